This is an optimization exercise on Yosys and OpenROAD, whose aim is small area, a short achievable clock period and few clock cycles, not a production implementation.
The RTL was checked by simulation tests, not by an equivalence proof against the original design.
The runs stand in the order in which they began. Some may have run side by side, so a run need not build on the results above it, and the first need not be the original design.
Not every run is shown, and edits may drop behaviour that the tests do not exercise.
Power is estimated from default activity; no workload was simulated.

$ cat flow/constraint.sdc
create_clock -name core_clock -period 10.0 [get_ports {clk}]
set_input_delay 2.0000 -clock core_clock [delete_from_list [all_inputs] [get_ports {clk}]]
set_output_delay 2.0000 -clock core_clock [all_outputs]
set_load 0.01 [all_outputs]
$ cat flow/design.v
module gf128_mul (
    input  wire         clk,
    input  wire         rst_n,
    input  wire         start,
    input  wire [127:0] x,
    input  wire [127:0] y,
    output reg          done,
    output reg  [127:0] z
);
    localparam [127:0] RC = 128'hE1000000000000000000000000000000;
    reg [127:0] v;
    reg [127:0] ysh;
    reg [7:0]   cnt;
    reg         run;
    always @(posedge clk) begin
        if (!rst_n) begin
            run  <= 1'b0;
            done <= 1'b0;
            cnt  <= 8'd0;
            z    <= 128'd0;
            v    <= 128'd0;
            ysh  <= 128'd0;
        end else begin
            done <= 1'b0;
            if (start) begin
                z   <= 128'd0;
                v   <= x;
                ysh <= y;
                cnt <= 8'd128;
                run <= 1'b1;
            end else if (run) begin
                if (ysh[127])
                    z <= z ^ v;
                if (v[0])
                    v <= (v >> 1) ^ RC;
                else
                    v <= v >> 1;
                ysh <= ysh << 1;
                cnt <= cnt - 8'd1;
                if (cnt == 8'd1) begin
                    run  <= 1'b0;
                    done <= 1'b1;
                end
            end
        end
    end
endmodule
module gf128_exp (
    input  wire         clk,
    input  wire         rst_n,
    input  wire         start,
    input  wire [127:0] base,
    input  wire [127:0] expo,
    output reg          done,
    output reg  [127:0] result
);
    localparam [127:0] ONE = 128'h80000000000000000000000000000000;
    localparam S_IDLE = 3'd0;
    localparam S_SCAN = 3'd1;
    localparam S_NEXT = 3'd2;
    localparam S_SQ   = 3'd3;
    localparam S_MUL  = 3'd4;
    reg [2:0]   state;
    reg [127:0] x;
    reg [127:0] n;
    reg [7:0]   left;
    reg         mul_start;
    reg [127:0] mul_y;
    wire        mul_done;
    wire [127:0] mul_z;
    gf128_mul u_mul (
        .clk   (clk),
        .rst_n (rst_n),
        .start (mul_start),
        .x     (result),
        .y     (mul_y),
        .done  (mul_done),
        .z     (mul_z)
    );
    always @(posedge clk) begin
        if (!rst_n) begin
            state     <= S_IDLE;
            done      <= 1'b0;
            result    <= 128'd0;
            x         <= 128'd0;
            n         <= 128'd0;
            left      <= 8'd0;
            mul_start <= 1'b0;
            mul_y     <= 128'd0;
        end else begin
            done      <= 1'b0;
            mul_start <= 1'b0;
            case (state)
                S_IDLE: begin
                    if (start) begin
                        x     <= base;
                        n     <= expo;
                        left  <= 8'd128;
                        state <= S_SCAN;
                    end
                end
                S_SCAN: begin
                    if (left == 8'd0) begin
                        result <= ONE;
                        done   <= 1'b1;
                        state  <= S_IDLE;
                    end else begin
                        if (n[127]) begin
                            result <= x;
                            state  <= S_NEXT;
                        end
                        n    <= n << 1;
                        left <= left - 8'd1;
                    end
                end
                S_NEXT: begin
                    if (left == 8'd0) begin
                        done  <= 1'b1;
                        state <= S_IDLE;
                    end else begin
                        mul_y     <= result;
                        mul_start <= 1'b1;
                        state     <= S_SQ;
                    end
                end
                S_SQ: begin
                    if (mul_done) begin
                        result <= mul_z;
                        if (n[127]) begin
                            mul_y     <= x;
                            mul_start <= 1'b1;
                            state     <= S_MUL;
                        end else begin
                            state <= S_NEXT;
                        end
                        n    <= n << 1;
                        left <= left - 8'd1;
                    end
                end
                S_MUL: begin
                    if (mul_done) begin
                        result <= mul_z;
                        state  <= S_NEXT;
                    end
                end
                default: state <= S_IDLE;
            endcase
        end
    end
endmodule
module gf128_order (
    input  wire         clk,
    input  wire         rst_n,
    input  wire         start,
    input  wire [127:0] elem,
    output reg          done,
    output reg  [127:0] order
);
    localparam [127:0] ONE = 128'h80000000000000000000000000000000;
    localparam S_IDLE = 3'd0;
    localparam S_EXP  = 3'd1;
    localparam S_WAIT = 3'd2;
    localparam S_IMUL = 3'd3;
    localparam S_NEXT = 3'd4;
    reg [2:0]   state;
    reg [3:0]   k;
    reg [127:0] x;
    reg [127:0] m;       
    reg [47:0]  psh;     
    reg [127:0] exponent_k;
    reg [47:0]  factor_k;
    always @(*) begin
        case (k)
            4'd0: begin factor_k = 48'd3;              exponent_k = 128'h55555555555555555555555555555555; end
            4'd1: begin factor_k = 48'd5;              exponent_k = 128'h33333333333333333333333333333333; end
            4'd2: begin factor_k = 48'd17;             exponent_k = 128'h0F0F0F0F0F0F0F0F0F0F0F0F0F0F0F0F; end
            4'd3: begin factor_k = 48'd257;            exponent_k = 128'h00FF00FF00FF00FF00FF00FF00FF00FF; end
            4'd4: begin factor_k = 48'd641;            exponent_k = 128'h00663D80FF99C27F00663D80FF99C27F; end
            4'd5: begin factor_k = 48'd65537;          exponent_k = 128'h0000FFFF0000FFFF0000FFFF0000FFFF; end
            4'd6: begin factor_k = 48'd274177;         exponent_k = 128'h00003D30F19CD100FFFFC2CF0E632EFF; end
            4'd7: begin factor_k = 48'd6700417;        exponent_k = 128'h00000280FFFFFD7F00000280FFFFFD7F; end
            default: begin factor_k = 48'd67280421310721; exponent_k = 128'h0000000000042F00FFFFFFFFFFFBD0FF; end
        endcase
    end
    reg          exp_start;
    wire         exp_done;
    wire [127:0] exp_result;
    gf128_exp u_exp (
        .clk    (clk),
        .rst_n  (rst_n),
        .start  (exp_start),
        .base   (x),
        .expo   (exponent_k),
        .done   (exp_done),
        .result (exp_result)
    );
    always @(posedge clk) begin
        if (!rst_n) begin
            state     <= S_IDLE;
            done      <= 1'b0;
            order     <= 128'd0;
            k         <= 4'd0;
            x         <= 128'd0;
            m         <= 128'd0;
            psh       <= 48'd0;
            exp_start <= 1'b0;
        end else begin
            done      <= 1'b0;
            exp_start <= 1'b0;
            case (state)
                S_IDLE: begin
                    if (start) begin
                        x     <= elem;
                        k     <= 4'd0;
                        order <= 128'd1;
                        state <= S_EXP;
                    end
                end
                S_EXP: begin
                    exp_start <= 1'b1;
                    state     <= S_WAIT;
                end
                S_WAIT: begin
                    if (exp_done) begin
                        if (exp_result != ONE) begin
                            m     <= order;
                            psh   <= factor_k;
                            order <= 128'd0;
                            state <= S_IMUL;
                        end else begin
                            state <= S_NEXT;
                        end
                    end
                end
                S_IMUL: begin
                    if (psh == 48'd0) begin
                        state <= S_NEXT;
                    end else begin
                        if (psh[0])
                            order <= order + m;
                        m   <= m << 1;
                        psh <= psh >> 1;
                    end
                end
                S_NEXT: begin
                    if (k == 4'd8) begin
                        done  <= 1'b1;
                        state <= S_IDLE;
                    end else begin
                        k     <= k + 4'd1;
                        state <= S_EXP;
                    end
                end
                default: state <= S_IDLE;
            endcase
        end
    end
endmodule
module gf128_core (
    input  wire        clk,
    input  wire        rst_n,
    input  wire        bus_req,
    input  wire        bus_we,
    input  wire [1:0]  bus_size,    
    input  wire [7:0]  bus_addr,
    input  wire [31:0] bus_wdata,
    output reg  [31:0] bus_rdata,
    output reg         bus_err,
    output wire        irq
);
    localparam [31:0]  ID_VALUE = 32'h47463132;
    localparam [127:0] VW = 128'h4EBB4ECC7128973C9B889C8BDF980D7A;
    localparam [127:0] VS = 128'hFDE4FBAE4A09E020EFF722969F83832B;
    localparam [3:0] OK               = 4'd0;
    localparam [3:0] ERR_ILLEGAL      = 4'd1;
    localparam [3:0] ERR_THRESH       = 4'd2;
    localparam [3:0] ERR_ZERO         = 4'd3;
    localparam [3:0] ERR_SELFTEST     = 4'd4;
    localparam [3:0] ERR_NOT_VERIFIED = 4'd5;
    localparam [3:0] OP_NOP   = 4'd0;
    localparam [3:0] OP_MUL   = 4'd1;
    localparam [3:0] OP_SQR   = 4'd2;
    localparam [3:0] OP_EXP   = 4'd3;
    localparam [3:0] OP_ORD   = 4'd4;
    localparam [3:0] OP_JDG   = 4'd6;
    localparam [3:0] OP_SELFT = 4'd7;
    reg         ctrl_ie;
    reg         busy;
    reg         done;
    reg         stp;
    reg         stf;
    reg         werr;
    reg [3:0]   errcode;
    reg [31:0]  cmd;
    reg [7:0]   thresh;
    reg [7:0]   strength;
    reg         safe;
    reg [127:0] reg_a;
    reg [127:0] reg_b;
    reg [127:0] reg_e;
    reg [127:0] reg_r;
    reg [127:0] reg_ord;
    assign irq = ctrl_ie & done;
    wire [1:0] widx = bus_addr[3:2];
    wire aligned = (bus_size == 2'd2) && (bus_addr[1:0] == 2'b00);
    wire mapped  = (bus_addr < 8'h1C) || ((bus_addr >= 8'h20) && (bus_addr < 8'h70));
    wire legal   = aligned && mapped;
    wire [31:0] status_word = {20'd0, errcode, 2'b00, werr, stf, stp,
                               (errcode != 4'd0), done, busy};
    function [31:0] word_of;
        input [127:0] v;
        input [1:0]   j;
        begin
            case (j)
                2'd0: word_of = v[127:96];
                2'd1: word_of = v[95:64];
                2'd2: word_of = v[63:32];
                default: word_of = v[31:0];
            endcase
        end
    endfunction
    reg [31:0] read_value;
    always @(*) begin
        read_value = 32'd0;
        case (bus_addr[7:4])
            4'h0: begin
                case (widx)
                    2'd0: read_value = ID_VALUE;
                    2'd1: read_value = {31'd0, ctrl_ie};
                    2'd2: read_value = status_word;
                    default: read_value = cmd;
                endcase
            end
            4'h1: begin
                case (widx)
                    2'd0: read_value = {24'd0, thresh};
                    2'd1: read_value = {24'd0, strength};
                    2'd2: read_value = {31'd0, safe};
                    default: read_value = 32'd0;
                endcase
            end
            4'h2: read_value = word_of(reg_a, widx);
            4'h3: read_value = word_of(reg_b, widx);
            4'h4: read_value = word_of(reg_e, widx);
            4'h5: read_value = word_of(reg_r, widx);
            4'h6: read_value = word_of(reg_ord, widx);
            default: read_value = 32'd0;
        endcase
    end
    reg          mul_start;
    wire         mul_done;
    wire [127:0] mul_z;
    reg [127:0]  mul_y;
    gf128_mul u_mul (
        .clk   (clk),
        .rst_n (rst_n),
        .start (mul_start),
        .x     (reg_a),
        .y     (mul_y),
        .done  (mul_done),
        .z     (mul_z)
    );
    reg          exp_start;
    wire         exp_done;
    wire [127:0] exp_result;
    gf128_exp u_exp (
        .clk    (clk),
        .rst_n  (rst_n),
        .start  (exp_start),
        .base   (reg_a),
        .expo   (reg_e),
        .done   (exp_done),
        .result (exp_result)
    );
    reg          ord_start;
    reg [127:0]  ord_elem;
    wire         ord_done;
    wire [127:0] ord_result;
    gf128_order u_ord (
        .clk   (clk),
        .rst_n (rst_n),
        .start (ord_start),
        .elem  (ord_elem),
        .done  (ord_done),
        .order (ord_result)
    );
    reg [7:0] ord_strength;
    integer i;
    always @(*) begin
        ord_strength = 8'd0;
        for (i = 0; i < 128; i = i + 1)
            if (ord_result[i])
                ord_strength = i[7:0];
    end
    localparam E_IDLE   = 3'd0;
    localparam E_DECODE = 3'd1;
    localparam E_MUL    = 3'd2;
    localparam E_EXP    = 3'd3;
    localparam E_ORD    = 3'd4;
    localparam E_ST_W   = 3'd5;
    localparam E_ST_S   = 3'd6;
    reg [2:0] estate;
    reg       st_weak_ok;
    wire [3:0] op      = cmd[3:0];
    wire       illegal = (cmd[31:4] != 28'd0) || cmd[3];
    wire       thr_bad = (thresh == 8'd0) || (thresh > 8'd128);
    wire acc_rd = bus_req && !bus_we;
    wire acc_wr = bus_req && bus_we && legal;
    always @(posedge clk) begin
        if (!rst_n) begin
            ctrl_ie    <= 1'b0;
            busy       <= 1'b0;
            done       <= 1'b0;
            stp        <= 1'b0;
            stf        <= 1'b0;
            werr       <= 1'b0;
            errcode    <= 4'd0;
            cmd        <= 32'd0;
            thresh     <= 8'd126;
            strength   <= 8'd0;
            safe       <= 1'b0;
            reg_a      <= 128'd0;
            reg_b      <= 128'd0;
            reg_e      <= 128'd0;
            reg_r      <= 128'd0;
            reg_ord    <= 128'd0;
            bus_rdata  <= 32'd0;
            bus_err    <= 1'b0;
            estate     <= E_IDLE;
            st_weak_ok <= 1'b0;
            mul_start  <= 1'b0;
            mul_y      <= 128'd0;
            exp_start  <= 1'b0;
            ord_start  <= 1'b0;
            ord_elem   <= 128'd0;
        end else begin
            mul_start <= 1'b0;
            exp_start <= 1'b0;
            ord_start <= 1'b0;
            if (bus_req) begin
                bus_err   <= !legal;
                bus_rdata <= (acc_rd && legal) ? read_value : 32'd0;
            end
            if (acc_wr) begin
                case (bus_addr[7:4])
                    4'h0: begin
                        case (widx)
                            2'd1: ctrl_ie <= bus_wdata[0];
                            2'd2: begin
                                if (bus_wdata[1]) done <= 1'b0;
                                if (bus_wdata[5]) werr <= 1'b0;
                            end
                            2'd3: begin
                                if (busy) begin
                                    werr <= 1'b1;
                                end else begin
                                    cmd     <= bus_wdata;
                                    busy    <= 1'b1;
                                    done    <= 1'b0;
                                    errcode <= 4'd0;
                                    estate  <= E_DECODE;
                                end
                            end
                            default: ;
                        endcase
                    end
                    4'h1: begin
                        if (widx == 2'd0) begin
                            if (busy) werr <= 1'b1;
                            else      thresh <= bus_wdata[7:0];
                        end
                    end
                    4'h2: begin
                        if (busy) werr <= 1'b1;
                        else case (widx)
                            2'd0: reg_a[127:96] <= bus_wdata;
                            2'd1: reg_a[95:64]  <= bus_wdata;
                            2'd2: reg_a[63:32]  <= bus_wdata;
                            default: reg_a[31:0] <= bus_wdata;
                        endcase
                    end
                    4'h3: begin
                        if (busy) werr <= 1'b1;
                        else case (widx)
                            2'd0: reg_b[127:96] <= bus_wdata;
                            2'd1: reg_b[95:64]  <= bus_wdata;
                            2'd2: reg_b[63:32]  <= bus_wdata;
                            default: reg_b[31:0] <= bus_wdata;
                        endcase
                    end
                    4'h4: begin
                        if (busy) werr <= 1'b1;
                        else case (widx)
                            2'd0: reg_e[127:96] <= bus_wdata;
                            2'd1: reg_e[95:64]  <= bus_wdata;
                            2'd2: reg_e[63:32]  <= bus_wdata;
                            default: reg_e[31:0] <= bus_wdata;
                        endcase
                    end
                    default: ;    
                endcase
            end
            case (estate)
                E_DECODE: begin
                    if (illegal) begin
                        errcode <= ERR_ILLEGAL; done <= 1'b1; busy <= 1'b0; estate <= E_IDLE;
                    end else begin
                        case (op)
                            OP_NOP: begin
                                errcode <= OK; done <= 1'b1; busy <= 1'b0; estate <= E_IDLE;
                            end
                            OP_MUL, OP_SQR: begin
                                mul_y     <= (op == OP_MUL) ? reg_b : reg_a;
                                mul_start <= 1'b1;
                                estate    <= E_MUL;
                            end
                            OP_EXP: begin
                                exp_start <= 1'b1;
                                estate    <= E_EXP;
                            end
                            OP_SELFT: begin
                                if (stf) begin
                                    errcode <= ERR_SELFTEST; done <= 1'b1; busy <= 1'b0; estate <= E_IDLE;
                                end else begin
                                    ord_elem  <= VW;
                                    ord_start <= 1'b1;
                                    estate    <= E_ST_W;
                                end
                            end
                            default: begin  
                                if (stf) begin
                                    errcode <= ERR_SELFTEST; done <= 1'b1; busy <= 1'b0; estate <= E_IDLE;
                                end else if (!stp) begin
                                    errcode <= ERR_NOT_VERIFIED; done <= 1'b1; busy <= 1'b0; estate <= E_IDLE;
                                end else if (op == OP_JDG && thr_bad) begin
                                    errcode <= ERR_THRESH; done <= 1'b1; busy <= 1'b0; estate <= E_IDLE;
                                end else if (reg_a == 128'd0) begin
                                    errcode <= ERR_ZERO; done <= 1'b1; busy <= 1'b0; estate <= E_IDLE;
                                end else begin
                                    ord_elem  <= reg_a;
                                    ord_start <= 1'b1;
                                    estate    <= E_ORD;
                                end
                            end
                        endcase
                    end
                end
                E_MUL: begin
                    if (mul_done) begin
                        reg_r   <= mul_z;
                        errcode <= OK; done <= 1'b1; busy <= 1'b0; estate <= E_IDLE;
                    end
                end
                E_EXP: begin
                    if (exp_done) begin
                        reg_r   <= exp_result;
                        errcode <= OK; done <= 1'b1; busy <= 1'b0; estate <= E_IDLE;
                    end
                end
                E_ORD: begin
                    if (ord_done) begin
                        reg_ord <= ord_result;
                        if (op != OP_ORD)
                            strength <= ord_strength;
                        if (op == OP_JDG)
                            safe <= (ord_strength >= thresh);
                        errcode <= OK; done <= 1'b1; busy <= 1'b0; estate <= E_IDLE;
                    end
                end
                E_ST_W: begin
                    if (ord_done) begin
                        st_weak_ok <= (ord_strength < 8'd126);
                        ord_elem   <= VS;
                        ord_start  <= 1'b1;
                        estate     <= E_ST_S;
                    end
                end
                E_ST_S: begin
                    if (ord_done) begin
                        if (st_weak_ok && (ord_strength >= 8'd126)) begin
                            stp     <= 1'b1;
                            errcode <= OK;
                        end else begin
                            stp     <= 1'b0;
                            stf     <= 1'b1;
                            errcode <= ERR_SELFTEST;
                        end
                        done <= 1'b1; busy <= 1'b0; estate <= E_IDLE;
                    end
                end
                default: ;
            endcase
        end
    end
endmodule
$ cat flow/config.mk
export PLATFORM = sky130hd
export DESIGN_NAME = gf128_core
export DESIGN_NICKNAME = gf128_core
export VERILOG_FILES = /design/flow/design.v
export SDC_FILE = /design/flow/constraint.sdc
export NUM_CORES = 4
export LEC_CHECK = 0
export CAP_MARGIN = 20
export CORE_MARGIN = 2
export CORE_UTILIZATION = 25
export PLACE_DENSITY = 0.45
export SLEW_MARGIN = 20
$ cat flow/run.sh
#!/bin/bash
# synth_recipe.tcl (not shown) runs the flow's synth.tcl, then flattens the netlist and writes it again
# the make line also repeats each setting of config.mk as NAME=value (left out here)
make -C /OpenROAD-flow-scripts/flow DESIGN_CONFIG=/design/flow/config.mk WORK_HOME=/design/flow/orfs CLKGATE_MAP_FILE= SYNTH_SCRIPT=/design/flow/synth_recipe.tcl finish
==> results of run 1 <==
per-stage QoR:
step                      instances  cell area (sq um)  utilization [%]  power, mW  setup WS [ns]
final                         28400             187000             28.6       34.1           4.56
after global routing          28400             187000             28.6       35.2           4.36
after CTS                     28400             187000             28.6       34.4           4.37
after detailed placement      27600             173000             26.5       18.5           3.85
after global placement        27600             173000             26.5       18.4           3.82
after floorplan               20100             164000                -       17.5           5.59
layout make-up:
cell class                 count  area, sq um
antenna                       23         57.6
clock buffer                 658        12800
clock inverter               110         1280
fill                       69800       467000
inverter                     127          484
multi-input combinational  14600        81700
sequential                  3795        76000
tap                         8671        10800
timing repair buffer         448         3890
layout by cell type, fill, tap and decap left out, types with 62 or more instances in the layout:
| cell | n |
|---|---|
| a211oi_1 | 495 |
| a21o_1 | 69 |
| a21oi_1 | 2206 |
| a221oi_1 | 159 |
| a22oi_1 | 283 |
| a311oi_1 | 490 |
| a31oi_1 | 62 |
| buf_4 | 339 |
| clkbuf_1 | 107 |
| clkbuf_16 | 426 |
| clkbuf_8 | 125 |
| clkdlybuf4s50_1 | 67 |
| clkinv_2 | 64 |
| dfxtp_1 | 3780 |
| ha_1 | 153 |
| inv_1 | 123 |
| mux2i_1 | 1062 |
| mux4_2 | 130 |
| nand2_1 | 3501 |
| nand3_1 | 244 |
| nor2_1 | 3580 |
| nor3_1 | 485 |
| nor3b_1 | 79 |
| nor4_1 | 132 |
| o21ai_0 | 253 |
| xnor2_1 | 89 |
| xor2_1 | 438 |
cell families (layout without fill, tap and decap cells):
group / after synthesis / count (layout) / synth area share, %
and+or+nand+nor: 8361 / 8361 / 20.6
muxes: 1194 / 1194 / 8.28
DFF: 3795 / 3795 / 46.3
AOI/OAI and AO/OA: 4320 / 4320 / 16.7
xor gates and xnor gates: 527 / 527 / 2.81
buffers and inverters: 1789 / 1343 / 4.13
other: 0 / 23 / 0
adders and majority gates: 154 / 154 / 1.18
where the power goes:
part / internal [mW] / switching (mW)
clock network: 9.16 / 6.82
registers: 15.5 / 0.346
logic: 0.554 / 1.77
per-layer routing:
layer,GRT usage [%],wire [um]
met5,0,150
met3,3.36,46100
met1,26.7,302000
met2,29.5,288000
met4,7.16,27000
path summary, 6_finish.rpt:
kind / endpoint / slack [ns]
max: u_ord.m[35] / 4.56
min: u_ord.u_exp.x[46] / 0.44
max reg2reg: u_ord.m[35] / 4.56
min reg2reg: u_ord.u_exp.x[46] / 0.44
cell usage after synthesis (247+ instances only):
master / n
a21oi_1: 2210
a211oi_1: 497
dfxtp_1: 3795
nand3_1: 247
mux2i_1: 1062
a311oi_1: 490
nor2_1: 3592
nand2_1: 3520
xor2_1: 438
o21ai_0: 254
clkbuf_1: 1478
a22oi_1: 283
nor3_1: 498
worst max-delay path, cell delays in order (launching register included):
cell and delay, ns:
dfxtp_1 0.33, nor4_1 0.80, nand4_1 0.29, nor4_2 0.80, nand2_1 0.64, inv_1 0.27
nand3_1 0.16, buf_4 0.25, o21a_4 0.30, buf_4 0.49, buf_4 0.50, a311oi_1 0.32
==> results by group, run 1 <==
Status
  • Status: complete, no violations

Drt
  • Drt drc: 0
  • Vias post-DR: 143,000
  • DRT iter0 DRCs: roughly 14,000
  • WL per Instance: 23.4 um
  • Routed wire length: roughly 660,000 um
  • Via density: just over 5
  • Drt first pass iters: 8
  • Remaining antenna violation count: 0

Critical path
  • Worst Path Arrival: 6.36 ns
  • CP Class: reg -> reg
  • Max Fanout on Critical Path: 85
  • Critical Path Start Type: flop
  • R2R Path Start: u_ord.u_exp.result[93]
  • Required time of the worst setup path: ~11 ns
  • Critical Path Sink Type: flop
  • Path depth of the worst reg2reg path: 11
  • Setup crit start: u_ord.u_exp.result[93]

Synth
  • Synthesis warning total: 4
  • Syn Nets: 20,300
  • #FFs+latches synth: 3,795
  • Synth area leaders: dfxtp_1, nor2_1, nand2_1
  • Avg Inst Size Synth: 8.14 sq um
  • Yosys top cell by area: dfxtp_1
  • Synth top area share: 46.3%
  • Async set or reset register ratio after synthesis: 0%
  • Most used DFF post-synth: dfxtp_1
  • Unique masters post-synth: 105
  • Sequential element share of the synthesized area: roughly 46%
  • Post-synth EDFFs: 0
  • Synth Instances: 20,100
  • Mapped Area: 164,000 sq um

Place
  • PortBufs: 79
  • GPL Wtd Cong: between 0.8 and 0.9
  • DPL Wire Length: 421,000 um

Clock tree
  • Longest Clk Path Bufs: 4
  • CTS Root Cell: clkbuf_16
  • CTS sink cnt: 3,795
  • H-tree Lvls: 5
  • Num CTS Buffers: 421
  • Hold_buf cts: 0
  • Post-CTS sizing: 0
  • Reg clk slew, reported paths: around 0.060 ns
  • Clk Latency, worst-skew pair: approximately 1.1 ns
  • Number of post-CTS setup repair buffers: 0
  • CTS tree: built

Timing
  • Clock skew: 0.0780 ns
  • Final sum of negative setup slack: 0 ns
  • Final Hold Vio Count: 0
  • Crit share post-route: 54.4%
  • Final setup fails: 0
  • Worst hold slack: between 0.4 and 0.5 ns
  • Max Freq: approximately 0.18 GHz
  • RSZ-0062 raised after global routing: false
  • Fin crit period: 5.44 ns
  • Worst-Margin Slew: approximately 1.2 ns
  • Fin. max-slew vios: 0
  • Worst relative slew slack: 17.2%

Floorplan
  • Die area: 662,000 sq um
  • Chip height: 814 um
  • Initial Util: 25.1%
  • Rows: 297
  • Die X: roughly 810 um
  • Core area: ~650,000 sq um
  • # IOs: 80

Final layout
  • Nets: 19,500
  • Share of cells above drive strength 1: roughly 6.7%
  • Area Overhead vs Synth: 14.1%

Run
  • Max capacitance violation total: 0

Power and ir drop
  • Worst ir drop on vdd: 0.788 mV
  • Pwr dens: 182 nW/um^2
  • Leakage: about 62 nW

Global routing
  • First-pass GRT wire length: 963,000 um
  • Antenna violations before repair: 74
  • Largest net degree at the start of global routing: 205
  • Overflow after GRT: 0
  • Vias in the first global route: 133,000
  • GRT Total Usage: 19.2%

Min path
  • Hold path startpoint: u_ord.x[46]
  • Hold Path Class: reg -> reg
  • Hold path depth: 2
Testbench counts, summed over its fixed seeds: cycles 6,325,150.
==> run 2, diff against run 1 <==
==> flow/design.v (replaced) <==
module gf128_clmul8 (input wire [7:0] a, input wire [7:0] b, output wire [14:0] c);
    assign c[0] = (a[0] & b[0]);
    assign c[1] = (a[0] & b[1]) ^ (a[1] & b[0]);
    assign c[2] = (a[0] & b[2]) ^ (a[1] & b[1]) ^ (a[2] & b[0]);
    assign c[3] = (a[0] & b[3]) ^ (a[1] & b[2]) ^ (a[2] & b[1]) ^ (a[3] & b[0]);
    assign c[4] = (a[0] & b[4]) ^ (a[1] & b[3]) ^ (a[2] & b[2]) ^ (a[3] & b[1]) ^ (a[4] & b[0]);
    assign c[5] = (a[0] & b[5]) ^ (a[1] & b[4]) ^ (a[2] & b[3]) ^ (a[3] & b[2]) ^ (a[4] & b[1]) ^ (a[5] & b[0]);
    assign c[6] = (a[0] & b[6]) ^ (a[1] & b[5]) ^ (a[2] & b[4]) ^ (a[3] & b[3]) ^ (a[4] & b[2]) ^ (a[5] & b[1]) ^ (a[6] & b[0]);
    assign c[7] = (a[0] & b[7]) ^ (a[1] & b[6]) ^ (a[2] & b[5]) ^ (a[3] & b[4]) ^ (a[4] & b[3]) ^ (a[5] & b[2]) ^ (a[6] & b[1]) ^ (a[7] & b[0]);
    assign c[8] = (a[1] & b[7]) ^ (a[2] & b[6]) ^ (a[3] & b[5]) ^ (a[4] & b[4]) ^ (a[5] & b[3]) ^ (a[6] & b[2]) ^ (a[7] & b[1]);
    assign c[9] = (a[2] & b[7]) ^ (a[3] & b[6]) ^ (a[4] & b[5]) ^ (a[5] & b[4]) ^ (a[6] & b[3]) ^ (a[7] & b[2]);
    assign c[10] = (a[3] & b[7]) ^ (a[4] & b[6]) ^ (a[5] & b[5]) ^ (a[6] & b[4]) ^ (a[7] & b[3]);
    assign c[11] = (a[4] & b[7]) ^ (a[5] & b[6]) ^ (a[6] & b[5]) ^ (a[7] & b[4]);
    assign c[12] = (a[5] & b[7]) ^ (a[6] & b[6]) ^ (a[7] & b[5]);
    assign c[13] = (a[6] & b[7]) ^ (a[7] & b[6]);
    assign c[14] = (a[7] & b[7]);
endmodule
module gf128_kmul16 (input wire [15:0] a, input wire [15:0] b, output wire [30:0] c);
    wire [14:0] lo, hi, md;
    gf128_clmul8 u_lo (.a(a[7:0]), .b(b[7:0]), .c(lo));
    gf128_clmul8 u_hi (.a(a[15:8]), .b(b[15:8]), .c(hi));
    gf128_clmul8 u_md (.a(a[7:0] ^ a[15:8]), .b(b[7:0] ^ b[15:8]), .c(md));
    wire [14:0] m = md ^ lo ^ hi;
    assign c = {{16{1'b0}}, lo} ^ ({{16{1'b0}}, m} << 8) ^ ({{16{1'b0}}, hi} << 16);
endmodule
module gf128_kmul32 (input wire [31:0] a, input wire [31:0] b, output wire [62:0] c);
    wire [30:0] lo, hi, md;
    gf128_kmul16 u_lo (.a(a[15:0]), .b(b[15:0]), .c(lo));
    gf128_kmul16 u_hi (.a(a[31:16]), .b(b[31:16]), .c(hi));
    gf128_kmul16 u_md (.a(a[15:0] ^ a[31:16]), .b(b[15:0] ^ b[31:16]), .c(md));
    wire [30:0] m = md ^ lo ^ hi;
    assign c = {{32{1'b0}}, lo} ^ ({{32{1'b0}}, m} << 16) ^ ({{32{1'b0}}, hi} << 32);
endmodule
module gf128_kmul64 (input wire [63:0] a, input wire [63:0] b, output wire [126:0] c);
    wire [62:0] lo, hi, md;
    gf128_kmul32 u_lo (.a(a[31:0]), .b(b[31:0]), .c(lo));
    gf128_kmul32 u_hi (.a(a[63:32]), .b(b[63:32]), .c(hi));
    gf128_kmul32 u_md (.a(a[31:0] ^ a[63:32]), .b(b[31:0] ^ b[63:32]), .c(md));
    wire [62:0] m = md ^ lo ^ hi;
    assign c = {{64{1'b0}}, lo} ^ ({{64{1'b0}}, m} << 32) ^ ({{64{1'b0}}, hi} << 64);
endmodule
module gf128_kmul128 (input wire [127:0] a, input wire [127:0] b, output wire [254:0] c);
    wire [126:0] lo, hi, md;
    gf128_kmul64 u_lo (.a(a[63:0]), .b(b[63:0]), .c(lo));
    gf128_kmul64 u_hi (.a(a[127:64]), .b(b[127:64]), .c(hi));
    gf128_kmul64 u_md (.a(a[63:0] ^ a[127:64]), .b(b[63:0] ^ b[127:64]), .c(md));
    wire [126:0] m = md ^ lo ^ hi;
    assign c = {{128{1'b0}}, lo} ^ ({{128{1'b0}}, m} << 64) ^ ({{128{1'b0}}, hi} << 128);
endmodule
module gf128_mul (
    input  wire [127:0] x,
    input  wire [127:0] y,
    output wire [127:0] z
);
    wire [127:0] a, b;
    wire [254:0] c;
    genvar i;
    generate for (i = 0; i < 128; i = i + 1) begin : g_rev
        assign a[i] = x[127-i];
        assign b[i] = y[127-i];
    end endgenerate
    gf128_kmul128 u_clmul (.a(a), .b(b), .c(c));
    assign z[127] = c[0] ^ c[128] ^ c[249] ^ c[254];
    assign z[126] = c[1] ^ c[128] ^ c[129] ^ c[249] ^ c[250] ^ c[254];
    assign z[125] = c[2] ^ c[128] ^ c[129] ^ c[130] ^ c[249] ^ c[250] ^ c[251] ^ c[254];
    assign z[124] = c[3] ^ c[129] ^ c[130] ^ c[131] ^ c[250] ^ c[251] ^ c[252];
    assign z[123] = c[4] ^ c[130] ^ c[131] ^ c[132] ^ c[251] ^ c[252] ^ c[253];
    assign z[122] = c[5] ^ c[131] ^ c[132] ^ c[133] ^ c[252] ^ c[253] ^ c[254];
    assign z[121] = c[6] ^ c[132] ^ c[133] ^ c[134] ^ c[253] ^ c[254];
    assign z[120] = c[7] ^ c[128] ^ c[133] ^ c[134] ^ c[135] ^ c[249];
    assign z[119] = c[8] ^ c[129] ^ c[134] ^ c[135] ^ c[136] ^ c[250];
    assign z[118] = c[9] ^ c[130] ^ c[135] ^ c[136] ^ c[137] ^ c[251];
    assign z[117] = c[10] ^ c[131] ^ c[136] ^ c[137] ^ c[138] ^ c[252];
    assign z[116] = c[11] ^ c[132] ^ c[137] ^ c[138] ^ c[139] ^ c[253];
    assign z[115] = c[12] ^ c[133] ^ c[138] ^ c[139] ^ c[140] ^ c[254];
    assign z[114] = c[13] ^ c[134] ^ c[139] ^ c[140] ^ c[141];
    assign z[113] = c[14] ^ c[135] ^ c[140] ^ c[141] ^ c[142];
    assign z[112] = c[15] ^ c[136] ^ c[141] ^ c[142] ^ c[143];
    assign z[111] = c[16] ^ c[137] ^ c[142] ^ c[143] ^ c[144];
    assign z[110] = c[17] ^ c[138] ^ c[143] ^ c[144] ^ c[145];
    assign z[109] = c[18] ^ c[139] ^ c[144] ^ c[145] ^ c[146];
    assign z[108] = c[19] ^ c[140] ^ c[145] ^ c[146] ^ c[147];
    assign z[107] = c[20] ^ c[141] ^ c[146] ^ c[147] ^ c[148];
    assign z[106] = c[21] ^ c[142] ^ c[147] ^ c[148] ^ c[149];
    assign z[105] = c[22] ^ c[143] ^ c[148] ^ c[149] ^ c[150];
    assign z[104] = c[23] ^ c[144] ^ c[149] ^ c[150] ^ c[151];
    assign z[103] = c[24] ^ c[145] ^ c[150] ^ c[151] ^ c[152];
    assign z[102] = c[25] ^ c[146] ^ c[151] ^ c[152] ^ c[153];
    assign z[101] = c[26] ^ c[147] ^ c[152] ^ c[153] ^ c[154];
    assign z[100] = c[27] ^ c[148] ^ c[153] ^ c[154] ^ c[155];
    assign z[99] = c[28] ^ c[149] ^ c[154] ^ c[155] ^ c[156];
    assign z[98] = c[29] ^ c[150] ^ c[155] ^ c[156] ^ c[157];
    assign z[97] = c[30] ^ c[151] ^ c[156] ^ c[157] ^ c[158];
    assign z[96] = c[31] ^ c[152] ^ c[157] ^ c[158] ^ c[159];
    assign z[95] = c[32] ^ c[153] ^ c[158] ^ c[159] ^ c[160];
    assign z[94] = c[33] ^ c[154] ^ c[159] ^ c[160] ^ c[161];
    assign z[93] = c[34] ^ c[155] ^ c[160] ^ c[161] ^ c[162];
    assign z[92] = c[35] ^ c[156] ^ c[161] ^ c[162] ^ c[163];
    assign z[91] = c[36] ^ c[157] ^ c[162] ^ c[163] ^ c[164];
    assign z[90] = c[37] ^ c[158] ^ c[163] ^ c[164] ^ c[165];
    assign z[89] = c[38] ^ c[159] ^ c[164] ^ c[165] ^ c[166];
    assign z[88] = c[39] ^ c[160] ^ c[165] ^ c[166] ^ c[167];
    assign z[87] = c[40] ^ c[161] ^ c[166] ^ c[167] ^ c[168];
    assign z[86] = c[41] ^ c[162] ^ c[167] ^ c[168] ^ c[169];
    assign z[85] = c[42] ^ c[163] ^ c[168] ^ c[169] ^ c[170];
    assign z[84] = c[43] ^ c[164] ^ c[169] ^ c[170] ^ c[171];
    assign z[83] = c[44] ^ c[165] ^ c[170] ^ c[171] ^ c[172];
    assign z[82] = c[45] ^ c[166] ^ c[171] ^ c[172] ^ c[173];
    assign z[81] = c[46] ^ c[167] ^ c[172] ^ c[173] ^ c[174];
    assign z[80] = c[47] ^ c[168] ^ c[173] ^ c[174] ^ c[175];
    assign z[79] = c[48] ^ c[169] ^ c[174] ^ c[175] ^ c[176];
    assign z[78] = c[49] ^ c[170] ^ c[175] ^ c[176] ^ c[177];
    assign z[77] = c[50] ^ c[171] ^ c[176] ^ c[177] ^ c[178];
    assign z[76] = c[51] ^ c[172] ^ c[177] ^ c[178] ^ c[179];
    assign z[75] = c[52] ^ c[173] ^ c[178] ^ c[179] ^ c[180];
    assign z[74] = c[53] ^ c[174] ^ c[179] ^ c[180] ^ c[181];
    assign z[73] = c[54] ^ c[175] ^ c[180] ^ c[181] ^ c[182];
    assign z[72] = c[55] ^ c[176] ^ c[181] ^ c[182] ^ c[183];
    assign z[71] = c[56] ^ c[177] ^ c[182] ^ c[183] ^ c[184];
    assign z[70] = c[57] ^ c[178] ^ c[183] ^ c[184] ^ c[185];
    assign z[69] = c[58] ^ c[179] ^ c[184] ^ c[185] ^ c[186];
    assign z[68] = c[59] ^ c[180] ^ c[185] ^ c[186] ^ c[187];
    assign z[67] = c[60] ^ c[181] ^ c[186] ^ c[187] ^ c[188];
    assign z[66] = c[61] ^ c[182] ^ c[187] ^ c[188] ^ c[189];
    assign z[65] = c[62] ^ c[183] ^ c[188] ^ c[189] ^ c[190];
    assign z[64] = c[63] ^ c[184] ^ c[189] ^ c[190] ^ c[191];
    assign z[63] = c[64] ^ c[185] ^ c[190] ^ c[191] ^ c[192];
    assign z[62] = c[65] ^ c[186] ^ c[191] ^ c[192] ^ c[193];
    assign z[61] = c[66] ^ c[187] ^ c[192] ^ c[193] ^ c[194];
    assign z[60] = c[67] ^ c[188] ^ c[193] ^ c[194] ^ c[195];
    assign z[59] = c[68] ^ c[189] ^ c[194] ^ c[195] ^ c[196];
    assign z[58] = c[69] ^ c[190] ^ c[195] ^ c[196] ^ c[197];
    assign z[57] = c[70] ^ c[191] ^ c[196] ^ c[197] ^ c[198];
    assign z[56] = c[71] ^ c[192] ^ c[197] ^ c[198] ^ c[199];
    assign z[55] = c[72] ^ c[193] ^ c[198] ^ c[199] ^ c[200];
    assign z[54] = c[73] ^ c[194] ^ c[199] ^ c[200] ^ c[201];
    assign z[53] = c[74] ^ c[195] ^ c[200] ^ c[201] ^ c[202];
    assign z[52] = c[75] ^ c[196] ^ c[201] ^ c[202] ^ c[203];
    assign z[51] = c[76] ^ c[197] ^ c[202] ^ c[203] ^ c[204];
    assign z[50] = c[77] ^ c[198] ^ c[203] ^ c[204] ^ c[205];
    assign z[49] = c[78] ^ c[199] ^ c[204] ^ c[205] ^ c[206];
    assign z[48] = c[79] ^ c[200] ^ c[205] ^ c[206] ^ c[207];
    assign z[47] = c[80] ^ c[201] ^ c[206] ^ c[207] ^ c[208];
    assign z[46] = c[81] ^ c[202] ^ c[207] ^ c[208] ^ c[209];
    assign z[45] = c[82] ^ c[203] ^ c[208] ^ c[209] ^ c[210];
    assign z[44] = c[83] ^ c[204] ^ c[209] ^ c[210] ^ c[211];
    assign z[43] = c[84] ^ c[205] ^ c[210] ^ c[211] ^ c[212];
    assign z[42] = c[85] ^ c[206] ^ c[211] ^ c[212] ^ c[213];
    assign z[41] = c[86] ^ c[207] ^ c[212] ^ c[213] ^ c[214];
    assign z[40] = c[87] ^ c[208] ^ c[213] ^ c[214] ^ c[215];
    assign z[39] = c[88] ^ c[209] ^ c[214] ^ c[215] ^ c[216];
    assign z[38] = c[89] ^ c[210] ^ c[215] ^ c[216] ^ c[217];
    assign z[37] = c[90] ^ c[211] ^ c[216] ^ c[217] ^ c[218];
    assign z[36] = c[91] ^ c[212] ^ c[217] ^ c[218] ^ c[219];
    assign z[35] = c[92] ^ c[213] ^ c[218] ^ c[219] ^ c[220];
    assign z[34] = c[93] ^ c[214] ^ c[219] ^ c[220] ^ c[221];
    assign z[33] = c[94] ^ c[215] ^ c[220] ^ c[221] ^ c[222];
    assign z[32] = c[95] ^ c[216] ^ c[221] ^ c[222] ^ c[223];
    assign z[31] = c[96] ^ c[217] ^ c[222] ^ c[223] ^ c[224];
    assign z[30] = c[97] ^ c[218] ^ c[223] ^ c[224] ^ c[225];
    assign z[29] = c[98] ^ c[219] ^ c[224] ^ c[225] ^ c[226];
    assign z[28] = c[99] ^ c[220] ^ c[225] ^ c[226] ^ c[227];
    assign z[27] = c[100] ^ c[221] ^ c[226] ^ c[227] ^ c[228];
    assign z[26] = c[101] ^ c[222] ^ c[227] ^ c[228] ^ c[229];
    assign z[25] = c[102] ^ c[223] ^ c[228] ^ c[229] ^ c[230];
    assign z[24] = c[103] ^ c[224] ^ c[229] ^ c[230] ^ c[231];
    assign z[23] = c[104] ^ c[225] ^ c[230] ^ c[231] ^ c[232];
    assign z[22] = c[105] ^ c[226] ^ c[231] ^ c[232] ^ c[233];
    assign z[21] = c[106] ^ c[227] ^ c[232] ^ c[233] ^ c[234];
    assign z[20] = c[107] ^ c[228] ^ c[233] ^ c[234] ^ c[235];
    assign z[19] = c[108] ^ c[229] ^ c[234] ^ c[235] ^ c[236];
    assign z[18] = c[109] ^ c[230] ^ c[235] ^ c[236] ^ c[237];
    assign z[17] = c[110] ^ c[231] ^ c[236] ^ c[237] ^ c[238];
    assign z[16] = c[111] ^ c[232] ^ c[237] ^ c[238] ^ c[239];
    assign z[15] = c[112] ^ c[233] ^ c[238] ^ c[239] ^ c[240];
    assign z[14] = c[113] ^ c[234] ^ c[239] ^ c[240] ^ c[241];
    assign z[13] = c[114] ^ c[235] ^ c[240] ^ c[241] ^ c[242];
    assign z[12] = c[115] ^ c[236] ^ c[241] ^ c[242] ^ c[243];
    assign z[11] = c[116] ^ c[237] ^ c[242] ^ c[243] ^ c[244];
    assign z[10] = c[117] ^ c[238] ^ c[243] ^ c[244] ^ c[245];
    assign z[9] = c[118] ^ c[239] ^ c[244] ^ c[245] ^ c[246];
    assign z[8] = c[119] ^ c[240] ^ c[245] ^ c[246] ^ c[247];
    assign z[7] = c[120] ^ c[241] ^ c[246] ^ c[247] ^ c[248];
    assign z[6] = c[121] ^ c[242] ^ c[247] ^ c[248] ^ c[249];
    assign z[5] = c[122] ^ c[243] ^ c[248] ^ c[249] ^ c[250];
    assign z[4] = c[123] ^ c[244] ^ c[249] ^ c[250] ^ c[251];
    assign z[3] = c[124] ^ c[245] ^ c[250] ^ c[251] ^ c[252];
    assign z[2] = c[125] ^ c[246] ^ c[251] ^ c[252] ^ c[253];
    assign z[1] = c[126] ^ c[247] ^ c[252] ^ c[253] ^ c[254];
    assign z[0] = c[127] ^ c[248] ^ c[253] ^ c[254];
endmodule
module gf128_sq (
    input  wire [127:0] x,
    output wire [127:0] y
);
    assign y[0] = x[0] ^ x[3];
    assign y[1] = x[0] ^ x[1] ^ x[64];
    assign y[2] = x[1] ^ x[4];
    assign y[3] = x[1] ^ x[2] ^ x[65];
    assign y[4] = x[2] ^ x[5];
    assign y[5] = x[2] ^ x[3] ^ x[66];
    assign y[6] = x[3] ^ x[6];
    assign y[7] = x[3] ^ x[4] ^ x[67];
    assign y[8] = x[4] ^ x[7];
    assign y[9] = x[4] ^ x[5] ^ x[68];
    assign y[10] = x[5] ^ x[8];
    assign y[11] = x[5] ^ x[6] ^ x[69];
    assign y[12] = x[6] ^ x[9];
    assign y[13] = x[6] ^ x[7] ^ x[70];
    assign y[14] = x[7] ^ x[10];
    assign y[15] = x[7] ^ x[8] ^ x[71];
    assign y[16] = x[8] ^ x[11];
    assign y[17] = x[8] ^ x[9] ^ x[72];
    assign y[18] = x[9] ^ x[12];
    assign y[19] = x[9] ^ x[10] ^ x[73];
    assign y[20] = x[10] ^ x[13];
    assign y[21] = x[10] ^ x[11] ^ x[74];
    assign y[22] = x[11] ^ x[14];
    assign y[23] = x[11] ^ x[12] ^ x[75];
    assign y[24] = x[12] ^ x[15];
    assign y[25] = x[12] ^ x[13] ^ x[76];
    assign y[26] = x[13] ^ x[16];
    assign y[27] = x[13] ^ x[14] ^ x[77];
    assign y[28] = x[14] ^ x[17];
    assign y[29] = x[14] ^ x[15] ^ x[78];
    assign y[30] = x[15] ^ x[18];
    assign y[31] = x[15] ^ x[16] ^ x[79];
    assign y[32] = x[16] ^ x[19];
    assign y[33] = x[16] ^ x[17] ^ x[80];
    assign y[34] = x[17] ^ x[20];
    assign y[35] = x[17] ^ x[18] ^ x[81];
    assign y[36] = x[18] ^ x[21];
    assign y[37] = x[18] ^ x[19] ^ x[82];
    assign y[38] = x[19] ^ x[22];
    assign y[39] = x[19] ^ x[20] ^ x[83];
    assign y[40] = x[20] ^ x[23];
    assign y[41] = x[20] ^ x[21] ^ x[84];
    assign y[42] = x[21] ^ x[24];
    assign y[43] = x[21] ^ x[22] ^ x[85];
    assign y[44] = x[22] ^ x[25];
    assign y[45] = x[22] ^ x[23] ^ x[86];
    assign y[46] = x[23] ^ x[26];
    assign y[47] = x[23] ^ x[24] ^ x[87];
    assign y[48] = x[24] ^ x[27];
    assign y[49] = x[24] ^ x[25] ^ x[88];
    assign y[50] = x[25] ^ x[28];
    assign y[51] = x[25] ^ x[26] ^ x[89];
    assign y[52] = x[26] ^ x[29];
    assign y[53] = x[26] ^ x[27] ^ x[90];
    assign y[54] = x[27] ^ x[30];
    assign y[55] = x[27] ^ x[28] ^ x[91];
    assign y[56] = x[28] ^ x[31];
    assign y[57] = x[28] ^ x[29] ^ x[92];
    assign y[58] = x[29] ^ x[32];
    assign y[59] = x[29] ^ x[30] ^ x[93];
    assign y[60] = x[30] ^ x[33];
    assign y[61] = x[30] ^ x[31] ^ x[94];
    assign y[62] = x[31] ^ x[34];
    assign y[63] = x[31] ^ x[32] ^ x[95];
    assign y[64] = x[32] ^ x[35];
    assign y[65] = x[32] ^ x[33] ^ x[96];
    assign y[66] = x[33] ^ x[36];
    assign y[67] = x[33] ^ x[34] ^ x[97];
    assign y[68] = x[34] ^ x[37];
    assign y[69] = x[34] ^ x[35] ^ x[98];
    assign y[70] = x[35] ^ x[38];
    assign y[71] = x[35] ^ x[36] ^ x[99];
    assign y[72] = x[36] ^ x[39];
    assign y[73] = x[36] ^ x[37] ^ x[100];
    assign y[74] = x[37] ^ x[40];
    assign y[75] = x[37] ^ x[38] ^ x[101];
    assign y[76] = x[38] ^ x[41];
    assign y[77] = x[38] ^ x[39] ^ x[102];
    assign y[78] = x[39] ^ x[42];
    assign y[79] = x[39] ^ x[40] ^ x[103];
    assign y[80] = x[40] ^ x[43];
    assign y[81] = x[40] ^ x[41] ^ x[104];
    assign y[82] = x[41] ^ x[44];
    assign y[83] = x[41] ^ x[42] ^ x[105];
    assign y[84] = x[42] ^ x[45];
    assign y[85] = x[42] ^ x[43] ^ x[106];
    assign y[86] = x[43] ^ x[46];
    assign y[87] = x[43] ^ x[44] ^ x[107];
    assign y[88] = x[44] ^ x[47];
    assign y[89] = x[44] ^ x[45] ^ x[108];
    assign y[90] = x[45] ^ x[48];
    assign y[91] = x[45] ^ x[46] ^ x[109];
    assign y[92] = x[46] ^ x[49];
    assign y[93] = x[46] ^ x[47] ^ x[110];
    assign y[94] = x[47] ^ x[50];
    assign y[95] = x[47] ^ x[48] ^ x[111];
    assign y[96] = x[48] ^ x[51];
    assign y[97] = x[48] ^ x[49] ^ x[112];
    assign y[98] = x[49] ^ x[52];
    assign y[99] = x[49] ^ x[50] ^ x[113];
    assign y[100] = x[50] ^ x[53];
    assign y[101] = x[50] ^ x[51] ^ x[114];
    assign y[102] = x[51] ^ x[54];
    assign y[103] = x[51] ^ x[52] ^ x[115];
    assign y[104] = x[52] ^ x[55];
    assign y[105] = x[52] ^ x[53] ^ x[116];
    assign y[106] = x[53] ^ x[56];
    assign y[107] = x[53] ^ x[54] ^ x[117];
    assign y[108] = x[54] ^ x[57];
    assign y[109] = x[54] ^ x[55] ^ x[118];
    assign y[110] = x[55] ^ x[58];
    assign y[111] = x[55] ^ x[56] ^ x[119];
    assign y[112] = x[56] ^ x[59];
    assign y[113] = x[56] ^ x[57] ^ x[120];
    assign y[114] = x[57] ^ x[60];
    assign y[115] = x[0] ^ x[57] ^ x[58] ^ x[121];
    assign y[116] = x[58] ^ x[61];
    assign y[117] = x[1] ^ x[58] ^ x[59] ^ x[122];
    assign y[118] = x[59] ^ x[62];
    assign y[119] = x[2] ^ x[59] ^ x[60] ^ x[123];
    assign y[120] = x[60] ^ x[63];
    assign y[121] = x[0] ^ x[60] ^ x[61] ^ x[124];
    assign y[122] = x[0] ^ x[1] ^ x[61];
    assign y[123] = x[1] ^ x[61] ^ x[62] ^ x[125];
    assign y[124] = x[1] ^ x[2] ^ x[62];
    assign y[125] = x[0] ^ x[2] ^ x[62] ^ x[63] ^ x[126];
    assign y[126] = x[0] ^ x[2] ^ x[63];
    assign y[127] = x[0] ^ x[63] ^ x[127];
endmodule
module gf128_frob (
    input  wire [127:0] x,
    input  wire [3:0]   j,
    output reg  [127:0] y
);
    wire [1151:0] p;
    assign p[127:0] = x;
    genvar k;
    generate for (k = 0; k < 8; k = k + 1) begin : g_sq
        gf128_sq u_sq (.x(p[128*k +: 128]), .y(p[128*(k+1) +: 128]));
    end endgenerate
    always @(*) begin
        case (j)
            4'd0: y = p[127:0];
            4'd1: y = p[255:128];
            4'd2: y = p[383:256];
            4'd3: y = p[511:384];
            4'd4: y = p[639:512];
            4'd5: y = p[767:640];
            4'd6: y = p[895:768];
            4'd7: y = p[1023:896];
            4'd8: y = p[1151:1024];
            default: y = x;
        endcase
    end
endmodule
module gf128_ucode (
    input  wire [6:0]  pc,
    output reg  [19:0] w
);
    always @(*) begin
        case (pc)
            7'd0: w = 20'h01076;
            7'd1: w = 20'h00046;
            7'd2: w = 20'h00248;
            7'd3: w = 20'h00474;
            7'd4: w = 20'h00022;
            7'd5: w = 20'h00814;
            7'd6: w = 20'h00010;
            7'd7: w = 20'h00034;
            7'd8: w = 20'h00035;
            7'd9: w = 20'h00044;
            7'd10: w = 20'h00032;
            7'd11: w = 20'h00032;
            7'd12: w = 20'h00042;
            7'd13: w = 20'h00043;
            7'd14: w = 20'h00042;
            7'd15: w = 20'h00031;
            7'd16: w = 20'h00178;
            7'd17: w = 20'h00071;
            7'd18: w = 20'h00036;
            7'd19: w = 20'h00036;
            7'd20: w = 20'h00020;
            7'd21: w = 20'h00038;
            7'd22: w = 20'h00014;
            7'd23: w = 20'h00012;
            7'd24: w = 20'h00020;
            7'd25: w = 20'h00044;
            7'd26: w = 20'h00020;
            7'd27: w = 20'h00044;
            7'd28: w = 20'h00045;
            7'd29: w = 20'h00034;
            7'd30: w = 20'h00042;
            7'd31: w = 20'h00042;
            7'd32: w = 20'h00032;
            7'd33: w = 20'h00033;
            7'd34: w = 20'h00032;
            7'd35: w = 20'h00041;
            7'd36: w = 20'h02080;
            7'd37: w = 20'h00a77;
            7'd38: w = 20'h01012;
            7'd39: w = 20'h00010;
            7'd40: w = 20'h00045;
            7'd41: w = 20'h00033;
            7'd42: w = 20'h00042;
            7'd43: w = 20'h00032;
            7'd44: w = 20'h00042;
            7'd45: w = 20'h00031;
            7'd46: w = 20'h00178;
            7'd47: w = 20'h00447;
            7'd48: w = 20'h00020;
            7'd49: w = 20'h00032;
            7'd50: w = 20'h00020;
            7'd51: w = 20'h00035;
            7'd52: w = 20'h00043;
            7'd53: w = 20'h00032;
            7'd54: w = 20'h00042;
            7'd55: w = 20'h00032;
            7'd56: w = 20'h00041;
            7'd57: w = 20'h04080;
            7'd58: w = 20'h00078;
            7'd59: w = 20'h00078;
            7'd60: w = 20'h28080;
            7'd61: w = 20'h00078;
            7'd62: w = 20'h18080;
            7'd63: w = 20'h00074;
            7'd64: w = 20'h10080;
            7'd65: w = 20'h00072;
            7'd66: w = 20'h08080;
            7'd67: w = 20'h80070;
            default: w = 20'h80000;
        endcase
    end
endmodule
module gf128_ordtab (
    input  wire [8:0]   f,
    output reg  [127:0] ord,
    output reg  [7:0]   str
);
    always @(*) begin
        case (f)
            9'd0: begin ord = 128'h1; str = 8'd0; end
            9'd1: begin ord = 128'h3; str = 8'd1; end
            9'd2: begin ord = 128'h5; str = 8'd2; end
            9'd3: begin ord = 128'hf; str = 8'd3; end
            9'd4: begin ord = 128'h11; str = 8'd4; end
            9'd5: begin ord = 128'h33; str = 8'd5; end
            9'd6: begin ord = 128'h55; str = 8'd6; end
            9'd7: begin ord = 128'hff; str = 8'd7; end
            9'd8: begin ord = 128'h101; str = 8'd8; end
            9'd9: begin ord = 128'h303; str = 8'd9; end
            9'd10: begin ord = 128'h505; str = 8'd10; end
            9'd11: begin ord = 128'hf0f; str = 8'd11; end
            9'd12: begin ord = 128'h1111; str = 8'd12; end
            9'd13: begin ord = 128'h3333; str = 8'd13; end
            9'd14: begin ord = 128'h5555; str = 8'd14; end
            9'd15: begin ord = 128'hffff; str = 8'd15; end
            9'd16: begin ord = 128'h281; str = 8'd9; end
            9'd17: begin ord = 128'h783; str = 8'd10; end
            9'd18: begin ord = 128'hc85; str = 8'd11; end
            9'd19: begin ord = 128'h258f; str = 8'd13; end
            9'd20: begin ord = 128'h2a91; str = 8'd13; end
            9'd21: begin ord = 128'h7fb3; str = 8'd14; end
            9'd22: begin ord = 128'hd4d5; str = 8'd15; end
            9'd23: begin ord = 128'h27e7f; str = 8'd17; end
            9'd24: begin ord = 128'h28381; str = 8'd17; end
            9'd25: begin ord = 128'h78a83; str = 8'd18; end
            9'd26: begin ord = 128'hc9185; str = 8'd19; end
            9'd27: begin ord = 128'h25b48f; str = 8'd21; end
            9'd28: begin ord = 128'h2abb91; str = 8'd21; end
            9'd29: begin ord = 128'h8032b3; str = 8'd23; end
            9'd30: begin ord = 128'hd5a9d5; str = 8'd23; end
            9'd31: begin ord = 128'h280fd7f; str = 8'd25; end
            9'd32: begin ord = 128'h10001; str = 8'd16; end
            9'd33: begin ord = 128'h30003; str = 8'd17; end
            9'd34: begin ord = 128'h50005; str = 8'd18; end
            9'd35: begin ord = 128'hf000f; str = 8'd19; end
            9'd36: begin ord = 128'h110011; str = 8'd20; end
            9'd37: begin ord = 128'h330033; str = 8'd21; end
            9'd38: begin ord = 128'h550055; str = 8'd22; end
            9'd39: begin ord = 128'hff00ff; str = 8'd23; end
            9'd40: begin ord = 128'h1010101; str = 8'd24; end
            9'd41: begin ord = 128'h3030303; str = 8'd25; end
            9'd42: begin ord = 128'h5050505; str = 8'd26; end
            9'd43: begin ord = 128'hf0f0f0f; str = 8'd27; end
            9'd44: begin ord = 128'h11111111; str = 8'd28; end
            9'd45: begin ord = 128'h33333333; str = 8'd29; end
            9'd46: begin ord = 128'h55555555; str = 8'd30; end
            9'd47: begin ord = 128'hffffffff; str = 8'd31; end
            9'd48: begin ord = 128'h2810281; str = 8'd25; end
            9'd49: begin ord = 128'h7830783; str = 8'd26; end
            9'd50: begin ord = 128'hc850c85; str = 8'd27; end
            9'd51: begin ord = 128'h258f258f; str = 8'd29; end
            9'd52: begin ord = 128'h2a912a91; str = 8'd29; end
            9'd53: begin ord = 128'h7fb37fb3; str = 8'd30; end
            9'd54: begin ord = 128'hd4d5d4d5; str = 8'd31; end
            9'd55: begin ord = 128'h27e817e7f; str = 8'd33; end
            9'd56: begin ord = 128'h283838381; str = 8'd33; end
            9'd57: begin ord = 128'h78a8a8a83; str = 8'd34; end
            9'd58: begin ord = 128'hc91919185; str = 8'd35; end
            9'd59: begin ord = 128'h25b4b4b48f; str = 8'd37; end
            9'd60: begin ord = 128'h2abbbbbb91; str = 8'd37; end
            9'd61: begin ord = 128'h80333332b3; str = 8'd39; end
            9'd62: begin ord = 128'hd5aaaaa9d5; str = 8'd39; end
            9'd63: begin ord = 128'h280fffffd7f; str = 8'd41; end
            9'd64: begin ord = 128'h42f01; str = 8'd18; end
            9'd65: begin ord = 128'hc8d03; str = 8'd19; end
            9'd66: begin ord = 128'h14eb05; str = 8'd20; end
            9'd67: begin ord = 128'h3ec10f; str = 8'd21; end
            9'd68: begin ord = 128'h471f11; str = 8'd22; end
            9'd69: begin ord = 128'hd55d33; str = 8'd23; end
            9'd70: begin ord = 128'h1639b55; str = 8'd24; end
            9'd71: begin ord = 128'h42ad1ff; str = 8'd26; end
            9'd72: begin ord = 128'h4333001; str = 8'd26; end
            9'd73: begin ord = 128'hc999003; str = 8'd27; end
            9'd74: begin ord = 128'h14fff005; str = 8'd28; end
            9'd75: begin ord = 128'h3effd00f; str = 8'd29; end
            9'd76: begin ord = 128'h47663011; str = 8'd30; end
            9'd77: begin ord = 128'hd6329033; str = 8'd31; end
            9'd78: begin ord = 128'h164fef055; str = 8'd32; end
            9'd79: begin ord = 128'h42efcd0ff; str = 8'd34; end
            9'd80: begin ord = 128'ha79b181; str = 8'd27; end
            9'd81: begin ord = 128'h1f6d1483; str = 8'd28; end
            9'd82: begin ord = 128'h34607785; str = 8'd29; end
            9'd83: begin ord = 128'h9d21668f; str = 8'd31; end
            9'd84: begin ord = 128'hb214c991; str = 8'd31; end
            9'd85: begin ord = 128'h2163e5cb3; str = 8'd33; end
            9'd86: begin ord = 128'h37a67efd5; str = 8'd33; end
            9'd87: begin ord = 128'ha6f37cf7f; str = 8'd35; end
            9'd88: begin ord = 128'ha842b3281; str = 8'd35; end
            9'd89: begin ord = 128'h1f8c819783; str = 8'd36; end
            9'd90: begin ord = 128'h3494d7fc85; str = 8'd37; end
            9'd91: begin ord = 128'h9dbe87f58f; str = 8'd39; end
            9'd92: begin ord = 128'hb2c6de5a91; str = 8'd39; end
            9'd93: begin ord = 128'h218549b0fb3; str = 8'd41; end
            9'd94: begin ord = 128'h37de257c4d5; str = 8'd41; end
            9'd95: begin ord = 128'ha79a7074e7f; str = 8'd43; end
            9'd96: begin ord = 128'h42f052f01; str = 8'd34; end
            9'd97: begin ord = 128'hc8d0f8d03; str = 8'd35; end
            9'd98: begin ord = 128'h14eb19eb05; str = 8'd36; end
            9'd99: begin ord = 128'h3ec14dc10f; str = 8'd37; end
            9'd100: begin ord = 128'h471f581f11; str = 8'd38; end
            9'd101: begin ord = 128'hd55e085d33; str = 8'd39; end
            9'd102: begin ord = 128'h1639cb89b55; str = 8'd40; end
            9'd103: begin ord = 128'h42ad629d1ff; str = 8'd42; end
            9'd104: begin ord = 128'h43334343001; str = 8'd42; end
            9'd105: begin ord = 128'hc999c9c9003; str = 8'd43; end
            9'd106: begin ord = 128'h15000504f005; str = 8'd44; end
            9'd107: begin ord = 128'h3f000f0ed00f; str = 8'd45; end
            9'd108: begin ord = 128'h476677773011; str = 8'd46; end
            9'd109: begin ord = 128'hd63366659033; str = 8'd47; end
            9'd110: begin ord = 128'h165005553f055; str = 8'd48; end
            9'd111: begin ord = 128'h42f00fffbd0ff; str = 8'd50; end
            9'd112: begin ord = 128'ha79bbfab181; str = 8'd43; end
            9'd113: begin ord = 128'h1f6d33f01483; str = 8'd44; end
            9'd114: begin ord = 128'h3460abe57785; str = 8'd45; end
            9'd115: begin ord = 128'h9d2203b0668f; str = 8'd47; end
            9'd116: begin ord = 128'hb2157ba5c991; str = 8'd47; end
            9'd117: begin ord = 128'h2164072f15cb3; str = 8'd49; end
            9'd118: begin ord = 128'h37a6b6a3cefd5; str = 8'd49; end
            9'd119: begin ord = 128'ha6f423eb6cf7f; str = 8'd51; end
            9'd120: begin ord = 128'ha8435b6ac3281; str = 8'd51; end
            9'd121: begin ord = 128'h1f8ca124049783; str = 8'd52; end
            9'd122: begin ord = 128'h34950c915cfc85; str = 8'd53; end
            9'd123: begin ord = 128'h9dbf25b416f58f; str = 8'd55; end
            9'd124: begin ord = 128'hb2c791216f5a91; str = 8'd55; end
            9'd125: begin ord = 128'h21856b3644e0fb3; str = 8'd57; end
            9'd126: begin ord = 128'h37de5d5a72cc4d5; str = 8'd57; end
            9'd127: begin ord = 128'ha79b180f5864e7f; str = 8'd59; end
            9'd128: begin ord = 128'h663d81; str = 8'd22; end
            9'd129: begin ord = 128'h132b883; str = 8'd24; end
            9'd130: begin ord = 128'h1ff3385; str = 8'd24; end
            9'd131: begin ord = 128'h5fd9a8f; str = 8'd26; end
            9'd132: begin ord = 128'h6ca1591; str = 8'd26; end
            9'd133: begin ord = 128'h145e40b3; str = 8'd28; end
            9'd134: begin ord = 128'h21f26bd5; str = 8'd29; end
            9'd135: begin ord = 128'h65d7437f; str = 8'd30; end
            9'd136: begin ord = 128'h66a3be81; str = 8'd30; end
            9'd137: begin ord = 128'h133eb3b83; str = 8'd32; end
            9'd138: begin ord = 128'h20132b885; str = 8'd33; end
            9'd139: begin ord = 128'h60398298f; str = 8'd34; end
            9'd140: begin ord = 128'h6d0dfa691; str = 8'd34; end
            9'd141: begin ord = 128'h14729ef3b3; str = 8'd36; end
            9'd142: begin ord = 128'h22145e40d5; str = 8'd37; end
            9'd143: begin ord = 128'h663d1ac27f; str = 8'd38; end
            9'd144: begin ord = 128'h100000001; str = 8'd32; end
            9'd145: begin ord = 128'h300000003; str = 8'd33; end
            9'd146: begin ord = 128'h500000005; str = 8'd34; end
            9'd147: begin ord = 128'hf0000000f; str = 8'd35; end
            9'd148: begin ord = 128'h1100000011; str = 8'd36; end
            9'd149: begin ord = 128'h3300000033; str = 8'd37; end
            9'd150: begin ord = 128'h5500000055; str = 8'd38; end
            9'd151: begin ord = 128'hff000000ff; str = 8'd39; end
            9'd152: begin ord = 128'h10100000101; str = 8'd40; end
            9'd153: begin ord = 128'h30300000303; str = 8'd41; end
            9'd154: begin ord = 128'h50500000505; str = 8'd42; end
            9'd155: begin ord = 128'hf0f00000f0f; str = 8'd43; end
            9'd156: begin ord = 128'h111100001111; str = 8'd44; end
            9'd157: begin ord = 128'h333300003333; str = 8'd45; end
            9'd158: begin ord = 128'h555500005555; str = 8'd46; end
            9'd159: begin ord = 128'hffff0000ffff; str = 8'd47; end
            9'd160: begin ord = 128'h663de73d81; str = 8'd38; end
            9'd161: begin ord = 128'h132b9b5b883; str = 8'd40; end
            9'd162: begin ord = 128'h1ff35843385; str = 8'd40; end
            9'd163: begin ord = 128'h5fda08c9a8f; str = 8'd42; end
            9'd164: begin ord = 128'h6ca1c5b1591; str = 8'd42; end
            9'd165: begin ord = 128'h145e551140b3; str = 8'd44; end
            9'd166: begin ord = 128'h21f28dc76bd5; str = 8'd45; end
            9'd167: begin ord = 128'h65d7a956437f; str = 8'd46; end
            9'd168: begin ord = 128'h66a42524be81; str = 8'd46; end
            9'd169: begin ord = 128'h133ec6f6e3b83; str = 8'd48; end
            9'd170: begin ord = 128'h20134b9b7b885; str = 8'd49; end
            9'd171: begin ord = 128'h6039e2d27298f; str = 8'd50; end
            9'd172: begin ord = 128'h6d0e67770a691; str = 8'd50; end
            9'd173: begin ord = 128'h1472b36651f3b3; str = 8'd52; end
            9'd174: begin ord = 128'h221480553340d5; str = 8'd53; end
            9'd175: begin ord = 128'h663d80ff99c27f; str = 8'd54; end
            9'd176: begin ord = 128'h1000100010001; str = 8'd48; end
            9'd177: begin ord = 128'h3000300030003; str = 8'd49; end
            9'd178: begin ord = 128'h5000500050005; str = 8'd50; end
            9'd179: begin ord = 128'hf000f000f000f; str = 8'd51; end
            9'd180: begin ord = 128'h11001100110011; str = 8'd52; end
            9'd181: begin ord = 128'h33003300330033; str = 8'd53; end
            9'd182: begin ord = 128'h55005500550055; str = 8'd54; end
            9'd183: begin ord = 128'hff00ff00ff00ff; str = 8'd55; end
            9'd184: begin ord = 128'h101010101010101; str = 8'd56; end
            9'd185: begin ord = 128'h303030303030303; str = 8'd57; end
            9'd186: begin ord = 128'h505050505050505; str = 8'd58; end
            9'd187: begin ord = 128'hf0f0f0f0f0f0f0f; str = 8'd59; end
            9'd188: begin ord = 128'h1111111111111111; str = 8'd60; end
            9'd189: begin ord = 128'h3333333333333333; str = 8'd61; end
            9'd190: begin ord = 128'h5555555555555555; str = 8'd62; end
            9'd191: begin ord = 128'hffffffffffffffff; str = 8'd63; end
            9'd192: begin ord = 128'h1abbbb4ec81; str = 8'd40; end
            9'd193: begin ord = 128'h503331ec583; str = 8'd42; end
            9'd194: begin ord = 128'h85aaa889e85; str = 8'd43; end
            9'd195: begin ord = 128'h190fff99db8f; str = 8'd44; end
            9'd196: begin ord = 128'h1c677703b491; str = 8'd44; end
            9'd197: begin ord = 128'h5536650b1db3; str = 8'd46; end
            9'd198: begin ord = 128'h8e05531286d5; str = 8'd47; end
            9'd199: begin ord = 128'h1aa0ff937947f; str = 8'd48; end
            9'd200: begin ord = 128'h1ad6770a16d81; str = 8'd48; end
            9'd201: begin ord = 128'h5083651e44883; str = 8'd50; end
            9'd202: begin ord = 128'h8630533272385; str = 8'd51; end
            9'd203: begin ord = 128'h19290f99756a8f; str = 8'd52; end
            9'd204: begin ord = 128'h1c83de7ab84591; str = 8'd52; end
            9'd205: begin ord = 128'h558b9b7028d0b3; str = 8'd54; end
            9'd206: begin ord = 128'h8e935865995bd5; str = 8'd55; end
            9'd207: begin ord = 128'h1abba0930cc137f; str = 8'd56; end
            9'd208: begin ord = 128'h42f0100042f01; str = 8'd50; end
            9'd209: begin ord = 128'hc8d03000c8d03; str = 8'd51; end
            9'd210: begin ord = 128'h14eb050014eb05; str = 8'd52; end
            9'd211: begin ord = 128'h3ec10f003ec10f; str = 8'd53; end
            9'd212: begin ord = 128'h471f1100471f11; str = 8'd54; end
            9'd213: begin ord = 128'hd55d3300d55d33; str = 8'd55; end
            9'd214: begin ord = 128'h1639b5501639b55; str = 8'd56; end
            9'd215: begin ord = 128'h42ad1ff042ad1ff; str = 8'd58; end
            9'd216: begin ord = 128'h433300104333001; str = 8'd58; end
            9'd217: begin ord = 128'hc9990030c999003; str = 8'd59; end
            9'd218: begin ord = 128'h14fff00514fff005; str = 8'd60; end
            9'd219: begin ord = 128'h3effd00f3effd00f; str = 8'd61; end
            9'd220: begin ord = 128'h4766301147663011; str = 8'd62; end
            9'd221: begin ord = 128'hd6329033d6329033; str = 8'd63; end
            9'd222: begin ord = 128'h164fef05664fef055; str = 8'd64; end
            9'd223: begin ord = 128'h42efcd1032efcd0ff; str = 8'd66; end
            9'd224: begin ord = 128'h1abbd60a835ec81; str = 8'd56; end
            9'd225: begin ord = 128'h5033821f8a1c583; str = 8'd58; end
            9'd226: begin ord = 128'h85ab2e3490d9e85; str = 8'd59; end
            9'd227: begin ord = 128'h191018a9db28db8f; str = 8'd60; end
            9'd228: begin ord = 128'h1c67936b2b94b491; str = 8'd60; end
            9'd229: begin ord = 128'h5536ba4182be1db3; str = 8'd62; end
            9'd230: begin ord = 128'h8e05e117d9e786d5; str = 8'd63; end
            9'd231: begin ord = 128'h1aa11a3478db6947f; str = 8'd64; end
            9'd232: begin ord = 128'h1ad691e08de226d81; str = 8'd64; end
            9'd233: begin ord = 128'h5083b5a1a9a674883; str = 8'd66; end
            9'd234: begin ord = 128'h8630d962c56ac2385; str = 8'd67; end
            9'd235: begin ord = 128'h192928c28504046a8f; str = 8'd68; end
            9'd236: begin ord = 128'h1c83fafe96c0494591; str = 8'd68; end
            9'd237: begin ord = 128'h558bf0fbc440dbd0b3; str = 8'd70; end
            9'd238: begin ord = 128'h8e93e6f8f1c16e5bd5; str = 8'd71; end
            9'd239: begin ord = 128'h1abbbb4ead5444b137f; str = 8'd72; end
            9'd240: begin ord = 128'h42f052f052f052f01; str = 8'd66; end
            9'd241: begin ord = 128'hc8d0f8d0f8d0f8d03; str = 8'd67; end
            9'd242: begin ord = 128'h14eb19eb19eb19eb05; str = 8'd68; end
            9'd243: begin ord = 128'h3ec14dc14dc14dc10f; str = 8'd69; end
            9'd244: begin ord = 128'h471f581f581f581f11; str = 8'd70; end
            9'd245: begin ord = 128'hd55e085e085e085d33; str = 8'd71; end
            9'd246: begin ord = 128'h1639cb89cb89cb89b55; str = 8'd72; end
            9'd247: begin ord = 128'h42ad629d629d629d1ff; str = 8'd74; end
            9'd248: begin ord = 128'h4333434343434343001; str = 8'd74; end
            9'd249: begin ord = 128'hc999c9c9c9c9c9c9003; str = 8'd75; end
            9'd250: begin ord = 128'h1500050505050504f005; str = 8'd76; end
            9'd251: begin ord = 128'h3f000f0f0f0f0f0ed00f; str = 8'd77; end
            9'd252: begin ord = 128'h47667777777777773011; str = 8'd78; end
            9'd253: begin ord = 128'hd6336666666666659033; str = 8'd79; end
            9'd254: begin ord = 128'h16500555555555553f055; str = 8'd80; end
            9'd255: begin ord = 128'h42f00fffffffffffbd0ff; str = 8'd82; end
            9'd256: begin ord = 128'h3d30f19cd101; str = 8'd45; end
            9'd257: begin ord = 128'hb792d4d67303; str = 8'd47; end
            9'd258: begin ord = 128'h131f4b8101505; str = 8'd48; end
            9'd259: begin ord = 128'h395de28303f0f; str = 8'd49; end
            9'd260: begin ord = 128'h410400b69e111; str = 8'd50; end
            9'd261: begin ord = 128'hc30c0223da333; str = 8'd51; end
            9'd262: begin ord = 128'h14514039116555; str = 8'd52; end
            9'd263: begin ord = 128'h3cf3c0ab342fff; str = 8'd53; end
            9'd264: begin ord = 128'h3d6e228e6dd201; str = 8'd53; end
            9'd265: begin ord = 128'hb84a67ab497603; str = 8'd55; end
            9'd266: begin ord = 128'h13326acc8251a05; str = 8'd56; end
            9'd267: begin ord = 128'h3997406586f4e0f; str = 8'd57; end
            9'd268: begin ord = 128'h414504b754af211; str = 8'd58; end
            9'd269: begin ord = 128'hc3cf0e25fe0d633; str = 8'd59; end
            9'd270: begin ord = 128'h146591794a76ba55; str = 8'd60; end
            9'd271: begin ord = 128'h3d30b46bdf642eff; str = 8'd61; end
            9'd272: begin ord = 128'h99378cf9a75381; str = 8'd55; end
            9'd273: begin ord = 128'h1cba6a6ecf5fa83; str = 8'd56; end
            9'd274: begin ord = 128'h2fe15c0e044a185; str = 8'd57; end
            9'd275: begin ord = 128'h8fa4142a0cde48f; str = 8'd59; end
            9'd276: begin ord = 128'ha2cb05c941c8b91; str = 8'd59; end
            9'd277: begin ord = 128'h1e861115bc55a2b3; str = 8'd60; end
            9'd278: begin ord = 128'h32df71cee48eb9d5; str = 8'd61; end
            9'd279: begin ord = 128'h989e556cadac2d7f; str = 8'd63; end
            9'd280: begin ord = 128'h99d0c486a0fad481; str = 8'd63; end
            9'd281: begin ord = 128'h1cd724d93e2f07d83; str = 8'd64; end
            9'd282: begin ord = 128'h30113d6a124e62685; str = 8'd65; end
            9'd283: begin ord = 128'h9033b83e36eb2738f; str = 8'd67; end
            9'd284: begin ord = 128'ha36dd0cf0b0a81c91; str = 8'd67; end
            9'd285: begin ord = 128'h1ea49726d211f855b3; str = 8'd68; end
            9'd286: begin ord = 128'h33125140b373488ed5; str = 8'd69; end
            9'd287: begin ord = 128'h9936f3c21a59d9ac7f; str = 8'd71; end
            9'd288: begin ord = 128'h3d312ecdc29dd101; str = 8'd61; end
            9'd289: begin ord = 128'hb7938c6947d97303; str = 8'd63; end
            9'd290: begin ord = 128'h131f5ea04cd151505; str = 8'd64; end
            9'd291: begin ord = 128'h395e1be0e673f3f0f; str = 8'd65; end
            9'd292: begin ord = 128'h410441ba9ec7ae111; str = 8'd66; end
            9'd293: begin ord = 128'hc30cc52fdc570a333; str = 8'd67; end
            9'd294: begin ord = 128'h1451548a519e666555; str = 8'd68; end
            9'd295: begin ord = 128'h3cf3fd9ef4db332fff; str = 8'd69; end
            9'd296: begin ord = 128'h3d6e5ffc90606ed201; str = 8'd69; end
            9'd297: begin ord = 128'hb84b1ff5b1214c7603; str = 8'd71; end
            9'd298: begin ord = 128'h13327dfeed1e22a1a05; str = 8'd72; end
            9'd299: begin ord = 128'h399779fcc75a67e4e0f; str = 8'd73; end
            9'd300: begin ord = 128'h414545fc596675bf211; str = 8'd74; end
            9'd301: begin ord = 128'hc3cfd1f50c33613d633; str = 8'd75; end
            9'd302: begin ord = 128'h1465a5dedbf004cbba55; str = 8'd76; end
            9'd303: begin ord = 128'h3d30f19c93d00e632eff; str = 8'd77; end
            9'd304: begin ord = 128'h99382631344d285381; str = 8'd71; end
            9'd305: begin ord = 128'h1cba872939ce778fa83; str = 8'd72; end
            9'd306: begin ord = 128'h2fe18bef60581c9a185; str = 8'd73; end
            9'd307: begin ord = 128'h8fa4a3ce210855ce48f; str = 8'd75; end
            9'd308: begin ord = 128'ha2cba8944791fad8b91; str = 8'd75; end
            9'd309: begin ord = 128'h1e862f9bcd6b5f08a2b3; str = 8'd76; end
            9'd310: begin ord = 128'h32dfa4ae565d9e63b9d5; str = 8'd77; end
            9'd311: begin ord = 128'h989eee0b0318db2b2d7f; str = 8'd79; end
            9'd312: begin ord = 128'h99d15e576581757bd481; str = 8'd79; end
            9'd313: begin ord = 128'h1cd741b06308460737d83; str = 8'd80; end
            9'd314: begin ord = 128'h30116d7b4fb874b6b2685; str = 8'd81; end
            9'd315: begin ord = 128'h90344871ef295e241738f; str = 8'd83; end
            9'd316: begin ord = 128'ha36e743cdbd98cd391c91; str = 8'd83; end
            9'd317: begin ord = 128'h1ea4b5cb6938ca67ab55b3; str = 8'd84; end
            9'd318: begin ord = 128'h3312845304b3fc021d8ed5; str = 8'd85; end
            9'd319: begin ord = 128'h99378cf90e1bf40658ac7f; str = 8'd87; end
            9'd320: begin ord = 128'h10000000000000001; str = 8'd64; end
            9'd321: begin ord = 128'h30000000000000003; str = 8'd65; end
            9'd322: begin ord = 128'h50000000000000005; str = 8'd66; end
            9'd323: begin ord = 128'hf000000000000000f; str = 8'd67; end
            9'd324: begin ord = 128'h110000000000000011; str = 8'd68; end
            9'd325: begin ord = 128'h330000000000000033; str = 8'd69; end
            9'd326: begin ord = 128'h550000000000000055; str = 8'd70; end
            9'd327: begin ord = 128'hff00000000000000ff; str = 8'd71; end
            9'd328: begin ord = 128'h1010000000000000101; str = 8'd72; end
            9'd329: begin ord = 128'h3030000000000000303; str = 8'd73; end
            9'd330: begin ord = 128'h5050000000000000505; str = 8'd74; end
            9'd331: begin ord = 128'hf0f0000000000000f0f; str = 8'd75; end
            9'd332: begin ord = 128'h11110000000000001111; str = 8'd76; end
            9'd333: begin ord = 128'h33330000000000003333; str = 8'd77; end
            9'd334: begin ord = 128'h55550000000000005555; str = 8'd78; end
            9'd335: begin ord = 128'hffff000000000000ffff; str = 8'd79; end
            9'd336: begin ord = 128'h2810000000000000281; str = 8'd73; end
            9'd337: begin ord = 128'h7830000000000000783; str = 8'd74; end
            9'd338: begin ord = 128'hc850000000000000c85; str = 8'd75; end
            9'd339: begin ord = 128'h258f000000000000258f; str = 8'd77; end
            9'd340: begin ord = 128'h2a910000000000002a91; str = 8'd77; end
            9'd341: begin ord = 128'h7fb30000000000007fb3; str = 8'd78; end
            9'd342: begin ord = 128'hd4d5000000000000d4d5; str = 8'd79; end
            9'd343: begin ord = 128'h27e7f0000000000027e7f; str = 8'd81; end
            9'd344: begin ord = 128'h283810000000000028381; str = 8'd81; end
            9'd345: begin ord = 128'h78a830000000000078a83; str = 8'd82; end
            9'd346: begin ord = 128'hc918500000000000c9185; str = 8'd83; end
            9'd347: begin ord = 128'h25b48f000000000025b48f; str = 8'd85; end
            9'd348: begin ord = 128'h2abb9100000000002abb91; str = 8'd85; end
            9'd349: begin ord = 128'h8032b300000000008032b3; str = 8'd87; end
            9'd350: begin ord = 128'hd5a9d50000000000d5a9d5; str = 8'd87; end
            9'd351: begin ord = 128'h280fd7f000000000280fd7f; str = 8'd89; end
            9'd352: begin ord = 128'h100010000000000010001; str = 8'd80; end
            9'd353: begin ord = 128'h300030000000000030003; str = 8'd81; end
            9'd354: begin ord = 128'h500050000000000050005; str = 8'd82; end
            9'd355: begin ord = 128'hf000f00000000000f000f; str = 8'd83; end
            9'd356: begin ord = 128'h1100110000000000110011; str = 8'd84; end
            9'd357: begin ord = 128'h3300330000000000330033; str = 8'd85; end
            9'd358: begin ord = 128'h5500550000000000550055; str = 8'd86; end
            9'd359: begin ord = 128'hff00ff0000000000ff00ff; str = 8'd87; end
            9'd360: begin ord = 128'h10101010000000001010101; str = 8'd88; end
            9'd361: begin ord = 128'h30303030000000003030303; str = 8'd89; end
            9'd362: begin ord = 128'h50505050000000005050505; str = 8'd90; end
            9'd363: begin ord = 128'hf0f0f0f000000000f0f0f0f; str = 8'd91; end
            9'd364: begin ord = 128'h111111110000000011111111; str = 8'd92; end
            9'd365: begin ord = 128'h333333330000000033333333; str = 8'd93; end
            9'd366: begin ord = 128'h555555550000000055555555; str = 8'd94; end
            9'd367: begin ord = 128'hffffffff00000000ffffffff; str = 8'd95; end
            9'd368: begin ord = 128'h28102810000000002810281; str = 8'd89; end
            9'd369: begin ord = 128'h78307830000000007830783; str = 8'd90; end
            9'd370: begin ord = 128'hc850c85000000000c850c85; str = 8'd91; end
            9'd371: begin ord = 128'h258f258f00000000258f258f; str = 8'd93; end
            9'd372: begin ord = 128'h2a912a91000000002a912a91; str = 8'd93; end
            9'd373: begin ord = 128'h7fb37fb3000000007fb37fb3; str = 8'd94; end
            9'd374: begin ord = 128'hd4d5d4d500000000d4d5d4d5; str = 8'd95; end
            9'd375: begin ord = 128'h27e817e7f000000027e817e7f; str = 8'd97; end
            9'd376: begin ord = 128'h2838383810000000283838381; str = 8'd97; end
            9'd377: begin ord = 128'h78a8a8a83000000078a8a8a83; str = 8'd98; end
            9'd378: begin ord = 128'hc919191850000000c91919185; str = 8'd99; end
            9'd379: begin ord = 128'h25b4b4b48f00000025b4b4b48f; str = 8'd101; end
            9'd380: begin ord = 128'h2abbbbbb910000002abbbbbb91; str = 8'd101; end
            9'd381: begin ord = 128'h80333332b300000080333332b3; str = 8'd103; end
            9'd382: begin ord = 128'hd5aaaaa9d5000000d5aaaaa9d5; str = 8'd103; end
            9'd383: begin ord = 128'h280fffffd7f00000280fffffd7f; str = 8'd105; end
            9'd384: begin ord = 128'h187033c3b764388e81; str = 8'd68; end
            9'd385: begin ord = 128'h49509b4b262ca9ab83; str = 8'd70; end
            9'd386: begin ord = 128'h7a3102d294f51ac885; str = 8'd70; end
            9'd387: begin ord = 128'h16e930877bedf50598f; str = 8'd72; end
            9'd388: begin ord = 128'h19f736fff2da7c17691; str = 8'd72; end
            9'd389: begin ord = 128'h4de5a4ffd88f74463b3; str = 8'd74; end
            9'd390: begin ord = 128'h81d412ffbe446c750d5; str = 8'd75; end
            9'd391: begin ord = 128'h1857c38ff3acd455f27f; str = 8'd76; end
            9'd392: begin ord = 128'h1888a3f77b1b9cc70f81; str = 8'd76; end
            9'd393: begin ord = 128'h4999ebe67152d6552e83; str = 8'd78; end
            9'd394: begin ord = 128'h7aab33d5678a0fe34d85; str = 8'd78; end
            9'd395: begin ord = 128'h170019b80369e2fa9e88f; str = 8'd80; end
            9'd396: begin ord = 128'h1a112e36f2cd569380791; str = 8'd80; end
            9'd397: begin ord = 128'h4e338aa4d86803ba816b3; str = 8'd82; end
            9'd398: begin ord = 128'h8255e712be02b0e1825d5; str = 8'd83; end
            9'd399: begin ord = 128'h18701b5383a0812a48717f; str = 8'd84; end
            9'd400: begin ord = 128'h3d30f19d0e31f19cd101; str = 8'd77; end
            9'd401: begin ord = 128'hb792d4d72a95d4d67303; str = 8'd79; end
            9'd402: begin ord = 128'h131f4b81146f9b8101505; str = 8'd80; end
            9'd403: begin ord = 128'h395de2833d4ed28303f0f; str = 8'd81; end
            9'd404: begin ord = 128'h410400b6df1510b69e111; str = 8'd82; end
            9'd405: begin ord = 128'hc30c02249d3f3223da333; str = 8'd83; end
            9'd406: begin ord = 128'h1451403925b69539116555; str = 8'd84; end
            9'd407: begin ord = 128'h3cf3c0ab7123bfab342fff; str = 8'd85; end
            9'd408: begin ord = 128'h3d6e228eab40238e6dd201; str = 8'd85; end
            9'd409: begin ord = 128'hb84a67ac01c06aab497603; str = 8'd87; end
            9'd410: begin ord = 128'h13326acc95840b1c8251a05; str = 8'd88; end
            9'd411: begin ord = 128'h39974065c08c215586f4e0f; str = 8'd89; end
            9'd412: begin ord = 128'h414504b795f425c754af211; str = 8'd90; end
            9'd413: begin ord = 128'hc3cf0e26c1dc7155fe0d633; str = 8'd91; end
            9'd414: begin ord = 128'h146591795edc4bce4a76ba55; str = 8'd92; end
            9'd415: begin ord = 128'h3d30b46c1c94e36adf642eff; str = 8'd93; end
            9'd416: begin ord = 128'h18704c33eb27eff2b98e81; str = 8'd84; end
            9'd417: begin ord = 128'h4950e49bc177cfd82cab83; str = 8'd86; end
            9'd418: begin ord = 128'h7a317d0397c7afbd9fc885; str = 8'd86; end
            9'd419: begin ord = 128'h16e94770ac7570f38df598f; str = 8'd88; end
            9'd420: begin ord = 128'h19f750f729da6ef1e527691; str = 8'd88; end
            9'd421: begin ord = 128'h4de5f2e57d8f4cd5af763b3; str = 8'd90; end
            9'd422: begin ord = 128'h81d494d3d1442ab979c50d5; str = 8'd91; end
            9'd423: begin ord = 128'h1857dbe7b73cc802c6d4f27f; str = 8'd92; end
            9'd424: begin ord = 128'h1888bc801f1317e2ac480f81; str = 8'd92; end
            9'd425: begin ord = 128'h499a35805d3947a804d82e83; str = 8'd94; end
            9'd426: begin ord = 128'h7aabae809b5f776d5d684d85; str = 8'd94; end
            9'd427: begin ord = 128'h170030b81d21e66481838e88f; str = 8'd96; end
            9'd428: begin ord = 128'h1a11484821044960d70c90791; str = 8'd96; end
            9'd429: begin ord = 128'h4e33d8d8630cdc228525b16b3; str = 8'd98; end
            9'd430: begin ord = 128'h82566968a5156ee4333ed25d5; str = 8'd99; end
            9'd431: begin ord = 128'h187033c39ef404cac99bc7717f; str = 8'd100; end
            9'd432: begin ord = 128'h3d312ecdffceffcec29dd101; str = 8'd93; end
            9'd433: begin ord = 128'hb7938c69ff6cff6c47d97303; str = 8'd95; end
            9'd434: begin ord = 128'h131f5ea05ff0aff09cd151505; str = 8'd96; end
            9'd435: begin ord = 128'h395e1be11fd20fd1d673f3f0f; str = 8'd97; end
            9'd436: begin ord = 128'h410441badfcbefcbaec7ae111; str = 8'd98; end
            9'd437: begin ord = 128'hc30cc5309f63cf630c570a333; str = 8'd99; end
            9'd438: begin ord = 128'h1451548a65efbaefa69e666555; str = 8'd100; end
            9'd439: begin ord = 128'h3cf3fd9f31cf30cef3db332fff; str = 8'd101; end
            9'd440: begin ord = 128'h3d6e5ffccdcecece91606ed201; str = 8'd101; end
            9'd441: begin ord = 128'hb84b1ff6696c6c6bb4214c7603; str = 8'd103; end
            9'd442: begin ord = 128'h13327dff0050a0a08d6e22a1a05; str = 8'd104; end
            9'd443: begin ord = 128'h399779fd00f1e1e1a84a67e4e0f; str = 8'd105; end
            9'd444: begin ord = 128'h414545fc9aabbbbb7a7675bf211; str = 8'd106; end
            9'd445: begin ord = 128'hc3cfd1f5d00333326f63613d633; str = 8'd107; end
            9'd446: begin ord = 128'h1465a5def055aaaa964504cbba55; str = 8'd108; end
            9'd447: begin ord = 128'h3d30f19cd100ffffc2cf0e632eff; str = 8'd109; end
            9'd448: begin ord = 128'h663d810000000000663d81; str = 8'd86; end
            9'd449: begin ord = 128'h132b883000000000132b883; str = 8'd88; end
            9'd450: begin ord = 128'h1ff33850000000001ff3385; str = 8'd88; end
            9'd451: begin ord = 128'h5fd9a8f0000000005fd9a8f; str = 8'd90; end
            9'd452: begin ord = 128'h6ca15910000000006ca1591; str = 8'd90; end
            9'd453: begin ord = 128'h145e40b300000000145e40b3; str = 8'd92; end
            9'd454: begin ord = 128'h21f26bd50000000021f26bd5; str = 8'd93; end
            9'd455: begin ord = 128'h65d7437f0000000065d7437f; str = 8'd94; end
            9'd456: begin ord = 128'h66a3be810000000066a3be81; str = 8'd94; end
            9'd457: begin ord = 128'h133eb3b830000000133eb3b83; str = 8'd96; end
            9'd458: begin ord = 128'h20132b885000000020132b885; str = 8'd97; end
            9'd459: begin ord = 128'h60398298f000000060398298f; str = 8'd98; end
            9'd460: begin ord = 128'h6d0dfa69100000006d0dfa691; str = 8'd98; end
            9'd461: begin ord = 128'h14729ef3b300000014729ef3b3; str = 8'd100; end
            9'd462: begin ord = 128'h22145e40d500000022145e40d5; str = 8'd101; end
            9'd463: begin ord = 128'h663d1ac27f000000663d1ac27f; str = 8'd102; end
            9'd464: begin ord = 128'h1000000010000000100000001; str = 8'd96; end
            9'd465: begin ord = 128'h3000000030000000300000003; str = 8'd97; end
            9'd466: begin ord = 128'h5000000050000000500000005; str = 8'd98; end
            9'd467: begin ord = 128'hf0000000f0000000f0000000f; str = 8'd99; end
            9'd468: begin ord = 128'h11000000110000001100000011; str = 8'd100; end
            9'd469: begin ord = 128'h33000000330000003300000033; str = 8'd101; end
            9'd470: begin ord = 128'h55000000550000005500000055; str = 8'd102; end
            9'd471: begin ord = 128'hff000000ff000000ff000000ff; str = 8'd103; end
            9'd472: begin ord = 128'h101000001010000010100000101; str = 8'd104; end
            9'd473: begin ord = 128'h303000003030000030300000303; str = 8'd105; end
            9'd474: begin ord = 128'h505000005050000050500000505; str = 8'd106; end
            9'd475: begin ord = 128'hf0f00000f0f00000f0f00000f0f; str = 8'd107; end
            9'd476: begin ord = 128'h1111000011110000111100001111; str = 8'd108; end
            9'd477: begin ord = 128'h3333000033330000333300003333; str = 8'd109; end
            9'd478: begin ord = 128'h5555000055550000555500005555; str = 8'd110; end
            9'd479: begin ord = 128'hffff0000ffff0000ffff0000ffff; str = 8'd111; end
            9'd480: begin ord = 128'h663de73d81000000663de73d81; str = 8'd102; end
            9'd481: begin ord = 128'h132b9b5b88300000132b9b5b883; str = 8'd104; end
            9'd482: begin ord = 128'h1ff35843385000001ff35843385; str = 8'd104; end
            9'd483: begin ord = 128'h5fda08c9a8f000005fda08c9a8f; str = 8'd106; end
            9'd484: begin ord = 128'h6ca1c5b1591000006ca1c5b1591; str = 8'd106; end
            9'd485: begin ord = 128'h145e551140b30000145e551140b3; str = 8'd108; end
            9'd486: begin ord = 128'h21f28dc76bd5000021f28dc76bd5; str = 8'd109; end
            9'd487: begin ord = 128'h65d7a956437f000065d7a956437f; str = 8'd110; end
            9'd488: begin ord = 128'h66a42524be81000066a42524be81; str = 8'd110; end
            9'd489: begin ord = 128'h133ec6f6e3b83000133ec6f6e3b83; str = 8'd112; end
            9'd490: begin ord = 128'h20134b9b7b88500020134b9b7b885; str = 8'd113; end
            9'd491: begin ord = 128'h6039e2d27298f0006039e2d27298f; str = 8'd114; end
            9'd492: begin ord = 128'h6d0e67770a6910006d0e67770a691; str = 8'd114; end
            9'd493: begin ord = 128'h1472b36651f3b3001472b36651f3b3; str = 8'd116; end
            9'd494: begin ord = 128'h221480553340d500221480553340d5; str = 8'd117; end
            9'd495: begin ord = 128'h663d80ff99c27f00663d80ff99c27f; str = 8'd118; end
            9'd496: begin ord = 128'h10001000100010001000100010001; str = 8'd112; end
            9'd497: begin ord = 128'h30003000300030003000300030003; str = 8'd113; end
            9'd498: begin ord = 128'h50005000500050005000500050005; str = 8'd114; end
            9'd499: begin ord = 128'hf000f000f000f000f000f000f000f; str = 8'd115; end
            9'd500: begin ord = 128'h110011001100110011001100110011; str = 8'd116; end
            9'd501: begin ord = 128'h330033003300330033003300330033; str = 8'd117; end
            9'd502: begin ord = 128'h550055005500550055005500550055; str = 8'd118; end
            9'd503: begin ord = 128'hff00ff00ff00ff00ff00ff00ff00ff; str = 8'd119; end
            9'd504: begin ord = 128'h1010101010101010101010101010101; str = 8'd120; end
            9'd505: begin ord = 128'h3030303030303030303030303030303; str = 8'd121; end
            9'd506: begin ord = 128'h5050505050505050505050505050505; str = 8'd122; end
            9'd507: begin ord = 128'hf0f0f0f0f0f0f0f0f0f0f0f0f0f0f0f; str = 8'd123; end
            9'd508: begin ord = 128'h11111111111111111111111111111111; str = 8'd124; end
            9'd509: begin ord = 128'h33333333333333333333333333333333; str = 8'd125; end
            9'd510: begin ord = 128'h55555555555555555555555555555555; str = 8'd126; end
            9'd511: begin ord = 128'hffffffffffffffffffffffffffffffff; str = 8'd127; end
            default: begin ord = 128'd1; str = 8'd0; end
        endcase
    end
endmodule
module gf128_core (
    input  wire        clk,
    input  wire        rst_n,
    input  wire        bus_req,
    input  wire        bus_we,
    input  wire [1:0]  bus_size,    
    input  wire [7:0]  bus_addr,
    input  wire [31:0] bus_wdata,
    output reg  [31:0] bus_rdata,
    output reg         bus_err,
    output wire        irq
);
    localparam [31:0]  ID_VALUE = 32'h47463132;
    localparam [127:0] ONE = 128'h80000000000000000000000000000000;
    localparam [127:0] VW  = 128'h4EBB4ECC7128973C9B889C8BDF980D7A;
    localparam [127:0] VS  = 128'hFDE4FBAE4A09E020EFF722969F83832B;
    localparam [3:0] OK               = 4'd0;
    localparam [3:0] ERR_ILLEGAL      = 4'd1;
    localparam [3:0] ERR_THRESH       = 4'd2;
    localparam [3:0] ERR_ZERO         = 4'd3;
    localparam [3:0] ERR_SELFTEST     = 4'd4;
    localparam [3:0] ERR_NOT_VERIFIED = 4'd5;
    localparam [2:0] OP_NOP   = 3'd0;
    localparam [2:0] OP_MUL   = 3'd1;
    localparam [2:0] OP_SQR   = 3'd2;
    localparam [2:0] OP_EXP   = 3'd3;
    localparam [2:0] OP_ORD   = 3'd4;
    localparam [2:0] OP_STR   = 3'd5;
    localparam [2:0] OP_JDG   = 3'd6;
    localparam [2:0] OP_SELFT = 3'd7;
    reg         ctrl_ie;
    reg         busy;
    reg         done;
    reg         stp;
    reg         stf;
    reg         werr;
    reg [3:0]   errcode;
    reg [31:0]  cmd;
    reg [7:0]   thresh;
    reg [7:0]   strength;
    reg         safe;
    reg [127:0] reg_a;
    reg [127:0] reg_b;
    reg [127:0] reg_e;
    reg [127:0] reg_r;
    reg         ord_valid;    
    reg [8:0]   ord_f;        
    assign irq = ctrl_ie & done;
    wire [1:0] widx = bus_addr[3:2];
    wire aligned = (bus_size == 2'd2) && (bus_addr[1:0] == 2'b00);
    wire mapped  = (bus_addr < 8'h1C) || ((bus_addr >= 8'h20) && (bus_addr < 8'h70));
    wire legal   = aligned && mapped;
    wire [31:0] status_word = {20'd0, errcode, 2'b00, werr, stf, stp,
                               (errcode != 4'd0), done, busy};
    wire [127:0] ord_value;
    wire [7:0]   ord_str_unused;
    gf128_ordtab u_ordtab (.f(ord_f), .ord(ord_value), .str(ord_str_unused));
    wire [127:0] reg_ord = ord_valid ? ord_value : 128'd0;
    function [31:0] word_of;
        input [127:0] v;
        input [1:0]   j;
        begin
            case (j)
                2'd0: word_of = v[127:96];
                2'd1: word_of = v[95:64];
                2'd2: word_of = v[63:32];
                default: word_of = v[31:0];
            endcase
        end
    endfunction
    reg [31:0] read_value;
    always @(*) begin
        read_value = 32'd0;
        case (bus_addr[7:4])
            4'h0: begin
                case (widx)
                    2'd0: read_value = ID_VALUE;
                    2'd1: read_value = {31'd0, ctrl_ie};
                    2'd2: read_value = status_word;
                    default: read_value = cmd;
                endcase
            end
            4'h1: begin
                case (widx)
                    2'd0: read_value = {24'd0, thresh};
                    2'd1: read_value = {24'd0, strength};
                    2'd2: read_value = {31'd0, safe};
                    default: read_value = 32'd0;
                endcase
            end
            4'h2: read_value = word_of(reg_a, widx);
            4'h3: read_value = word_of(reg_b, widx);
            4'h4: read_value = word_of(reg_e, widx);
            4'h5: read_value = word_of(reg_r, widx);
            4'h6: read_value = word_of(reg_ord, widx);
            default: read_value = 32'd0;
        endcase
    end
    reg [127:0] s;
    reg [127:0] acc0, acc1, acc2, acc3, acc4;
    reg [8:1]   fl;           
    reg [6:0]   upc;          
    reg [19:0]  uw;           
    reg         st_phase;     
    reg         st_weak_ok;
    localparam E_IDLE = 2'd0;
    localparam E_FIN  = 2'd1;    
    localparam E_EXP  = 2'd2;
    localparam E_ORD  = 2'd3;
    reg [1:0]   estate;
    reg [3:0]   pend_code;
    reg [2:0]   qsel;
    always @(*) begin
        case (estate)
            E_ORD:   qsel = uw[6:4];
            E_EXP:   qsel = 3'd0;
            default: qsel = 3'd1;
        endcase
    end
    reg [127:0] qv;
    always @(*) begin
        case (qsel)
            3'd0: qv = acc0;
            3'd1: qv = acc1;
            3'd2: qv = acc2;
            3'd3: qv = acc3;
            default: qv = acc4;
        endcase
    end
    wire [127:0] m;
    gf128_mul u_mul (.x(s), .y(qv), .z(m));
    reg  [3:0]   fj;
    wire [127:0] sfrob;
    gf128_frob u_frob (.x(s), .j(fj), .y(sfrob));
    reg         u_restart;
    wire [6:0]  upc_n = u_restart ? 7'd0 : upc + 7'd1;
    wire [19:0] uw_n;
    gf128_ucode u_ucode (.pc(upc_n), .w(uw_n));
    wire [3:0] u_j    = uw[3:0];
    wire [2:0] u_mt   = uw[6:4];
    wire       u_ws   = uw[7];
    wire [4:0] u_ld   = uw[12:8];
    wire       u_cap6 = uw[13];
    wire       u_cap5 = uw[14];
    wire [3:0] u_capt = uw[18:15];
    wire       u_end  = uw[19];
    wire       e_last = (acc1[127:1] == 127'd0);
    reg  [3:0] e_j;
    always @(*) begin
        casez (acc1[8:1])
            8'b???????1: e_j = 4'd1;
            8'b??????10: e_j = 4'd2;
            8'b?????100: e_j = 4'd3;
            8'b????1000: e_j = 4'd4;
            8'b???10000: e_j = 4'd5;
            8'b??100000: e_j = 4'd6;
            8'b?1000000: e_j = 4'd7;
            default:     e_j = 4'd8;
        endcase
    end
    always @(*) begin
        case (estate)
            E_EXP:   fj = e_last ? 4'd0 : e_j;
            E_ORD:   fj = u_j;
            default: fj = 4'd0;
        endcase
    end
    wire [8:0]   fin_f = {fl[8:1], (s != ONE)};
    wire [127:0] fin_ord_unused;
    wire [7:0]   fin_str;
    gf128_ordtab u_fintab (.f(fin_f), .ord(fin_ord_unused), .str(fin_str));
    wire eq12 = (acc1 == acc2);
    wire eq34 = (acc3 == acc4);
    wire eqs0 = (s == acc0);
    wire [2:0] w_op      = bus_wdata[2:0];
    wire       w_illegal = (bus_wdata[31:4] != 28'd0) || bus_wdata[3];
    wire       thr_bad   = (thresh == 8'd0) || (thresh > 8'd128);
    wire       a_zero    = (reg_a == 128'd0);
    wire acc_wr = bus_req && bus_we && legal;
    wire issue  = acc_wr && (bus_addr == 8'h0C) && !busy;
    reg [3:0] issue_code;
    reg [1:0] issue_state;
    always @(*) begin
        issue_code  = OK;
        issue_state = E_FIN;
        if (w_illegal) begin
            issue_code = ERR_ILLEGAL;
        end else begin
            case (w_op)
                OP_NOP: ;
                OP_MUL, OP_SQR: issue_state = E_FIN;
                OP_EXP: issue_state = E_EXP;
                OP_SELFT: begin
                    if (stf) issue_code = ERR_SELFTEST;
                    else     issue_state = E_ORD;
                end
                default: begin
                    if (stf)                          issue_code = ERR_SELFTEST;
                    else if (!stp)                    issue_code = ERR_NOT_VERIFIED;
                    else if (w_op == OP_JDG && thr_bad) issue_code = ERR_THRESH;
                    else if (a_zero)                  issue_code = ERR_ZERO;
                    else                              issue_state = E_ORD;
                end
            endcase
        end
    end
    wire [2:0] op = cmd[2:0];
    always @(*) begin
        u_restart = issue || (estate == E_ORD && u_end);
    end
    always @(posedge clk) begin
        if (!rst_n) begin
            ctrl_ie    <= 1'b0;
            busy       <= 1'b0;
            done       <= 1'b0;
            stp        <= 1'b0;
            stf        <= 1'b0;
            werr       <= 1'b0;
            errcode    <= 4'd0;
            cmd        <= 32'd0;
            thresh     <= 8'd126;
            strength   <= 8'd0;
            safe       <= 1'b0;
            reg_a      <= 128'd0;
            reg_b      <= 128'd0;
            reg_e      <= 128'd0;
            reg_r      <= 128'd0;
            ord_valid  <= 1'b0;
            ord_f      <= 9'd0;
            bus_rdata  <= 32'd0;
            bus_err    <= 1'b0;
            estate     <= E_IDLE;
            pend_code  <= 4'd0;
            s          <= 128'd0;
            acc0       <= 128'd0;
            acc1       <= 128'd0;
            acc2       <= 128'd0;
            acc3       <= 128'd0;
            acc4       <= 128'd0;
            fl         <= 8'd0;
            upc        <= 7'd0;
            uw         <= 20'd0;
            st_phase   <= 1'b0;
            st_weak_ok <= 1'b0;
        end else begin
            if (bus_req) begin
                bus_err   <= !legal;
                bus_rdata <= (!bus_we && legal) ? read_value : 32'd0;
            end
            if (acc_wr) begin
                case (bus_addr[7:4])
                    4'h0: begin
                        case (widx)
                            2'd1: ctrl_ie <= bus_wdata[0];
                            2'd2: begin
                                if (bus_wdata[1]) done <= 1'b0;
                                if (bus_wdata[5]) werr <= 1'b0;
                            end
                            2'd3: begin
                                if (busy) begin
                                    werr <= 1'b1;
                                end else begin
                                    cmd     <= bus_wdata;
                                    busy    <= 1'b1;
                                    done    <= 1'b0;
                                    errcode <= 4'd0;
                                end
                            end
                            default: ;
                        endcase
                    end
                    4'h1: begin
                        if (widx == 2'd0) begin
                            if (busy) werr <= 1'b1;
                            else      thresh <= bus_wdata[7:0];
                        end
                    end
                    4'h2: begin
                        if (busy) werr <= 1'b1;
                        else case (widx)
                            2'd0: reg_a[127:96] <= bus_wdata;
                            2'd1: reg_a[95:64]  <= bus_wdata;
                            2'd2: reg_a[63:32]  <= bus_wdata;
                            default: reg_a[31:0] <= bus_wdata;
                        endcase
                    end
                    4'h3: begin
                        if (busy) werr <= 1'b1;
                        else case (widx)
                            2'd0: reg_b[127:96] <= bus_wdata;
                            2'd1: reg_b[95:64]  <= bus_wdata;
                            2'd2: reg_b[63:32]  <= bus_wdata;
                            default: reg_b[31:0] <= bus_wdata;
                        endcase
                    end
                    4'h4: begin
                        if (busy) werr <= 1'b1;
                        else case (widx)
                            2'd0: reg_e[127:96] <= bus_wdata;
                            2'd1: reg_e[95:64]  <= bus_wdata;
                            2'd2: reg_e[63:32]  <= bus_wdata;
                            default: reg_e[31:0] <= bus_wdata;
                        endcase
                    end
                    default: ;    
                endcase
            end
            upc <= upc_n;
            uw  <= uw_n;
            if (issue) begin
                estate    <= issue_state;
                pend_code <= issue_code;
                fl        <= 8'd0;
                st_phase  <= 1'b0;
                s         <= (w_op == OP_SELFT) ? VW : reg_a;
                acc0      <= ONE;
                acc1      <= (w_op == OP_MUL) ? reg_b : (w_op == OP_EXP) ? reg_e : reg_a;
            end else begin
                case (estate)
                    E_FIN: begin
                        if (pend_code == OK && (op == OP_MUL || op == OP_SQR))
                            reg_r <= m;
                        errcode <= pend_code; done <= 1'b1; busy <= 1'b0; estate <= E_IDLE;
                    end
                    E_EXP: begin
                        if (e_last) begin
                            reg_r   <= acc1[0] ? m : acc0;
                            errcode <= OK; done <= 1'b1; busy <= 1'b0; estate <= E_IDLE;
                        end else begin
                            if (acc1[0]) acc0 <= m;
                            s    <= sfrob;
                            acc1 <= acc1 >> e_j;
                        end
                    end
                    E_ORD: begin
                        if (u_end) begin
                            fl  <= 8'd0;
                            if (op == OP_SELFT) begin
                                if (!st_phase) begin
                                    st_weak_ok <= (fin_str < 8'd126);
                                    st_phase   <= 1'b1;
                                    s          <= VS;
                                end else begin
                                    if (st_weak_ok && (fin_str >= 8'd126)) begin
                                        stp     <= 1'b1;
                                        errcode <= OK;
                                    end else begin
                                        stp     <= 1'b0;
                                        stf     <= 1'b1;
                                        errcode <= ERR_SELFTEST;
                                    end
                                    done <= 1'b1; busy <= 1'b0; estate <= E_IDLE;
                                end
                            end else begin
                                ord_valid <= 1'b1;
                                ord_f     <= fin_f;
                                if (op != OP_ORD)
                                    strength <= fin_str;
                                if (op == OP_JDG)
                                    safe <= (fin_str >= thresh);
                                errcode <= OK; done <= 1'b1; busy <= 1'b0; estate <= E_IDLE;
                            end
                        end else begin
                            if (u_ws) s <= m;
                            else      s <= sfrob;
                            if (u_mt == 3'd0 || u_ws) acc0 <= m;
                            if (u_mt == 3'd1) acc1 <= m;
                            if (u_mt == 3'd2) acc2 <= m;
                            if (u_mt == 3'd3) acc3 <= m;
                            if (u_mt == 3'd4) acc4 <= m;
                            if (u_ld[0]) acc0 <= s;
                            if (u_ld[1]) acc1 <= s;
                            if (u_ld[2]) acc2 <= s;
                            if (u_ld[3]) acc3 <= s;
                            if (u_ld[4]) acc4 <= s;
                            if (u_cap6) begin
                                fl[8] <= !eq12;
                                fl[6] <= !eq34;
                            end
                            if (u_cap5) begin
                                fl[7] <= !eq12;
                                fl[4] <= !eq34;
                            end
                            if (u_capt != 4'd0)
                                fl[u_capt] <= !eqs0;
                        end
                    end
                    default: ;
                endcase
            end
        end
    end
endmodule
==> results by group, run 2 <==
Status
  • Stopping stage: synthesis
  • Tool error: ERROR: TCL interpreter returned an error: Source files actually used in the design:
  • Status: stopped before the end (was complete, no violations)

Synth
  • Synthesis warning total: 4 (unchanged)
Testbench counts for the RTL of run 2, summed over its fixed seeds: cycles 2,948.
==> run 3: too many edits to list; what changed since run 2 <==
flow/design.v: 1344 -> 913 lines; modules unchanged: 8
  gf128_in64: new, 71 lines
  gf128_in32x: new, 39 lines
  gf128_ucode: edited, 78 -> 54 lines
  gf128_ordtab: edited, 523 -> 8 lines, shown in part
  gf128_core: edited, 393 -> 391 lines, not shown
==> module gf128_in64 as of run 3 <==
module gf128_in64 (
    input  wire [127:0] v,
    output wire         y
);
    wire [63:0] p;
    assign p[0] = v[1] ^ v[9] ^ v[15] ^ v[23] ^ v[24] ^ v[26] ^ v[30] ^ v[36] ^ v[61] ^ v[62] ^ v[68] ^ v[70] ^ v[71] ^ v[74] ^ v[76] ^ v[78] ^ v[82] ^ v[84] ^ v[90] ^ v[92] ^ v[95] ^ v[97] ^ v[98] ^ v[106] ^ v[115];
    assign p[1] = v[3] ^ v[5] ^ v[9] ^ v[11] ^ v[14] ^ v[19] ^ v[22] ^ v[23] ^ v[40] ^ v[44] ^ v[46] ^ v[52] ^ v[58] ^ v[61] ^ v[64] ^ v[74] ^ v[78] ^ v[79] ^ v[81] ^ v[82] ^ v[97] ^ v[98] ^ v[115] ^ v[122];
    assign p[2] = v[5] ^ v[6] ^ v[7] ^ v[14] ^ v[20] ^ v[22] ^ v[23] ^ v[31] ^ v[40] ^ v[46] ^ v[47] ^ v[58] ^ v[59] ^ v[62] ^ v[64] ^ v[70] ^ v[76] ^ v[82] ^ v[84] ^ v[90] ^ v[92] ^ v[95] ^ v[101] ^ v[104] ^ v[106];
    assign p[3] = v[5] ^ v[15] ^ v[24] ^ v[44] ^ v[48] ^ v[51] ^ v[62] ^ v[68] ^ v[74] ^ v[81] ^ v[88] ^ v[89] ^ v[90] ^ v[97] ^ v[99] ^ v[103] ^ v[104] ^ v[106] ^ v[107] ^ v[110] ^ v[111] ^ v[113] ^ v[122] ^ v[125];
    assign p[4] = v[5] ^ v[7] ^ v[14] ^ v[26] ^ v[29] ^ v[31] ^ v[32] ^ v[34] ^ v[37] ^ v[41] ^ v[45] ^ v[53] ^ v[64] ^ v[65] ^ v[70] ^ v[89] ^ v[92] ^ v[95] ^ v[97] ^ v[104] ^ v[106] ^ v[110] ^ v[111] ^ v[118] ^ v[122];
    assign p[5] = v[1] ^ v[5] ^ v[11] ^ v[14] ^ v[20] ^ v[23] ^ v[36] ^ v[47] ^ v[51] ^ v[59] ^ v[64] ^ v[71] ^ v[74] ^ v[78] ^ v[81] ^ v[82] ^ v[88] ^ v[91] ^ v[95] ^ v[101] ^ v[104] ^ v[108] ^ v[114] ^ v[125];
    assign p[6] = v[7] ^ v[11] ^ v[23] ^ v[32] ^ v[45] ^ v[46] ^ v[49] ^ v[58] ^ v[59] ^ v[60] ^ v[61] ^ v[64] ^ v[70] ^ v[74] ^ v[75] ^ v[78] ^ v[97] ^ v[106] ^ v[110] ^ v[114] ^ v[122] ^ v[125];
    assign p[7] = v[5] ^ v[9] ^ v[14] ^ v[15] ^ v[16] ^ v[24] ^ v[30] ^ v[34] ^ v[37] ^ v[41] ^ v[45] ^ v[48] ^ v[58] ^ v[59] ^ v[64] ^ v[66] ^ v[78] ^ v[81] ^ v[84] ^ v[90] ^ v[99] ^ v[101] ^ v[107] ^ v[111] ^ v[112] ^ v[122];
    assign p[8] = v[14] ^ v[16] ^ v[21] ^ v[22] ^ v[30] ^ v[31] ^ v[54] ^ v[58] ^ v[59] ^ v[61] ^ v[64] ^ v[68] ^ v[70] ^ v[79] ^ v[82] ^ v[84] ^ v[89] ^ v[92] ^ v[95] ^ v[98] ^ v[106] ^ v[111] ^ v[113] ^ v[114] ^ v[118] ^ v[126];
    assign p[9] = v[5] ^ v[6] ^ v[20] ^ v[27] ^ v[36] ^ v[40] ^ v[41] ^ v[45] ^ v[47] ^ v[50] ^ v[57] ^ v[59] ^ v[81] ^ v[90] ^ v[97] ^ v[105] ^ v[110] ^ v[113] ^ v[114] ^ v[115] ^ v[121] ^ v[122];
    assign p[10] = v[2] ^ v[3] ^ v[5] ^ v[7] ^ v[23] ^ v[27] ^ v[32] ^ v[34] ^ v[42] ^ v[45] ^ v[49] ^ v[62] ^ v[64] ^ v[71] ^ v[74] ^ v[81] ^ v[84] ^ v[88] ^ v[92] ^ v[97] ^ v[106] ^ v[110] ^ v[111] ^ v[118] ^ v[125];
    assign p[11] = v[3] ^ v[7] ^ v[9] ^ v[22] ^ v[23] ^ v[27] ^ v[31] ^ v[34] ^ v[40] ^ v[41] ^ v[53] ^ v[68] ^ v[74] ^ v[78] ^ v[79] ^ v[81] ^ v[82] ^ v[84] ^ v[89] ^ v[90] ^ v[92] ^ v[95] ^ v[105] ^ v[114] ^ v[125];
    assign p[12] = v[5] ^ v[12] ^ v[13] ^ v[15] ^ v[16] ^ v[19] ^ v[31] ^ v[32] ^ v[41] ^ v[44] ^ v[45] ^ v[47] ^ v[48] ^ v[60] ^ v[62] ^ v[75] ^ v[81] ^ v[84] ^ v[88] ^ v[89] ^ v[103] ^ v[104] ^ v[105] ^ v[114] ^ v[121] ^ v[125];
    assign p[13] = v[1] ^ v[2] ^ v[5] ^ v[11] ^ v[20] ^ v[24] ^ v[26] ^ v[31] ^ v[34] ^ v[37] ^ v[40] ^ v[44] ^ v[45] ^ v[59] ^ v[60] ^ v[62] ^ v[64] ^ v[74] ^ v[82] ^ v[88] ^ v[91] ^ v[95] ^ v[103] ^ v[105] ^ v[107] ^ v[108] ^ v[110];
    assign p[14] = v[4] ^ v[14] ^ v[20] ^ v[22] ^ v[30] ^ v[36] ^ v[41] ^ v[58] ^ v[59] ^ v[68] ^ v[71] ^ v[76] ^ v[81] ^ v[82] ^ v[88] ^ v[89] ^ v[90] ^ v[97] ^ v[98] ^ v[101] ^ v[103] ^ v[106] ^ v[107] ^ v[115] ^ v[119];
    assign p[15] = v[5] ^ v[7] ^ v[15] ^ v[22] ^ v[24] ^ v[30] ^ v[34] ^ v[45] ^ v[46] ^ v[48] ^ v[51] ^ v[53] ^ v[57] ^ v[79] ^ v[84] ^ v[88] ^ v[90] ^ v[92] ^ v[95] ^ v[107] ^ v[113] ^ v[122] ^ v[124] ^ v[125];
    assign p[16] = v[3] ^ v[6] ^ v[7] ^ v[19] ^ v[24] ^ v[27] ^ v[28] ^ v[30] ^ v[34] ^ v[37] ^ v[52] ^ v[61] ^ v[64] ^ v[79] ^ v[81] ^ v[92] ^ v[97] ^ v[99] ^ v[103] ^ v[106] ^ v[107] ^ v[110] ^ v[121] ^ v[122] ^ v[125];
    assign p[17] = v[5] ^ v[6] ^ v[11] ^ v[15] ^ v[16] ^ v[20] ^ v[31] ^ v[34] ^ v[45] ^ v[46] ^ v[56] ^ v[58] ^ v[62] ^ v[70] ^ v[79] ^ v[87] ^ v[90] ^ v[92] ^ v[104] ^ v[106] ^ v[108] ^ v[110] ^ v[114] ^ v[115] ^ v[121];
    assign p[18] = v[3] ^ v[10] ^ v[14] ^ v[20] ^ v[26] ^ v[27] ^ v[31] ^ v[32] ^ v[34] ^ v[37] ^ v[41] ^ v[42] ^ v[46] ^ v[68] ^ v[70] ^ v[81] ^ v[82] ^ v[84] ^ v[88] ^ v[92] ^ v[95] ^ v[101] ^ v[103] ^ v[110] ^ v[113] ^ v[115];
    assign p[19] = v[7] ^ v[14] ^ v[15] ^ v[18] ^ v[22] ^ v[23] ^ v[24] ^ v[34] ^ v[36] ^ v[49] ^ v[58] ^ v[62] ^ v[64] ^ v[70] ^ v[71] ^ v[75] ^ v[76] ^ v[82] ^ v[88] ^ v[89] ^ v[102] ^ v[103] ^ v[104] ^ v[110] ^ v[111] ^ v[115] ^ v[121];
    assign p[20] = v[5] ^ v[7] ^ v[14] ^ v[16] ^ v[29] ^ v[34] ^ v[37] ^ v[46] ^ v[49] ^ v[53] ^ v[54] ^ v[60] ^ v[62] ^ v[64] ^ v[65] ^ v[70] ^ v[71] ^ v[74] ^ v[79] ^ v[82] ^ v[83] ^ v[89] ^ v[106] ^ v[113] ^ v[114] ^ v[125];
    assign p[21] = v[11] ^ v[20] ^ v[23] ^ v[30] ^ v[32] ^ v[34] ^ v[41] ^ v[49] ^ v[59] ^ v[61] ^ v[62] ^ v[64] ^ v[71] ^ v[74] ^ v[79] ^ v[81] ^ v[82] ^ v[91] ^ v[92] ^ v[96] ^ v[98] ^ v[103] ^ v[104] ^ v[113] ^ v[115] ^ v[119] ^ v[125];
    assign p[22] = v[9] ^ v[14] ^ v[20] ^ v[21] ^ v[22] ^ v[26] ^ v[30] ^ v[31] ^ v[32] ^ v[37] ^ v[44] ^ v[45] ^ v[48] ^ v[53] ^ v[54] ^ v[59] ^ v[63] ^ v[78] ^ v[90] ^ v[97] ^ v[99] ^ v[101] ^ v[106] ^ v[110] ^ v[118] ^ v[122] ^ v[126];
    assign p[23] = v[2] ^ v[3] ^ v[15] ^ v[23] ^ v[24] ^ v[27] ^ v[45] ^ v[48] ^ v[51] ^ v[54] ^ v[61] ^ v[71] ^ v[74] ^ v[78] ^ v[79] ^ v[84] ^ v[89] ^ v[90] ^ v[95] ^ v[103] ^ v[110] ^ v[111] ^ v[113] ^ v[118] ^ v[125];
    assign p[24] = v[1] ^ v[4] ^ v[5] ^ v[6] ^ v[15] ^ v[22] ^ v[25] ^ v[31] ^ v[36] ^ v[37] ^ v[45] ^ v[47] ^ v[51] ^ v[59] ^ v[61] ^ v[64] ^ v[78] ^ v[81] ^ v[88] ^ v[89] ^ v[90] ^ v[91] ^ v[97] ^ v[115] ^ v[119] ^ v[122];
    assign p[25] = v[5] ^ v[6] ^ v[9] ^ v[11] ^ v[15] ^ v[16] ^ v[23] ^ v[24] ^ v[29] ^ v[30] ^ v[32] ^ v[35] ^ v[37] ^ v[40] ^ v[49] ^ v[51] ^ v[59] ^ v[65] ^ v[69] ^ v[71] ^ v[81] ^ v[82] ^ v[108] ^ v[113] ^ v[114] ^ v[115] ^ v[118] ^ v[122] ^ v[125];
    assign p[26] = v[1] ^ v[3] ^ v[5] ^ v[16] ^ v[18] ^ v[20] ^ v[31] ^ v[32] ^ v[45] ^ v[49] ^ v[61] ^ v[70] ^ v[72] ^ v[81] ^ v[82] ^ v[84] ^ v[89] ^ v[92] ^ v[95] ^ v[103] ^ v[114] ^ v[122] ^ v[125];
    assign p[27] = v[1] ^ v[20] ^ v[24] ^ v[27] ^ v[31] ^ v[34] ^ v[47] ^ v[48] ^ v[49] ^ v[51] ^ v[58] ^ v[59] ^ v[62] ^ v[64] ^ v[76] ^ v[87] ^ v[90] ^ v[92] ^ v[95] ^ v[100] ^ v[103] ^ v[110] ^ v[111] ^ v[123];
    assign p[28] = v[1] ^ v[7] ^ v[11] ^ v[12] ^ v[14] ^ v[19] ^ v[34] ^ v[44] ^ v[45] ^ v[46] ^ v[52] ^ v[78] ^ v[79] ^ v[82] ^ v[84] ^ v[88] ^ v[90] ^ v[93] ^ v[94] ^ v[95] ^ v[98] ^ v[104] ^ v[106] ^ v[107] ^ v[108] ^ v[111] ^ v[121] ^ v[125];
    assign p[29] = v[1] ^ v[5] ^ v[7] ^ v[9] ^ v[16] ^ v[20] ^ v[26] ^ v[27] ^ v[44] ^ v[49] ^ v[51] ^ v[58] ^ v[59] ^ v[60] ^ v[61] ^ v[64] ^ v[78] ^ v[81] ^ v[99] ^ v[103] ^ v[104] ^ v[111] ^ v[114] ^ v[115] ^ v[118] ^ v[126];
    assign p[30] = v[3] ^ v[6] ^ v[7] ^ v[14] ^ v[31] ^ v[32] ^ v[34] ^ v[37] ^ v[42] ^ v[58] ^ v[60] ^ v[64] ^ v[71] ^ v[72] ^ v[79] ^ v[81] ^ v[87] ^ v[88] ^ v[90] ^ v[92] ^ v[97] ^ v[101] ^ v[104] ^ v[115] ^ v[116] ^ v[118];
    assign p[31] = v[1] ^ v[11] ^ v[15] ^ v[20] ^ v[27] ^ v[30] ^ v[40] ^ v[42] ^ v[48] ^ v[54] ^ v[62] ^ v[68] ^ v[70] ^ v[71] ^ v[79] ^ v[81] ^ v[84] ^ v[90] ^ v[92] ^ v[106] ^ v[108] ^ v[109] ^ v[110] ^ v[111] ^ v[113] ^ v[115] ^ v[122];
    assign p[32] = v[1] ^ v[5] ^ v[12] ^ v[27] ^ v[32] ^ v[40] ^ v[46] ^ v[48] ^ v[52] ^ v[55] ^ v[61] ^ v[68] ^ v[70] ^ v[78] ^ v[79] ^ v[81] ^ v[84] ^ v[88] ^ v[90] ^ v[91] ^ v[92] ^ v[94] ^ v[95] ^ v[104];
    assign p[33] = v[6] ^ v[15] ^ v[18] ^ v[20] ^ v[27] ^ v[31] ^ v[32] ^ v[46] ^ v[57] ^ v[59] ^ v[61] ^ v[72] ^ v[79] ^ v[88] ^ v[90] ^ v[92] ^ v[98] ^ v[103] ^ v[104] ^ v[105] ^ v[111] ^ v[113] ^ v[114] ^ v[122];
    assign p[34] = v[3] ^ v[5] ^ v[7] ^ v[23] ^ v[27] ^ v[29] ^ v[35] ^ v[38] ^ v[46] ^ v[48] ^ v[68] ^ v[71] ^ v[78] ^ v[79] ^ v[81] ^ v[87] ^ v[89] ^ v[90] ^ v[91] ^ v[92] ^ v[104] ^ v[105] ^ v[110] ^ v[121];
    assign p[35] = v[3] ^ v[6] ^ v[11] ^ v[15] ^ v[20] ^ v[24] ^ v[31] ^ v[32] ^ v[37] ^ v[40] ^ v[41] ^ v[45] ^ v[46] ^ v[48] ^ v[52] ^ v[64] ^ v[68] ^ v[71] ^ v[78] ^ v[81] ^ v[82] ^ v[97] ^ v[98] ^ v[101] ^ v[107] ^ v[111] ^ v[121];
    assign p[36] = v[1] ^ v[5] ^ v[7] ^ v[12] ^ v[22] ^ v[23] ^ v[29] ^ v[31] ^ v[51] ^ v[54] ^ v[60] ^ v[61] ^ v[63] ^ v[65] ^ v[75] ^ v[78] ^ v[82] ^ v[86] ^ v[88] ^ v[91] ^ v[98] ^ v[104] ^ v[106] ^ v[107] ^ v[110] ^ v[118] ^ v[122];
    assign p[37] = v[3] ^ v[11] ^ v[14] ^ v[20] ^ v[24] ^ v[26] ^ v[27] ^ v[36] ^ v[40] ^ v[43] ^ v[46] ^ v[48] ^ v[53] ^ v[64] ^ v[67] ^ v[76] ^ v[78] ^ v[84] ^ v[88] ^ v[92] ^ v[103] ^ v[107] ^ v[108] ^ v[111] ^ v[115] ^ v[124] ^ v[125];
    assign p[38] = v[1] ^ v[5] ^ v[9] ^ v[14] ^ v[16] ^ v[19] ^ v[28] ^ v[30] ^ v[31] ^ v[32] ^ v[44] ^ v[51] ^ v[52] ^ v[61] ^ v[78] ^ v[79] ^ v[80] ^ v[82] ^ v[88] ^ v[90] ^ v[92] ^ v[106] ^ v[107] ^ v[112] ^ v[122];
    assign p[39] = v[11] ^ v[15] ^ v[23] ^ v[26] ^ v[30] ^ v[34] ^ v[41] ^ v[46] ^ v[62] ^ v[68] ^ v[71] ^ v[74] ^ v[78] ^ v[81] ^ v[84] ^ v[88] ^ v[90] ^ v[100] ^ v[103] ^ v[105] ^ v[111] ^ v[115] ^ v[121] ^ v[122];
    assign p[40] = v[1] ^ v[26] ^ v[27] ^ v[30] ^ v[31] ^ v[34] ^ v[44] ^ v[48] ^ v[51] ^ v[59] ^ v[61] ^ v[62] ^ v[64] ^ v[71] ^ v[74] ^ v[82] ^ v[88] ^ v[95] ^ v[101] ^ v[104] ^ v[106] ^ v[111] ^ v[115] ^ v[121] ^ v[122];
    assign p[41] = v[16] ^ v[20] ^ v[22] ^ v[23] ^ v[27] ^ v[32] ^ v[44] ^ v[45] ^ v[47] ^ v[51] ^ v[54] ^ v[58] ^ v[61] ^ v[62] ^ v[71] ^ v[76] ^ v[78] ^ v[81] ^ v[90] ^ v[99] ^ v[104] ^ v[107] ^ v[113];
    assign p[42] = v[3] ^ v[5] ^ v[7] ^ v[10] ^ v[15] ^ v[26] ^ v[31] ^ v[42] ^ v[49] ^ v[51] ^ v[56] ^ v[59] ^ v[68] ^ v[81] ^ v[82] ^ v[87] ^ v[88] ^ v[92] ^ v[96] ^ v[97] ^ v[101] ^ v[103] ^ v[114] ^ v[122];
    assign p[43] = v[5] ^ v[9] ^ v[10] ^ v[15] ^ v[19] ^ v[22] ^ v[26] ^ v[27] ^ v[28] ^ v[30] ^ v[38] ^ v[42] ^ v[52] ^ v[56] ^ v[59] ^ v[64] ^ v[66] ^ v[77] ^ v[88] ^ v[91] ^ v[99] ^ v[101] ^ v[104] ^ v[105] ^ v[107] ^ v[110] ^ v[121] ^ v[122] ^ v[125];
    assign p[44] = v[3] ^ v[6] ^ v[14] ^ v[20] ^ v[23] ^ v[24] ^ v[34] ^ v[35] ^ v[40] ^ v[41] ^ v[44] ^ v[49] ^ v[58] ^ v[62] ^ v[68] ^ v[70] ^ v[81] ^ v[82] ^ v[86] ^ v[88] ^ v[95] ^ v[99] ^ v[106] ^ v[107] ^ v[112] ^ v[113] ^ v[114];
    assign p[45] = v[1] ^ v[6] ^ v[12] ^ v[23] ^ v[24] ^ v[26] ^ v[37] ^ v[46] ^ v[48] ^ v[61] ^ v[62] ^ v[64] ^ v[70] ^ v[79] ^ v[81] ^ v[82] ^ v[88] ^ v[91] ^ v[94] ^ v[98] ^ v[104] ^ v[105] ^ v[106] ^ v[107] ^ v[111] ^ v[114] ^ v[115];
    assign p[46] = v[3] ^ v[6] ^ v[11] ^ v[18] ^ v[24] ^ v[27] ^ v[36] ^ v[44] ^ v[48] ^ v[58] ^ v[62] ^ v[64] ^ v[68] ^ v[76] ^ v[78] ^ v[82] ^ v[89] ^ v[90] ^ v[98] ^ v[99] ^ v[108] ^ v[111];
    assign p[47] = v[3] ^ v[7] ^ v[11] ^ v[14] ^ v[16] ^ v[29] ^ v[48] ^ v[51] ^ v[53] ^ v[56] ^ v[58] ^ v[59] ^ v[65] ^ v[68] ^ v[71] ^ v[74] ^ v[77] ^ v[81] ^ v[88] ^ v[90] ^ v[95] ^ v[96] ^ v[99] ^ v[103] ^ v[118] ^ v[119] ^ v[120];
    assign p[48] = v[3] ^ v[7] ^ v[14] ^ v[15] ^ v[16] ^ v[23] ^ v[26] ^ v[30] ^ v[37] ^ v[41] ^ v[49] ^ v[51] ^ v[61] ^ v[62] ^ v[74] ^ v[79] ^ v[82] ^ v[97] ^ v[101] ^ v[104] ^ v[105] ^ v[106] ^ v[113] ^ v[117] ^ v[122] ^ v[125];
    assign p[49] = v[5] ^ v[7] ^ v[9] ^ v[14] ^ v[15] ^ v[16] ^ v[19] ^ v[27] ^ v[31] ^ v[34] ^ v[44] ^ v[45] ^ v[46] ^ v[47] ^ v[51] ^ v[52] ^ v[62] ^ v[66] ^ v[70] ^ v[78] ^ v[91] ^ v[101] ^ v[104] ^ v[110] ^ v[113] ^ v[115] ^ v[122];
    assign p[50] = v[3] ^ v[31] ^ v[44] ^ v[48] ^ v[56] ^ v[58] ^ v[59] ^ v[74] ^ v[77] ^ v[78] ^ v[81] ^ v[88] ^ v[92] ^ v[106] ^ v[107] ^ v[111] ^ v[112] ^ v[115] ^ v[122] ^ v[125];
    assign p[51] = v[2] ^ v[5] ^ v[6] ^ v[7] ^ v[14] ^ v[15] ^ v[16] ^ v[23] ^ v[27] ^ v[40] ^ v[42] ^ v[46] ^ v[64] ^ v[68] ^ v[70] ^ v[71] ^ v[81] ^ v[82] ^ v[85] ^ v[98] ^ v[101] ^ v[104] ^ v[110] ^ v[114] ^ v[115] ^ v[118] ^ v[121] ^ v[122];
    assign p[52] = v[5] ^ v[6] ^ v[7] ^ v[15] ^ v[16] ^ v[22] ^ v[27] ^ v[30] ^ v[32] ^ v[34] ^ v[36] ^ v[37] ^ v[39] ^ v[46] ^ v[54] ^ v[58] ^ v[68] ^ v[74] ^ v[76] ^ v[81] ^ v[91] ^ v[104] ^ v[107] ^ v[114] ^ v[115];
    assign p[53] = v[1] ^ v[5] ^ v[6] ^ v[7] ^ v[9] ^ v[20] ^ v[23] ^ v[24] ^ v[26] ^ v[30] ^ v[32] ^ v[41] ^ v[45] ^ v[48] ^ v[60] ^ v[71] ^ v[75] ^ v[78] ^ v[89] ^ v[92] ^ v[98] ^ v[106] ^ v[114] ^ v[115];
    assign p[54] = v[3] ^ v[11] ^ v[16] ^ v[20] ^ v[22] ^ v[26] ^ v[33] ^ v[40] ^ v[41] ^ v[46] ^ v[48] ^ v[49] ^ v[61] ^ v[68] ^ v[74] ^ v[79] ^ v[84] ^ v[90] ^ v[95] ^ v[97] ^ v[98] ^ v[100] ^ v[103] ^ v[115];
    assign p[55] = v[6] ^ v[12] ^ v[16] ^ v[20] ^ v[22] ^ v[23] ^ v[26] ^ v[29] ^ v[32] ^ v[41] ^ v[45] ^ v[53] ^ v[59] ^ v[60] ^ v[62] ^ v[65] ^ v[75] ^ v[82] ^ v[84] ^ v[88] ^ v[95] ^ v[101] ^ v[104] ^ v[105] ^ v[106] ^ v[118];
    assign p[56] = v[3] ^ v[5] ^ v[7] ^ v[15] ^ v[16] ^ v[19] ^ v[28] ^ v[31] ^ v[32] ^ v[46] ^ v[52] ^ v[58] ^ v[68] ^ v[78] ^ v[80] ^ v[81] ^ v[92] ^ v[95] ^ v[99] ^ v[101] ^ v[105] ^ v[106] ^ v[107] ^ v[111] ^ v[114];
    assign p[57] = v[1] ^ v[5] ^ v[8] ^ v[24] ^ v[31] ^ v[34] ^ v[36] ^ v[40] ^ v[41] ^ v[45] ^ v[48] ^ v[49] ^ v[52] ^ v[58] ^ v[70] ^ v[71] ^ v[74] ^ v[76] ^ v[78] ^ v[79] ^ v[82] ^ v[88] ^ v[98] ^ v[101] ^ v[105] ^ v[106] ^ v[108] ^ v[115];
    assign p[58] = v[1] ^ v[9] ^ v[11] ^ v[21] ^ v[27] ^ v[30] ^ v[32] ^ v[34] ^ v[41] ^ v[45] ^ v[48] ^ v[51] ^ v[64] ^ v[74] ^ v[79] ^ v[82] ^ v[84] ^ v[91] ^ v[104] ^ v[105] ^ v[106] ^ v[107] ^ v[114] ^ v[122] ^ v[125];
    assign p[59] = v[7] ^ v[9] ^ v[15] ^ v[16] ^ v[17] ^ v[20] ^ v[26] ^ v[27] ^ v[29] ^ v[46] ^ v[48] ^ v[57] ^ v[59] ^ v[65] ^ v[68] ^ v[70] ^ v[71] ^ v[74] ^ v[92] ^ v[97] ^ v[98] ^ v[101] ^ v[106] ^ v[107] ^ v[113] ^ v[118] ^ v[122] ^ v[124] ^ v[125];
    assign p[60] = v[3] ^ v[5] ^ v[7] ^ v[9] ^ v[14] ^ v[15] ^ v[21] ^ v[23] ^ v[26] ^ v[30] ^ v[31] ^ v[36] ^ v[40] ^ v[49] ^ v[51] ^ v[57] ^ v[59] ^ v[67] ^ v[75] ^ v[76] ^ v[84] ^ v[88] ^ v[92] ^ v[102] ^ v[103] ^ v[105] ^ v[110] ^ v[118] ^ v[126];
    assign p[61] = v[0] ^ v[6];
    assign p[62] = v[1] ^ v[9] ^ v[11] ^ v[13] ^ v[15] ^ v[19] ^ v[32] ^ v[37] ^ v[40] ^ v[41] ^ v[44] ^ v[46] ^ v[47] ^ v[52] ^ v[58] ^ v[62] ^ v[64] ^ v[73] ^ v[81] ^ v[89] ^ v[91] ^ v[92] ^ v[97] ^ v[103] ^ v[111] ^ v[121] ^ v[125];
    assign p[63] = v[9] ^ v[14] ^ v[15] ^ v[22] ^ v[27] ^ v[31] ^ v[32] ^ v[35] ^ v[37] ^ v[38] ^ v[49] ^ v[61] ^ v[68] ^ v[70] ^ v[71] ^ v[78] ^ v[79] ^ v[87] ^ v[91] ^ v[92] ^ v[95] ^ v[110] ^ v[113] ^ v[114] ^ v[122];
    assign y = ~|p;
endmodule
==> module gf128_in32x as of run 3 <==
module gf128_in32x (
    input  wire [127:0] v,
    output wire         y
);
    wire [31:0] p;
    assign p[0] = v[2] ^ v[4] ^ v[8] ^ v[29] ^ v[32] ^ v[56] ^ v[69] ^ v[112] ^ v[117] ^ v[122] ^ v[124] ^ v[125] ^ v[126];
    assign p[1] = v[8] ^ v[17] ^ v[18] ^ v[19] ^ v[21] ^ v[24] ^ v[25] ^ v[31] ^ v[32] ^ v[56] ^ v[119] ^ v[126];
    assign p[2] = v[1] ^ v[3] ^ v[10] ^ v[20] ^ v[23] ^ v[29] ^ v[54] ^ v[56] ^ v[109] ^ v[116] ^ v[124] ^ v[126];
    assign p[3] = v[1] ^ v[11] ^ v[16] ^ v[18] ^ v[21] ^ v[23] ^ v[32] ^ v[33] ^ v[94] ^ v[116] ^ v[120];
    assign p[4] = v[0] ^ v[5] ^ v[17] ^ v[19] ^ v[20] ^ v[28] ^ v[29] ^ v[61] ^ v[90] ^ v[107] ^ v[122];
    assign p[5] = v[3] ^ v[8] ^ v[13] ^ v[17] ^ v[25] ^ v[86] ^ v[111] ^ v[112] ^ v[117] ^ v[119] ^ v[121] ^ v[123];
    assign p[6] = v[0] ^ v[1] ^ v[2] ^ v[10] ^ v[18] ^ v[21] ^ v[22] ^ v[32] ^ v[118] ^ v[119] ^ v[121];
    assign p[7] = v[0] ^ v[1] ^ v[2] ^ v[15] ^ v[18] ^ v[19] ^ v[27] ^ v[31] ^ v[56] ^ v[117] ^ v[126];
    assign p[8] = v[1] ^ v[4] ^ v[8] ^ v[10] ^ v[15] ^ v[16] ^ v[18] ^ v[23] ^ v[28] ^ v[32] ^ v[87] ^ v[118];
    assign p[9] = v[1] ^ v[2] ^ v[7] ^ v[12] ^ v[15] ^ v[16] ^ v[18] ^ v[62] ^ v[97] ^ v[109] ^ v[111] ^ v[117];
    assign p[10] = v[2] ^ v[8] ^ v[15] ^ v[16] ^ v[24] ^ v[27] ^ v[29] ^ v[32] ^ v[116];
    assign p[11] = v[1] ^ v[5] ^ v[11] ^ v[15] ^ v[16] ^ v[17] ^ v[21] ^ v[23] ^ v[25] ^ v[28] ^ v[36] ^ v[110] ^ v[115];
    assign p[12] = v[1] ^ v[4] ^ v[9] ^ v[15] ^ v[47] ^ v[87] ^ v[94] ^ v[108] ^ v[114];
    assign p[13] = v[7] ^ v[9] ^ v[14] ^ v[16] ^ v[18] ^ v[20] ^ v[22] ^ v[24] ^ v[56] ^ v[96] ^ v[110] ^ v[112] ^ v[113];
    assign p[14] = v[0] ^ v[9] ^ v[11] ^ v[13] ^ v[24] ^ v[58] ^ v[79] ^ v[111] ^ v[118] ^ v[119] ^ v[121];
    assign p[15] = v[1] ^ v[8] ^ v[10] ^ v[16] ^ v[17] ^ v[18] ^ v[23] ^ v[24] ^ v[27] ^ v[33] ^ v[75] ^ v[77] ^ v[110];
    assign p[16] = v[13] ^ v[16] ^ v[18] ^ v[20] ^ v[35] ^ v[56] ^ v[74] ^ v[86] ^ v[87] ^ v[117] ^ v[126];
    assign p[17] = v[11] ^ v[15] ^ v[21] ^ v[29] ^ v[31] ^ v[61] ^ v[90] ^ v[101] ^ v[107] ^ v[109] ^ v[122];
    assign p[18] = v[3] ^ v[4] ^ v[8] ^ v[14] ^ v[21] ^ v[23] ^ v[27] ^ v[29] ^ v[32] ^ v[77] ^ v[87] ^ v[106] ^ v[118];
    assign p[19] = v[0] ^ v[3] ^ v[8] ^ v[9] ^ v[11] ^ v[15] ^ v[17] ^ v[25] ^ v[47] ^ v[114];
    assign p[20] = v[2] ^ v[9] ^ v[19] ^ v[20] ^ v[22] ^ v[23] ^ v[24] ^ v[25] ^ v[29] ^ v[93] ^ v[97] ^ v[101] ^ v[107];
    assign p[21] = v[4] ^ v[10] ^ v[13] ^ v[16] ^ v[21] ^ v[27] ^ v[29] ^ v[31] ^ v[100] ^ v[105];
    assign p[22] = v[0] ^ v[10] ^ v[13] ^ v[16] ^ v[21] ^ v[28] ^ v[29] ^ v[33] ^ v[36] ^ v[69] ^ v[94] ^ v[110] ^ v[115] ^ v[122] ^ v[124] ^ v[125];
    assign p[23] = v[1] ^ v[5] ^ v[12] ^ v[15] ^ v[18] ^ v[19] ^ v[24] ^ v[25] ^ v[29] ^ v[33] ^ v[87] ^ v[94] ^ v[104] ^ v[118] ^ v[120];
    assign p[24] = v[10] ^ v[13] ^ v[16] ^ v[22] ^ v[25] ^ v[101] ^ v[103] ^ v[109];
    assign p[25] = v[2] ^ v[5] ^ v[7] ^ v[9] ^ v[11] ^ v[16] ^ v[17] ^ v[22] ^ v[33] ^ v[78] ^ v[87] ^ v[94] ^ v[102] ^ v[118] ^ v[120];
    assign p[26] = v[8] ^ v[11] ^ v[12] ^ v[14] ^ v[28] ^ v[31] ^ v[62] ^ v[77] ^ v[87] ^ v[106] ^ v[109] ^ v[118];
    assign p[27] = v[3] ^ v[8] ^ v[10] ^ v[12] ^ v[14] ^ v[22] ^ v[24] ^ v[32] ^ v[33] ^ v[87] ^ v[88] ^ v[100];
    assign p[28] = v[4] ^ v[5] ^ v[9] ^ v[14] ^ v[15] ^ v[16] ^ v[25] ^ v[31] ^ v[32] ^ v[62] ^ v[93] ^ v[116];
    assign p[29] = v[8] ^ v[15] ^ v[18] ^ v[22] ^ v[23] ^ v[27] ^ v[62] ^ v[93] ^ v[99] ^ v[111] ^ v[118] ^ v[119] ^ v[123];
    assign p[30] = v[0] ^ v[2] ^ v[8] ^ v[13] ^ v[17] ^ v[21] ^ v[22] ^ v[28] ^ v[31] ^ v[94] ^ v[96] ^ v[116] ^ v[120];
    assign p[31] = v[7] ^ v[10] ^ v[12] ^ v[20] ^ v[21] ^ v[23] ^ v[27] ^ v[29] ^ v[33] ^ v[92] ^ v[112] ^ v[116];
    assign y = ~|p;
endmodule
==> module gf128_ucode as of run 3 <==
module gf128_ucode (
    input  wire [6:0]  pc,
    output reg  [17:0] w
);
    always @(*) begin
        case (pc)
            7'd0: w = 18'h00231;
            7'd1: w = 18'h00133;
            7'd2: w = 18'h00024;
            7'd3: w = 18'h00027;
            7'd4: w = 18'h00012;
            7'd5: w = 18'h00022;
            7'd6: w = 18'h00028;
            7'd7: w = 18'h00091;
            7'd8: w = 18'h00028;
            7'd9: w = 18'h00032;
            7'd10: w = 18'h00026;
            7'd11: w = 18'h00026;
            7'd12: w = 18'h00028;
            7'd13: w = 18'h00038;
            7'd14: w = 18'h00033;
            7'd15: w = 18'h00018;
            7'd16: w = 18'h00028;
            7'd17: w = 18'h00010;
            7'd18: w = 18'h00022;
            7'd19: w = 18'h00023;
            7'd20: w = 18'h00021;
            7'd21: w = 18'h00440;
            7'd22: w = 18'h00a32;
            7'd23: w = 18'h00028;
            7'd24: w = 18'h00124;
            7'd25: w = 18'h00023;
            7'd26: w = 18'h00092;
            7'd27: w = 18'h00016;
            7'd28: w = 18'h00028;
            7'd29: w = 18'h00036;
            7'd30: w = 18'h00025;
            7'd31: w = 18'h00024;
            7'd32: w = 18'h00021;
            7'd33: w = 18'h00c40;
            7'd34: w = 18'h01038;
            7'd35: w = 18'h00038;
            7'd36: w = 18'h0a040;
            7'd37: w = 18'h00038;
            7'd38: w = 18'h06040;
            7'd39: w = 18'h00034;
            7'd40: w = 18'h04040;
            7'd41: w = 18'h00032;
            7'd42: w = 18'h02040;
            7'd43: w = 18'h20030;
            default: w = 18'h20000;
        endcase
    end
endmodule
==> module gf128_ordtab as of run 3, first 5 of 8 lines <==
module gf128_ordtab (
    input  wire [8:0]   f,
    output wire [127:0] ord,
    output wire [7:0]   str
);
--- a/flow/config.mk
+++ b/flow/config.mk
@@ -7,6 +7,7 @@
 export LEC_CHECK = 0
 export CAP_MARGIN = 20
 export CORE_MARGIN = 2
-export CORE_UTILIZATION = 25
-export PLACE_DENSITY = 0.45
+export CORE_UTILIZATION = 40
+export PLACE_DENSITY = 0.6
+export SETUP_SLACK_MARGIN = 4
 export SLEW_MARGIN = 20
==> results by group, run 3 <==
Floorplan
  • Chip height: 740 um
  • Die X: 740 um
  • # IOs: 80
  • Rows: 270
  • Initial Util: 40.1%

Synth
  • Async set or reset register ratio after synthesis: 0%
  • Synth Instances: 28,700
  • Most used DFF post-synth: dfxtp_1
  • Count leader, synth: xnor2_1
  • Syn Nets: approximately 29,000
  • Avg Inst Size Synth: 7.55 sq um
  • Post-synth EDFFs: 388
  • Yosys top cell by area: xnor2_1
  • Synth area leaders: xnor2_1, nor2_1, xnor3_1
  • Sequential element share of the synthesized area: 12.6%
  • Commonest cells post-synth: xnor2_1, nor2_1, nand2_1
  • Synth top area share: 28.9%
  • Synthesis warning total: 3 (was 4)
  • Unique masters post-synth: 91
  • #FFs+latches synth: 1,167
  • Mapped Area: between 200,000 and 250,000 sq um

Clock tree
  • Hold_buf cts: 0
  • Longest Clk Path Bufs: 3
  • Num CTS Buffers: around 150
  • H-tree Lvls: 4
  • CTS Root Cell: clkbuf_16
  • CTS sink cnt: 1,167

Status
  • Tool error: [ERROR GRT-0116] Global routing finished with congestion. Check the congestion regions in the DRC Viewer. (was ERROR: TCL interpreter returned an error: Source files actually used in the design:)
  • Status: stopped before the end (unchanged)
  • Stopping stage: global routing (was synthesis)

Place
  • DP Area: between 200,000 and 250,000 sq um
  • GPL Wtd Cong: about 1.3
  • DPL Wire Length: 1,470,000 um
  • PortBufs: 79

Global routing
  • Overflow after GRT: 370
  • First-pass GRT wire length: 2,950,000 um
  • Largest net degree at the start of global routing: 187
  • Vias in the first global route: ~280k
  • GRT Total Usage: 78.1%
[run 3: cell families after synthesis]
| logic type | share of synthesized area (%) |
|---|---|
| xor+xnor | 45.5 |
| compound gates | 14.8 |
| buf+inv | 3.91 |
| fa+ha+maj | 0.478 |
| mux | 5.01 |
| simple gates | 17.7 |
| flops | 12.6 |
[run 3: layer usage]
layer / GRT overflow / global-route usage [%]
met1: 1 / 79.7
met5: 0 / 39.5
met3: 3 / 65.9
met2: 204 / 90.9
met4: 162 / 75.3
[run 3: how the worst max path moves through the flow]
| stage | slack [ns] | depth (start not counted) | from | endpoint |
|---|---|---|---|---|
| after CTS | 3.11 | 20 | s[40] | acc1[125] |
| after detailed placement | 0.87 | 19 | qsel[1] | acc1[126] |
| after global placement | 0.71 | 16 | qsel[0] | acc1[96] |
| after floorplan | 3.82 | 8 | bus_addr[1] | s[0] |
[run 3: timing repair]
| item | CTS |
|---|---|
| endpoints found under the setup margin | 967 |
| gates resized for setup | 4744 |
| pin swaps | 1321 |
| setup buffers | 1926 |
| cloned | 34 |
[run 3: metrics by stage]
| step | total power [mW] | util (%) | std cells | worst slack [ns] |
|---|---|---|---|---|
| floorplan | 9.94 | - | 28700 | 3.82 |
| global placement | 12.4 | 44.5 | 36300 | 0.708 |
| detailed placement | 12.3 | 44.6 | 36300 | 0.869 |
| CTS | 18.3 | 54.5 | 38500 | 3.11 |
[run 3: power by group through the flow]
stage / sequential [mW] / clock (mW) / combinational, mW
floorplan: 5.02 / 0 / 4.92
global placement: 5.10 / 0 / 7.28
detailed placement: 5.10 / 0 / 7.25
CTS: 5.01 / 5.64 / 7.61
Testbench counts for the RTL of run 3, summed over its fixed seeds: cycles 2,228.

[what the ideal ports hide]
The flow's constraints put no driver on any port. The routed layout listed below was extracted and timed again, unchanged, in two steps.
Step 1 (the two cells are an assumption about what drives the block):
set clk [get_ports {clk}]
set_driving_cell -lib_cell sky130_fd_sc_hd__clkbuf_16 $clk
set_driving_cell -lib_cell sky130_fd_sc_hd__buf_2 [delete_from_list [all_inputs] $clk]
Step 2, shift: input delay + t, output delay - t, t = (earliest + latest rising clock arrival at the registers) / 2. This alone moves slack from input paths to output paths.
Three values: ideal, step 1, step 2; two values: the first two.
run: run 1
t, ns: 1.153
setup WS [ns]: 4.560 / 4.560 / 3.746
hold slack, ns: 0.444 / 0.444 / 0.444
worst data-port slew with drivers (ns): 0.10
After both steps setup and hold are still met in run 1. For run 1, drivers alone change the setup slack by 0.000 ns; drivers and shift together by -0.814 ns.
